This is an optimization exercise on Yosys and OpenROAD, whose aim is small area, not a production implementation.
Where RTL was checked, it was by simulation tests only, not by an equivalence proof against the original.
Runs are listed by start time; runs that overlapped did not see each other's results, and the first one shown may already differ from the original design.
Some runs may be left out. An edit can pass the tests and still lose a function that they never use.
The RTL of runs 3 and 4 was laid out without a check of its function.

<file path="flow/design.v">
module pse_sine_rom (
    input  wire [7:0] addr,
    output reg  [7:0] data
);
    always @(*) begin
        case (addr)
            8'd0: data = 8'd128;
            8'd1: data = 8'd131;
            8'd2: data = 8'd134;
            8'd3: data = 8'd137;
            8'd4: data = 8'd140;
            8'd5: data = 8'd144;
            8'd6: data = 8'd147;
            8'd7: data = 8'd150;
            8'd8: data = 8'd153;
            8'd9: data = 8'd156;
            8'd10: data = 8'd159;
            8'd11: data = 8'd162;
            8'd12: data = 8'd165;
            8'd13: data = 8'd168;
            8'd14: data = 8'd171;
            8'd15: data = 8'd174;
            8'd16: data = 8'd177;
            8'd17: data = 8'd179;
            8'd18: data = 8'd182;
            8'd19: data = 8'd185;
            8'd20: data = 8'd188;
            8'd21: data = 8'd191;
            8'd22: data = 8'd193;
            8'd23: data = 8'd196;
            8'd24: data = 8'd199;
            8'd25: data = 8'd201;
            8'd26: data = 8'd204;
            8'd27: data = 8'd206;
            8'd28: data = 8'd209;
            8'd29: data = 8'd211;
            8'd30: data = 8'd213;
            8'd31: data = 8'd216;
            8'd32: data = 8'd218;
            8'd33: data = 8'd220;
            8'd34: data = 8'd222;
            8'd35: data = 8'd224;
            8'd36: data = 8'd226;
            8'd37: data = 8'd228;
            8'd38: data = 8'd230;
            8'd39: data = 8'd232;
            8'd40: data = 8'd234;
            8'd41: data = 8'd235;
            8'd42: data = 8'd237;
            8'd43: data = 8'd239;
            8'd44: data = 8'd240;
            8'd45: data = 8'd241;
            8'd46: data = 8'd243;
            8'd47: data = 8'd244;
            8'd48: data = 8'd245;
            8'd49: data = 8'd246;
            8'd50: data = 8'd248;
            8'd51: data = 8'd249;
            8'd52: data = 8'd250;
            8'd53: data = 8'd250;
            8'd54: data = 8'd251;
            8'd55: data = 8'd252;
            8'd56: data = 8'd253;
            8'd57: data = 8'd253;
            8'd58: data = 8'd254;
            8'd59: data = 8'd254;
            8'd60: data = 8'd254;
            8'd61: data = 8'd255;
            8'd62: data = 8'd255;
            8'd63: data = 8'd255;
            8'd64: data = 8'd255;
            8'd65: data = 8'd255;
            8'd66: data = 8'd255;
            8'd67: data = 8'd255;
            8'd68: data = 8'd254;
            8'd69: data = 8'd254;
            8'd70: data = 8'd254;
            8'd71: data = 8'd253;
            8'd72: data = 8'd253;
            8'd73: data = 8'd252;
            8'd74: data = 8'd251;
            8'd75: data = 8'd250;
            8'd76: data = 8'd250;
            8'd77: data = 8'd249;
            8'd78: data = 8'd248;
            8'd79: data = 8'd246;
            8'd80: data = 8'd245;
            8'd81: data = 8'd244;
            8'd82: data = 8'd243;
            8'd83: data = 8'd241;
            8'd84: data = 8'd240;
            8'd85: data = 8'd239;
            8'd86: data = 8'd237;
            8'd87: data = 8'd235;
            8'd88: data = 8'd234;
            8'd89: data = 8'd232;
            8'd90: data = 8'd230;
            8'd91: data = 8'd228;
            8'd92: data = 8'd226;
            8'd93: data = 8'd224;
            8'd94: data = 8'd222;
            8'd95: data = 8'd220;
            8'd96: data = 8'd218;
            8'd97: data = 8'd216;
            8'd98: data = 8'd213;
            8'd99: data = 8'd211;
            8'd100: data = 8'd209;
            8'd101: data = 8'd206;
            8'd102: data = 8'd204;
            8'd103: data = 8'd201;
            8'd104: data = 8'd199;
            8'd105: data = 8'd196;
            8'd106: data = 8'd193;
            8'd107: data = 8'd191;
            8'd108: data = 8'd188;
            8'd109: data = 8'd185;
            8'd110: data = 8'd182;
            8'd111: data = 8'd179;
            8'd112: data = 8'd177;
            8'd113: data = 8'd174;
            8'd114: data = 8'd171;
            8'd115: data = 8'd168;
            8'd116: data = 8'd165;
            8'd117: data = 8'd162;
            8'd118: data = 8'd159;
            8'd119: data = 8'd156;
            8'd120: data = 8'd153;
            8'd121: data = 8'd150;
            8'd122: data = 8'd147;
            8'd123: data = 8'd144;
            8'd124: data = 8'd140;
            8'd125: data = 8'd137;
            8'd126: data = 8'd134;
            8'd127: data = 8'd131;
            8'd128: data = 8'd128;
            8'd129: data = 8'd125;
            8'd130: data = 8'd122;
            8'd131: data = 8'd119;
            8'd132: data = 8'd116;
            8'd133: data = 8'd112;
            8'd134: data = 8'd109;
            8'd135: data = 8'd106;
            8'd136: data = 8'd103;
            8'd137: data = 8'd100;
            8'd138: data = 8'd97;
            8'd139: data = 8'd94;
            8'd140: data = 8'd91;
            8'd141: data = 8'd88;
            8'd142: data = 8'd85;
            8'd143: data = 8'd82;
            8'd144: data = 8'd79;
            8'd145: data = 8'd77;
            8'd146: data = 8'd74;
            8'd147: data = 8'd71;
            8'd148: data = 8'd68;
            8'd149: data = 8'd65;
            8'd150: data = 8'd63;
            8'd151: data = 8'd60;
            8'd152: data = 8'd57;
            8'd153: data = 8'd55;
            8'd154: data = 8'd52;
            8'd155: data = 8'd50;
            8'd156: data = 8'd47;
            8'd157: data = 8'd45;
            8'd158: data = 8'd43;
            8'd159: data = 8'd40;
            8'd160: data = 8'd38;
            8'd161: data = 8'd36;
            8'd162: data = 8'd34;
            8'd163: data = 8'd32;
            8'd164: data = 8'd30;
            8'd165: data = 8'd28;
            8'd166: data = 8'd26;
            8'd167: data = 8'd24;
            8'd168: data = 8'd22;
            8'd169: data = 8'd21;
            8'd170: data = 8'd19;
            8'd171: data = 8'd17;
            8'd172: data = 8'd16;
            8'd173: data = 8'd15;
            8'd174: data = 8'd13;
            8'd175: data = 8'd12;
            8'd176: data = 8'd11;
            8'd177: data = 8'd10;
            8'd178: data = 8'd8;
            8'd179: data = 8'd7;
            8'd180: data = 8'd6;
            8'd181: data = 8'd6;
            8'd182: data = 8'd5;
            8'd183: data = 8'd4;
            8'd184: data = 8'd3;
            8'd185: data = 8'd3;
            8'd186: data = 8'd2;
            8'd187: data = 8'd2;
            8'd188: data = 8'd2;
            8'd189: data = 8'd1;
            8'd190: data = 8'd1;
            8'd191: data = 8'd1;
            8'd192: data = 8'd1;
            8'd193: data = 8'd1;
            8'd194: data = 8'd1;
            8'd195: data = 8'd1;
            8'd196: data = 8'd2;
            8'd197: data = 8'd2;
            8'd198: data = 8'd2;
            8'd199: data = 8'd3;
            8'd200: data = 8'd3;
            8'd201: data = 8'd4;
            8'd202: data = 8'd5;
            8'd203: data = 8'd6;
            8'd204: data = 8'd6;
            8'd205: data = 8'd7;
            8'd206: data = 8'd8;
            8'd207: data = 8'd10;
            8'd208: data = 8'd11;
            8'd209: data = 8'd12;
            8'd210: data = 8'd13;
            8'd211: data = 8'd15;
            8'd212: data = 8'd16;
            8'd213: data = 8'd17;
            8'd214: data = 8'd19;
            8'd215: data = 8'd21;
            8'd216: data = 8'd22;
            8'd217: data = 8'd24;
            8'd218: data = 8'd26;
            8'd219: data = 8'd28;
            8'd220: data = 8'd30;
            8'd221: data = 8'd32;
            8'd222: data = 8'd34;
            8'd223: data = 8'd36;
            8'd224: data = 8'd38;
            8'd225: data = 8'd40;
            8'd226: data = 8'd43;
            8'd227: data = 8'd45;
            8'd228: data = 8'd47;
            8'd229: data = 8'd50;
            8'd230: data = 8'd52;
            8'd231: data = 8'd55;
            8'd232: data = 8'd57;
            8'd233: data = 8'd60;
            8'd234: data = 8'd63;
            8'd235: data = 8'd65;
            8'd236: data = 8'd68;
            8'd237: data = 8'd71;
            8'd238: data = 8'd74;
            8'd239: data = 8'd77;
            8'd240: data = 8'd79;
            8'd241: data = 8'd82;
            8'd242: data = 8'd85;
            8'd243: data = 8'd88;
            8'd244: data = 8'd91;
            8'd245: data = 8'd94;
            8'd246: data = 8'd97;
            8'd247: data = 8'd100;
            8'd248: data = 8'd103;
            8'd249: data = 8'd106;
            8'd250: data = 8'd109;
            8'd251: data = 8'd112;
            8'd252: data = 8'd116;
            8'd253: data = 8'd119;
            8'd254: data = 8'd122;
            8'd255: data = 8'd125;
            default: data = 8'd128;
        endcase
    end
endmodule
module pse_divider (
    input  wire        clk,
    input  wire        rst,
    input  wire        start,
    input  wire [47:0] dividend,
    input  wire [31:0] divisor,
    output reg         busy,
    output reg         done,
    output wire [47:0] quotient
);
    reg [47:0] quo;       
    reg [31:0] rem;       
    reg [31:0] dvs;
    reg [5:0]  count;
    wire [32:0] shifted = {rem, quo[47]};
    wire [33:0] trial   = {1'b0, shifted} - {2'b00, dvs};
    wire        fits    = ~trial[33];
    assign quotient = quo;
    always @(posedge clk) begin
        if (rst) begin
            busy  <= 1'b0;
            done  <= 1'b0;
            count <= 6'd0;
        end else begin
            done <= 1'b0;
            if (start) begin
                quo   <= dividend;
                rem   <= 32'd0;
                dvs   <= divisor;
                count <= 6'd48;
                busy  <= 1'b1;
            end else if (busy) begin
                rem   <= fits ? trial[31:0] : shifted[31:0];
                quo   <= {quo[46:0], fits};
                count <= count - 6'd1;
                if (count == 6'd1) begin
                    busy <= 1'b0;
                    done <= 1'b1;
                end
            end
        end
    end
endmodule
module pse_sample_path (
    input  wire        clk,
    input  wire        rst,
    input  wire        strobe,
    input  wire        outen,
    input  wire [31:0] inc,
    input  wire [2:0]  kind,
    input  wire [16:0] duty,
    input  wire [16:0] level,
    output reg  [31:0] phase,
    output reg  [7:0]  last_sample
);
    wire [15:0] idx = phase[31:16];
    wire [7:0] sine_byte;
    pse_sine_rom u_rom (.addr(idx[15:8]), .data(sine_byte));
    reg [7:0] raw;
    always @(*) begin
        case (kind)
            3'd0:    raw = ({1'b0, idx} < duty) ? 8'd255 : 8'd0;           
            3'd1:    raw = idx[15] ? (8'd255 - idx[14:7]) : idx[14:7];     
            3'd2:    raw = idx[15:8];                                      
            3'd3:    raw = sine_byte;                                      
            default: raw = 8'd128;                                         
        endcase
    end
    wire [25:0] scaled = raw * level;
    wire [24:0] offset = (25'd65536 - {8'd0, level}) << 7;
    wire [26:0] mixed  = scaled + offset + 27'd32768;
    always @(posedge clk) begin
        if (rst) begin
            phase       <= 32'd0;
            last_sample <= 8'd128;
        end else if (strobe) begin
            if (outen) begin
                phase       <= phase + inc;
                last_sample <= mixed[23:16];
            end else begin
                last_sample <= 8'd128;
            end
        end
    end
endmodule
module pse_synth #(
    parameter integer SAMPLE_RATE_HZ = 48000,
    parameter integer GROUP_DEPTH    = 8
) (
    input  wire        clk,
    input  wire        rst,
    input  wire        cmd_valid,
    output wire        cmd_ready,
    input  wire [63:0] cmd_data,
    input  wire        strobe,
    output wire [7:0]  sample_out,
    output reg         rsp_valid,
    output reg  [31:0] rsp_data
);
    localparam [7:0] OP_NOP        = 8'h00;
    localparam [7:0] OP_SET_FREQ   = 8'h01;
    localparam [7:0] OP_SET_DUTY   = 8'h02;
    localparam [7:0] OP_SET_KIND   = 8'h03;
    localparam [7:0] OP_SET_OUTEN  = 8'h04;
    localparam [7:0] OP_SET_ATTACK = 8'h05;
    localparam [7:0] OP_SET_DECAY  = 8'h06;
    localparam [7:0] OP_SET_SUST   = 8'h07;
    localparam [7:0] OP_SET_REL    = 8'h08;
    localparam [7:0] OP_NOTE_ON    = 8'h09;
    localparam [7:0] OP_NOTE_OFF   = 8'h0A;
    localparam [7:0] OP_ENV_UPDATE = 8'h0B;
    localparam [7:0] OP_READ       = 8'h0C;
    localparam [7:0] OP_CLR_STATUS = 8'h0D;
    localparam [2:0] ST_IDLE    = 3'd0;
    localparam [2:0] ST_ATTACK  = 3'd1;
    localparam [2:0] ST_DECAY   = 3'd2;
    localparam [2:0] ST_SUSTAIN = 3'd3;
    localparam [2:0] ST_RELEASE = 3'd4;
    localparam [1:0] S_IDLE   = 2'd0;
    localparam [1:0] S_EXEC   = 2'd1;
    localparam [1:0] S_DIV    = 2'd2;
    localparam [1:0] S_COMMIT = 2'd3;
    localparam [1:0] DV_FREQ    = 2'd0;
    localparam [1:0] DV_ATTACK  = 2'd1;
    localparam [1:0] DV_DECAY   = 2'd2;
    localparam [1:0] DV_RELEASE = 2'd3;
    localparam [16:0] ONE = 17'd65536;
    reg [16:0] level;
    reg [2:0]  stage;
    reg [2:0]  kind;
    reg        outen;
    reg [16:0] duty;
    reg [31:0] inc;
    reg [31:0] elapsed;
    reg [31:0] attack;
    reg [31:0] decay;
    reg [16:0] sustain;
    reg [31:0] release_t;
    reg [1:0]  status;       
    reg [16:0] s_level;
    reg [2:0]  s_kind;
    reg        s_outen;
    reg [16:0] s_duty;
    reg [31:0] s_inc;
    reg [63:0] pend [0:GROUP_DEPTH-1];
    reg [3:0]  pend_cnt;
    reg [63:0] close_cmd;    
    reg [3:0]  unit_len;     
    reg [3:0]  exec_idx;
    reg [1:0]  state;
    reg [1:0]  div_op;
    wire [31:0] phase;
    wire [7:0]  last_sample;
    assign cmd_ready  = (state == S_IDLE);
    assign sample_out = last_sample;
    pse_sample_path u_sample (
        .clk         (clk),
        .rst         (rst),
        .strobe      (strobe),
        .outen       (s_outen),
        .inc         (s_inc),
        .kind        (s_kind),
        .duty        (s_duty),
        .level       (s_level),
        .phase       (phase),
        .last_sample (last_sample)
    );
    wire        is_last = (exec_idx == unit_len);
    wire [63:0] cur     = is_last ? close_cmd : pend[exec_idx[2:0]];
    wire [7:0]  op      = cur[63:56];
    wire [7:0]  sel     = cur[39:32];
    wire [31:0] imm     = cur[31:0];
    localparam [31:0] F_MIN = 32'd20 << 16;
    localparam [31:0] F_MAX = 32'd20000 << 16;
    wire [31:0] f_clamped = (imm < F_MIN) ? F_MIN : (imm > F_MAX) ? F_MAX : imm;
    wire [47:0] freq_num  = ({16'd0, f_clamped} << 17) + SAMPLE_RATE_HZ;
    wire [31:0] freq_den  = 2 * SAMPLE_RATE_HZ;
    wire [32:0] e_sum  = {1'b0, elapsed} + {1'b0, imm};
    wire [31:0] e_new  = e_sum[32] ? 32'hFFFF_FFFF : e_sum[31:0];
    wire [16:0] one_minus_s = ONE - sustain;
    wire [31:0] r_minus_e   = release_t - e_new;
    wire [31:0] mul_a = (stage == ST_DECAY) ? e_new : r_minus_e;
    wire [16:0] mul_b = (stage == ST_DECAY) ? one_minus_s : sustain;
    wire [47:0] mul_p = mul_a * mul_b;
    reg         div_start;
    reg  [47:0] div_num;
    reg  [31:0] div_den;
    wire        div_busy;
    wire        div_done;
    wire [47:0] div_q;
    pse_divider u_div (
        .clk      (clk),
        .rst      (rst),
        .start    (div_start),
        .dividend (div_num),
        .divisor  (div_den),
        .busy     (div_busy),
        .done     (div_done),
        .quotient (div_q)
    );
    always @(*) begin
        div_start = 1'b0;
        div_num   = 48'd0;
        div_den   = 32'd0;
        if (state == S_EXEC) begin
            if (op == OP_SET_FREQ && imm != 32'd0) begin
                div_start = 1'b1;
                div_num   = freq_num;
                div_den   = freq_den;
            end else if (op == OP_ENV_UPDATE) begin
                case (stage)
                    ST_ATTACK: if (attack != 32'd0 && e_new < attack) begin
                        div_start = 1'b1;
                        div_num   = {e_new, 16'd0};
                        div_den   = attack;
                    end
                    ST_DECAY: if (decay != 32'd0 && e_new < decay) begin
                        div_start = 1'b1;
                        div_num   = mul_p;
                        div_den   = decay;
                    end
                    ST_RELEASE: if (release_t != 32'd0 && e_new < release_t) begin
                        div_start = 1'b1;
                        div_num   = mul_p;
                        div_den   = release_t;
                    end
                    default: ;
                endcase
            end
        end
    end
    reg [31:0] read_val;
    always @(*) begin
        case (sel)
            8'h00:   read_val = {15'd0, level};
            8'h01:   read_val = {29'd0, stage};
            8'h02:   read_val = {29'd0, kind};
            8'h03:   read_val = {31'd0, outen};
            8'h04:   read_val = {15'd0, duty};
            8'h05:   read_val = inc;
            8'h06:   read_val = phase;
            8'h07:   read_val = elapsed;
            8'h08:   read_val = attack;
            8'h09:   read_val = decay;
            8'h0A:   read_val = {15'd0, sustain};
            8'h0B:   read_val = release_t;
            8'h0C:   read_val = {24'd0, last_sample};
            8'h0D:   read_val = {30'd0, status};
            default: read_val = 32'd0;
        endcase
    end
    always @(posedge clk) begin
        if (state == S_IDLE && cmd_valid && cmd_data[55] && pend_cnt < GROUP_DEPTH)
            pend[pend_cnt[2:0]] <= cmd_data;
    end
    always @(posedge clk) begin
        if (rst) begin
            state     <= S_IDLE;
            pend_cnt  <= 4'd0;
            unit_len  <= 4'd0;
            exec_idx  <= 4'd0;
            div_op    <= DV_FREQ;
            close_cmd <= 64'd0;
            rsp_valid <= 1'b0;
            rsp_data  <= 32'd0;
            level     <= 17'd0;
            stage     <= ST_IDLE;
            kind      <= 3'd0;
            outen     <= 1'b0;
            duty      <= 17'd32768;
            inc       <= 32'd0;
            elapsed   <= 32'd0;
            attack    <= 32'd0;
            decay     <= 32'd0;
            sustain   <= ONE;
            release_t <= 32'd0;
            status    <= 2'b00;
            s_level   <= 17'd0;
            s_kind    <= 3'd0;
            s_outen   <= 1'b0;
            s_duty    <= 17'd32768;
            s_inc     <= 32'd0;
        end else begin
            rsp_valid <= 1'b0;
            case (state)
                S_IDLE: begin
                    if (cmd_valid) begin
                        if (cmd_data[55] && pend_cnt < GROUP_DEPTH) begin
                            pend_cnt <= pend_cnt + 4'd1;
                        end else begin
                            if (cmd_data[55])
                                status[1] <= 1'b1;       
                            close_cmd <= cmd_data;
                            unit_len  <= pend_cnt;
                            exec_idx  <= 4'd0;
                            pend_cnt  <= 4'd0;
                            state     <= S_EXEC;
                        end
                    end
                end
                S_EXEC: begin
                    case (op)
                        OP_NOP: ;
                        OP_SET_FREQ:
                            if (imm == 32'd0) inc <= 32'd0;
                        OP_SET_DUTY:
                            duty <= (imm > {15'd0, ONE}) ? ONE : imm[16:0];
                        OP_SET_KIND:
                            kind <= imm[2:0];
                        OP_SET_OUTEN:
                            outen <= imm[0];
                        OP_SET_ATTACK:
                            attack <= imm;
                        OP_SET_DECAY:
                            decay <= imm;
                        OP_SET_SUST:
                            sustain <= (imm > {15'd0, ONE}) ? ONE : imm[16:0];
                        OP_SET_REL:
                            release_t <= imm;
                        OP_NOTE_ON: begin
                            stage   <= ST_ATTACK;
                            elapsed <= 32'd0;
                        end
                        OP_NOTE_OFF:
                            if (stage != ST_IDLE) begin
                                stage   <= ST_RELEASE;
                                elapsed <= 32'd0;
                            end
                        OP_ENV_UPDATE: begin
                            case (stage)
                                ST_ATTACK:
                                    if (attack == 32'd0 || e_new >= attack) begin
                                        level   <= ONE;
                                        stage   <= ST_DECAY;
                                        elapsed <= 32'd0;
                                    end else begin
                                        elapsed <= e_new;
                                        div_op  <= DV_ATTACK;
                                    end
                                ST_DECAY:
                                    if (decay == 32'd0 || e_new >= decay) begin
                                        level   <= sustain;
                                        stage   <= ST_SUSTAIN;
                                        elapsed <= 32'd0;
                                    end else begin
                                        elapsed <= e_new;
                                        div_op  <= DV_DECAY;
                                    end
                                ST_SUSTAIN: begin
                                    level   <= sustain;
                                    elapsed <= e_new;
                                end
                                ST_RELEASE:
                                    if (release_t == 32'd0 || e_new >= release_t) begin
                                        level   <= 17'd0;
                                        stage   <= ST_IDLE;
                                        elapsed <= 32'd0;
                                    end else begin
                                        elapsed <= e_new;
                                        div_op  <= DV_RELEASE;
                                    end
                                default: begin
                                    level   <= 17'd0;
                                    elapsed <= e_new;
                                end
                            endcase
                        end
                        OP_READ: begin
                            rsp_valid <= 1'b1;
                            rsp_data  <= read_val;
                            if (sel > 8'h0D)
                                status[0] <= 1'b1;
                        end
                        OP_CLR_STATUS:
                            status <= 2'b00;
                        default:
                            status[0] <= 1'b1;           
                    endcase
                    if (op == OP_SET_FREQ)
                        div_op <= DV_FREQ;
                    if (div_start)
                        state <= S_DIV;
                    else if (is_last)
                        state <= S_COMMIT;
                    else
                        exec_idx <= exec_idx + 4'd1;
                end
                S_DIV: begin
                    if (div_done) begin
                        case (div_op)
                            DV_FREQ:    inc   <= div_q[31:0];
                            DV_ATTACK:  level <= div_q[16:0];
                            DV_DECAY:   level <= ONE - div_q[16:0];
                            DV_RELEASE: level <= div_q[16:0];
                        endcase
                        if (is_last)
                            state <= S_COMMIT;
                        else begin
                            exec_idx <= exec_idx + 4'd1;
                            state    <= S_EXEC;
                        end
                    end
                end
                S_COMMIT: begin
                    s_level <= level;
                    s_kind  <= kind;
                    s_outen <= outen;
                    s_duty  <= duty;
                    s_inc   <= inc;
                    state   <= S_IDLE;
                end
            endcase
        end
    end
endmodule
</file>
<file path="flow/run.sh">
#!/bin/bash
# synth_recipe.tcl (not shown) runs the flow's synth.tcl, then flattens the netlist and writes it again
# the make line also repeats each setting of config.mk as NAME=value (left out here)
make -C /OpenROAD-flow-scripts/flow DESIGN_CONFIG=/design/flow/config.mk WORK_HOME=/design/flow/orfs CLKGATE_MAP_FILE= SYNTH_SCRIPT=/design/flow/synth_recipe.tcl finish
</file>
<file path="flow/config.mk">
export PLATFORM = sky130hd
export DESIGN_NAME = pse_synth
export DESIGN_NICKNAME = pse_synth
export VERILOG_FILES = /design/flow/design.v
export SDC_FILE = /design/flow/constraint.sdc
export NUM_CORES = 4
export LEC_CHECK = 0
export CAP_MARGIN = 20
export CORE_MARGIN = 2
export CORE_UTILIZATION = 30
export SLEW_MARGIN = 20
</file>
<file path="flow/constraint.sdc">
create_clock -name core_clock -period 14.0 [get_ports {clk}]
set_input_delay 2.8000 -clock core_clock [delete_from_list [all_inputs] [get_ports {clk}]]
set_output_delay 2.8000 -clock core_clock [all_outputs]
set_load 0.01 [all_outputs]
</file>
==> impl_metrics.json, run 1 <==
{
  "grt_start_max_net_pins": 185,
  "finClkSkew_ps": 45.3,
  "ys_warn_count": 4,
  "routed_wl_um": 255000,
  "min_to": "close_cmd[25]$_SDFFE_PP0P_",
  "ios": 110,
  "fill_cells": 24000,
  "hp-start": "close_cmd[25]$_SDFFE_PP0P_",
  "rrSetupSlack_ps": 610,
  "clkLatencyLatePin_ps": 750,
  "clkSinkCount": 942,
  "cts_tree": "done",
  "final_common_cell": "nand2_1",
  "dpl.hpwl_um": 189000,
  "antenna_found_initial": 10,
  "syn_to_final_growth_pct": 12.9,
  "setup_tns_ps": 0,
  "tightestPinTransition_ps": 1230,
  "drive_above_1_share_pct": 9.09,
  "final_cells": 10900,
  "ant_nets": 0,
  "cp_data_arrival_time_ps": 13850,
  "max_freq_mhz": 74.7,
  "final_max_slew_viol_count": 0,
  "holdPathStages": 2,
  "die_w_um": 492,
  "core.rowCount": 179,
  "path_clk_slew_ps": 60,
  "drc_errors": 0,
  "status": "timing/DRC/antenna clean",
  "grtUsageTotal_pct": 20.5,
  "rsz0062_at_grt": "false",
  "slew_headroom_pct": 18.3,
  "synthesis.nets": 8597,
  "fin_nets": 8666,
  "grt_pass1_wl_um": 377000,
  "final_cell_mix": "nand2_1 (969), inv_1 (819), nor2_1 (683)",
  "core_um2": 237000,
  "min_period_over_period_pct": 95.6,
  "cp-start-kind": "flop",
  "synth_cells": 7569,
  "worst_ep_required_time_ps": 14470,
  "synth_area_per_cell_um2": 9.43,
  "cts_htree_levels": 3,
  "seq_area_um2": 23800,
  "num_vias": 58700,
  "cpPeakStageDelay_ps": 550,
  "dp_cells": 10700,
  "ys_types": 101,
  "yosysSeqAreaShare_pct": 33.4,
  "drt-pass1-iter-count": 12,
  "grt_pass1_vias": 57200,
  "multi_input_area_um2": 43100,
  "ys_ff_latch": 942,
  "layout_setup_ws_ps": 614,
  "clock_path_buffers": 3,
  "critPathMaxFanout": 12,
  "end_kind": "flop",
  "numCtsBuffers": 98,
  "viasPerCell": 5.39,
  "hold_path_class": "flop to flop",
  "initial_core_util_pct": 30.1,
  "crit_slowest_cell": "fa_1",
  "port-buffer-count": 94,
  "crit_top_cell": "fa_1",
  "ys_async_sr_fraction_pct": 0,
  "cts_hold_buf": 0,
  "hold_viol": 0,
  "fp.dieH_um": 492,
  "ff2ff_path_depth": 50,
  "worst-setup-path-type": "flop to flop",
  "synthFlopType": "edfxtp_1",
  "setup_violations": 0,
  "max_cap_violations": 0,
  "dr.first_iter.drc_count": 6856,
  "grt_overflow": 0,
  "gp_congestion": 1.00,
  "reg2reg_to": "u_div.quo[47]$_DFFE_PP_",
  "cts_root_buf": "clkbuf_16",
  "wl_per_cell_um": 23.4,
  "netlist_area_um2": 71400,
  "synth_edf_count": 496,
  "die_area_um2": 242000,
  "pre_cts_ws_ps": 215,
  "post-route-min-period_ps": 13390
}
## worst max-delay path, delay by kind of cell (launching register included)
kind / cells / cell delay [ps]
AOI/OAI and AO/OA: 19 / 4200
DFF: 1 / 460
xor gates and xnor gates: 1 / 140
muxes: 3 / 1090
adders and majority gates: 10 / 4370
and+or+nand+nor: 9 / 1820
buffers and inverters: 8 / 1040
## synth_stat cells (all sizes together), types with 116 or more instances
cell | number | area [um^2]
nor2 | 701 | 2640
nand2 | 971 | 3640
dfxtp | 446 | 8930
mux2i | 197 | 2000
xnor2 | 141 | 1230
clkbuf | 350 | 1310
fa | 556 | 11100
and2 | 140 | 876
o21ai | 210 | 1050
a21o | 122 | 923
a21oi | 536 | 2680
nor3 | 116 | 581
inv | 822 | 3090
ha | 404 | 5050
edfxtp | 496 | 14900
## worst max-delay path by stage
stage                              end  slack, ps
2_1_floorplan  u_div.quo[47]$_DFFE_PP_        600
3_3_place_gp   u_div.quo[47]$_DFFE_PP_        220
3_5_place_dp   u_div.quo[47]$_DFFE_PP_        210
4_1_cts        u_div.quo[47]$_DFFE_PP_        130
5_1_grt        u_div.quo[38]$_DFFE_PP_         30
6_report       u_div.quo[47]$_DFFE_PP_        610
## kinds of logic (layout without fill, tap and decap cells)
| kind of cell | Yosys count | after routing | share of synthesized area, % |
|---|---|---|---|
| XOR/XNOR | 223 | 223 | 2.75 |
| flip-flops | 942 | 942 | 33.4 |
| AO/OA/AOI/OAI | 1456 | 1456 | 13.2 |
| multiplexers | 328 | 328 | 6.19 |
| other | 0 | 2 | 0 |
| adder cells (fa/ha/maj) | 960 | 960 | 22.7 |
| AND/OR/NAND/NOR | 2406 | 2406 | 15.0 |
| buffers and inverters | 1254 | 1407 | 6.81 |
## layout make-up
type | count | area share [%]
diodes | 2 | 0.00621
multi-input cells | 5373 | 53.5
clock inverters | 40 | 0.511
flip-flops and latches | 942 | 29.6
well taps | 3167 | 4.92
inverters | 825 | 3.84
repair buffers | 398 | 4.12
clock buffers | 144 | 3.59
## sequential cells by signal, summed over array words and instances (netlist names), 6 cells and up, named ones only
signal	count
u_div.quo	48
rsp_data	32
release_t	32
u_div.count	6
close_cmd	48
decay	32
level	17
u_sample.phase	32
pend	384
sustain	17
u_sample.sine_byte	8
s_inc	32
s_duty	17
inc	32
u_div.dvs	32
u_sample.last_sample	8
u_div.rem	32
elapsed	32
duty	17
s_level	17
attack	32
## per-layer routing
layer | vias up | wire, um | GRT usage, %
met2 | 2648 | 112000 | 31.2
met1 | 29400 | 106000 | 27.8
met3 | 541 | 22000 | 3.81
met4 | 10 | 14400 | 10.1
li1 | 26100 | - | -
met5 | - | 58 | 0
## timing repair
action	CTS	global route
endpoints found under the setup margin	0	17
endpoints found under the hold margin	0	0
resized for setup	0	15
setup buffers	0	4
## per-stage QoR
step	cell area (um^2)	util, %	hold WS (ps)
2_1_floorplan	71400	-	433
3_3_place_gp	77200	32.5	440
3_5_place_dp	77200	32.5	446
4_1_cts	80500	33.9	454
5_1_grt	80600	34.0	478
6_report	80600	34.0	454
Power of run 1 is not shown: the default activity estimate is doubtful for this run.
==> run 2, diff against run 1 <==
==> flow/design.v (replaced) <==
module pse_sine_rom (
    input  wire [7:0] addr,
    output reg  [7:0] data
);
    always @(*) begin
        case (addr)
            8'd0: data = 8'd128;
            8'd1: data = 8'd131;
            8'd2: data = 8'd134;
            8'd3: data = 8'd137;
            8'd4: data = 8'd140;
            8'd5: data = 8'd144;
            8'd6: data = 8'd147;
            8'd7: data = 8'd150;
            8'd8: data = 8'd153;
            8'd9: data = 8'd156;
            8'd10: data = 8'd159;
            8'd11: data = 8'd162;
            8'd12: data = 8'd165;
            8'd13: data = 8'd168;
            8'd14: data = 8'd171;
            8'd15: data = 8'd174;
            8'd16: data = 8'd177;
            8'd17: data = 8'd179;
            8'd18: data = 8'd182;
            8'd19: data = 8'd185;
            8'd20: data = 8'd188;
            8'd21: data = 8'd191;
            8'd22: data = 8'd193;
            8'd23: data = 8'd196;
            8'd24: data = 8'd199;
            8'd25: data = 8'd201;
            8'd26: data = 8'd204;
            8'd27: data = 8'd206;
            8'd28: data = 8'd209;
            8'd29: data = 8'd211;
            8'd30: data = 8'd213;
            8'd31: data = 8'd216;
            8'd32: data = 8'd218;
            8'd33: data = 8'd220;
            8'd34: data = 8'd222;
            8'd35: data = 8'd224;
            8'd36: data = 8'd226;
            8'd37: data = 8'd228;
            8'd38: data = 8'd230;
            8'd39: data = 8'd232;
            8'd40: data = 8'd234;
            8'd41: data = 8'd235;
            8'd42: data = 8'd237;
            8'd43: data = 8'd239;
            8'd44: data = 8'd240;
            8'd45: data = 8'd241;
            8'd46: data = 8'd243;
            8'd47: data = 8'd244;
            8'd48: data = 8'd245;
            8'd49: data = 8'd246;
            8'd50: data = 8'd248;
            8'd51: data = 8'd249;
            8'd52: data = 8'd250;
            8'd53: data = 8'd250;
            8'd54: data = 8'd251;
            8'd55: data = 8'd252;
            8'd56: data = 8'd253;
            8'd57: data = 8'd253;
            8'd58: data = 8'd254;
            8'd59: data = 8'd254;
            8'd60: data = 8'd254;
            8'd61: data = 8'd255;
            8'd62: data = 8'd255;
            8'd63: data = 8'd255;
            8'd64: data = 8'd255;
            8'd65: data = 8'd255;
            8'd66: data = 8'd255;
            8'd67: data = 8'd255;
            8'd68: data = 8'd254;
            8'd69: data = 8'd254;
            8'd70: data = 8'd254;
            8'd71: data = 8'd253;
            8'd72: data = 8'd253;
            8'd73: data = 8'd252;
            8'd74: data = 8'd251;
            8'd75: data = 8'd250;
            8'd76: data = 8'd250;
            8'd77: data = 8'd249;
            8'd78: data = 8'd248;
            8'd79: data = 8'd246;
            8'd80: data = 8'd245;
            8'd81: data = 8'd244;
            8'd82: data = 8'd243;
            8'd83: data = 8'd241;
            8'd84: data = 8'd240;
            8'd85: data = 8'd239;
            8'd86: data = 8'd237;
            8'd87: data = 8'd235;
            8'd88: data = 8'd234;
            8'd89: data = 8'd232;
            8'd90: data = 8'd230;
            8'd91: data = 8'd228;
            8'd92: data = 8'd226;
            8'd93: data = 8'd224;
            8'd94: data = 8'd222;
            8'd95: data = 8'd220;
            8'd96: data = 8'd218;
            8'd97: data = 8'd216;
            8'd98: data = 8'd213;
            8'd99: data = 8'd211;
            8'd100: data = 8'd209;
            8'd101: data = 8'd206;
            8'd102: data = 8'd204;
            8'd103: data = 8'd201;
            8'd104: data = 8'd199;
            8'd105: data = 8'd196;
            8'd106: data = 8'd193;
            8'd107: data = 8'd191;
            8'd108: data = 8'd188;
            8'd109: data = 8'd185;
            8'd110: data = 8'd182;
            8'd111: data = 8'd179;
            8'd112: data = 8'd177;
            8'd113: data = 8'd174;
            8'd114: data = 8'd171;
            8'd115: data = 8'd168;
            8'd116: data = 8'd165;
            8'd117: data = 8'd162;
            8'd118: data = 8'd159;
            8'd119: data = 8'd156;
            8'd120: data = 8'd153;
            8'd121: data = 8'd150;
            8'd122: data = 8'd147;
            8'd123: data = 8'd144;
            8'd124: data = 8'd140;
            8'd125: data = 8'd137;
            8'd126: data = 8'd134;
            8'd127: data = 8'd131;
            8'd128: data = 8'd128;
            8'd129: data = 8'd125;
            8'd130: data = 8'd122;
            8'd131: data = 8'd119;
            8'd132: data = 8'd116;
            8'd133: data = 8'd112;
            8'd134: data = 8'd109;
            8'd135: data = 8'd106;
            8'd136: data = 8'd103;
            8'd137: data = 8'd100;
            8'd138: data = 8'd97;
            8'd139: data = 8'd94;
            8'd140: data = 8'd91;
            8'd141: data = 8'd88;
            8'd142: data = 8'd85;
            8'd143: data = 8'd82;
            8'd144: data = 8'd79;
            8'd145: data = 8'd77;
            8'd146: data = 8'd74;
            8'd147: data = 8'd71;
            8'd148: data = 8'd68;
            8'd149: data = 8'd65;
            8'd150: data = 8'd63;
            8'd151: data = 8'd60;
            8'd152: data = 8'd57;
            8'd153: data = 8'd55;
            8'd154: data = 8'd52;
            8'd155: data = 8'd50;
            8'd156: data = 8'd47;
            8'd157: data = 8'd45;
            8'd158: data = 8'd43;
            8'd159: data = 8'd40;
            8'd160: data = 8'd38;
            8'd161: data = 8'd36;
            8'd162: data = 8'd34;
            8'd163: data = 8'd32;
            8'd164: data = 8'd30;
            8'd165: data = 8'd28;
            8'd166: data = 8'd26;
            8'd167: data = 8'd24;
            8'd168: data = 8'd22;
            8'd169: data = 8'd21;
            8'd170: data = 8'd19;
            8'd171: data = 8'd17;
            8'd172: data = 8'd16;
            8'd173: data = 8'd15;
            8'd174: data = 8'd13;
            8'd175: data = 8'd12;
            8'd176: data = 8'd11;
            8'd177: data = 8'd10;
            8'd178: data = 8'd8;
            8'd179: data = 8'd7;
            8'd180: data = 8'd6;
            8'd181: data = 8'd6;
            8'd182: data = 8'd5;
            8'd183: data = 8'd4;
            8'd184: data = 8'd3;
            8'd185: data = 8'd3;
            8'd186: data = 8'd2;
            8'd187: data = 8'd2;
            8'd188: data = 8'd2;
            8'd189: data = 8'd1;
            8'd190: data = 8'd1;
            8'd191: data = 8'd1;
            8'd192: data = 8'd1;
            8'd193: data = 8'd1;
            8'd194: data = 8'd1;
            8'd195: data = 8'd1;
            8'd196: data = 8'd2;
            8'd197: data = 8'd2;
            8'd198: data = 8'd2;
            8'd199: data = 8'd3;
            8'd200: data = 8'd3;
            8'd201: data = 8'd4;
            8'd202: data = 8'd5;
            8'd203: data = 8'd6;
            8'd204: data = 8'd6;
            8'd205: data = 8'd7;
            8'd206: data = 8'd8;
            8'd207: data = 8'd10;
            8'd208: data = 8'd11;
            8'd209: data = 8'd12;
            8'd210: data = 8'd13;
            8'd211: data = 8'd15;
            8'd212: data = 8'd16;
            8'd213: data = 8'd17;
            8'd214: data = 8'd19;
            8'd215: data = 8'd21;
            8'd216: data = 8'd22;
            8'd217: data = 8'd24;
            8'd218: data = 8'd26;
            8'd219: data = 8'd28;
            8'd220: data = 8'd30;
            8'd221: data = 8'd32;
            8'd222: data = 8'd34;
            8'd223: data = 8'd36;
            8'd224: data = 8'd38;
            8'd225: data = 8'd40;
            8'd226: data = 8'd43;
            8'd227: data = 8'd45;
            8'd228: data = 8'd47;
            8'd229: data = 8'd50;
            8'd230: data = 8'd52;
            8'd231: data = 8'd55;
            8'd232: data = 8'd57;
            8'd233: data = 8'd60;
            8'd234: data = 8'd63;
            8'd235: data = 8'd65;
            8'd236: data = 8'd68;
            8'd237: data = 8'd71;
            8'd238: data = 8'd74;
            8'd239: data = 8'd77;
            8'd240: data = 8'd79;
            8'd241: data = 8'd82;
            8'd242: data = 8'd85;
            8'd243: data = 8'd88;
            8'd244: data = 8'd91;
            8'd245: data = 8'd94;
            8'd246: data = 8'd97;
            8'd247: data = 8'd100;
            8'd248: data = 8'd103;
            8'd249: data = 8'd106;
            8'd250: data = 8'd109;
            8'd251: data = 8'd112;
            8'd252: data = 8'd116;
            8'd253: data = 8'd119;
            8'd254: data = 8'd122;
            8'd255: data = 8'd125;
            default: data = 8'd128;
        endcase
    end
endmodule
module pse_divider (
    input  wire [9:0] rem,
    input  wire       bit_in,
    output wire       q,
    output wire [9:0] rem_next
);
    wire [10:0] t    = {rem, bit_in};
    wire [11:0] diff = {1'b0, t} - 12'd750;
    assign q        = ~diff[11];
    assign rem_next = q ? diff[9:0] : t[9:0];
endmodule
module pse_sample_path (
    input  wire        clk,
    input  wire        rst,
    input  wire        strobe,
    input  wire        outen,
    input  wire [30:0] inc,
    input  wire [2:0]  kind,
    input  wire [16:0] duty,
    input  wire [16:0] level,
    output reg  [31:0] phase,
    output reg  [7:0]  last_sample
);
    wire [15:0] idx = phase[31:16];
    wire [7:0] sine_byte;
    pse_sine_rom u_rom (.addr(idx[15:8]), .data(sine_byte));
    reg [7:0] raw;
    always @(*) begin
        case (kind)
            3'd0:    raw = ({1'b0, idx} < duty) ? 8'd255 : 8'd0;           
            3'd1:    raw = idx[15] ? (8'd255 - idx[14:7]) : idx[14:7];     
            3'd2:    raw = idx[15:8];                                      
            3'd3:    raw = sine_byte;                                      
            default: raw = 8'd128;                                         
        endcase
    end
    wire [25:0] scaled = raw * level;
    wire [24:0] offset = (25'd65536 - {8'd0, level}) << 7;
    wire [26:0] mixed  = scaled + offset + 27'd32768;
    always @(posedge clk) begin
        if (rst) begin
            phase       <= 32'd0;
            last_sample <= 8'd128;
        end else if (strobe) begin
            if (outen) begin
                phase       <= phase + {1'b0, inc};
                last_sample <= mixed[23:16];
            end else begin
                last_sample <= 8'd128;
            end
        end
    end
endmodule
module pse_synth #(
    parameter integer SAMPLE_RATE_HZ = 48000,
    parameter integer GROUP_DEPTH    = 8
) (
    input  wire        clk,
    input  wire        rst,
    input  wire        cmd_valid,
    output wire        cmd_ready,
    input  wire [63:0] cmd_data,
    input  wire        strobe,
    output wire [7:0]  sample_out,
    output wire        rsp_valid,
    output wire [31:0] rsp_data
);
    localparam [3:0] OP_NOP        = 4'd0;
    localparam [3:0] OP_SET_FREQ   = 4'd1;
    localparam [3:0] OP_SET_DUTY   = 4'd2;
    localparam [3:0] OP_SET_KIND   = 4'd3;
    localparam [3:0] OP_SET_OUTEN  = 4'd4;
    localparam [3:0] OP_SET_ATTACK = 4'd5;
    localparam [3:0] OP_SET_DECAY  = 4'd6;
    localparam [3:0] OP_SET_SUST   = 4'd7;
    localparam [3:0] OP_SET_REL    = 4'd8;
    localparam [3:0] OP_NOTE_ON    = 4'd9;
    localparam [3:0] OP_NOTE_OFF   = 4'd10;
    localparam [3:0] OP_ENV_UPDATE = 4'd11;
    localparam [3:0] OP_READ       = 4'd12;
    localparam [3:0] OP_CLR_STATUS = 4'd13;
    localparam [3:0] OP_BAD        = 4'd14;
    localparam [2:0] ST_IDLE    = 3'd0;
    localparam [2:0] ST_ATTACK  = 3'd1;
    localparam [2:0] ST_DECAY   = 3'd2;
    localparam [2:0] ST_SUSTAIN = 3'd3;
    localparam [2:0] ST_RELEASE = 3'd4;
    localparam [2:0] S_CLR    = 3'd0;    
    localparam [2:0] S_IDLE   = 3'd1;    
    localparam [2:0] S_WAIT   = 3'd2;    
    localparam [2:0] S_RUN    = 3'd3;    
    localparam [2:0] S_DRAIN  = 3'd4;    
    localparam [2:0] S_COMMIT = 3'd5;    
    localparam [2:0] E_SUM  = 3'd0;      
    localparam [2:0] E_CMP  = 3'd1;      
    localparam [2:0] E_ZERO = 3'd2;      
    localparam [2:0] E_MUL  = 3'd3;      
    localparam [2:0] E_DIV  = 3'd4;      
    localparam [2:0] E_FIN  = 3'd5;      
    localparam [16:0] ONE = 17'd65536;
    reg  [5:0] bc;
    reg  [2:0] slot;
    wire       bc0  = (bc == 6'd0);
    wire       bc32 = (bc == 6'd32);
    always @(posedge clk) begin
        if (rst) begin
            bc   <= 6'd0;
            slot <= 3'd0;
        end else begin
            bc <= bc32 ? 6'd0 : bc + 6'd1;
            if (bc32)
                slot <= slot + 3'd1;
        end
    end
    reg  [2:0]  state;
    reg  [3:0]  opr;           
    reg  [3:0]  selr;          
    reg  [31:0] immr;          
    reg  [3:0]  pend_cnt;
    reg         closed;        
    reg         ovf_u;         
    reg         clr_seen;      
    reg  [16:0] level;
    reg  [2:0]  stage;
    reg  [2:0]  kind;
    reg         outen;
    reg  [16:0] duty;
    reg  [30:0] incw;
    reg  [16:0] sustain;
    reg  [1:0]  status;
    reg  [32:0] el_r, at_r, dc_r, rl_r;
    reg  [16:0] s_level;
    reg  [2:0]  s_kind;
    reg         s_outen;
    reg  [16:0] s_duty;
    reg  [30:0] s_inc;
    reg  [33:0] z;
    reg  [15:0] lo;
    reg  [9:0]  fr;
    reg  [2:0]  eph;
    reg  [3:0]  pcnt;
    reg         cy, bw, nz, tnz, enz, sat, m_r, dlt, first_div;
    reg  [263:0] rr;
    reg  [2:0]   hp, wp;
    reg  [3:0]   rc;
    reg          rd_act, dly;
    wire [31:0] phase;
    wire [7:0]  last_sample;
    assign cmd_ready  = (state == S_IDLE);
    assign sample_out = last_sample;
    pse_sample_path u_sample (
        .clk         (clk),
        .rst         (rst),
        .strobe      (strobe),
        .outen       (s_outen),
        .inc         (s_inc),
        .kind        (s_kind),
        .duty        (s_duty),
        .level       (s_level),
        .phase       (phase),
        .last_sample (last_sample)
    );
    wire [7:0]  op8   = cmd_data[63:56];
    wire        g_bit = cmd_data[55];
    wire [7:0]  sel8  = cmd_data[39:32];
    wire [31:0] imm   = cmd_data[31:0];
    wire [3:0]  opc   = (op8 > 8'd13) ? OP_BAD : op8[3:0];
    wire [3:0]  sel4  = (sel8 > 8'd13) ? 4'd15 : sel8[3:0];
    wire        acc   = (state == S_IDLE) && cmd_valid;
    wire        closing = !g_bit || pend_cnt[3];
    wire [16:0] imm_cl  = (imm > {15'd0, ONE}) ? ONE : imm[16:0];
    wire        need_exec = (opc == OP_SET_FREQ && imm != 32'd0) ||
                            opc == OP_SET_ATTACK || opc == OP_SET_DECAY ||
                            opc == OP_SET_REL || opc == OP_NOTE_ON ||
                            (opc == OP_NOTE_OFF && stage != ST_IDLE) ||
                            opc == OP_ENV_UPDATE || opc == OP_READ;
    wire run = (state == S_RUN);
    wire is_env  = (opr == OP_ENV_UPDATE);
    wire is_freq = (opr == OP_SET_FREQ);
    wire [5:0] idx  = is_freq ? (6'd20 - bc) : bc;
    wire       ibit = idx[5] ? 1'b0 : immr[idx[4:0]];
    wire st_a = (stage == ST_ATTACK);
    wire st_d = (stage == ST_DECAY);
    wire st_r = (stage == ST_RELEASE);
    wire el_t = el_r[0];
    wire t_t  = st_a ? at_r[0] : st_d ? dc_r[0] : rl_r[0];
    wire no_mul = st_a || (st_d && sustain == 17'd0) || (st_r && sustain[16]);
    wire cin_add = bc0 ? 1'b0 : cy;
    wire sum1    = el_t ^ ibit ^ cin_add;
    wire cy1     = (el_t & ibit) | (cin_add & (el_t ^ ibit));
    wire e_b   = (el_t | sat) & !bc32;
    wire bwin  = bc0 ? 1'b0 : bw;
    wire dbit  = t_t ^ e_b ^ bwin;
    wire bw2   = (~t_t & e_b) | (~(t_t ^ e_b) & bwin);
    wire ge    = bw | !nz;          
    wire xr    = t_t ^ el_t ^ bwin;                  
    wire bwx   = (~t_t & el_t) | (~(t_t ^ el_t) & bwin);
    wire xm    = (st_r ? xr : el_t) & !bc32;
    wire m_e   = bc0 ? lo[0] : m_r;
    wire a_mul = bc32 ? 1'b0 : z[2];
    wire pm    = m_e & xm;
    wire s_mul = a_mul ^ pm ^ cin_add;
    wire c_mul = (a_mul & pm) | (cin_add & (a_mul ^ pm));
    wire a_div = bc0 ? lo[15] : (first_div ? z[1] : z[0]);
    wire d_add = dlt ? t_t : ~t_t;
    wire cin_d = bc0 ? ~dlt : cy;
    wire r_div = a_div ^ d_add ^ cin_d;
    wire c_div = (a_div & d_add) | (cin_d & (a_div ^ d_add));
    wire [16:0] negv = {1'b0, ~lo} + 17'd1;          
    wire f_lo = (immr < 32'd1310720);
    wire f_hi = (immr > 32'd1310720000);
    wire f_c375 = (bc == 6'd22) || (bc == 6'd24) || (bc == 6'd25) || (bc == 6'd26) ||
                  (bc == 6'd28) || (bc == 6'd29) || (bc == 6'd30);
    wire f_fc   = f_lo ? (bc == 6'd0 || bc == 6'd2) : f_hi ? 1'b0 : ibit;
    wire f_bit  = (bc > 6'd20) ? f_c375 : f_fc;
    wire [9:0] fr_init = f_lo ? 10'd0 : f_hi ? 10'd625 : immr[30:21];
    wire       f_q;
    wire [9:0] fr_next;
    pse_divider u_fdiv (.rem(fr), .bit_in(f_bit), .q(f_q), .rem_next(fr_next));
    reg vbit;
    always @(*) begin
        case (selr)
            4'd0:  vbit = ({16'd0, level}   >> bc) & 1'b1;
            4'd1:  vbit = ({30'd0, stage}   >> bc) & 1'b1;
            4'd2:  vbit = ({30'd0, kind}    >> bc) & 1'b1;
            4'd3:  vbit = bc0 & outen;
            4'd4:  vbit = ({16'd0, duty}    >> bc) & 1'b1;
            4'd5:  vbit = ({2'd0, incw}     >> bc) & 1'b1;
            4'd6:  vbit = (bc == 6'd2);
            4'd7:  vbit = el_r[0];
            4'd8:  vbit = at_r[0];
            4'd9:  vbit = dc_r[0];
            4'd10: vbit = ({16'd0, sustain} >> bc) & 1'b1;
            4'd11: vbit = rl_r[0];
            4'd12: vbit = (bc == 6'd3);
            4'd13: vbit = ({31'd0, status}  >> bc) & 1'b1;
            default: vbit = 1'b0;
        endcase
    end
    wire spbit = (selr == 4'd6) || (selr == 4'd12) ||
                 (selr == 4'd13 && !closed && !clr_seen);
    reg el_we, el_wd, at_we, dc_we, rl_we, rg_wd;
    reg z_in;
    always @(*) begin
        el_we = 1'b0; el_wd = 1'b0;
        at_we = 1'b0; dc_we = 1'b0; rl_we = 1'b0; rg_wd = 1'b0;
        z_in  = 1'b0;
        if (state == S_CLR) begin
            el_we = 1'b1; at_we = 1'b1; dc_we = 1'b1; rl_we = 1'b1;
        end else if (run) begin
            rg_wd = ibit;
            case (opr)
                OP_SET_ATTACK: at_we = 1'b1;
                OP_SET_DECAY:  dc_we = 1'b1;
                OP_SET_REL:    rl_we = 1'b1;
                OP_NOTE_ON, OP_NOTE_OFF: el_we = 1'b1;
                OP_ENV_UPDATE: begin
                    case (eph)
                        E_SUM: begin
                            el_we = 1'b1; el_wd = sum1 & !bc32;
                        end
                        E_CMP: begin
                            el_we = 1'b1; el_wd = e_b;
                            z_in  = no_mul & (st_r ? (dbit & !bc32) : e_b);
                        end
                        E_ZERO: el_we = 1'b1;
                        E_MUL:  z_in = s_mul;
                        E_DIV:  z_in = r_div;
                        default: ;
                    endcase
                end
                default: ;
            endcase
        end
    end
    always @(posedge clk) begin
        el_r <= {el_we ? el_wd : el_r[0], el_r[32:1]};
        at_r <= {at_we ? rg_wd : at_r[0], at_r[32:1]};
        dc_r <= {dc_we ? rg_wd : dc_r[0], dc_r[32:1]};
        rl_r <= {rl_we ? rg_wd : rl_r[0], rl_r[32:1]};
        z    <= {z_in, z[33:1]};
        rr   <= {rd_act ? (bc0 ? spbit : dly) : rr[0], rr[263:1]};
        dly  <= vbit;
    end
    wire [32:0] win = rr[263:231];
    wire        w_sp = win[0];
    wire [31:0] w_pay = win[32:1];
    wire        emit = closed && (rc != 4'd0) && bc0 && (slot == hp + 3'd1);
    assign rsp_valid = emit;
    wire w_p = w_pay[2];
    wire w_l = w_pay[3];
    wire w_s = !w_p && !w_l;
    wire [31:0] sp_val = ({32{w_p}} & phase) |
                         ({32{w_l}} & {24'd0, last_sample}) |
                         ({32{w_s}} & {30'd0, w_pay[1] | ovf_u, w_pay[0]});
    assign rsp_data = w_sp ? sp_val : w_pay;
    always @(posedge clk) begin
        if (rst) begin
            state    <= S_CLR;
            opr      <= OP_NOP;
            pend_cnt <= 4'd0;
            closed   <= 1'b0;
            ovf_u    <= 1'b0;
            clr_seen <= 1'b0;
            hp       <= 3'd0;
            wp       <= 3'd0;
            rc       <= 4'd0;
            rd_act   <= 1'b0;
            level    <= 17'd0;
            stage    <= ST_IDLE;
            kind     <= 3'd0;
            outen    <= 1'b0;
            duty     <= 17'd32768;
            incw     <= 31'd0;
            sustain  <= ONE;
            status   <= 2'b00;
            s_outen  <= 1'b0;
        end else begin
            if (emit) begin
                hp <= hp + 3'd1;
                rc <= rc - 4'd1;
            end
            if (rd_act && bc32)
                rd_act <= 1'b0;
            case (state)
                S_CLR:
                    if (bc32) state <= S_IDLE;
                S_IDLE:
                    if (cmd_valid) begin
                        opr  <= opc;
                        selr <= sel4;
                        immr <= imm;
                        if (closing) begin
                            pend_cnt <= 4'd0;
                            closed   <= 1'b1;
                        end else
                            pend_cnt <= pend_cnt + 4'd1;
                        if (closing && g_bit)
                            ovf_u <= 1'b1;
                        case (opc)
                            OP_CLR_STATUS: begin
                                status   <= 2'b00;
                                clr_seen <= 1'b1;
                            end
                            OP_BAD:
                                status <= {status[1] | (closing && g_bit && !clr_seen), 1'b1};
                            OP_READ:
                                status <= {status[1] | (closing && g_bit && !clr_seen),
                                           status[0] | (sel4 == 4'd15)};
                            default:
                                status <= {status[1] | (closing && g_bit && !clr_seen), status[0]};
                        endcase
                        case (opc)
                            OP_SET_FREQ:  if (imm == 32'd0) incw <= 31'd0;
                            OP_SET_DUTY:  duty    <= imm_cl;
                            OP_SET_KIND:  kind    <= imm[2:0];
                            OP_SET_OUTEN: outen   <= imm[0];
                            OP_SET_SUST:  sustain <= imm_cl;
                            OP_NOTE_ON:   stage   <= ST_ATTACK;
                            OP_NOTE_OFF:  if (stage != ST_IDLE) stage <= ST_RELEASE;
                            default: ;
                        endcase
                        if (need_exec)
                            state <= S_WAIT;
                        else if (closing)
                            state <= S_DRAIN;
                    end
                S_WAIT:
                    if (bc32) begin
                        if (opr == OP_READ) begin
                            if (rc == 4'd0) begin
                                hp     <= slot + 3'd1;
                                wp     <= slot + 3'd2;
                                rc     <= 4'd1;
                                rd_act <= 1'b1;
                                state  <= S_RUN;
                            end else if (slot + 3'd1 == wp && !rc[3]) begin
                                wp     <= wp + 3'd1;
                                rc     <= rc + 4'd1;
                                rd_act <= 1'b1;
                                state  <= S_RUN;
                            end
                        end else begin
                            state <= S_RUN;
                            eph   <= E_SUM;
                            pcnt  <= 4'd0;
                            fr    <= fr_init;
                        end
                    end
                S_RUN: begin
                    case (opr)
                        OP_READ: begin
                            if (!closed && bc == 6'd30)
                                state <= S_IDLE;
                            else if (bc32)
                                state <= closed ? S_DRAIN : S_IDLE;
                        end
                        OP_SET_FREQ: begin
                            fr   <= fr_next;
                            incw <= {incw[29:0], f_q};
                            if (bc == 6'd30)
                                state <= closed ? S_DRAIN : S_IDLE;
                        end
                        OP_ENV_UPDATE: begin
                            cy <= cin_add;
                            case (eph)
                                E_SUM: begin
                                    cy <= cy1;
                                    if (bc0)
                                        lo <= sustain[15:0];
                                    else if (bc == 6'd1 && st_d)
                                        lo <= negv[15:0];
                                    if (bc32) begin
                                        sat <= cy;
                                        eph <= E_CMP;
                                    end
                                end
                                E_CMP: begin
                                    bw  <= bw2;
                                    nz  <= (bc0 ? 1'b0 : nz) | (dbit & !bc32);
                                    tnz <= (bc0 ? 1'b0 : tnz) | t_t;
                                    enz <= (bc0 ? 1'b0 : enz) | e_b;
                                    if (bc32) begin
                                        if (!(st_a || st_d || st_r)) begin
                                            level <= (stage == ST_SUSTAIN) ? sustain : 17'd0;
                                            state <= closed ? S_DRAIN : S_IDLE;
                                        end else if (!tnz || ge) begin
                                            level <= st_a ? ONE : st_d ? sustain : 17'd0;
                                            stage <= st_a ? ST_DECAY : st_d ? ST_SUSTAIN : ST_IDLE;
                                            eph   <= E_ZERO;
                                        end else if (st_r && !enz) begin
                                            level <= sustain;
                                            state <= closed ? S_DRAIN : S_IDLE;
                                        end else if (no_mul) begin
                                            lo        <= 16'd0;
                                            eph       <= E_DIV;
                                            dlt       <= 1'b0;
                                            first_div <= 1'b0;
                                        end else begin
                                            eph <= E_MUL;
                                        end
                                    end
                                end
                                E_ZERO:
                                    if (bc32)
                                        state <= closed ? S_DRAIN : S_IDLE;
                                E_MUL: begin
                                    cy <= c_mul;
                                    bw <= bwx;
                                    if (bc0) begin
                                        lo  <= {s_mul, lo[15:1]};
                                        m_r <= lo[0];
                                    end
                                    if (bc32) begin
                                        pcnt <= pcnt + 4'd1;
                                        if (pcnt == 4'd15) begin
                                            eph       <= E_DIV;
                                            dlt       <= 1'b0;
                                            first_div <= 1'b1;
                                        end
                                    end
                                end
                                E_DIV: begin
                                    cy <= c_div;
                                    if (bc32) begin
                                        lo        <= {lo[14:0], ~r_div};
                                        dlt       <= r_div;
                                        first_div <= 1'b0;
                                        pcnt      <= pcnt + 4'd1;
                                        if (pcnt == 4'd15)
                                            eph <= E_FIN;
                                    end
                                end
                                default: begin   
                                    level <= st_d ? negv : {1'b0, lo};
                                    state <= closed ? S_DRAIN : S_IDLE;
                                end
                            endcase
                        end
                        default:   
                            if (bc32)
                                state <= closed ? S_DRAIN : S_IDLE;
                    endcase
                end
                S_DRAIN:
                    if (rc == 4'd0 && !emit)
                        state <= S_COMMIT;
                default: begin   
                    s_level  <= level;
                    s_kind   <= kind;
                    s_outen  <= outen;
                    s_duty   <= duty;
                    s_inc    <= incw;
                    closed   <= 1'b0;
                    ovf_u    <= 1'b0;
                    clr_seen <= 1'b0;
                    state    <= S_IDLE;
                end
            endcase
        end
    end
endmodule
==> impl_metrics.json, run 2 <==
{
  "status": "timing/DRC/antenna clean",
  "min_period_over_period_pct": 56.6,
  "grt_pass1_vias": 23600,
  "postCtsSetupBuffers": 0,
  "clkLatencyLatePin_ps": 630,
  "yosysTopAreaCell": "dfxtp_1",
  "port-buffer-count": 94,
  "ios": 110,
  "drive_above_1_share_pct": 6.74,
  "dr.first_iter.drc_count": 2422,
  "worst_ep_required_time_ps": 14480,
  "cts_hold_buf": 0,
  "hold_path_class": "flop to flop",
  "cts_tree": "done",
  "synth_compound_area_share_pct": 14.5,
  "cp-start-kind": "flop",
  "synthesis.nets": 3694,
  "numCtsBuffers": 75,
  "worst-setup-path-type": "flop to flop",
  "synthAdderAreaFrac_pct": 11.4,
  "final_max_slew_viol_count": 0,
  "finClkSkew_ps": 22.5,
  "clock_path_buffers": 3,
  "grt_pass1_wl_um": 137000,
  "final_common_cell": "dfxtp_1",
  "synth_top_area_share_pct": 36.1,
  "gp_congestion": 0.900,
  "max_cap_violations": 0,
  "num_vias": 24800,
  "netlist_area_um2": 33500,
  "drt-pass1-iter-count": 6,
  "max_freq_mhz": 126,
  "crit_slowest_cell": "fa_1",
  "cp_data_arrival_time_ps": 8390,
  "synthFlopType": "dfxtp_1",
  "yosysSeqAreaShare_pct": 49.2,
  "ys_ff_latch": 751,
  "synth_xor_area_share_pct": 3.03,
  "setup_violations": 0,
  "grt_start_max_net_pins": 81,
  "fin_hold_ws_ps": 317,
  "grtUsageTotal_pct": 14.8,
  "synth_edf_count": 146,
  "use_met2_pct": 22.4,
  "path_clk_slew_ps": 70,
  "viasPerCell": 5.00,
  "fin_nets": 3720,
  "cts_resized": 0,
  "rsz0062_at_grt": "false",
  "wl_per_cell_um": 17.4,
  "core.rowCount": 122,
  "largest_reg_flops": 264,
  "die_area_um2": 114000,
  "num_antenna_cells": 0,
  "core_um2": 111000,
  "cts_root_buf": "clkbuf_16",
  "synth.most_common_cell": "dfxtp_1",
  "clkSinkCount": 751,
  "end_kind": "flop",
  "grt_overflow": 0,
  "fp.dieH_um": 338,
  "tightestPinTransition_ps": 1160,
  "final_cell_mix": "dfxtp_1 (604), nand2_1 (307), nor2_1 (304)",
  "post-route-min-period_ps": 7920,
  "critPathMaxFanout": 10,
  "cts_htree_levels": 3,
  "grt_busiest_layer": "met2",
  "ys_warn_count": 3,
  "initial_core_util_pct": 30.3,
  "slew_headroom_pct": 22.0,
  "setup_tns_ps": 0,
  "synth_area_leaders": "dfxtp_1 (36%), edfxtp_1 (13%), fa_1 (6.6%), ha_1 (4.8%), a21oi_1 (3.6%)",
  "synthSimpleGateAreaFrac_pct": 15.3,
  "synthMuxAreaShare_pct": 2.23,
  "routed_wl_um": 86300,
  "syn_to_final_growth_pct": 14.6,
  "hold_viol": 0,
  "ys_async_sr_fraction_pct": 0,
  "antenna_found_initial": 1,
  "cpPeakStageDelay_ps": 530,
  "dpl.hpwl_um": 60800,
  "synth_comb_area_leader": "simple AND/OR/NAND/NOR gates",
  "ys_types": 91,
  "die_w_um": 338,
  "use_met1_pct": 21.5,
  "drc_errors": 0,
  "synth_area_per_cell_um2": 9.90,
  "synthTopCellsByCount": "dfxtp_1 (605), nand2_1 (307), nor2_1 (307)",
  "synth_cells": 3388,
  "ant_nets": 0,
  "grtUsageMet3_pct": 2.38
}
[run 2: final timing paths]
kind	startpoint	endpoint	slack (ps)	cells past startpoint
max	u_sample.phase[17]$_SDFFE_PP0P_	u_sample.last_sample[6]$_SDFFE_PP0P_	6080	32
min reg2reg	at_r[6]$_DFF_P_	at_r[5]$_DFF_P_	320	0
max reg2reg	u_sample.phase[17]$_SDFFE_PP0P_	u_sample.last_sample[6]$_SDFFE_PP0P_	6080	32
min	at_r[6]$_DFF_P_	at_r[5]$_DFF_P_	320	0
[run 2: cells by family (layout without fill, tap and decap cells)]
| logic type | Yosys count | count (layout) |
|---|---|---|
| muxes | 55 | 55 |
| xor gates and xnor gates | 116 | 116 |
| AOI/OAI and AO/OA | 759 | 759 |
| buffers and inverters | 377 | 459 |
| and+or+nand+nor | 1091 | 1091 |
| DFF | 751 | 751 |
| adders and majority gates | 239 | 239 |
[run 2: area by class of cell]
cell class	count	area (um^2)
Tap cell	1488	1860
Inverter	198	743
Multi-Input combinational cell	2260	15600
Clock buffer	100	2150
Clock inverter	33	358
Sequential cell	751	16500
Fill cell	11200	72400
Timing Repair Buffer	128	1200
[run 2: through the flow]
stage | setup WS, ps | std cells | utilization [%] | area [um^2]
2_1_floorplan | 6880 | 3388 | - | 33500
3_3_place_gp | 6170 | 4824 | 32.4 | 35900
3_5_place_dp | 6120 | 4825 | 32.4 | 35900
4_1_cts | 6070 | 4958 | 34.7 | 38400
5_1_grt | 5460 | 4958 | 34.7 | 38400
6_report | 6080 | 4958 | 34.7 | 38400
[run 2: per-layer routing]
layer,vias up,wire length (um)
met2,779,37500
met4,0,2360
li1,12000,-
met3,161,5250
met1,11900,41200
met5,-,0
[run 2: critical path, delay by kind of cell, from the launching register on]
family | cells | cell delay, ps
buffers and inverters | 5 | 250
AO/OA/AOI/OAI | 14 | 3260
flip-flops | 1 | 450
adder cells (fa/ha/maj) | 7 | 3120
XOR/XNOR | 1 | 90
AND/OR/NAND/NOR | 5 | 540
Power of run 2 is not shown: the default activity estimate is doubtful for this run.
==> run 3, diff against run 2 <==
--- a/flow/design.v
+++ b/flow/design.v
@@ -1,267 +1,80 @@
 module pse_sine_rom (
     input  wire [7:0] addr,
-    output reg  [7:0] data
+    output wire [7:0] data
 );
+    wire [5:0] a = addr[5:0];
+    wire [6:0] j = addr[6] ? (7'd64 - {1'b0, a}) : {1'b0, a};
+    reg  [6:0] q;
     always @(*) begin
-        case (addr)
-            8'd0: data = 8'd128;
-            8'd1: data = 8'd131;
-            8'd2: data = 8'd134;
-            8'd3: data = 8'd137;
-            8'd4: data = 8'd140;
-            8'd5: data = 8'd144;
-            8'd6: data = 8'd147;
-            8'd7: data = 8'd150;
-            8'd8: data = 8'd153;
-            8'd9: data = 8'd156;
-            8'd10: data = 8'd159;
-            8'd11: data = 8'd162;
-            8'd12: data = 8'd165;
-            8'd13: data = 8'd168;
-            8'd14: data = 8'd171;
-            8'd15: data = 8'd174;
-            8'd16: data = 8'd177;
-            8'd17: data = 8'd179;
-            8'd18: data = 8'd182;
-            8'd19: data = 8'd185;
-            8'd20: data = 8'd188;
-            8'd21: data = 8'd191;
-            8'd22: data = 8'd193;
-            8'd23: data = 8'd196;
-            8'd24: data = 8'd199;
-            8'd25: data = 8'd201;
-            8'd26: data = 8'd204;
-            8'd27: data = 8'd206;
-            8'd28: data = 8'd209;
-            8'd29: data = 8'd211;
-            8'd30: data = 8'd213;
-            8'd31: data = 8'd216;
-            8'd32: data = 8'd218;
-            8'd33: data = 8'd220;
-            8'd34: data = 8'd222;
-            8'd35: data = 8'd224;
-            8'd36: data = 8'd226;
-            8'd37: data = 8'd228;
-            8'd38: data = 8'd230;
-            8'd39: data = 8'd232;
-            8'd40: data = 8'd234;
-            8'd41: data = 8'd235;
-            8'd42: data = 8'd237;
-            8'd43: data = 8'd239;
-            8'd44: data = 8'd240;
-            8'd45: data = 8'd241;
-            8'd46: data = 8'd243;
-            8'd47: data = 8'd244;
-            8'd48: data = 8'd245;
-            8'd49: data = 8'd246;
-            8'd50: data = 8'd248;
-            8'd51: data = 8'd249;
-            8'd52: data = 8'd250;
-            8'd53: data = 8'd250;
-            8'd54: data = 8'd251;
-            8'd55: data = 8'd252;
-            8'd56: data = 8'd253;
-            8'd57: data = 8'd253;
-            8'd58: data = 8'd254;
-            8'd59: data = 8'd254;
-            8'd60: data = 8'd254;
-            8'd61: data = 8'd255;
-            8'd62: data = 8'd255;
-            8'd63: data = 8'd255;
-            8'd64: data = 8'd255;
-            8'd65: data = 8'd255;
-            8'd66: data = 8'd255;
-            8'd67: data = 8'd255;
-            8'd68: data = 8'd254;
-            8'd69: data = 8'd254;
-            8'd70: data = 8'd254;
-            8'd71: data = 8'd253;
-            8'd72: data = 8'd253;
-            8'd73: data = 8'd252;
-            8'd74: data = 8'd251;
-            8'd75: data = 8'd250;
-            8'd76: data = 8'd250;
-            8'd77: data = 8'd249;
-            8'd78: data = 8'd248;
-            8'd79: data = 8'd246;
-            8'd80: data = 8'd245;
-            8'd81: data = 8'd244;
-            8'd82: data = 8'd243;
-            8'd83: data = 8'd241;
-            8'd84: data = 8'd240;
-            8'd85: data = 8'd239;
-            8'd86: data = 8'd237;
-            8'd87: data = 8'd235;
-            8'd88: data = 8'd234;
-            8'd89: data = 8'd232;
-            8'd90: data = 8'd230;
-            8'd91: data = 8'd228;
-            8'd92: data = 8'd226;
-            8'd93: data = 8'd224;
-            8'd94: data = 8'd222;
-            8'd95: data = 8'd220;
-            8'd96: data = 8'd218;
-            8'd97: data = 8'd216;
-            8'd98: data = 8'd213;
-            8'd99: data = 8'd211;
-            8'd100: data = 8'd209;
-            8'd101: data = 8'd206;
-            8'd102: data = 8'd204;
-            8'd103: data = 8'd201;
-            8'd104: data = 8'd199;
-            8'd105: data = 8'd196;
-            8'd106: data = 8'd193;
-            8'd107: data = 8'd191;
-            8'd108: data = 8'd188;
-            8'd109: data = 8'd185;
-            8'd110: data = 8'd182;
-            8'd111: data = 8'd179;
-            8'd112: data = 8'd177;
-            8'd113: data = 8'd174;
-            8'd114: data = 8'd171;
-            8'd115: data = 8'd168;
-            8'd116: data = 8'd165;
-            8'd117: data = 8'd162;
-            8'd118: data = 8'd159;
-            8'd119: data = 8'd156;
-            8'd120: data = 8'd153;
-            8'd121: data = 8'd150;
-            8'd122: data = 8'd147;
-            8'd123: data = 8'd144;
-            8'd124: data = 8'd140;
-            8'd125: data = 8'd137;
-            8'd126: data = 8'd134;
-            8'd127: data = 8'd131;
-            8'd128: data = 8'd128;
-            8'd129: data = 8'd125;
-            8'd130: data = 8'd122;
-            8'd131: data = 8'd119;
-            8'd132: data = 8'd116;
-            8'd133: data = 8'd112;
-            8'd134: data = 8'd109;
-            8'd135: data = 8'd106;
-            8'd136: data = 8'd103;
-            8'd137: data = 8'd100;
-            8'd138: data = 8'd97;
-            8'd139: data = 8'd94;
-            8'd140: data = 8'd91;
-            8'd141: data = 8'd88;
-            8'd142: data = 8'd85;
-            8'd143: data = 8'd82;
-            8'd144: data = 8'd79;
-            8'd145: data = 8'd77;
-            8'd146: data = 8'd74;
-            8'd147: data = 8'd71;
-            8'd148: data = 8'd68;
-            8'd149: data = 8'd65;
-            8'd150: data = 8'd63;
-            8'd151: data = 8'd60;
-            8'd152: data = 8'd57;
-            8'd153: data = 8'd55;
-            8'd154: data = 8'd52;
-            8'd155: data = 8'd50;
-            8'd156: data = 8'd47;
-            8'd157: data = 8'd45;
-            8'd158: data = 8'd43;
-            8'd159: data = 8'd40;
-            8'd160: data = 8'd38;
-            8'd161: data = 8'd36;
-            8'd162: data = 8'd34;
-            8'd163: data = 8'd32;
-            8'd164: data = 8'd30;
-            8'd165: data = 8'd28;
-            8'd166: data = 8'd26;
-            8'd167: data = 8'd24;
-            8'd168: data = 8'd22;
-            8'd169: data = 8'd21;
-            8'd170: data = 8'd19;
-            8'd171: data = 8'd17;
-            8'd172: data = 8'd16;
-            8'd173: data = 8'd15;
-            8'd174: data = 8'd13;
-            8'd175: data = 8'd12;
-            8'd176: data = 8'd11;
-            8'd177: data = 8'd10;
-            8'd178: data = 8'd8;
-            8'd179: data = 8'd7;
-            8'd180: data = 8'd6;
-            8'd181: data = 8'd6;
-            8'd182: data = 8'd5;
-            8'd183: data = 8'd4;
-            8'd184: data = 8'd3;
-            8'd185: data = 8'd3;
-            8'd186: data = 8'd2;
-            8'd187: data = 8'd2;
-            8'd188: data = 8'd2;
-            8'd189: data = 8'd1;
-            8'd190: data = 8'd1;
-            8'd191: data = 8'd1;
-            8'd192: data = 8'd1;
-            8'd193: data = 8'd1;
-            8'd194: data = 8'd1;
-            8'd195: data = 8'd1;
-            8'd196: data = 8'd2;
-            8'd197: data = 8'd2;
-            8'd198: data = 8'd2;
-            8'd199: data = 8'd3;
-            8'd200: data = 8'd3;
-            8'd201: data = 8'd4;
-            8'd202: data = 8'd5;
-            8'd203: data = 8'd6;
-            8'd204: data = 8'd6;
-            8'd205: data = 8'd7;
-            8'd206: data = 8'd8;
-            8'd207: data = 8'd10;
-            8'd208: data = 8'd11;
-            8'd209: data = 8'd12;
-            8'd210: data = 8'd13;
-            8'd211: data = 8'd15;
-            8'd212: data = 8'd16;
-            8'd213: data = 8'd17;
-            8'd214: data = 8'd19;
-            8'd215: data = 8'd21;
-            8'd216: data = 8'd22;
-            8'd217: data = 8'd24;
-            8'd218: data = 8'd26;
-            8'd219: data = 8'd28;
-            8'd220: data = 8'd30;
-            8'd221: data = 8'd32;
-            8'd222: data = 8'd34;
-            8'd223: data = 8'd36;
-            8'd224: data = 8'd38;
-            8'd225: data = 8'd40;
-            8'd226: data = 8'd43;
-            8'd227: data = 8'd45;
-            8'd228: data = 8'd47;
-            8'd229: data = 8'd50;
-            8'd230: data = 8'd52;
-            8'd231: data = 8'd55;
-            8'd232: data = 8'd57;
-            8'd233: data = 8'd60;
-            8'd234: data = 8'd63;
-            8'd235: data = 8'd65;
-            8'd236: data = 8'd68;
-            8'd237: data = 8'd71;
-            8'd238: data = 8'd74;
-            8'd239: data = 8'd77;
-            8'd240: data = 8'd79;
-            8'd241: data = 8'd82;
-            8'd242: data = 8'd85;
-            8'd243: data = 8'd88;
-            8'd244: data = 8'd91;
-            8'd245: data = 8'd94;
-            8'd246: data = 8'd97;
-            8'd247: data = 8'd100;
-            8'd248: data = 8'd103;
-            8'd249: data = 8'd106;
-            8'd250: data = 8'd109;
-            8'd251: data = 8'd112;
-            8'd252: data = 8'd116;
-            8'd253: data = 8'd119;
-            8'd254: data = 8'd122;
-            8'd255: data = 8'd125;
-            default: data = 8'd128;
+        case (j)
+            7'd0: q = 7'd0;
+            7'd1: q = 7'd3;
+            7'd2: q = 7'd6;
+            7'd3: q = 7'd9;
+            7'd4: q = 7'd12;
+            7'd5: q = 7'd16;
+            7'd6: q = 7'd19;
+            7'd7: q = 7'd22;
+            7'd8: q = 7'd25;
+            7'd9: q = 7'd28;
+            7'd10: q = 7'd31;
+            7'd11: q = 7'd34;
+            7'd12: q = 7'd37;
+            7'd13: q = 7'd40;
+            7'd14: q = 7'd43;
+            7'd15: q = 7'd46;
+            7'd16: q = 7'd49;
+            7'd17: q = 7'd51;
+            7'd18: q = 7'd54;
+            7'd19: q = 7'd57;
+            7'd20: q = 7'd60;
+            7'd21: q = 7'd63;
+            7'd22: q = 7'd65;
+            7'd23: q = 7'd68;
+            7'd24: q = 7'd71;
+            7'd25: q = 7'd73;
+            7'd26: q = 7'd76;
+            7'd27: q = 7'd78;
+            7'd28: q = 7'd81;
+            7'd29: q = 7'd83;
+            7'd30: q = 7'd85;
+            7'd31: q = 7'd88;
+            7'd32: q = 7'd90;
+            7'd33: q = 7'd92;
+            7'd34: q = 7'd94;
+            7'd35: q = 7'd96;
+            7'd36: q = 7'd98;
+            7'd37: q = 7'd100;
+            7'd38: q = 7'd102;
+            7'd39: q = 7'd104;
+            7'd40: q = 7'd106;
+            7'd41: q = 7'd107;
+            7'd42: q = 7'd109;
+            7'd43: q = 7'd111;
+            7'd44: q = 7'd112;
+            7'd45: q = 7'd113;
+            7'd46: q = 7'd115;
+            7'd47: q = 7'd116;
+            7'd48: q = 7'd117;
+            7'd49: q = 7'd118;
+            7'd50: q = 7'd120;
+            7'd51: q = 7'd121;
+            7'd52: q = 7'd122;
+            7'd53: q = 7'd122;
+            7'd54: q = 7'd123;
+            7'd55: q = 7'd124;
+            7'd56: q = 7'd125;
+            7'd57: q = 7'd125;
+            7'd58: q = 7'd126;
+            7'd59: q = 7'd126;
+            7'd60: q = 7'd126;
+            7'd61: q = 7'd127;
+            7'd62: q = 7'd127;
+            7'd63: q = 7'd127;
+            7'd64: q = 7'd127;
+            default: q = 7'd127;
         endcase
     end
+    assign data = addr[7] ? (8'd0 - {1'b0, q}) : {1'b0, q};
 endmodule
 module pse_divider (
@@ -276,4 +89,462 @@
     assign rem_next = q ? diff[9:0] : t[9:0];
 endmodule
+module pse_mix (
+    input  wire [7:0]  r,
+    input  wire [15:0] L,
+    output wire [7:0]  s
+);
+    wire n1 = r[0] & L[0];
+    wire n2 = r[0] & L[1];
+    wire n3 = r[0] & L[2];
+    wire n4 = r[0] & L[3];
+    wire n5 = r[0] & L[4];
+    wire n6 = r[0] & L[5];
+    wire n7 = r[0] & L[6];
+    wire n8 = r[0] & L[7];
+    wire n9 = r[0] & L[8];
+    wire n10 = r[0] & L[9];
+    wire n11 = r[0] & L[10];
+    wire n12 = r[0] & L[11];
+    wire n13 = r[0] & L[12];
+    wire n14 = r[0] & L[13];
+    wire n15 = r[0] & L[14];
+    wire n16 = r[0] & L[15];
+    wire n17 = r[1] & L[0];
+    wire n18 = r[1] & L[1];
+    wire n19 = r[1] & L[2];
+    wire n20 = r[1] & L[3];
+    wire n21 = r[1] & L[4];
+    wire n22 = r[1] & L[5];
+    wire n23 = r[1] & L[6];
+    wire n24 = r[1] & L[7];
+    wire n25 = r[1] & L[8];
+    wire n26 = r[1] & L[9];
+    wire n27 = r[1] & L[10];
+    wire n28 = r[1] & L[11];
+    wire n29 = r[1] & L[12];
+    wire n30 = r[1] & L[13];
+    wire n31 = r[1] & L[14];
+    wire n32 = r[1] & L[15];
+    wire n33 = r[2] & L[0];
+    wire n34 = r[2] & L[1];
+    wire n35 = r[2] & L[2];
+    wire n36 = r[2] & L[3];
+    wire n37 = r[2] & L[4];
+    wire n38 = r[2] & L[5];
+    wire n39 = r[2] & L[6];
+    wire n40 = r[2] & L[7];
+    wire n41 = r[2] & L[8];
+    wire n42 = r[2] & L[9];
+    wire n43 = r[2] & L[10];
+    wire n44 = r[2] & L[11];
+    wire n45 = r[2] & L[12];
+    wire n46 = r[2] & L[13];
+    wire n47 = r[2] & L[14];
+    wire n48 = r[2] & L[15];
+    wire n49 = r[3] & L[0];
+    wire n50 = r[3] & L[1];
+    wire n51 = r[3] & L[2];
+    wire n52 = r[3] & L[3];
+    wire n53 = r[3] & L[4];
+    wire n54 = r[3] & L[5];
+    wire n55 = r[3] & L[6];
+    wire n56 = r[3] & L[7];
+    wire n57 = r[3] & L[8];
+    wire n58 = r[3] & L[9];
+    wire n59 = r[3] & L[10];
+    wire n60 = r[3] & L[11];
+    wire n61 = r[3] & L[12];
+    wire n62 = r[3] & L[13];
+    wire n63 = r[3] & L[14];
+    wire n64 = r[3] & L[15];
+    wire n65 = r[4] & L[0];
+    wire n66 = r[4] & L[1];
+    wire n67 = r[4] & L[2];
+    wire n68 = r[4] & L[3];
+    wire n69 = r[4] & L[4];
+    wire n70 = r[4] & L[5];
+    wire n71 = r[4] & L[6];
+    wire n72 = r[4] & L[7];
+    wire n73 = r[4] & L[8];
+    wire n74 = r[4] & L[9];
+    wire n75 = r[4] & L[10];
+    wire n76 = r[4] & L[11];
+    wire n77 = r[4] & L[12];
+    wire n78 = r[4] & L[13];
+    wire n79 = r[4] & L[14];
+    wire n80 = r[4] & L[15];
+    wire n81 = r[5] & L[0];
+    wire n82 = r[5] & L[1];
+    wire n83 = r[5] & L[2];
+    wire n84 = r[5] & L[3];
+    wire n85 = r[5] & L[4];
+    wire n86 = r[5] & L[5];
+    wire n87 = r[5] & L[6];
+    wire n88 = r[5] & L[7];
+    wire n89 = r[5] & L[8];
+    wire n90 = r[5] & L[9];
+    wire n91 = r[5] & L[10];
+    wire n92 = r[5] & L[11];
+    wire n93 = r[5] & L[12];
+    wire n94 = r[5] & L[13];
+    wire n95 = r[5] & L[14];
+    wire n96 = r[5] & L[15];
+    wire n97 = r[6] & L[0];
+    wire n98 = r[6] & L[1];
+    wire n99 = r[6] & L[2];
+    wire n100 = r[6] & L[3];
+    wire n101 = r[6] & L[4];
+    wire n102 = r[6] & L[5];
+    wire n103 = r[6] & L[6];
+    wire n104 = r[6] & L[7];
+    wire n105 = r[6] & L[8];
+    wire n106 = r[6] & L[9];
+    wire n107 = r[6] & L[10];
+    wire n108 = r[6] & L[11];
+    wire n109 = r[6] & L[12];
+    wire n110 = r[6] & L[13];
+    wire n111 = r[6] & L[14];
+    wire n112 = r[6] & L[15];
+    wire n113 = ~(r[7] & L[0]);
+    wire n114 = ~(r[7] & L[1]);
+    wire n115 = ~(r[7] & L[2]);
+    wire n116 = ~(r[7] & L[3]);
+    wire n117 = ~(r[7] & L[4]);
+    wire n118 = ~(r[7] & L[5]);
+    wire n119 = ~(r[7] & L[6]);
+    wire n120 = ~(r[7] & L[7]);
+    wire n121 = ~(r[7] & L[8]);
+    wire n122 = ~(r[7] & L[9]);
+    wire n123 = ~(r[7] & L[10]);
+    wire n124 = ~(r[7] & L[11]);
+    wire n125 = ~(r[7] & L[12]);
+    wire n126 = ~(r[7] & L[13]);
+    wire n127 = ~(r[7] & L[14]);
+    wire n128 = ~(r[7] & L[15]);
+    wire n129 = n7 ^ n22;
+    wire n130 = n7 & n22;
+    wire n131 = n8 ^ n23;
+    wire n132 = n131 ^ n38;
+    wire n133 = (n8 & n23) | (n38 & n131);
+    wire n134 = n53 ^ n68;
+    wire n135 = n134 ^ n83;
+    wire n136 = (n53 & n68) | (n83 & n134);
+    wire n137 = n9 ^ n24;
+    wire n138 = n137 ^ n39;
+    wire n139 = (n9 & n24) | (n39 & n137);
+    wire n140 = n54 ^ n69;
+    wire n141 = n140 ^ n84;
+    wire n142 = (n54 & n69) | (n84 & n140);
+    wire n143 = n10 ^ n25;
+    wire n144 = n143 ^ n40;
+    wire n145 = (n10 & n25) | (n40 & n143);
+    wire n146 = n55 ^ n70;
+    wire n147 = n146 ^ n85;
+    wire n148 = (n55 & n70) | (n85 & n146);
+    wire n149 = n11 ^ n26;
+    wire n150 = n149 ^ n41;
+    wire n151 = (n11 & n26) | (n41 & n149);
+    wire n152 = n56 ^ n71;
+    wire n153 = n152 ^ n86;
+    wire n154 = (n56 & n71) | (n86 & n152);
+    wire n155 = n12 ^ n27;
+    wire n156 = n155 ^ n42;
+    wire n157 = (n12 & n27) | (n42 & n155);
+    wire n158 = n57 ^ n72;
+    wire n159 = n158 ^ n87;
+    wire n160 = (n57 & n72) | (n87 & n158);
+    wire n161 = n13 ^ n28;
+    wire n162 = n161 ^ n43;
+    wire n163 = (n13 & n28) | (n43 & n161);
+    wire n164 = n58 ^ n73;
+    wire n165 = n164 ^ n88;
+    wire n166 = (n58 & n73) | (n88 & n164);
+    wire n167 = n14 ^ n29;
+    wire n168 = n167 ^ n44;
+    wire n169 = (n14 & n29) | (n44 & n167);
+    wire n170 = n59 ^ n74;
+    wire n171 = n170 ^ n89;
+    wire n172 = (n59 & n74) | (n89 & n170);
+    wire n173 = n15 ^ n30;
+    wire n174 = n173 ^ n45;
+    wire n175 = (n15 & n30) | (n45 & n173);
+    wire n176 = n60 ^ n75;
+    wire n177 = n176 ^ n90;
+    wire n178 = (n60 & n75) | (n90 & n176);
+    wire n179 = n16 ^ n31;
+    wire n180 = n179 ^ n46;
+    wire n181 = (n16 & n31) | (n46 & n179);
+    wire n182 = n61 ^ n76;
+    wire n183 = n182 ^ n91;
+    wire n184 = (n61 & n76) | (n91 & n182);
+    wire n185 = n106 ^ n121;
+    wire n186 = n106 & n121;
+    wire n187 = n32 ^ n47;
+    wire n188 = n187 ^ n62;
+    wire n189 = (n32 & n47) | (n62 & n187);
+    wire n190 = n77 ^ n92;
+    wire n191 = n190 ^ n107;
+    wire n192 = (n77 & n92) | (n107 & n190);
+    wire n193 = n48 ^ n63;
+    wire n194 = n193 ^ n78;
+    wire n195 = (n48 & n63) | (n78 & n193);
+    wire n196 = n5 ^ n20;
+    wire n197 = n5 & n20;
+    wire n198 = n6 ^ n21;
+    wire n199 = n198 ^ n36;
+    wire n200 = (n6 & n21) | (n36 & n198);
+    wire n201 = n51 ^ n66;
+    wire n202 = n51 & n66;
+    wire n203 = n129 ^ n37;
+    wire n204 = n203 ^ n52;
+    wire n205 = (n129 & n37) | (n52 & n203);
+    wire n206 = n67 ^ n82;
+    wire n207 = n206 ^ n97;
+    wire n208 = (n67 & n82) | (n97 & n206);
+    wire n209 = n132 ^ n135;
+    wire n210 = n209 ^ n98;
+    wire n211 = (n132 & n135) | (n98 & n209);
+    wire n212 = n113 ^ 1'b1;
+    wire n213 = n212 ^ n130;
+    wire n214 = (n113 & 1'b1) | (n130 & n212);
+    wire n215 = n138 ^ n141;
+    wire n216 = n215 ^ n99;
+    wire n217 = (n138 & n141) | (n99 & n215);
+    wire n218 = n114 ^ n133;
+    wire n219 = n218 ^ n136;
+    wire n220 = (n114 & n133) | (n136 & n218);
+    wire n221 = n144 ^ n147;
+    wire n222 = n221 ^ n100;
+    wire n223 = (n144 & n147) | (n100 & n221);
+    wire n224 = n115 ^ n139;
+    wire n225 = n224 ^ n142;
+    wire n226 = (n115 & n139) | (n142 & n224);
+    wire n227 = n150 ^ n153;
+    wire n228 = n227 ^ n101;
+    wire n229 = (n150 & n153) | (n101 & n227);
+    wire n230 = n116 ^ n145;
+    wire n231 = n230 ^ n148;
+    wire n232 = (n116 & n145) | (n148 & n230);
+    wire n233 = n156 ^ n159;
+    wire n234 = n233 ^ n102;
+    wire n235 = (n156 & n159) | (n102 & n233);
+    wire n236 = n117 ^ n151;
+    wire n237 = n236 ^ n154;
+    wire n238 = (n117 & n151) | (n154 & n236);
+    wire n239 = n162 ^ n165;
+    wire n240 = n239 ^ n103;
+    wire n241 = (n162 & n165) | (n103 & n239);
+    wire n242 = n118 ^ n157;
+    wire n243 = n242 ^ n160;
+    wire n244 = (n118 & n157) | (n160 & n242);
+    wire n245 = n168 ^ n171;
+    wire n246 = n245 ^ n104;
+    wire n247 = (n168 & n171) | (n104 & n245);
+    wire n248 = n119 ^ n163;
+    wire n249 = n248 ^ n166;
+    wire n250 = (n119 & n163) | (n166 & n248);
+    wire n251 = n174 ^ n177;
+    wire n252 = n251 ^ n105;
+    wire n253 = (n174 & n177) | (n105 & n251);
+    wire n254 = n120 ^ n169;
+    wire n255 = n254 ^ n172;
+    wire n256 = (n120 & n169) | (n172 & n254);
+    wire n257 = n180 ^ n183;
+    wire n258 = n257 ^ n185;
+    wire n259 = (n180 & n183) | (n185 & n257);
+    wire n260 = 1'b1 ^ n175;
+    wire n261 = n260 ^ n178;
+    wire n262 = (1'b1 & n175) | (n178 & n260);
+    wire n263 = n188 ^ n191;
+    wire n264 = n263 ^ n122;
+    wire n265 = (n188 & n191) | (n122 & n263);
+    wire n266 = n181 ^ n184;
+    wire n267 = n266 ^ n186;
+    wire n268 = (n181 & n184) | (n186 & n266);
+    wire n269 = n194 ^ n93;
+    wire n270 = n269 ^ n108;
+    wire n271 = (n194 & n93) | (n108 & n269);
+    wire n272 = n123 ^ n189;
+    wire n273 = n272 ^ n192;
+    wire n274 = (n123 & n189) | (n192 & n272);
+    wire n275 = n64 ^ n79;
+    wire n276 = n275 ^ n94;
+    wire n277 = (n64 & n79) | (n94 & n275);
+    wire n278 = n109 ^ n124;
+    wire n279 = n278 ^ n195;
+    wire n280 = (n109 & n124) | (n195 & n278);
+    wire n281 = n80 ^ n95;
+    wire n282 = n281 ^ n110;
+    wire n283 = (n80 & n95) | (n110 & n281);
+    wire n284 = n4 ^ n19;
+    wire n285 = n4 & n19;
+    wire n286 = n196 ^ n35;
+    wire n287 = n286 ^ n50;
+    wire n288 = (n196 & n35) | (n50 & n286);
+    wire n289 = n199 ^ n201;
+    wire n290 = n289 ^ n81;
+    wire n291 = (n199 & n201) | (n81 & n289);
+    wire n292 = n204 ^ n207;
+    wire n293 = n292 ^ n200;
+    wire n294 = (n204 & n207) | (n200 & n292);
+    wire n295 = n210 ^ n213;
+    wire n296 = n295 ^ n205;
+    wire n297 = (n210 & n213) | (n205 & n295);
+    wire n298 = n216 ^ n219;
+    wire n299 = n298 ^ n211;
+    wire n300 = (n216 & n219) | (n211 & n298);
+    wire n301 = n222 ^ n225;
+    wire n302 = n301 ^ n217;
+    wire n303 = (n222 & n225) | (n217 & n301);
+    wire n304 = n228 ^ n231;
+    wire n305 = n304 ^ n223;
+    wire n306 = (n228 & n231) | (n223 & n304);
+    wire n307 = n234 ^ n237;
+    wire n308 = n307 ^ n229;
+    wire n309 = (n234 & n237) | (n229 & n307);
+    wire n310 = n240 ^ n243;
+    wire n311 = n310 ^ n235;
+    wire n312 = (n240 & n243) | (n235 & n310);
+    wire n313 = n246 ^ n249;
+    wire n314 = n313 ^ n241;
+    wire n315 = (n246 & n249) | (n241 & n313);
+    wire n316 = n252 ^ n255;
+    wire n317 = n316 ^ n247;
+    wire n318 = (n252 & n255) | (n247 & n316);
+    wire n319 = n258 ^ n261;
+    wire n320 = n319 ^ n253;
+    wire n321 = (n258 & n261) | (n253 & n319);
+    wire n322 = n264 ^ n267;
+    wire n323 = n322 ^ n259;
+    wire n324 = (n264 & n267) | (n259 & n322);
+    wire n325 = n270 ^ n273;
+    wire n326 = n325 ^ n265;
+    wire n327 = (n270 & n273) | (n265 & n325);
+    wire n328 = n276 ^ n279;
+    wire n329 = n328 ^ n271;
+    wire n330 = (n276 & n279) | (n271 & n328);
+    wire n331 = n282 ^ n125;
+    wire n332 = n331 ^ n277;
+    wire n333 = (n282 & n125) | (n277 & n331);
+    wire n334 = n96 ^ n111;
+    wire n335 = n334 ^ n126;
+    wire n336 = (n96 & n111) | (n126 & n334);
+    wire n337 = n3 ^ n18;
+    wire n338 = n3 & n18;
+    wire n339 = n284 ^ n34;
+    wire n340 = n339 ^ n49;
+    wire n341 = (n284 & n34) | (n49 & n339);
+    wire n342 = n287 ^ n65;
+    wire n343 = n342 ^ n285;
+    wire n344 = (n287 & n65) | (n285 & n342);
+    wire n345 = n290 ^ n197;
+    wire n346 = n345 ^ n288;
+    wire n347 = (n290 & n197) | (n288 & n345);
+    wire n348 = n293 ^ n202;
+    wire n349 = n348 ^ n291;
+    wire n350 = (n293 & n202) | (n291 & n348);
+    wire n351 = n296 ^ n208;
+    wire n352 = n351 ^ n294;
+    wire n353 = (n296 & n208) | (n294 & n351);
+    wire n354 = n299 ^ n214;
+    wire n355 = n354 ^ n297;
+    wire n356 = (n299 & n214) | (n297 & n354);
+    wire n357 = n302 ^ n220;
+    wire n358 = n357 ^ n300;
+    wire n359 = (n302 & n220) | (n300 & n357);
+    wire n360 = n305 ^ n226;
+    wire n361 = n360 ^ n303;
+    wire n362 = (n305 & n226) | (n303 & n360);
+    wire n363 = n308 ^ n232;
+    wire n364 = n363 ^ n306;
+    wire n365 = (n308 & n232) | (n306 & n363);
+    wire n366 = n311 ^ n238;
+    wire n367 = n366 ^ n309;
+    wire n368 = (n311 & n238) | (n309 & n366);
+    wire n369 = n314 ^ n244;
+    wire n370 = n369 ^ n312;
+    wire n371 = (n314 & n244) | (n312 & n369);
+    wire n372 = n317 ^ n250;
+    wire n373 = n372 ^ n315;
+    wire n374 = (n317 & n250) | (n315 & n372);
+    wire n375 = n320 ^ n256;
+    wire n376 = n375 ^ n318;
+    wire n377 = (n320 & n256) | (n318 & n375);
+    wire n378 = n323 ^ n262;
+    wire n379 = n378 ^ n321;
+    wire n380 = (n323 & n262) | (n321 & n378);
+    wire n381 = n326 ^ n268;
+    wire n382 = n381 ^ n324;
+    wire n383 = (n326 & n268) | (n324 & n381);
+    wire n384 = n329 ^ n274;
+    wire n385 = n384 ^ n327;
+    wire n386 = (n329 & n274) | (n327 & n384);
+    wire n387 = n332 ^ n280;
+    wire n388 = n387 ^ n330;
+    wire n389 = (n332 & n280) | (n330 & n387);
+    wire n390 = n335 ^ n283;
+    wire n391 = n390 ^ n333;
+    wire n392 = (n335 & n283) | (n333 & n390);
+    wire n393 = n112 ^ n127;
+    wire n394 = n393 ^ n336;
+    wire n395 = (n112 & n127) | (n336 & n393);
+    wire n396 = n1 ^ 1'b0;
+    wire n397 = (n1 & 1'b0) | (1'b0 & n396);
+    wire n398 = n2 ^ n17;
+    wire n399 = (n2 & n17) | (n397 & n398);
+    wire n400 = n337 ^ n33;
+    wire n401 = (n337 & n33) | (n399 & n400);
+    wire n402 = n340 ^ n338;
+    wire n403 = (n340 & n338) | (n401 & n402);
+    wire n404 = n343 ^ n341;
+    wire n405 = (n343 & n341) | (n403 & n404);
+    wire n406 = n346 ^ n344;
+    wire n407 = (n346 & n344) | (n405 & n406);
+    wire n408 = n349 ^ n347;
+    wire n409 = (n349 & n347) | (n407 & n408);
+    wire n410 = n352 ^ n350;
+    wire n411 = (n352 & n350) | (n409 & n410);
+    wire n412 = n355 ^ n353;
+    wire n413 = (n355 & n353) | (n411 & n412);
+    wire n414 = n358 ^ n356;
+    wire n415 = (n358 & n356) | (n413 & n414);
+    wire n416 = n361 ^ n359;
+    wire n417 = (n361 & n359) | (n415 & n416);
+    wire n418 = n364 ^ n362;
+    wire n419 = (n364 & n362) | (n417 & n418);
+    wire n420 = n367 ^ n365;
+    wire n421 = (n367 & n365) | (n419 & n420);
+    wire n422 = n370 ^ n368;
+    wire n423 = (n370 & n368) | (n421 & n422);
+    wire n424 = n373 ^ n371;
+    wire n425 = (n373 & n371) | (n423 & n424);
+    wire n426 = n376 ^ n374;
+    wire n427 = (n376 & n374) | (n425 & n426);
+    wire n428 = n379 ^ n377;
+    wire n429 = n428 ^ n427;
+    wire n430 = (n379 & n377) | (n427 & n428);
+    wire n431 = n382 ^ n380;
+    wire n432 = n431 ^ n430;
+    wire n433 = (n382 & n380) | (n430 & n431);
+    wire n434 = n385 ^ n383;
+    wire n435 = n434 ^ n433;
+    wire n436 = (n385 & n383) | (n433 & n434);
+    wire n437 = n388 ^ n386;
+    wire n438 = n437 ^ n436;
+    wire n439 = (n388 & n386) | (n436 & n437);
+    wire n440 = n391 ^ n389;
+    wire n441 = n440 ^ n439;
+    wire n442 = (n391 & n389) | (n439 & n440);
+    wire n443 = n394 ^ n392;
+    wire n444 = n443 ^ n442;
+    wire n445 = (n394 & n392) | (n442 & n443);
+    wire n446 = n128 ^ n395;
+    wire n447 = n446 ^ n445;
+    wire n448 = (n128 & n395) | (n445 & n446);
+    wire n449 = 1'b1 ^ 1'b0;
+    wire n450 = n449 ^ n448;
+    wire n451 = (1'b1 & 1'b0) | (n448 & n449);
+    assign s = {n450, n447, n444, n441, n438, n435, n432, n429};
+endmodule
 module pse_sample_path (
     input  wire        clk,
@@ -289,19 +560,28 @@
 );
     wire [15:0] idx = phase[31:16];
-    wire [7:0] sine_byte;
-    pse_sine_rom u_rom (.addr(idx[15:8]), .data(sine_byte));
-    reg [7:0] raw;
+    wire [7:0] sine_r;
+    pse_sine_rom u_rom (.addr(idx[15:8]), .data(sine_r));
+    reg [7:0] r;
     always @(*) begin
         case (kind)
-            3'd0:    raw = ({1'b0, idx} < duty) ? 8'd255 : 8'd0;           
-            3'd1:    raw = idx[15] ? (8'd255 - idx[14:7]) : idx[14:7];     
-            3'd2:    raw = idx[15:8];                                      
-            3'd3:    raw = sine_byte;                                      
-            default: raw = 8'd128;                                         
+            3'd0:    r = ({1'b0, idx} < duty) ? 8'h7f : 8'h80;
+            3'd1:    r = {~(idx[14] ^ idx[15]), idx[13:7] ^ {7{idx[15]}}};
+            3'd2:    r = {~idx[15], idx[14:8]};
+            3'd3:    r = sine_r;
+            default: r = 8'h00;
         endcase
     end
-    wire [25:0] scaled = raw * level;
-    wire [24:0] offset = (25'd65536 - {8'd0, level}) << 7;
-    wire [26:0] mixed  = scaled + offset + 27'd32768;
+    wire [7:0] rnd;
+    pse_mix u_mix (.r(r), .L(level[15:0]), .s(rnd));
+    wire [7:0] s = (level[16] ? r : rnd) ^ 8'h80;
+    wire [32:0] c;
+    wire [31:0] sum;
+    wire [31:0] b = {1'b0, inc};
+    assign c[0] = 1'b0;
+    genvar i;
+    generate for (i = 0; i < 32; i = i + 1) begin : g_add
+        assign sum[i]   = phase[i] ^ b[i] ^ c[i];
+        assign c[i+1]   = (phase[i] & b[i]) | (c[i] & (phase[i] ^ b[i]));
+    end endgenerate
     always @(posedge clk) begin
         if (rst) begin
@@ -310,9 +590,8 @@
         end else if (strobe) begin
             if (outen) begin
-                phase       <= phase + {1'b0, inc};
-                last_sample <= mixed[23:16];
-            end else begin
+                phase       <= sum;
+                last_sample <= s;
+            end else
                 last_sample <= 8'd128;
-            end
         end
     end
@@ -382,5 +661,5 @@
     reg  [3:0]  opr;           
     reg  [3:0]  selr;          
-    reg  [31:0] immr;          
+    reg         f_lo, f_hi;    
     reg  [3:0]  pend_cnt;
     reg         closed;        
@@ -413,5 +692,5 @@
     wire [31:0] phase;
     wire [7:0]  last_sample;
-    assign cmd_ready  = (state == S_IDLE);
+    assign cmd_ready  = (state == S_IDLE) && (bc32 || !zop);
     assign sample_out = last_sample;
     pse_sample_path u_sample (
@@ -433,17 +712,17 @@
     wire [3:0]  opc   = (op8 > 8'd13) ? OP_BAD : op8[3:0];
     wire [3:0]  sel4  = (sel8 > 8'd13) ? 4'd15 : sel8[3:0];
-    wire        acc   = (state == S_IDLE) && cmd_valid;
     wire        closing = !g_bit || pend_cnt[3];
     wire [16:0] imm_cl  = (imm > {15'd0, ONE}) ? ONE : imm[16:0];
-    wire        need_exec = (opc == OP_SET_FREQ && imm != 32'd0) ||
-                            opc == OP_SET_ATTACK || opc == OP_SET_DECAY ||
-                            opc == OP_SET_REL || opc == OP_NOTE_ON ||
+    wire        zop = (opc == OP_SET_FREQ && imm != 32'd0) ||
+                      opc == OP_SET_ATTACK || opc == OP_SET_DECAY ||
+                      opc == OP_SET_REL || opc == OP_ENV_UPDATE;
+    wire        need_wait = opc == OP_NOTE_ON ||
                             (opc == OP_NOTE_OFF && stage != ST_IDLE) ||
-                            opc == OP_ENV_UPDATE || opc == OP_READ;
+                            opc == OP_READ;
+    wire        acc = (state == S_IDLE) && cmd_valid && (bc32 || !zop);
     wire run = (state == S_RUN);
     wire is_env  = (opr == OP_ENV_UPDATE);
     wire is_freq = (opr == OP_SET_FREQ);
-    wire [5:0] idx  = is_freq ? (6'd20 - bc) : bc;
-    wire       ibit = idx[5] ? 1'b0 : immr[idx[4:0]];
+    wire       ibit = z[0];
     wire st_a = (stage == ST_ATTACK);
     wire st_d = (stage == ST_DECAY);
@@ -474,11 +753,11 @@
     wire c_div = (a_div & d_add) | (cin_d & (a_div ^ d_add));
     wire [16:0] negv = {1'b0, ~lo} + 17'd1;          
-    wire f_lo = (immr < 32'd1310720);
-    wire f_hi = (immr > 32'd1310720000);
+    wire i_lo = (imm < 32'd1310720);
+    wire i_hi = (imm > 32'd1310720000);
     wire f_c375 = (bc == 6'd22) || (bc == 6'd24) || (bc == 6'd25) || (bc == 6'd26) ||
                   (bc == 6'd28) || (bc == 6'd29) || (bc == 6'd30);
-    wire f_fc   = f_lo ? (bc == 6'd0 || bc == 6'd2) : f_hi ? 1'b0 : ibit;
+    wire f_fc   = f_lo ? (bc == 6'd0 || bc == 6'd2) : f_hi ? 1'b0 : incw[20];
     wire f_bit  = (bc > 6'd20) ? f_c375 : f_fc;
-    wire [9:0] fr_init = f_lo ? 10'd0 : f_hi ? 10'd625 : immr[30:21];
+    wire [9:0] fr_init = i_lo ? 10'd0 : i_hi ? 10'd625 : imm[30:21];
     wire       f_q;
     wire [9:0] fr_next;
@@ -545,5 +824,5 @@
         dc_r <= {dc_we ? rg_wd : dc_r[0], dc_r[32:1]};
         rl_r <= {rl_we ? rg_wd : rl_r[0], rl_r[32:1]};
-        z    <= {z_in, z[33:1]};
+        z    <= (acc && zop) ? {2'b00, imm} : {z_in, z[33:1]};
         rr   <= {rd_act ? (bc0 ? spbit : dly) : rr[0], rr[263:1]};
         dly  <= vbit;
@@ -593,8 +872,12 @@
                     if (bc32) state <= S_IDLE;
                 S_IDLE:
-                    if (cmd_valid) begin
+                    if (acc) begin
                         opr  <= opc;
                         selr <= sel4;
-                        immr <= imm;
+                        f_lo <= i_lo;
+                        f_hi <= i_hi;
+                        fr   <= fr_init;
+                        eph  <= E_SUM;
+                        pcnt <= 4'd0;
                         if (closing) begin
                             pend_cnt <= 4'd0;
@@ -627,5 +910,7 @@
                             default: ;
                         endcase
-                        if (need_exec)
+                        if (zop)
+                            state <= S_RUN;
+                        else if (need_wait)
                             state <= S_WAIT;
                         else if (closing)
@@ -647,10 +932,6 @@
                                 state  <= S_RUN;
                             end
-                        end else begin
+                        end else
                             state <= S_RUN;
-                            eph   <= E_SUM;
-                            pcnt  <= 4'd0;
-                            fr    <= fr_init;
-                        end
                     end
                 S_RUN: begin
@@ -663,8 +944,15 @@
                         end
                         OP_SET_FREQ: begin
-                            fr   <= fr_next;
-                            incw <= {incw[29:0], f_q};
-                            if (bc == 6'd30)
-                                state <= closed ? S_DRAIN : S_IDLE;
+                            if (pcnt[0] == 1'b0) begin
+                                if (bc <= 6'd30)
+                                    incw <= {z[0], incw[30:1]};
+                                if (bc32)
+                                    pcnt <= 4'd1;
+                            end else begin
+                                fr   <= fr_next;
+                                incw <= {incw[29:0], f_q};
+                                if (bc == 6'd30)
+                                    state <= closed ? S_DRAIN : S_IDLE;
+                            end
                         end
                         OP_ENV_UPDATE: begin
@@ -687,9 +975,10 @@
                                     tnz <= (bc0 ? 1'b0 : tnz) | t_t;
                                     enz <= (bc0 ? 1'b0 : enz) | e_b;
+                                    if (bc == 6'd31 && !(st_a || st_d || st_r)) begin
+                                        level <= (stage == ST_SUSTAIN) ? sustain : 17'd0;
+                                        state <= closed ? S_DRAIN : S_IDLE;
+                                    end
                                     if (bc32) begin
-                                        if (!(st_a || st_d || st_r)) begin
-                                            level <= (stage == ST_SUSTAIN) ? sustain : 17'd0;
-                                            state <= closed ? S_DRAIN : S_IDLE;
-                                        end else if (!tnz || ge) begin
+                                        if (!tnz || ge) begin
                                             level <= st_a ? ONE : st_d ? sustain : 17'd0;
                                             stage <= st_a ? ST_DECAY : st_d ? ST_SUSTAIN : ST_IDLE;
@@ -709,5 +998,5 @@
                                 end
                                 E_ZERO:
-                                    if (bc32)
+                                    if (bc == 6'd31)
                                         state <= closed ? S_DRAIN : S_IDLE;
                                 E_MUL: begin
@@ -745,5 +1034,5 @@
                         end
                         default:   
-                            if (bc32)
+                            if (bc == 6'd31)
                                 state <= closed ? S_DRAIN : S_IDLE;
                     endcase
@@ -752,5 +1041,5 @@
                     if (rc == 4'd0 && !emit)
                         state <= S_COMMIT;
-                default: begin   
+                default: if (bc == 6'd31) begin   
                     s_level  <= level;
                     s_kind   <= kind;
--- a/flow/config.mk
+++ b/flow/config.mk
@@ -6,6 +6,7 @@
 export NUM_CORES = 4
 export LEC_CHECK = 0
-export CAP_MARGIN = 20
+export CAP_MARGIN = 0
 export CORE_MARGIN = 2
-export CORE_UTILIZATION = 30
-export SLEW_MARGIN = 20
+export CORE_UTILIZATION = 50
+export CTS_BUF_LIST = sky130_fd_sc_hd__clkbuf_4
+export SLEW_MARGIN = 0
==> impl_metrics.json, run 3 <==
{
  "postCtsSetupBuffers": 0,
  "initial_core_util_pct": 50.5,
  "fin_nets": 3253,
  "grt_overflow": 0,
  "core.rowCount": 89,
  "critPathTopFamily": "adder cells",
  "worst_ep_required_time_ps": 14860,
  "wl_per_cell_um": 18.7,
  "hold_viol": 0,
  "dr.first_iter.drc_count": 1706,
  "post-route-min-period_ps": 12820,
  "drt-pass1-iter-count": 6,
  "numCtsBuffers": 179,
  "cts_tree": "done",
  "num_vias": 21900,
  "synth.most_common_cell": "dfxtp_1",
  "clkSinkCount": 713,
  "tightestPinTransition_ps": 1270,
  "final_common_cell": "dfxtp_1",
  "die_area_um2": 61400,
  "critPathMaxFanout": 1,
  "port-buffer-count": 94,
  "ys_async_sr_fraction_pct": 0,
  "finClkSkew_ps": 61.7,
  "fp.dieH_um": 248,
  "drc_errors": 0,
  "routed_wl_um": 73300,
  "final_util_pct": 57.2,
  "cts_root_buf": "clkbuf_4",
  "end_kind": "flop",
  "fill_cells": 5068,
  "ys_ff_latch": 713,
  "synth_area_per_cell_um2": 10.4,
  "core_um2": 58900,
  "grt_start_max_net_pins": 80,
  "ys_types": 97,
  "cpPeakStageDelay_ps": 450,
  "antenna_found_initial": 6,
  "die_w_um": 248,
  "crit_top_cell": "fa_1",
  "fin_hold_ws_ps": 287,
  "synthTopCellsByCount": "dfxtp_1 (597), nand2_1 (280), a21oi_1 (204)",
  "synth_edf_count": 116,
  "hold_path_class": "flop to flop",
  "cts_resized": 0,
  "synthesis.nets": 3108,
  "max_freq_mhz": 78.0,
  "cts_htree_levels": 4,
  "final_max_slew_viol_count": 0,
  "path_clk_slew_ps": 70,
  "crit_slowest_cell": "fa_1",
  "dpl.hpwl_um": 49900,
  "setup_tns_ps": 0,
  "synthFlopType": "dfxtp_1",
  "worst-path-buf-inv": 0,
  "setup_violations": 0,
  "slew_headroom_pct": 15.1,
  "ant_nets": 0,
  "rsz0062_at_grt": "false",
  "clock_path_buffers": 3,
  "viasPerCell": 5.60,
  "yosysSeqAreaShare_pct": 51.9,
  "status": "timing/DRC/antenna clean",
  "yosysTopAreaCell": "dfxtp_1",
  "min_period_over_period_pct": 91.5,
  "ios": 110,
  "worst-setup-path-type": "flop to flop",
  "final_cell_mix": "dfxtp_1 (596), nand2_1 (280), clkbuf_4 (276)",
  "gp_congestion": 0.902,
  "cts_hold_buf": 0,
  "synth_area_leaders": "dfxtp_1 (40%), edfxtp_1 (12%), fa_1 (8.4%), nand2_1 (3.5%), a21oi_1 (3.4%)",
  "clkLatencyLatePin_ps": 1040,
  "syn_to_final_growth_pct": 13.3,
  "cp_data_arrival_time_ps": 13680,
  "largest_reg_flops": 264,
  "max_cap_violations": 0,
  "ys_warn_count": 3,
  "grt_pass1_vias": 21800,
  "drive_above_1_share_pct": 13.5,
  "netlist_area_um2": 29700,
  "synth_cells": 2854,
  "synth_top_area_share_pct": 40.2,
  "cp-start-kind": "flop",
  "grtUsageTotal_pct": 24.5,
  "grt_pass1_wl_um": 118000
}
==> run 3: changes by cell type in the layout (fill, tap and decap cells not counted), sizes merged, moves of 31 or more <==
cell,change
nor3,-36
a21oi,-41
o21ai,-36
and2,+33
nor2,-128
inv,-54
xnor2,-31
ha,-67
clkbuf,+176
==> run 3: routing by layer <==
metal	vias up	GRT usage [%]	part of all wire [%]
met5	-	0	0
met4	0	10.4	2.9
met3	157	5.88	6.9
met2	767	37.4	45
met1	10600	33.3	45
li1	10400	-	-
==> run 3: through the flow <==
stage | area [um^2] | setup WS, ps | std cells
floorplan | 29700 | 1740 | 2854
global placement | 31300 | 1230 | 3591
detailed placement | 31300 | 1200 | 3591
CTS | 33700 | 1150 | 3913
global route | 33700 | 787 | 3916
finish | 33700 | 1180 | 3916
==> run 3: worst register-to-register path, delay by kind of cell, from the launching register on <==
family	cells	cell delay [ps]
XOR/XNOR	1	110
flip-flops	1	370
AND/OR/NAND/NOR	2	130
adder cells (fa/ha/maj)	31	12090
==> run 3: cell families (layout without fill, tap and decap cells) <==
family	Yosys count	in the layout	synth area share (%)
buf+inv	307	593	4.05
xor+xnor	74	74	2.27
flops	713	713	51.9
compound gates	611	611	13.5
mux	90	90	3.28
simple gates	873	873	14.0
fa+ha+maj	186	186	11.0
other cells	0	3	0
==> run 3: final cells by class <==
cell class	count	area, um^2	share of cell area (%)
sequential	713	15400	45.8
multi-input combinational	1834	13200	39.1
clock buffer	276	2070	6.15
timing repair buffer	132	1220	3.63
tap	773	967	2.87
inverter	139	522	1.55
clock inverter	46	302	0.895
antenna	3	7.51	0.0223
==> run 3: final timing paths <==
check | slack, ps | depth (start not counted) | to | startpoint
setup / recovery | 1180 | 34 | u_sample.phase[31]$_SDFFE_PP0P_ | s_inc[0]$_DFFE_PP_
hold / removal | 290 | 0 | rr[84]$_DFF_P_ | rr[85]$_DFF_P_
setup reg to reg | 1180 | 34 | u_sample.phase[31]$_SDFFE_PP0P_ | s_inc[0]$_DFFE_PP_
hold reg to reg | 290 | 0 | rr[84]$_DFF_P_ | rr[85]$_DFF_P_
Power of run 3 is not shown: the default activity estimate is doubtful for this run.
==> run 4, diff against run 3 <==
--- a/flow/config.mk
+++ b/flow/config.mk
@@ -9,4 +9,4 @@
 export CORE_MARGIN = 2
 export CORE_UTILIZATION = 50
-export CTS_BUF_LIST = sky130_fd_sc_hd__clkbuf_4
+export CTS_BUF_LIST = sky130_fd_sc_hd__clkbuf_2 sky130_fd_sc_hd__clkbuf_4 sky130_fd_sc_hd__clkbuf_8
 export SLEW_MARGIN = 0
==> impl_metrics.json, run 4 <==
{
  "status": "timing/DRC/antenna clean",
  "postCtsSetupBuffers": 0,
  "core.rowCount": 89,
  "final_max_slew_viol_count": 0,
  "layout_setup_ws_ps": 1210,
  "setup_violations": 0,
  "ys_types": 97,
  "crit_slowest_cell": "fa_1",
  "crit_top_cell": "fa_1",
  "r2r-start": "s_inc[0]$_DFFE_PP_",
  "die_w_um": 248,
  "synth_edf_count": 116,
  "stdcell_area_um2": 34000,
  "synth_top_area_share_pct": 40.2,
  "fin_nets": 3185,
  "critPathMaxFanout": 1,
  "synth_area_per_cell_um2": 10.4,
  "antenna_found_initial": 5,
  "synthesis.nets": 3108,
  "dp_cells": 3591,
  "initial_core_util_pct": 50.5,
  "viasPerCell": 5.65,
  "critPathTopFamily": "adder cells",
  "largest_reg_flops": 264,
  "ys_warn_count": 3,
  "cp_data_arrival_time_ps": 13380,
  "synth_cells": 2854,
  "setup_tns_ps": 0,
  "grt_pass1_wl_um": 116000,
  "cts_root_buf": "clkbuf_8",
  "cp-start-kind": "flop",
  "final_cells": 3796,
  "grt_overflow": 0,
  "startpoint": "s_inc[0]$_DFFE_PP_",
  "yosysTopAreaCell": "dfxtp_1",
  "yosysSeqAreaShare_pct": 51.9,
  "ff2ff_path_depth": 34,
  "hold_viol": 0,
  "syn_to_final_growth_pct": 14.5,
  "netlist_area_um2": 29700,
  "final_common_cell": "dfxtp_1",
  "synth_comb_area_leader": "simple AND/OR/NAND/NOR gates",
  "clkSinkCount": 713,
  "max_freq_mhz": 78.2,
  "post-route-min-period_ps": 12790,
  "synthFlopType": "dfxtp_1",
  "min_period_over_period_pct": 91.3,
  "port-buffer-count": 94,
  "numCtsBuffers": 111,
  "worst-path-buf-inv": 0,
  "grtUsageTotal_pct": 24.0,
  "grt_pass1_vias": 21200,
  "cts_resized": 0,
  "die_area_um2": 61400,
  "dr.first_iter.drc_count": 1646,
  "ios": 110,
  "reg2reg_to": "u_sample.phase[31]$_SDFFE_PP0P_",
  "finClkSkew_ps": 60.2,
  "synth_area_leaders": "dfxtp_1 (40%), edfxtp_1 (12%), fa_1 (8.4%), nand2_1 (3.5%), a21oi_1 (3.4%)",
  "end_kind": "flop",
  "slew_headroom_pct": 16.9,
  "ant_nets": 0,
  "worst_ep_required_time_ps": 14590,
  "grt_start_max_net_pins": 80,
  "tightestPinTransition_ps": 1240,
  "gp_congestion": 0.902,
  "hold_path_class": "flop to flop",
  "drt-pass1-iter-count": 6,
  "clkLatencyLatePin_ps": 760,
  "wl_per_cell_um": 19.1,
  "dpl.hpwl_um": 49900,
  "cts_hold_buf": 0,
  "final_cell_mix": "dfxtp_1 (596), nand2_1 (280), a21oi_1 (204)",
  "synth_xor_area_share_pct": 2.27,
  "cpPeakStageDelay_ps": 440,
  "pre_cts_ws_ps": 1200,
  "worst-setup-path-type": "flop to flop",
  "worst-path-stages": 34,
  "synthAdderAreaFrac_pct": 11.0,
  "synthMuxAreaShare_pct": 3.28,
  "ys_ff_latch": 713,
  "fill_cells": 4971,
  "fp.dieH_um": 248,
  "synthSimpleGateAreaFrac_pct": 14.0,
  "cts_tree": "done",
  "cts_htree_levels": 3,
  "drive_above_1_share_pct": 11.0,
  "synthTopCellsByCount": "dfxtp_1 (597), nand2_1 (280), a21oi_1 (204)",
  "ys_async_sr_fraction_pct": 0,
  "rsz0062_at_grt": "false",
  "routed_wl_um": 72500,
  "synth.most_common_cell": "dfxtp_1",
  "synth_compound_area_share_pct": 13.5,
  "rrSetupSlack_ps": 1210,
  "placed_area_um2": 31300,
  "holdPathStages": 0,
  "drc_errors": 0,
  "max_cap_violations": 0,
  "num_vias": 21400,
  "hp-start": "rr[25]$_DFF_P_",
  "path_clk_slew_ps": 50,
  "clock_path_buffers": 3,
  "min_to": "rr[24]$_DFF_P_",
  "core_um2": 58900
}
-- run 4: layout make-up --
cell class	instances	area (um^2)	area share [%]
diodes	1	2.50	0.00735
clock buffers	169	2180	6.39
clock inverters	35	551	1.62
inverters	139	522	1.53
multi-input cells	1834	13200	38.7
flip-flops and latches	713	15400	45.4
well taps	773	967	2.84
repair buffers	132	1220	3.60
-- run 4: how the worst max path moves through the flow --
| stage | endpoint | slack [ps] |
|---|---|---|
| 2_1_floorplan | u_sample.phase[31]$_SDFFE_PP0P_ | 1740 |
| 3_3_place_gp | u_sample.phase[31]$_SDFFE_PP0P_ | 1230 |
| 3_5_place_dp | u_sample.phase[31]$_SDFFE_PP0P_ | 1200 |
| 4_1_cts | u_sample.phase[31]$_SDFFE_PP0P_ | 1180 |
| 5_1_grt | u_sample.phase[31]$_SDFFE_PP0P_ | 820 |
| 6_report | u_sample.phase[31]$_SDFFE_PP0P_ | 1210 |
-- run 4: per-layer routing --
metal / GRT usage (%) / routed length, um / vias to the layer above
met3: 4.34 / 5220 / 121
li1: - / - / 10200
met1: 33.6 / 32900 / 10400
met4: 9.14 / 1810 / 0
met5: 0 / 0 / -
met2: 37.1 / 32600 / 760
-- run 4: cells by family after synthesis --
| group | count (synthesis) |
|---|---|
| compound gates | 611 |
| simple gates | 873 |
| fa+ha+maj | 186 |
| flops | 713 |
| buf+inv | 307 |
| mux | 90 |
| xor+xnor | 74 |
-- run 4: stage by stage --
step | hold WS, ps | utilization [%]
after CTS | 287 | 57.8
after global placement | 310 | 53.1
final | 298 | 57.8
after floorplan | 310 | -
after detailed placement | 312 | 53.1
after global routing | 293 | 57.8
Power of run 4 is not shown: the default activity estimate is doubtful for this run.
==> run 5, diff against run 4 <==
--- a/flow/design.v
+++ b/flow/design.v
@@ -682,5 +682,4 @@
     reg  [33:0] z;
     reg  [15:0] lo;
-    reg  [9:0]  fr;
     reg  [2:0]  eph;
     reg  [3:0]  pcnt;
@@ -762,5 +761,5 @@
     wire       f_q;
     wire [9:0] fr_next;
-    pse_divider u_fdiv (.rem(fr), .bit_in(f_bit), .q(f_q), .rem_next(fr_next));
+    pse_divider u_fdiv (.rem(lo[9:0]), .bit_in(f_bit), .q(f_q), .rem_next(fr_next));
     reg vbit;
     always @(*) begin
@@ -771,5 +770,5 @@
             4'd3:  vbit = bc0 & outen;
             4'd4:  vbit = ({16'd0, duty}    >> bc) & 1'b1;
-            4'd5:  vbit = ({2'd0, incw}     >> bc) & 1'b1;
+            4'd5:  vbit = incw[0] & (bc <= 6'd30);    
             4'd6:  vbit = (bc == 6'd2);
             4'd7:  vbit = el_r[0];
@@ -877,5 +876,5 @@
                         f_lo <= i_lo;
                         f_hi <= i_hi;
-                        fr   <= fr_init;
+                        lo[9:0] <= fr_init;    
                         eph  <= E_SUM;
                         pcnt <= 4'd0;
@@ -938,4 +937,6 @@
                     case (opr)
                         OP_READ: begin
+                            if (selr == 4'd5 && bc <= 6'd30)
+                                incw <= {incw[0], incw[30:1]};
                             if (!closed && bc == 6'd30)
                                 state <= S_IDLE;
@@ -950,5 +951,5 @@
                                     pcnt <= 4'd1;
                             end else begin
-                                fr   <= fr_next;
+                                lo[9:0] <= fr_next;
                                 incw <= {incw[29:0], f_q};
                                 if (bc == 6'd30)
==> flow/flow/run.sh (new file) <==
#!/bin/bash
set -euo pipefail
export BUFFER_PORTS_ARGS="-buffer_cell sky130_fd_sc_hd__buf_1"
export CTS_ARGS="-sink_clustering_enable -repair_clock_nets -sink_clustering_size 10 -sink_clustering_max_diameter 40 -buf_list sky130_fd_sc_hd__clkbuf_4 -dont_use_dummy_load"
bash standard.sh > standard.log 2>&1
==> flow/standard.sh (new file) <==
#!/bin/bash
# synth_recipe.tcl (not shown) runs the flow's synth.tcl, then flattens the netlist and writes it again
# the make line also repeats each setting of config.mk as NAME=value (left out here)
make -C /OpenROAD-flow-scripts/flow DESIGN_CONFIG=/design/flow/config.mk WORK_HOME=/design/flow/orfs CLKGATE_MAP_FILE= SYNTH_SCRIPT=/design/flow/synth_recipe.tcl "${@:-finish}"
--- a/flow/config.mk
+++ b/flow/config.mk
@@ -9,4 +9,3 @@
 export CORE_MARGIN = 2
 export CORE_UTILIZATION = 50
-export CTS_BUF_LIST = sky130_fd_sc_hd__clkbuf_2 sky130_fd_sc_hd__clkbuf_4 sky130_fd_sc_hd__clkbuf_8
 export SLEW_MARGIN = 0
removed: flow/run.sh
==> impl_metrics.json, run 5 <==
{
  "core_um2": 58700,
  "cp_data_arrival_time_ps": 13520,
  "largest_reg_flops": 264,
  "ys_types": 86,
  "synth_edf_count": 106,
  "path_clk_slew_ps": 110,
  "synthTopCellsByCount": "dfxtp_1 (597), nand2_1 (275), nor2_1 (190)",
  "port-buffer-count": 94,
  "yosysSeqAreaShare_pct": 51.2,
  "worst-path-buf-inv": 0,
  "worst-setup-path-type": "flop to flop",
  "setup_violations": 0,
  "crit_top_cell": "fa_1",
  "synth_cells": 2854,
  "max_cap_violations": 0,
  "cts_tree": "done",
  "die_w_um": 247,
  "postCtsSetupBuffers": 0,
  "yosysTopAreaCell": "dfxtp_1",
  "critPathMaxFanout": 1,
  "ys_async_sr_fraction_pct": 0,
  "viasPerCell": 5.65,
  "gp_congestion": 0.892,
  "final_common_cell": "dfxtp_1",
  "final_cell_mix": "dfxtp_1 (596), nand2_1 (275), nor2_1 (189)",
  "cts_root_buf": "clkbuf_4",
  "core.rowCount": 89,
  "die_area_um2": 61100,
  "tightestPinTransition_ps": 1320,
  "syn_to_final_growth_pct": 5.51,
  "fin_nets": 3153,
  "drt-pass1-iter-count": 5,
  "worst_ep_required_time_ps": 14720,
  "initial_core_util_pct": 50.4,
  "routed_wl_um": 70500,
  "cp-start-kind": "flop",
  "netlist_area_um2": 29600,
  "ys_warn_count": 3,
  "post-route-min-period_ps": 12800,
  "clkSinkCount": 703,
  "numCtsBuffers": 100,
  "ios": 110,
  "grt_pass1_vias": 20300,
  "fill_cells": 5200,
  "cts_resized": 0,
  "grt_overflow": 0,
  "crit_slowest_cell": "fa_1",
  "cts_hold_buf": 0,
  "drive_above_1_share_pct": 7.21,
  "synthesis.nets": 3108,
  "max_freq_mhz": 78.1,
  "setup_tns_ps": 0,
  "synth_area_per_cell_um2": 10.4,
  "clock_path_buffers": 3,
  "clkLatencyLatePin_ps": 890,
  "hold_viol": 0,
  "fp.dieH_um": 247,
  "rsz0062_at_grt": "false",
  "min_period_over_period_pct": 91.4,
  "ant_nets": 0,
  "hold_path_class": "flop to flop",
  "drc_errors": 0,
  "synth_top_area_share_pct": 40.4,
  "slew_headroom_pct": 12.0,
  "wl_per_cell_um": 19.2,
  "grtUsageTotal_pct": 23.4,
  "cpPeakStageDelay_ps": 400,
  "synth.most_common_cell": "dfxtp_1",
  "grt_pass1_wl_um": 112000,
  "finClkSkew_ps": 121,
  "critPathTopFamily": "adder cells",
  "dpl.hpwl_um": 50000,
  "dr.first_iter.drc_count": 1729,
  "cts_htree_levels": 3,
  "status": "timing/DRC/antenna clean",
  "grt_start_max_net_pins": 82,
  "ys_ff_latch": 703,
  "synthFlopType": "dfxtp_1",
  "final_max_slew_viol_count": 0,
  "end_kind": "flop",
  "synth_area_leaders": "dfxtp_1 (40%), edfxtp_1 (11%), fa_1 (8.5%), nand2_1 (3.5%), a21oi_1 (3.2%)",
  "antenna_found_initial": 5,
  "num_vias": 20800
}
## run 5: stage by stage
stage / instances / cell area, um^2 / worst slack (ps) / hold slack (ps) / utilization, %
after floorplan: 2854 / 29600 / 1710 / 310 / -
after global placement: 3570 / 30400 / 1260 / 311 / 51.8
after detailed placement: 3570 / 30400 / 1190 / 312 / 51.8
after CTS: 3670 / 31200 / 1190 / 219 / 53.1
after global routing: 3675 / 31200 / 731 / 222 / 53.1
final: 3678 / 31200 / 1200 / 210 / 53.2
## run 5: final cells by class
| class | instances | area (um^2) | share of cell area [%] |
|---|---|---|---|
| tap | 773 | 967 | 3.10 |
| timing repair buffer | 125 | 589 | 1.89 |
| clock buffer | 100 | 751 | 2.41 |
| multi-input combinational | 1840 | 13200 | 42.5 |
| inverter | 129 | 484 | 1.55 |
| sequential | 703 | 15100 | 48.5 |
| antenna | 8 | 20.0 | 0.0642 |
## run 5: cells by family after synthesis
family | share of synthesized area (%)
buffers and inverters | 4.16
xor gates and xnor gates | 2.19
adders and majority gates | 11.0
muxes | 3.86
and+or+nand+nor | 14.9
DFF | 51.2
AOI/OAI and AO/OA | 12.6
## run 5: per-layer routing
layer  share of wire [%]  global-route usage, %
met5                   0                      0
met4                 3.7                   10.4
met3                 5.5                   4.25
met2                  46                   36.7
met1                  45                   31.7
## run 5: final timing paths
check,startpoint,to,slack (ps),depth (start not counted)
setup / recovery,s_inc[0]$_DFFE_PP_,u_sample.phase[31]$_SDFFE_PP0P_,1200,34
hold / removal,rr[42]$_DFF_P_,rr[41]$_DFF_P_,210,0
setup reg to reg,s_inc[0]$_DFFE_PP_,u_sample.phase[31]$_SDFFE_PP0P_,1200,34
hold reg to reg,rr[42]$_DFF_P_,rr[41]$_DFF_P_,210,0
## run 5: worst register-to-register path: cells and delay by family, from the launching register on
| family | cells | cell delay (ps) |
|---|---|---|
| XOR/XNOR | 1 | 160 |
| AND/OR/NAND/NOR | 2 | 130 |
| adder cells (fa/ha/maj) | 31 | 12050 |
| flip-flops | 1 | 370 |
Power of run 5 is not shown: the default activity estimate is doubtful for this run.
==> run 6, diff against run 5 <==
==> flow/flow/run.sh (replaced) <==
#!/bin/bash
set -euo pipefail
export BUFFER_PORTS_ARGS="-buffer_cell sky130_fd_sc_hd__buf_1"
export CTS_ARGS="-sink_clustering_enable -repair_clock_nets -sink_clustering_size 20 -sink_clustering_max_diameter 60 -buf_list sky130_fd_sc_hd__clkbuf_8 -dont_use_dummy_load"
bash standard.sh > standard.log 2>&1
==> impl_metrics.json, run 6 <==
{
  "synthSimpleGateAreaFrac_pct": 14.9,
  "cts_resized": 0,
  "synth_compound_area_share_pct": 12.6,
  "die_w_um": 247,
  "drt-pass1-iter-count": 17,
  "stdcell_area_um2": 31100,
  "max_cap_violations": 0,
  "synthMuxAreaShare_pct": 3.86,
  "netlist_area_um2": 29600,
  "synth_area_leaders": "dfxtp_1 (40%), edfxtp_1 (11%), fa_1 (8.5%), nand2_1 (3.5%), a21oi_1 (3.2%)",
  "synthTopCellsByCount": "dfxtp_1 (597), nand2_1 (275), nor2_1 (190)",
  "fill_cells": 5166,
  "post-route-min-period_ps": 12820,
  "max_freq_mhz": 78.0,
  "antenna_found_initial": 2,
  "dpl.hpwl_um": 50000,
  "grt_pass1_wl_um": 111000,
  "clkSinkCount": 703,
  "synthesis.nets": 3108,
  "synth_area_per_cell_um2": 10.4,
  "largest_reg_flops": 264,
  "ios": 110,
  "ys_types": 86,
  "cpPeakStageDelay_ps": 400,
  "synth.most_common_cell": "dfxtp_1",
  "final_util_pct": 53.0,
  "core.rowCount": 89,
  "hold_viol": 0,
  "setup_violations": 0,
  "ys_async_sr_fraction_pct": 0,
  "seq_area_um2": 15100,
  "final_common_cell": "dfxtp_1",
  "cp_data_arrival_time_ps": 13300,
  "postCtsSetupBuffers": 0,
  "crit_top_cell": "fa_1",
  "clock_path_buffers": 3,
  "final_cell_mix": "dfxtp_1 (596), nand2_1 (275), nor2_1 (189)",
  "die_area_um2": 61100,
  "worst-setup-path-type": "flop to flop",
  "worst_ep_required_time_ps": 14480,
  "clkLatencyLatePin_ps": 680,
  "cts_tree": "done",
  "yosysTopAreaCell": "dfxtp_1",
  "wl_per_cell_um": 19.4,
  "synthFlopType": "dfxtp_1",
  "grt_overflow": 0,
  "slew_headroom_pct": 15.8,
  "numCtsBuffers": 48,
  "hold_path_class": "flop to flop",
  "port-buffer-count": 94,
  "cts_hold_buf": 0,
  "yosysSeqAreaShare_pct": 51.2,
  "path_clk_slew_ps": 100,
  "layout_setup_ws_ps": 1180,
  "tightestPinTransition_ps": 1260,
  "core_um2": 58700,
  "synth_xor_area_share_pct": 2.19,
  "synth_edf_count": 106,
  "final_max_slew_viol_count": 0,
  "ant_nets": 0,
  "synth_top_area_share_pct": 40.4,
  "grtUsageTotal_pct": 23.1,
  "rsz0062_at_grt": "false",
  "viasPerCell": 5.70,
  "crit_slowest_cell": "fa_1",
  "synthAdderAreaFrac_pct": 11.0,
  "status": "timing/DRC/antenna clean",
  "syn_to_final_growth_pct": 5.17,
  "cts_htree_levels": 2,
  "dr.first_iter.drc_count": 1755,
  "critPathMaxFanout": 1,
  "pre_cts_ws_ps": 1190,
  "fp.dieH_um": 247,
  "ys_warn_count": 3,
  "placed_area_um2": 30400,
  "grt_pass1_vias": 19900,
  "routed_wl_um": 70100,
  "cp-start-kind": "flop",
  "multi_input_area_um2": 13200,
  "fin_nets": 3101,
  "drive_above_1_share_pct": 5.52,
  "min_period_over_period_pct": 91.6,
  "num_vias": 20600,
  "finClkSkew_ps": 80.1,
  "synth_cells": 2854,
  "initial_core_util_pct": 50.4,
  "drc_errors": 0,
  "grt_start_max_net_pins": 82,
  "end_kind": "flop",
  "ys_ff_latch": 703,
  "cts_root_buf": "clkbuf_8",
  "synth_comb_area_leader": "simple AND/OR/NAND/NOR gates",
  "setup_tns_ps": 0,
  "gp_congestion": 0.892
}
run 6: path summary, 6_finish.rpt:
kind,startpoint,to,slack [ps],cells past startpoint
setup / recovery,s_inc[0]$_DFFE_PP_,u_sample.phase[31]$_SDFFE_PP0P_,1180,34
hold / removal,rr[183]$_DFF_P_,rr[182]$_DFF_P_,280,0
setup reg to reg,s_inc[0]$_DFFE_PP_,u_sample.phase[31]$_SDFFE_PP0P_,1180,34
hold reg to reg,rr[183]$_DFF_P_,rr[182]$_DFF_P_,280,0
run 6: metrics by stage:
stage | cells | hold WS, ps
after detailed placement | 3570 | 312
after CTS | 3618 | 284
after global placement | 3570 | 311
final | 3621 | 282
after global routing | 3619 | 290
after floorplan | 2854 | 310
run 6: per-layer routing:
metal | track usage (%) | part of all wire, % | up-vias
met5 | 0 | 0 | -
li1 | - | - | 9841
met3 | 2.82 | 5.1 | 146
met4 | 9.64 | 3.9 | 0
met1 | 32.0 | 45 | 10100
met2 | 36.6 | 46 | 598
run 6: logic make-up (layout without fill, tap and decap cells):
family / count (synthesis) / after routing
compound gates: 579 / 579
fa+ha+maj: 186 / 186
buf+inv: 311 / 302
other cells: 0 / 3
simple gates: 895 / 895
flops: 703 / 703
mux: 106 / 106
xor+xnor: 74 / 74
run 6: critical path, delay by kind of cell, from the launching register on:
family,cells,cell delay [ps]
adders and majority gates,31,12050
xor gates and xnor gates,1,160
DFF,1,370
and+or+nand+nor,2,130
run 6: area by class of cell:
cell class / instances / share of cell area [%]
sequential: 703 / 48.7
multi-input combinational: 1840 / 42.6
tap: 773 / 3.11
clock buffer: 48 / 2.12
timing repair buffer: 125 / 1.90
inverter: 129 / 1.56
antenna: 3 / 0.0241
Power of run 6 is not shown: the default activity estimate is doubtful for this run.
==> run 7, diff against run 6 <==
--- a/flow/design.v
+++ b/flow/design.v
@@ -84,7 +84,15 @@
     output wire [9:0] rem_next
 );
-    wire [10:0] t    = {rem, bit_in};
-    wire [11:0] diff = {1'b0, t} - 12'd750;
-    assign q        = ~diff[11];
+    localparam [10:0] NEG750 = 11'h512;     
+    wire [10:0] t = {rem, bit_in};
+    wire [11:0] c;
+    wire [10:0] diff;
+    assign c[0] = 1'b0;
+    genvar i;
+    generate for (i = 0; i < 11; i = i + 1) begin : g_sub
+        assign diff[i] = t[i] ^ NEG750[i] ^ c[i];
+        assign c[i+1]  = (t[i] & NEG750[i]) | (c[i] & (t[i] ^ NEG750[i]));
+    end endgenerate
+    assign q        = c[11];                
     assign rem_next = q ? diff[9:0] : t[9:0];
 endmodule
@@ -562,8 +570,16 @@
     wire [7:0] sine_r;
     pse_sine_rom u_rom (.addr(idx[15:8]), .data(sine_r));
+    wire [17:0] lt;
+    wire [16:0] ia = {1'b0, idx};
+    assign lt[0] = 1'b0;
+    genvar k;
+    generate for (k = 0; k < 17; k = k + 1) begin : g_cmp
+        assign lt[k+1] = (~ia[k] & duty[k]) | (~(ia[k] ^ duty[k]) & lt[k]);
+    end endgenerate
+    wire sq_lt = lt[17];
     reg [7:0] r;
     always @(*) begin
         case (kind)
-            3'd0:    r = ({1'b0, idx} < duty) ? 8'h7f : 8'h80;
+            3'd0:    r = sq_lt ? 8'h7f : 8'h80;
             3'd1:    r = {~(idx[14] ^ idx[15]), idx[13:7] ^ {7{idx[15]}}};
             3'd2:    r = {~idx[15], idx[14:8]};
@@ -575,7 +591,8 @@
     pse_mix u_mix (.r(r), .L(level[15:0]), .s(rnd));
     wire [7:0] s = (level[16] ? r : rnd) ^ 8'h80;
+    wire        step = strobe & outen;
     wire [32:0] c;
     wire [31:0] sum;
-    wire [31:0] b = {1'b0, inc};
+    wire [31:0] b = {1'b0, inc & {31{step}}};
     assign c[0] = 1'b0;
     genvar i;
@@ -585,14 +602,14 @@
     end endgenerate
     always @(posedge clk) begin
-        if (rst) begin
-            phase       <= 32'd0;
+        if (rst)
+            phase <= 32'd0;
+        else
+            phase <= sum;
+    end
+    always @(posedge clk) begin
+        if (rst)
             last_sample <= 8'd128;
-        end else if (strobe) begin
-            if (outen) begin
-                phase       <= sum;
-                last_sample <= s;
-            end else
-                last_sample <= 8'd128;
-        end
+        else if (strobe)
+            last_sample <= outen ? s : 8'd128;
     end
 endmodule
@@ -644,4 +661,5 @@
     localparam [2:0] E_FIN  = 3'd5;      
     localparam [16:0] ONE = 17'd65536;
+    localparam [31:0] F_MAX = 32'd1310720000;
     reg  [5:0] bc;
     reg  [2:0] slot;
@@ -709,8 +727,11 @@
     wire [7:0]  sel8  = cmd_data[39:32];
     wire [31:0] imm   = cmd_data[31:0];
-    wire [3:0]  opc   = (op8 > 8'd13) ? OP_BAD : op8[3:0];
-    wire [3:0]  sel4  = (sel8 > 8'd13) ? 4'd15 : sel8[3:0];
+    wire        op_bad  = (|op8[7:4]) | (op8[3] & op8[2] & op8[1]);      
+    wire        sel_bad = (|sel8[7:4]) | (sel8[3] & sel8[2] & sel8[1]);  
+    wire [3:0]  opc   = op_bad ? OP_BAD : op8[3:0];
+    wire [3:0]  sel4  = sel_bad ? 4'd15 : sel8[3:0];
     wire        closing = !g_bit || pend_cnt[3];
-    wire [16:0] imm_cl  = (imm > {15'd0, ONE}) ? ONE : imm[16:0];
+    wire        imm_big = (|imm[31:17]) | (imm[16] & (|imm[15:0]));     
+    wire [16:0] imm_cl  = {imm[16] | imm_big, imm[15:0] & {16{~imm_big}}};
     wire        zop = (opc == OP_SET_FREQ && imm != 32'd0) ||
                       opc == OP_SET_ATTACK || opc == OP_SET_DECAY ||
@@ -751,7 +772,24 @@
     wire r_div = a_div ^ d_add ^ cin_d;
     wire c_div = (a_div & d_add) | (cin_d & (a_div ^ d_add));
-    wire [16:0] negv = {1'b0, ~lo} + 17'd1;          
-    wire i_lo = (imm < 32'd1310720);
-    wire i_hi = (imm > 32'd1310720000);
+    wire [16:0] negc;
+    wire [16:0] negv;
+    assign negc[0] = 1'b1;
+    genvar gi;
+    generate for (gi = 0; gi < 16; gi = gi + 1) begin : g_neg
+        assign negv[gi]   = ~lo[gi] ^ negc[gi];
+        assign negc[gi+1] = ~lo[gi] & negc[gi];
+    end endgenerate
+    assign negv[16] = negc[16];
+    wire i_lo = ~(|imm[31:21]) & ~(imm[20] & (imm[19] | imm[18]));
+    reg  i_hi, i_eq;
+    integer ci;
+    always @(*) begin
+        i_hi = 1'b0;
+        i_eq = 1'b1;
+        for (ci = 31; ci >= 0; ci = ci - 1) begin
+            i_hi = i_hi | (i_eq & imm[ci] & ~F_MAX[ci]);
+            i_eq = i_eq & ~(imm[ci] ^ F_MAX[ci]);
+        end
+    end
     wire f_c375 = (bc == 6'd22) || (bc == 6'd24) || (bc == 6'd25) || (bc == 6'd26) ||
                   (bc == 6'd28) || (bc == 6'd29) || (bc == 6'd30);
==> impl_metrics.json, run 7 <==
{
  "slew_headroom_pct": 19.2,
  "port-buffer-count": 94,
  "ant_nets": 0,
  "crit_slowest_cell": "fa_1",
  "netlist_area_um2": 29300,
  "max_freq_mhz": 73.2,
  "clkLatencyLatePin_ps": 660,
  "hold_viol": 0,
  "ios": 110,
  "wl_met3_um": 3870,
  "ys_ff_latch": 703,
  "cts_htree_levels": 2,
  "rsz0062_at_grt": "false",
  "worst-path-buf-inv": 3,
  "grt_start_max_net_pins": 80,
  "path_clk_slew_ps": 120,
  "holdPathStages": 0,
  "synthTopCellsByCount": "dfxtp_1 (597), nand2_1 (235), nor2_1 (203)",
  "route.met2.wl_um": 31400,
  "critPathTopFamily": "adder cells",
  "final_common_cell": "dfxtp_1",
  "crit_top_cell": "fa_2",
  "syn_to_final_growth_pct": 5.77,
  "die_area_um2": 60600,
  "num_vias": 20400,
  "placed_area_um2": 30400,
  "dpl.hpwl_um": 49700,
  "initial_core_util_pct": 50.7,
  "synthesis.nets": 3092,
  "critPathMaxFanout": 2,
  "cpPeakStageDelay_ps": 400,
  "fin_nets": 3112,
  "yosysSeqAreaShare_pct": 51.6,
  "max_cap_violations": 0,
  "fp.dieH_um": 246,
  "pre_cts_ws_ps": -291,
  "worst-path-stages": 37,
  "status": "timing/DRC/antenna clean",
  "post-route-min-period_ps": 13650,
  "hold_path_class": "flop to flop",
  "clkSinkCount": 703,
  "fill_cells": 5036,
  "fin_hold_ws_ps": 309,
  "core.rowCount": 88,
  "cts_resized": 0,
  "die_w_um": 246,
  "viasPerCell": 5.66,
  "cts_root_buf": "clkbuf_8",
  "clock_path_buffers": 3,
  "grt_pass1_wl_um": 113000,
  "stdcell_area_um2": 31000,
  "antenna_found_initial": 3,
  "final_max_slew_viol_count": 0,
  "cp_data_arrival_time_ps": 14140,
  "ff2ff_path_depth": 36,
  "grt_pass1_vias": 20100,
  "highest_layer": "met4",
  "final_cells": 3605,
  "grtUsageTotal_pct": 23.4,
  "postCtsSetupBuffers": 0,
  "setup_violations": 0,
  "dr.first_iter.drc_count": 1462,
  "largest_reg_flops": 264,
  "ys_types": 85,
  "synth.most_common_cell": "dfxtp_1",
  "cts_tree": "done",
  "cts_hold_buf": 0,
  "synth_cells": 2819,
  "drive_above_1_share_pct": 6.27,
  "cp-start-kind": "primary input",
  "routed_wl_um": 69600,
  "yosysTopAreaCell": "dfxtp_1",
  "synth_area_leaders": "dfxtp_1 (41%), edfxtp_1 (11%), fa_1 (8.5%), ha_1 (3.4%), a21oi_1 (3.1%)",
  "layout_setup_ws_ps": 346,
  "synthFlopType": "dfxtp_1",
  "gp_congestion": 0.887,
  "core_um2": 57800,
  "tightestPinTransition_ps": 1210,
  "ys_warn_count": 3,
  "drt-pass1-iter-count": 5,
  "drc_errors": 0,
  "min_period_over_period_pct": 97.5,
  "synth_top_area_share_pct": 40.7,
  "synth_area_per_cell_um2": 10.4,
  "synth_edf_count": 106,
  "final_cell_mix": "dfxtp_1 (597), nand2_1 (234), nor2_1 (202)",
  "worst-setup-path-type": "primary input to flop",
  "wl_per_cell_um": 19.3,
  "worst_ep_required_time_ps": 14480,
  "ys_async_sr_fraction_pct": 0,
  "end_kind": "flop",
  "met1Wirelength_um": 32500,
  "dp_cells": 3554,
  "finClkSkew_ps": 67.2,
  "numCtsBuffers": 48,
  "grt_overflow": 0
}
[run 7: cell types whose count changed in the layout (fill, tap and decap cells not counted), moves of 19 or more]
cell / delta
xnor2_1: -19
fa_1: -21
ha_1: +19
and3_1: +32
nor3_1: +22
o21ai_0: +37
a221oi_1: -30
mux2i_1: +20
nand3_1: -22
nand2_1: -41
nand3b_1: -32
fa_2: +21
o31ai_1: -32
nor2b_1: +19
[run 7: area by class of cell]
type                       instances  area [um^2]  area share, %
sequential                       703        15100           48.8
tap                              765          957           3.09
timing repair buffer             131          634           2.04
inverter                         144          541           1.74
clock buffer                      48          661           2.13
multi-input combinational       1811        13100           42.2
antenna                            3         7.51         0.0242
[run 7: final timing paths]
check                                         from                             to  slack, ps
worst max-delay path                        strobe  u_sample.phase[31]$_SDFF_PP0_        350
worst min-delay path                 rr[5]$_DFF_P_                  rr[4]$_DFF_P_        310
worst max register to register  s_inc[0]$_DFFE_PP_  u_sample.phase[31]$_SDFF_PP0_       2220
worst min register to register       rr[5]$_DFF_P_                  rr[4]$_DFF_P_        310
[run 7: per-layer routing]
metal	track usage (%)	vias up
met5	0	-
li1	-	9747
met3	3.15	106
met2	36.9	607
met1	33.6	9956
met4	7.04	0
[run 7: worst reg2reg max path: cells and delay by family, from the launching register on]
family | cells | cell delay, ps
flip-flops | 1 | 360
XOR/XNOR | 1 | 160
AND/OR/NAND/NOR | 2 | 240
adder cells (fa/ha/maj) | 31 | 10790
buffers and inverters | 2 | 110
[run 7: cell families (layout without fill, tap and decap cells)]
| logic type | Yosys count | in the layout | synth area share (%) |
|---|---|---|---|
| adder cells (fa/ha/maj) | 206 | 206 | 12.0 |
| AND/OR/NAND/NOR | 876 | 876 | 14.7 |
| flip-flops | 703 | 703 | 51.6 |
| other | 0 | 3 | 0 |
| buffers and inverters | 305 | 323 | 4.03 |
| AO/OA/AOI/OAI | 566 | 566 | 12.1 |
| multiplexers | 121 | 121 | 4.35 |
| XOR/XNOR | 42 | 42 | 1.25 |
[run 7: through the flow]
step                      utilization [%]  TNS (ps)
after floorplan                         -         0
after global placement               52.5      -382
after detailed placement             52.5      -534
after CTS                            53.7         0
after global routing                 53.7         0
final                                53.7         0
Power of run 7 is not shown: the default activity estimate is doubtful for this run.
==> run 8, diff against run 7 <==
--- a/flow/config.mk
+++ b/flow/config.mk
@@ -8,4 +8,4 @@
 export CAP_MARGIN = 0
 export CORE_MARGIN = 2
-export CORE_UTILIZATION = 50
+export CORE_UTILIZATION = 65
 export SLEW_MARGIN = 0
==> impl_metrics.json, run 8 <==
{
  "num_vias": 20600,
  "crit_top_cell": "fa_2",
  "synth_top_area_share_pct": 40.7,
  "numCtsBuffers": 49,
  "dpl.hpwl_um": 47900,
  "final_util_pct": 69.3,
  "slew_headroom_pct": 12.9,
  "finClkSkew_ps": 90.6,
  "hold_path_class": "flop to flop",
  "synth_cells": 2819,
  "cp-start-kind": "primary input",
  "stdcell_area_um2": 30800,
  "postCtsSetupBuffers": 0,
  "worst-setup-path-type": "primary input to flop",
  "cts_resized": 0,
  "max_freq_mhz": 73.6,
  "grt_overflow": 0,
  "drc_errors": 0,
  "end_kind": "flop",
  "core_um2": 44400,
  "final_common_cell": "dfxtp_1",
  "placed_area_um2": 30100,
  "clkSinkCount": 703,
  "hold_viol": 0,
  "ys_types": 85,
  "viasPerCell": 6.01,
  "fp.dieH_um": 216,
  "dr.first_iter.drc_count": 2163,
  "fin_hold_ws_ps": 255,
  "port-buffer-count": 94,
  "path_clk_slew_ps": 110,
  "worst_ep_required_time_ps": 14530,
  "grt_pass1_wl_um": 109000,
  "initial_core_util_pct": 66.0,
  "cts_tree": "done",
  "max_cap_violations": 0,
  "setup_violations": 0,
  "synth_area_per_cell_um2": 10.4,
  "core.rowCount": 77,
  "grt_pass1_vias": 20100,
  "clkLatencyLatePin_ps": 700,
  "wl_per_cell_um": 19.7,
  "layout_setup_ws_ps": 412,
  "cpPeakStageDelay_ps": 410,
  "syn_to_final_growth_pct": 5.00,
  "rrSetupSlack_ps": 2200,
  "post-route-min-period_ps": 13590,
  "synth.most_common_cell": "dfxtp_1",
  "synth_area_leaders": "dfxtp_1 (41%), edfxtp_1 (11%), fa_1 (8.5%), ha_1 (3.4%), a21oi_1 (3.1%)",
  "min_period_over_period_pct": 97.1,
  "final_cell_mix": "dfxtp_1 (597), nand2_1 (235), nor2_1 (202)",
  "ys_warn_count": 3,
  "synthTopCellsByCount": "dfxtp_1 (597), nand2_1 (235), nor2_1 (203)",
  "netlist_area_um2": 29300,
  "tightestPinTransition_ps": 1310,
  "ios": 110,
  "drive_above_1_share_pct": 6.17,
  "pre_cts_ws_ps": -249,
  "drt-pass1-iter-count": 6,
  "yosysSeqAreaShare_pct": 51.6,
  "die_w_um": 216,
  "largest_reg_flops": 264,
  "cts_root_buf": "clkbuf_8",
  "ant_nets": 0,
  "critPathMaxFanout": 2,
  "rsz0062_at_grt": "false",
  "gp_congestion": 0.942,
  "yosysTopAreaCell": "dfxtp_1",
  "clock_path_buffers": 3,
  "synth_edf_count": 106,
  "synthFlopType": "dfxtp_1",
  "die_area_um2": 46800,
  "cts_htree_levels": 2,
  "ys_async_sr_fraction_pct": 0,
  "ys_ff_latch": 703,
  "crit_slowest_cell": "fa_1",
  "routed_wl_um": 67600,
  "grtUsageTotal_pct": 29.1,
  "synthesis.nets": 3092,
  "cp_data_arrival_time_ps": 14110,
  "final_max_slew_viol_count": 0,
  "antenna_found_initial": 2,
  "cts_hold_buf": 0,
  "status": "timing/DRC/antenna clean",
  "grt_start_max_net_pins": 90,
  "fin_nets": 3112
}
run 8: cell counts after synthesis:
No cell type changed its count.
run 8: final cells by class:
type | instances | area (um^2)
Inverter | 144 | 541
Antenna cell | 1 | 2.50
Multi-Input combinational cell | 1811 | 13100
Sequential cell | 703 | 15100
Fill cell | 3347 | 13600
Tap cell | 592 | 741
Timing Repair Buffer | 130 | 627
Clock buffer | 49 | 674
run 8: cell families after synthesis:
logic type               Yosys count  share of synthesized area [%]
AND/OR/NAND/NOR                  876                           14.7
flip-flops                       703                           51.6
AO/OA/AOI/OAI                    566                           12.1
buffers and inverters            305                           4.03
adder cells (fa/ha/maj)          206                           12.0
multiplexers                     121                           4.35
XOR/XNOR                          42                           1.25
run 8: critical path, delay by kind of cell:
family	cells	cell delay [ps]
buffers and inverters	3	190
AND/OR/NAND/NOR	2	190
XOR/XNOR	1	160
adder cells (fa/ha/maj)	31	10760
run 8: routing by layer:
metal  global-route usage, %  vias up  share of wire, %
li1                        -     9736                 -
met1                    40.1     9891                43
met2                    47.0      840                47
met3                    3.90      144               7.0
met4                    11.1        2               3.3
met5                       0        -             0.019
run 8: worst paths after layout:
check                          start                            end  cells past startpoint
setup / recovery              strobe  u_sample.phase[31]$_SDFF_PP0_                     37
hold / removal       rr[258]$_DFF_P_                rr[257]$_DFF_P_                      0
setup reg to reg  s_inc[0]$_DFFE_PP_  u_sample.phase[31]$_SDFF_PP0_                     36
hold reg to reg      rr[258]$_DFF_P_                rr[257]$_DFF_P_                      0
run 8: metrics by stage:
| step | setup TNS, ps | std cells |
|---|---|---|
| CTS | 0 | 3429 |
| detailed placement | -450 | 3380 |
| global placement | -321 | 3380 |
| global route | 0 | 3430 |
| finish | 0 | 3430 |
| floorplan | 0 | 2819 |
Power of run 8 is not shown: the default activity estimate is doubtful for this run.
==> run 9, diff against run 8 <==
--- a/flow/design.v
+++ b/flow/design.v
@@ -659,5 +659,4 @@
     localparam [2:0] E_MUL  = 3'd3;      
     localparam [2:0] E_DIV  = 3'd4;      
-    localparam [2:0] E_FIN  = 3'd5;      
     localparam [16:0] ONE = 17'd65536;
     localparam [31:0] F_MAX = 32'd1310720000;
@@ -684,5 +683,5 @@
     reg         ovf_u;         
     reg         clr_seen;      
-    reg  [16:0] level;
+    reg         lneg;          
     reg  [2:0]  stage;
     reg  [2:0]  kind;
@@ -700,4 +699,5 @@
     reg  [33:0] z;
     reg  [15:0] lo;
+    reg  [9:0]  fr;            
     reg  [2:0]  eph;
     reg  [3:0]  pcnt;
@@ -781,4 +781,5 @@
     end endgenerate
     assign negv[16] = negc[16];
+    wire [16:0] level = lneg ? negv : {1'b0, lo};
     wire i_lo = ~(|imm[31:21]) & ~(imm[20] & (imm[19] | imm[18]));
     reg  i_hi, i_eq;
@@ -799,5 +800,5 @@
     wire       f_q;
     wire [9:0] fr_next;
-    pse_divider u_fdiv (.rem(lo[9:0]), .bit_in(f_bit), .q(f_q), .rem_next(fr_next));
+    pse_divider u_fdiv (.rem(fr), .bit_in(f_bit), .q(f_q), .rem_next(fr_next));
     reg vbit;
     always @(*) begin
@@ -889,5 +890,6 @@
             rc       <= 4'd0;
             rd_act   <= 1'b0;
-            level    <= 17'd0;
+            lo       <= 16'd0;
+            lneg     <= 1'b0;
             stage    <= ST_IDLE;
             kind     <= 3'd0;
@@ -914,5 +916,5 @@
                         f_lo <= i_lo;
                         f_hi <= i_hi;
-                        lo[9:0] <= fr_init;    
+                        fr   <= fr_init;
                         eph  <= E_SUM;
                         pcnt <= 4'd0;
@@ -989,5 +991,5 @@
                                     pcnt <= 4'd1;
                             end else begin
-                                lo[9:0] <= fr_next;
+                                fr   <= fr_next;
                                 incw <= {incw[29:0], f_q};
                                 if (bc == 6'd30)
@@ -1015,14 +1017,17 @@
                                     enz <= (bc0 ? 1'b0 : enz) | e_b;
                                     if (bc == 6'd31 && !(st_a || st_d || st_r)) begin
-                                        level <= (stage == ST_SUSTAIN) ? sustain : 17'd0;
+                                        lo    <= (stage == ST_SUSTAIN) ? sustain[15:0] : 16'd0;
+                                        lneg  <= (stage == ST_SUSTAIN) & sustain[16];
                                         state <= closed ? S_DRAIN : S_IDLE;
                                     end
                                     if (bc32) begin
                                         if (!tnz || ge) begin
-                                            level <= st_a ? ONE : st_d ? sustain : 17'd0;
+                                            lo    <= st_d ? sustain[15:0] : 16'd0;
+                                            lneg  <= st_a | (st_d & sustain[16]);
                                             stage <= st_a ? ST_DECAY : st_d ? ST_SUSTAIN : ST_IDLE;
                                             eph   <= E_ZERO;
                                         end else if (st_r && !enz) begin
-                                            level <= sustain;
+                                            lo    <= sustain[15:0];
+                                            lneg  <= sustain[16];
                                             state <= closed ? S_DRAIN : S_IDLE;
                                         end else if (no_mul) begin
@@ -1062,12 +1067,11 @@
                                         first_div <= 1'b0;
                                         pcnt      <= pcnt + 4'd1;
-                                        if (pcnt == 4'd15)
-                                            eph <= E_FIN;
+                                        if (pcnt == 4'd15) begin
+                                            lneg  <= st_d;
+                                            state <= closed ? S_DRAIN : S_IDLE;
+                                        end
                                     end
                                 end
-                                default: begin   
-                                    level <= st_d ? negv : {1'b0, lo};
-                                    state <= closed ? S_DRAIN : S_IDLE;
-                                end
+                                default: ;
                             endcase
                         end
--- a/flow/config.mk
+++ b/flow/config.mk
@@ -8,4 +8,4 @@
 export CAP_MARGIN = 0
 export CORE_MARGIN = 2
-export CORE_UTILIZATION = 65
+export CORE_UTILIZATION = 50
 export SLEW_MARGIN = 0
==> impl_metrics.json, run 9 <==
{
  "status": "timing/DRC/antenna clean",
  "gp_congestion": 0.866,
  "final_max_slew_viol_count": 0,
  "crit_slowest_cell": "fa_2",
  "clkLatencyLatePin_ps": 680,
  "core.rowCount": 88,
  "synth.most_common_cell": "dfxtp_1",
  "cp_data_arrival_time_ps": 14290,
  "synth_area_leaders": "dfxtp_1 (41%), edfxtp_1 (10%), fa_1 (8.6%), ha_1 (3.4%), nand2_1 (3.3%)",
  "ys_async_sr_fraction_pct": 0,
  "antenna_found_initial": 2,
  "synthFlopType": "dfxtp_1",
  "fp.dieH_um": 245,
  "hold_path_class": "flop to flop",
  "clock_path_buffers": 3,
  "critPathMaxFanout": 2,
  "cts_root_buf": "clkbuf_8",
  "pre_cts_ws_ps": -352,
  "postCtsSetupBuffers": 0,
  "grt_start_max_net_pins": 69,
  "hold_viol": 0,
  "setup_violations": 0,
  "worst-setup-path-type": "primary input to flop",
  "synthTopCellsByCount": "dfxtp_1 (597), nand2_1 (257), nor2_1 (200)",
  "stdcell_area_um2": 30900,
  "clkSinkCount": 697,
  "ys_types": 78,
  "cp-start-kind": "primary input",
  "num_vias": 20400,
  "synth_area_per_cell_um2": 10.4,
  "synthAdderAreaFrac_pct": 12.0,
  "ios": 110,
  "critPathTopFamily": "adder cells",
  "fin_nets": 3085,
  "min_period_over_period_pct": 98.3,
  "max_freq_mhz": 72.7,
  "yosysSeqAreaShare_pct": 51.3,
  "drt-pass1-iter-count": 6,
  "synthSimpleGateAreaFrac_pct": 14.2,
  "viasPerCell": 5.69,
  "initial_core_util_pct": 50.5,
  "largest_reg_flops": 264,
  "grt_pass1_vias": 20000,
  "ys_warn_count": 3,
  "synth_edf_count": 100,
  "die_area_um2": 60300,
  "synthMuxAreaShare_pct": 3.64,
  "slew_headroom_pct": 19.3,
  "cts_htree_levels": 2,
  "drc_errors": 0,
  "seq_area_um2": 15000,
  "synth_comb_area_leader": "simple AND/OR/NAND/NOR gates",
  "finClkSkew_ps": 101,
  "multi_input_area_um2": 13100,
  "fill_cells": 5219,
  "post-route-min-period_ps": 13760,
  "end_kind": "flop",
  "dr.first_iter.drc_count": 1496,
  "final_util_pct": 53.5,
  "ys_ff_latch": 697,
  "port-buffer-count": 94,
  "routed_wl_um": 70800,
  "syn_to_final_growth_pct": 5.93,
  "synth_xor_area_share_pct": 1.26,
  "cts_hold_buf": 0,
  "worst_ep_required_time_ps": 14540,
  "tightestPinTransition_ps": 1210,
  "die_w_um": 245,
  "netlist_area_um2": 29200,
  "final_common_cell": "dfxtp_1",
  "placed_area_um2": 30200,
  "yosysTopAreaCell": "dfxtp_1",
  "dpl.hpwl_um": 50300,
  "synth_cells": 2795,
  "cts_tree": "done",
  "layout_setup_ws_ps": 245,
  "ant_nets": 0,
  "grt_pass1_wl_um": 114000,
  "grt_overflow": 0,
  "grtUsageTotal_pct": 23.9,
  "final_cell_mix": "dfxtp_1 (597), nand2_1 (257), nor2_1 (198)",
  "synth_top_area_share_pct": 41.0,
  "synth_compound_area_share_pct": 13.3,
  "wl_per_cell_um": 19.8,
  "numCtsBuffers": 49,
  "rsz0062_at_grt": "false",
  "drive_above_1_share_pct": 7.12,
  "worst-path-buf-inv": 3,
  "max_cap_violations": 0,
  "core_um2": 57700,
  "path_clk_slew_ps": 110,
  "cpPeakStageDelay_ps": 510,
  "crit_top_cell": "fa_2",
  "synthesis.nets": 3068
}
## run 9: cell count changes in the layout (fill, tap and decap cells not counted), moves of 7 or more
cell,delta
nand3_1,-20
a21oi_1,-74
inv_1,+10
a22oi_1,+44
mux2i_1,-35
nand2b_1,+14
nor2b_1,+7
or2_2,+7
nor3_1,-22
a22o_1,+15
mux2_2,+15
o21ai_0,-22
nand2_1,+22
a211oi_1,+40
## run 9: what timing repair did
item / 4_1_cts / 5_1_grt
resized for setup: 0 / 1
endpoints found under the hold margin: 0 / 0
endpoints found under the setup margin: 0 / 2
## run 9: cell type report
class	instances	share of cell area [%]
flip-flops and latches	697	48.4
multi-input cells	1779	42.4
well taps	765	3.10
clock buffers	49	2.18
repair buffers	131	2.05
inverters	154	1.87
diodes	2	0.0162
## run 9: per-stage QoR
| stage | hold WS [ps] | instances | TNS [ps] |
|---|---|---|---|
| after floorplan | 310 | 2795 | 0 |
| after global placement | 312 | 3526 | -569 |
| after detailed placement | 312 | 3526 | -706 |
| after CTS | 289 | 3575 | 0 |
| after global routing | 284 | 3576 | 0 |
| final | 287 | 3577 | 0 |
## run 9: metal layers
metal / vias to the layer above / track usage [%] / share of wire, %
li1: 9690 / - / -
met1: 9925 / 35.2 / 48
met2: 610 / 37.1 / 45
met3: 127 / 2.78 / 5.0
met4: 2 / 7.11 / 2.8
met5: - / 0 / 0.018
## run 9: worst paths after layout
check,startpoint,end,slack (ps),depth (start not counted)
worst min register to register,rr[29]$_DFF_P_,rr[28]$_DFF_P_,290,0
worst max register to register,u_sample.phase[24]$_SDFF_PP0_,u_sample.last_sample[6]$_SDFFE_PP0P_,1120,40
worst max-delay path,strobe,u_sample.phase[30]$_SDFF_PP0_,240,36
worst min-delay path,rr[29]$_DFF_P_,rr[28]$_DFF_P_,290,0
## run 9: cells by family (layout without fill, tap and decap cells)
group                    after synthesis  count (layout)
multiplexers                          99              99
other                                  0               2
AND/OR/NAND/NOR                      857             857
flip-flops                           697             697
adder cells (fa/ha/maj)              205             205
buffers and inverters                319             334
XOR/XNOR                              42              42
AO/OA/AOI/OAI                        576             576
Power of run 9 is not shown: the default activity estimate is doubtful for this run.
==> run 10, diff against run 9 <==
--- a/flow/design.v
+++ b/flow/design.v
@@ -677,6 +677,4 @@
     reg  [2:0]  state;
     reg  [3:0]  opr;           
-    reg  [3:0]  selr;          
-    reg         f_lo, f_hi;    
     reg  [3:0]  pend_cnt;
     reg         closed;        
@@ -700,6 +698,8 @@
     reg  [15:0] lo;
     reg  [9:0]  fr;            
+    wire [3:0]  selr = fr[3:0];    
     reg  [2:0]  eph;
     reg  [3:0]  pcnt;
+    reg         f_lo, f_hi;    
     reg         cy, bw, nz, tnz, enz, sat, m_r, dlt, first_div;
     reg  [263:0] rr;
@@ -913,9 +913,8 @@
                     if (acc) begin
                         opr  <= opc;
-                        selr <= sel4;
+                        fr   <= {fr_init[9:4], (opc == OP_READ) ? sel4 : fr_init[3:0]};
+                        eph  <= E_SUM;
                         f_lo <= i_lo;
                         f_hi <= i_hi;
-                        fr   <= fr_init;
-                        eph  <= E_SUM;
                         pcnt <= 4'd0;
                         if (closing) begin
==> flow/flow/run.sh (replaced) <==
#!/bin/bash
set -euo pipefail
export BUFFER_PORTS_ARGS="-buffer_cell sky130_fd_sc_hd__buf_1"
export CTS_ARGS="-sink_clustering_enable -repair_clock_nets -sink_clustering_size 18 -sink_clustering_max_diameter 60 -buf_list sky130_fd_sc_hd__clkbuf_8 -dont_use_dummy_load"
bash standard.sh > standard.log 2>&1
==> impl_metrics.json, run 10 <==
{
  "grt_pass1_wl_um": 112000,
  "largest_reg_flops": 264,
  "fin_nets": 3081,
  "clkSinkCount": 693,
  "crit_top_cell": "fa_2",
  "hold_viol": 0,
  "netlist_area_um2": 29000,
  "status": "timing/DRC/antenna clean",
  "routed_wl_um": 70000,
  "dpl.hpwl_um": 49700,
  "worst-setup-path-type": "primary input to flop",
  "cts_hold_buf": 0,
  "ys_ff_latch": 693,
  "finClkSkew_ps": 47.4,
  "yosysSeqAreaShare_pct": 51.1,
  "synth_area_leaders": "dfxtp_1 (41%), edfxtp_1 (9.9%), fa_1 (8.6%), nand2_1 (3.7%), ha_1 (3.6%)",
  "end_kind": "flop",
  "final_cell_mix": "dfxtp_1 (597), nand2_1 (283), nor2_1 (157)",
  "critPathMaxFanout": 2,
  "cts_root_buf": "clkbuf_8",
  "die_w_um": 245,
  "crit_path_end": "u_sample.phase[30]$_SDFF_PP0_",
  "ys_warn_count": 3,
  "cpPeakStageDelay_ps": 520,
  "ys_async_sr_fraction_pct": 0,
  "clock_path_buffers": 3,
  "crit_slowest_cell": "fa_2",
  "cts_tree": "done",
  "core_um2": 57600,
  "numCtsBuffers": 51,
  "synth_top_area_share_pct": 41.2,
  "cts_resized": 0,
  "r2r-start": "u_sample.phase[24]$_SDFF_PP0_",
  "max_freq_mhz": 73.3,
  "slew_headroom_pct": 17.9,
  "drive_above_1_share_pct": 6.64,
  "path_clk_slew_ps": 100,
  "ys_types": 80,
  "ios": 110,
  "drt-pass1-iter-count": 7,
  "ant_nets": 0,
  "startpoint": "strobe",
  "port-buffer-count": 94,
  "synthFlopType": "dfxtp_1",
  "final_util_pct": 53.5,
  "post-route-min-period_ps": 13650,
  "core.rowCount": 88,
  "synth_edf_count": 96,
  "final_max_slew_viol_count": 0,
  "yosysTopAreaCell": "dfxtp_1",
  "setup_violations": 0,
  "grtUsageTotal_pct": 23.6,
  "antenna_found_initial": 3,
  "synthTopCellsByCount": "dfxtp_1 (597), nand2_1 (284), nor2_1 (158)",
  "final_common_cell": "dfxtp_1",
  "cp-start-kind": "primary input",
  "final_cells": 3571,
  "viasPerCell": 5.72,
  "max_cap_violations": 0,
  "reg2reg_to": "u_sample.last_sample[6]$_SDFFE_PP0P_",
  "stdcell_area_um2": 30800,
  "fp.dieH_um": 245,
  "hp-start": "rr[32]$_DFF_P_",
  "dr.first_iter.drc_count": 1562,
  "min_period_over_period_pct": 97.5,
  "placed_area_um2": 30100,
  "fin_hold_ws_ps": 276,
  "rsz0062_at_grt": "false",
  "drc_errors": 0,
  "cp_data_arrival_time_ps": 14210,
  "die_area_um2": 60000,
  "grt_start_max_net_pins": 69,
  "syn_to_final_growth_pct": 6.04,
  "clkLatencyLatePin_ps": 660,
  "cts_htree_levels": 2,
  "worst_ep_required_time_ps": 14560,
  "synthesis.nets": 3052,
  "rrSetupSlack_ps": 1160,
  "dp_cells": 3517,
  "initial_core_util_pct": 50.4,
  "gp_congestion": 0.911,
  "num_vias": 20400,
  "grt_overflow": 0,
  "grt_pass1_vias": 19900,
  "ff2ff_path_depth": 34,
  "synth_area_per_cell_um2": 10.5,
  "synth.most_common_cell": "dfxtp_1",
  "synth_cells": 2776,
  "postCtsSetupBuffers": 0,
  "hold_path_class": "flop to flop",
  "wl_per_cell_um": 19.6,
  "tightestPinTransition_ps": 1230
}
run 10: cell types whose count changed after synthesis, sizes merged, moves of 10 or more:
cell	delta
nor3	-12
a211oi	-25
a22oi	-26
nand2b	-10
nor2	-42
mux2i	+22
nand3	+19
a222oi	+14
o21ai	+33
clkbuf	-17
nand2	+27
run 10: worst min path at each step:
| stage | to | slack (ps) | cells past startpoint |
|---|---|---|---|
| final | rr[31]$_DFF_P_ | 280 | 0 |
| after global routing | rr[37]$_DFF_P_ | 290 | 0 |
| after CTS | rr[31]$_DFF_P_ | 280 | 0 |
| after detailed placement | rr[154]$_DFF_P_ | 310 | 0 |
| after global placement | rr[217]$_DFF_P_ | 310 | 0 |
| after floorplan | at_r[0]$_DFF_P_ | 310 | 0 |
run 10: worst max-delay path: cells and delay by family:
family / cells / cell delay [ps]
adders and majority gates: 31 / 10950
buffers and inverters: 3 / 200
and+or+nand+nor: 2 / 260
run 10: layout make-up:
| type | count | area [um^2] |
|---|---|---|
| Fill cell | 5129 | 26800 |
| Antenna cell | 3 | 7.51 |
| Inverter | 156 | 586 |
| Multi-Input combinational cell | 1776 | 13100 |
| Timing Repair Buffer | 127 | 604 |
| Tap cell | 765 | 957 |
| Sequential cell | 693 | 14800 |
| Clock buffer | 51 | 702 |
run 10: metal layers:
| layer | vias up | global-route usage (%) | wire length [um] |
|---|---|---|---|
| met3 | 151 | 3.50 | 3950 |
| met1 | 9988 | 32.9 | 31700 |
| li1 | 9648 | - | - |
| met5 | - | 0 | 0 |
| met2 | 625 | 36.9 | 31400 |
| met4 | 0 | 9.65 | 2860 |
run 10: cells by family (layout without fill, tap and decap cells):
| group | after synthesis | in the layout | synth area share [%] |
|---|---|---|---|
| other | 0 | 3 | 0 |
| buffers and inverters | 307 | 334 | 4.09 |
| and+or+nand+nor | 847 | 847 | 14.2 |
| muxes | 118 | 118 | 4.41 |
| AOI/OAI and AO/OA | 559 | 559 | 12.6 |
| DFF | 693 | 693 | 51.1 |
| xor gates and xnor gates | 44 | 44 | 1.33 |
| adders and majority gates | 208 | 208 | 12.2 |
run 10: per-stage QoR:
step	setup TNS [ps]	setup WS, ps
final	0	350
after global routing	0	38.6
after CTS	0	416
after detailed placement	-515	-270
after global placement	-516	-258
after floorplan	0	4.67
Power of run 10 is not shown: the default activity estimate is doubtful for this run.

[separate check: timing with driven ports]
How much do the figures lean on ideal ports? The routed layouts below were timed once more, with nothing changed but the port constraints. Step 1: set_driving_cell puts a clkbuf_16 on clk and a buf_2 on each other input, an assumption about the parent block. Step 2 times the ports against the registers' clock, not the clock port: input delays grow and output delays shrink by t, the midpoint of the rising clock arrivals with the driver on. Slacks: ideal / step 1 / step 2; pairs: ideal / step 1.
run | t, ns | slack for setup (ns) | pins driven straight from the clock port
run 1 | 0.791 | 0.614 / 0.614 / 0.614 | 1
run 2 | 0.692 | 6.082 / 6.081 / 6.081 | 1
run 3 | 1.063 | 1.184 / 1.184 / 1.184 | 1
run 4 | 0.786 | 1.212 / 1.212 / 1.212 | 1
run 5 | 0.897 | 1.198 / 1.198 / 1.198 | 1
run 6 | 0.697 | 1.176 / 1.176 / 1.176 | 1
run 7 | 0.689 | 0.346 / 0.334 / -0.355 | 1
run 8 | 0.697 | 0.412 / 0.429 / -0.268 | 1
run 9 | 0.680 | 0.245 / 0.269 / -0.411 | 1
run 10 | 0.686 | 0.350 / 0.366 / -0.320 | 1
Met with ideal ports but missed after step 2: setup timing in run 7, run 8, run 9 and run 10. For run 7, which loses most, drivers alone change the setup slack by -0.012 ns; drivers and shift together by -0.701 ns.
